What follows belongs to an exercise in optimizing a design on an open flow for small area and few clock cycles; a production flow would make more cautious choices. At most, simulation tests tie the RTL to the original design; equivalence was not proved. Order is by start time. A run may have started before the one above it ended, and the first run may already hold edits. The series may have gaps, and a smaller design here may also do less where the tests do not look. Only the layout flow was run in runs 4 and 15; the RTL was not checked for function there.

File: design/flow/run.sh
#!/bin/bash
# synth_recipe.tcl (not shown) runs the flow's synth.tcl, then flattens the netlist and writes it again
# the make line also repeats each setting of config.mk as NAME=value (left out here)
make -C /OpenROAD-flow-scripts/flow DESIGN_CONFIG=/design/flow/config.mk WORK_HOME=/design/flow/orfs CLKGATE_MAP_FILE= SYNTH_SCRIPT=/design/flow/synth_recipe.tcl finish
File: design/flow/config.mk
export PLATFORM = sky130hd
export DESIGN_NAME = ups_q1
export DESIGN_NICKNAME = ups_q1
export VERILOG_FILES = /design/flow/design.v
export SDC_FILE = /design/flow/constraint.sdc
export NUM_CORES = 4
export LEC_CHECK = 0
export CAP_MARGIN = 20
export CORE_MARGIN = 2
export CORE_UTILIZATION = 40
export SLEW_MARGIN = 20
File: design/flow/constraint.sdc
create_clock -name core_clock -period 12.0 [get_ports {clk}]
set_input_delay 2.4000 -clock core_clock [delete_from_list [all_inputs] [get_ports {clk}]]
set_output_delay 2.4000 -clock core_clock [all_outputs]
set_load 0.01 [all_outputs]
File: design/flow/design.v
module ups_q1 (
    input  wire        clk,
    input  wire        rst,
    input  wire        t_valid,
    input  wire [31:0] t_req,
    input  wire        t_byte_valid,
    input  wire [7:0]  t_byte,
    output wire        t_ready,
    input  wire        h_valid,
    input  wire [31:0] h_req,
    output wire        h_ready,
    output reg         h_resp_valid,
    output reg  [3:0]  h_resp_status,
    output reg  [31:0] h_resp_data,
    output reg         tx_valid,
    output reg  [2:0]  tx_len,
    output reg  [55:0] tx_bytes,
    output reg         evt_valid,
    output reg  [3:0]  evt_code,
    output reg  [31:0] evt_info
);
    localparam [7:0]  CHUNK_MAX       = 8'd64;
    localparam        FRAME_BUF_BYTES = 64;
    localparam [31:0] PARAMS_WORD     = 32'h0001_4040;
    localparam [1:0] ACC_IDLE   = 2'd0;
    localparam [1:0] ACC_STATUS = 2'd1;
    localparam [1:0] ACC_RATING = 2'd2;
    localparam [3:0] E_INVALID_ARG = 4'd1;
    localparam [3:0] E_UNEXPECTED  = 4'd2;
    localparam [3:0] E_OVERLAP     = 4'd3;
    localparam [3:0] E_DECODE      = 4'd4;
    localparam [3:0] E_ILLEGAL     = 4'd5;
    localparam [3:0] EV_DECODED    = 4'd8;
    localparam [1:0] T_WORD = 2'd0;    
    localparam [1:0] T_PAY  = 2'd1;    
    localparam [1:0] T_DEC  = 2'd2;    
    localparam [1:0] M_DISCARD = 2'd0;  
    localparam [1:0] M_START   = 2'd1;  
    localparam [1:0] M_APPEND  = 2'd2;  
    reg [1:0]  acc_state;
    reg [15:0] frame_len;
    reg        ovf;
    reg [7:0]  buf_mem [0:FRAME_BUF_BYTES-1];
    reg [19:0] st_in_v, st_in_fault_v, st_out_v, st_out_i, st_in_f, st_batt_v;
    reg [7:0]  st_flags;
    reg [19:0] rt_v, rt_i, rt_batt_v, rt_f;
    reg [15:0] stat_seq, rate_seq;
    reg [31:0] last_err;
    reg [1:0]  tstate;
    reg [7:0]  c_len;       
    reg [7:0]  c_cnt;       
    reg        c_illegal;   
    reg [7:0]  c_req_hi;    
    reg [1:0]  c_mode;      
    reg [3:0]  c_err;       
    reg [31:0] c_err_info;
    reg        c_term;      
    function is_digit;
        input [7:0] c;
        is_digit = (c >= 8'h30) && (c <= 8'h39);
    endfunction
    function is_trail_pad;
        input [7:0] c;
        is_trail_pad = (c == 8'h20) || (c == 8'h0D) || (c == 8'h00);
    endfunction
    function [20:0] read_decimal;
        input [39:0] s;
        input integer len;
        integer i;
        reg [4:0]  lead, trail;
        reg [16:0] mant;
        reg [2:0]  scale;
        reg [2:0]  nd;
        reg        dot, bad;
        reg [7:0]  c;
        begin
            for (i = 0; i < 5; i = i + 1) begin
                c = s[8*i +: 8];
                if (i == 0) lead[i] = (c == 8'h20);
                else        lead[i] = lead[i-1] && (c == 8'h20);
            end
            for (i = 4; i >= 0; i = i - 1) begin
                c = s[8*i +: 8];
                if (i >= len)          trail[i] = 1'b1;
                else if (i == len - 1) trail[i] = is_trail_pad(c);
                else                   trail[i] = trail[i+1] && is_trail_pad(c);
            end
            mant = 17'd0; scale = 3'd0; nd = 3'd0; dot = 1'b0; bad = 1'b0;
            for (i = 0; i < 5; i = i + 1) begin
                c = s[8*i +: 8];
                if (i < len && !lead[i] && !trail[i]) begin
                    if (is_digit(c)) begin
                        mant = mant * 17'd10 + {13'd0, c[3:0]};
                        nd = nd + 3'd1;
                        if (dot) scale = scale + 3'd1;
                    end else if (c == 8'h2E && !dot) begin
                        dot = 1'b1;
                    end else begin
                        bad = 1'b1;
                    end
                end
            end
            if (nd == 3'd0) bad = 1'b1;
            read_decimal = {bad, scale, mant};
        end
    endfunction
    function [20:0] read_percent;
        input [23:0] s;
        integer i;
        reg [2:0]  lead, trail;
        reg [16:0] n;
        reg        bad, any;
        reg [7:0]  c;
        begin
            for (i = 0; i < 3; i = i + 1) begin
                c = s[8*i +: 8];
                if (i == 0) lead[i] = (c == 8'h20);
                else        lead[i] = lead[i-1] && (c == 8'h20);
            end
            for (i = 2; i >= 0; i = i - 1) begin
                c = s[8*i +: 8];
                if (i == 2) trail[i] = is_trail_pad(c);
                else        trail[i] = trail[i+1] && is_trail_pad(c);
            end
            n = 17'd0; bad = 1'b0; any = 1'b0;
            for (i = 0; i < 3; i = i + 1) begin
                c = s[8*i +: 8];
                if (!lead[i] && !trail[i]) begin
                    any = 1'b1;
                    if (is_digit(c)) n = n * 17'd10 + {13'd0, c[3:0]};
                    else             bad = 1'b1;
                end
            end
            if (!any) bad = 1'b1;
            read_percent = {bad, 3'd2, n};
        end
    endfunction
    function [8:0] read_flags;
        input [63:0] s;
        integer i;
        reg [7:0] f;
        reg       bad;
        reg [7:0] c;
        begin
            bad = 1'b0;
            for (i = 0; i < 8; i = i + 1) begin
                c = s[8*i +: 8];
                if (c != 8'h30 && c != 8'h31) bad = 1'b1;
                f[7-i] = c[0];
            end
            read_flags = {bad, f};
        end
    endfunction
    function [18:0] time_token;
        input [7:0] t;
        begin
            if (t < 8'd2 || t > 8'd100)
                time_token = {1'b1, 2'd0, 16'h0000};
            else if (t < 8'd10)
                time_token = {1'b0, 2'd2, 8'h30 + t, 8'h30};
            else if (t == 8'd100)
                time_token = {1'b0, 2'd2, 8'h30, 8'h31};
            else
                time_token = {1'b0, 2'd1, 8'h00, 8'h30 + t / 8'd10};
        end
    endfunction
    function [39:0] buf_bytes5;
        input integer off;
        integer i;
        begin
            for (i = 0; i < 5; i = i + 1) buf_bytes5[8*i +: 8] = buf_mem[off + i];
        end
    endfunction
    function [23:0] buf_bytes3;
        input integer off;
        integer i;
        begin
            for (i = 0; i < 3; i = i + 1) buf_bytes3[8*i +: 8] = buf_mem[off + i];
        end
    endfunction
    function [63:0] buf_bytes8;
        input integer off;
        integer i;
        begin
            for (i = 0; i < 8; i = i + 1) buf_bytes8[8*i +: 8] = buf_mem[off + i];
        end
    endfunction
    function fits;
        input [15:0] flen;
        input integer end_off;
        fits = ({16'd0, flen} >= end_off);
    endfunction
    wire [20:0] sd0 = read_decimal(buf_bytes5(1), 5);
    wire [20:0] sd1 = read_decimal(buf_bytes5(7), 5);
    wire [20:0] sd2 = read_decimal(buf_bytes5(13), 5);
    wire [20:0] sd3 = read_percent(buf_bytes3(19));
    wire [20:0] sd4 = read_decimal(buf_bytes5(23), 4);
    wire [20:0] sd5 = read_decimal(buf_bytes5(28), 4);
    wire [8:0]  sd6 = read_flags(buf_bytes8(38));
    wire [20:0] rd0 = read_decimal(buf_bytes5(1), 5);
    wire [20:0] rd1 = read_percent(buf_bytes3(7));
    wire [20:0] rd2 = read_decimal(buf_bytes5(11), 5);
    wire [20:0] rd3 = read_decimal(buf_bytes5(17), 5);
    wire [6:0] s_oof = { !fits(frame_len, 46), !fits(frame_len, 32), !fits(frame_len, 27),
                         !fits(frame_len, 22), !fits(frame_len, 18), !fits(frame_len, 12),
                         !fits(frame_len, 6) };
    wire [6:0] s_bad = { sd6[8], sd5[20], sd4[20], sd3[20], sd2[20], sd1[20], sd0[20] };
    wire [3:0] r_oof = { !fits(frame_len, 22), !fits(frame_len, 16), !fits(frame_len, 10),
                         !fits(frame_len, 6) };
    wire [3:0] r_bad = { rd3[20], rd2[20], rd1[20], rd0[20] };
    reg        dec_fail;
    reg [2:0]  dec_field;
    reg        dec_cause;
    reg        dec_kind;
    integer    k;
    always @* begin
        dec_kind  = (acc_state == ACC_RATING);
        dec_fail  = 1'b0;
        dec_field = 3'd0;
        dec_cause = 1'b0;
        if (!dec_kind) begin
            for (k = 6; k >= 0; k = k - 1) begin
                if (s_oof[k] || s_bad[k]) begin
                    dec_fail  = 1'b1;
                    dec_field = k[2:0];
                    dec_cause = s_oof[k];
                end
            end
        end else begin
            for (k = 3; k >= 0; k = k - 1) begin
                if (r_oof[k] || r_bad[k]) begin
                    dec_fail  = 1'b1;
                    dec_field = k[2:0];
                    dec_cause = r_oof[k];
                end
            end
        end
    end
    wire [3:0] h_op  = h_req[31:28];
    wire [3:0] h_sel = h_req[27:24];
    wire [7:0] h_n   = h_req[7:0];
    wire [7:0] h_m   = h_req[15:8];
    wire [7:0] h_idx = h_req[7:0];
    wire h_is_cmd   = (h_op == 4'h2) && (h_req[23:16] == 8'd0) &&
                      ((((h_sel <= 4'd3) || (h_sel == 4'd6)) && h_n == 8'd0 && h_m == 8'd0) ||
                       ((h_sel == 4'd4) && h_m == 8'd0) ||
                       (h_sel == 4'd5));
    wire h_is_close = (h_op == 4'h3) && (h_req[27:0] == 28'd0);
    wire h_is_read  = (h_op == 4'h4) && (h_req[27:8] == 20'd0);
    wire [18:0] tok_n = time_token(h_n);
    wire [18:0] tok_m = time_token(h_m);
    reg        cmd_fail;
    reg        cmd_arg;
    reg [2:0]  cmd_len;
    reg [55:0] cmd_bytes;
    always @* begin
        cmd_fail  = 1'b0;
        cmd_arg   = 1'b0;
        cmd_len   = 3'd0;
        cmd_bytes = 56'd0;
        case (h_sel)
            4'd0: begin cmd_len = 3'd2; cmd_bytes[15:0] = {8'h0D, 8'h51}; end
            4'd1: begin cmd_len = 3'd2; cmd_bytes[15:0] = {8'h0D, 8'h54}; end
            4'd2: begin cmd_len = 3'd2; cmd_bytes[15:0] = {8'h0D, 8'h46}; end
            4'd3: begin cmd_len = 3'd3; cmd_bytes[23:0] = {8'h0D, 8'h53, 8'h51}; end
            4'd6: begin cmd_len = 3'd2; cmd_bytes[15:0] = {8'h0D, 8'h43}; end
            4'd4: begin
                if (tok_n[18]) begin
                    cmd_fail = 1'b1;
                end else if (tok_n[17:16] == 2'd1) begin
                    cmd_len = 3'd3; cmd_bytes[23:0] = {8'h0D, tok_n[7:0], 8'h53};
                end else begin
                    cmd_len = 3'd4; cmd_bytes[31:0] = {8'h0D, tok_n[15:0], 8'h53};
                end
            end
            4'd5: begin
                if (tok_n[18]) begin
                    cmd_fail = 1'b1;
                end else if (tok_m[18]) begin
                    cmd_fail = 1'b1;
                    cmd_arg  = 1'b1;
                end else begin
                    case ({tok_n[17:16] == 2'd2, tok_m[17:16] == 2'd2})
                        2'b00: begin cmd_len = 3'd5;
                            cmd_bytes[39:0] = {8'h0D, tok_m[7:0], 8'h52, tok_n[7:0], 8'h53}; end
                        2'b01: begin cmd_len = 3'd6;
                            cmd_bytes[47:0] = {8'h0D, tok_m[15:0], 8'h52, tok_n[7:0], 8'h53}; end
                        2'b10: begin cmd_len = 3'd6;
                            cmd_bytes[47:0] = {8'h0D, tok_m[7:0], 8'h52, tok_n[15:0], 8'h53}; end
                        default: begin cmd_len = 3'd7;
                            cmd_bytes = {8'h0D, tok_m[15:0], 8'h52, tok_n[15:0], 8'h53}; end
                    endcase
                end
            end
            default: ;
        endcase
    end
    reg        rd_ok;
    reg [31:0] rd_word;
    always @* begin
        rd_ok   = 1'b1;
        rd_word = 32'd0;
        case (h_idx)
            8'h00: rd_word = {frame_len, 13'd0, ovf, acc_state};
            8'h01: rd_word = last_err;
            8'h02: rd_word = {16'd0, stat_seq};
            8'h03: rd_word = {16'd0, rate_seq};
            8'h04: rd_word = PARAMS_WORD;
            8'h10: rd_word = {12'd0, st_in_v};
            8'h11: rd_word = {12'd0, st_in_fault_v};
            8'h12: rd_word = {12'd0, st_out_v};
            8'h13: rd_word = {12'd0, st_out_i};
            8'h14: rd_word = {12'd0, st_in_f};
            8'h15: rd_word = {12'd0, st_batt_v};
            8'h16: rd_word = {24'd0, st_flags};
            8'h20: rd_word = {12'd0, rt_v};
            8'h21: rd_word = {12'd0, rt_i};
            8'h22: rd_word = {12'd0, rt_batt_v};
            8'h23: rd_word = {12'd0, rt_f};
            default: rd_ok = 1'b0;
        endcase
    end
    assign h_ready = (tstate == T_WORD);
    assign t_ready = (tstate == T_PAY) || ((tstate == T_WORD) && !h_valid);
    wire h_fire  = h_valid && h_ready;
    wire tw_fire = t_valid && t_ready && (tstate == T_WORD);
    wire tb_fire = t_byte_valid && t_ready && (tstate == T_PAY);
    wire [7:0] tw_len   = t_req[7:0];
    wire       tw_legal = (t_req[31:28] == 4'h1) && (t_req[27:8] == 20'd0) && (tw_len <= CHUNK_MAX);
    wire       b_first   = (c_cnt == 8'd0);
    wire       b_last    = (c_cnt == c_len - 8'd1);
    wire       b_status  = (t_byte == 8'h28);
    wire       b_rating  = (t_byte == 8'h23);
    wire       b_marker  = b_status || b_rating;
    wire [1:0] b_newacc  = b_rating ? ACC_RATING : ACC_STATUS;
    reg [1:0]  b_mode;
    reg [3:0]  b_err;
    reg [31:0] b_err_info;
    always @* begin
        b_mode     = c_mode;
        b_err      = c_err;
        b_err_info = c_err_info;
        if (b_first) begin
            b_err      = 4'd0;
            b_err_info = 32'd0;
            if (c_illegal) begin
                b_mode     = M_DISCARD;
                b_err      = E_ILLEGAL;
                b_err_info = {8'd0, c_req_hi, 12'd0, E_ILLEGAL};
            end else if (acc_state == ACC_IDLE) begin
                if (b_marker) begin
                    b_mode = M_START;
                end else begin
                    b_mode     = M_DISCARD;
                    b_err      = E_UNEXPECTED;
                    b_err_info = {8'd0, t_byte, 12'd0, E_UNEXPECTED};
                end
            end else begin
                if (b_marker) begin
                    b_mode     = M_START;
                    b_err      = E_OVERLAP;
                    b_err_info = {18'd0, acc_state == ACC_RATING, 8'd0, b_rating, E_OVERLAP};
                end else begin
                    b_mode = M_APPEND;
                end
            end
        end
    end
    wire b_term = c_term || ((c_cnt == 8'd7) && (t_byte == 8'h00) && (b_mode == M_APPEND));
    always @(posedge clk) begin
        if (tb_fire && b_mode != M_DISCARD) begin
            if (b_mode == M_START && b_first)
                buf_mem[0] <= t_byte;
            else if (frame_len < FRAME_BUF_BYTES)
                buf_mem[frame_len[5:0]] <= t_byte;
        end
    end
    always @(posedge clk) begin
        if (rst) begin
            acc_state     <= ACC_IDLE;
            frame_len     <= 16'd0;
            ovf           <= 1'b0;
            st_in_v       <= 20'd0;
            st_in_fault_v <= 20'd0;
            st_out_v      <= 20'd0;
            st_out_i      <= 20'd0;
            st_in_f       <= 20'd0;
            st_batt_v     <= 20'd0;
            st_flags      <= 8'd0;
            rt_v          <= 20'd0;
            rt_i          <= 20'd0;
            rt_batt_v     <= 20'd0;
            rt_f          <= 20'd0;
            stat_seq      <= 16'd0;
            rate_seq      <= 16'd0;
            last_err      <= 32'd0;
            tstate        <= T_WORD;
            c_len         <= 8'd0;
            c_cnt         <= 8'd0;
            c_illegal     <= 1'b0;
            c_req_hi      <= 8'd0;
            c_mode        <= M_DISCARD;
            c_err         <= 4'd0;
            c_err_info    <= 32'd0;
            c_term        <= 1'b0;
            h_resp_valid  <= 1'b0;
            tx_valid      <= 1'b0;
            evt_valid     <= 1'b0;
        end else begin
            h_resp_valid <= 1'b0;
            tx_valid     <= 1'b0;
            evt_valid    <= 1'b0;
            if (h_fire) begin
                h_resp_valid  <= 1'b1;
                h_resp_status <= 4'd0;
                h_resp_data   <= 32'd0;
                if (h_is_cmd) begin
                    if (cmd_fail) begin
                        h_resp_status <= E_INVALID_ARG;
                        last_err      <= {19'd0, cmd_arg, h_sel[2:0], 5'd0, E_INVALID_ARG};
                        evt_valid     <= 1'b1;
                        evt_code      <= E_INVALID_ARG;
                        evt_info      <= {19'd0, cmd_arg, h_sel[2:0], 5'd0, E_INVALID_ARG};
                    end else begin
                        tx_valid <= 1'b1;
                        tx_len   <= cmd_len;
                        tx_bytes <= cmd_bytes;
                    end
                end else if (h_is_close) begin
                    acc_state <= ACC_IDLE;
                    frame_len <= 16'd0;
                    ovf       <= 1'b0;
                end else if (h_is_read && rd_ok) begin
                    h_resp_data <= rd_word;
                end else begin
                    h_resp_status <= E_ILLEGAL;
                    last_err      <= {8'd0, h_req[31:24], 12'd0, E_ILLEGAL};
                    evt_valid     <= 1'b1;
                    evt_code      <= E_ILLEGAL;
                    evt_info      <= {8'd0, h_req[31:24], 12'd0, E_ILLEGAL};
                end
            end
            case (tstate)
                T_WORD: begin
                    if (tw_fire) begin
                        if (tw_len == 8'd0) begin
                            if (!tw_legal) begin
                                last_err  <= {8'd0, t_req[31:24], 12'd0, E_ILLEGAL};
                                evt_valid <= 1'b1;
                                evt_code  <= E_ILLEGAL;
                                evt_info  <= {8'd0, t_req[31:24], 12'd0, E_ILLEGAL};
                            end
                        end else begin
                            tstate    <= T_PAY;
                            c_len     <= tw_len;
                            c_cnt     <= 8'd0;
                            c_illegal <= !tw_legal;
                            c_req_hi  <= t_req[31:24];
                            c_term    <= 1'b0;
                        end
                    end
                end
                T_PAY: begin
                    if (tb_fire) begin
                        c_cnt      <= c_cnt + 8'd1;
                        c_mode     <= b_mode;
                        c_err      <= b_err;
                        c_err_info <= b_err_info;
                        c_term     <= b_term;
                        if (b_mode == M_START && b_first) begin
                            acc_state <= b_newacc;
                            frame_len <= 16'd1;
                            ovf       <= 1'b0;
                        end else if (b_mode != M_DISCARD) begin
                            if (frame_len >= FRAME_BUF_BYTES) ovf <= 1'b1;
                            if (frame_len != 16'hFFFF) frame_len <= frame_len + 16'd1;
                        end
                        if (b_last) begin
                            if (b_err != 4'd0) begin
                                last_err  <= b_err_info;
                                evt_valid <= 1'b1;
                                evt_code  <= b_err;
                                evt_info  <= b_err_info;
                            end
                            if (b_mode == M_APPEND && b_term) tstate <= T_DEC;
                            else                              tstate <= T_WORD;
                        end
                    end
                end
                T_DEC: begin
                    tstate    <= T_WORD;
                    acc_state <= ACC_IDLE;
                    frame_len <= 16'd0;
                    ovf       <= 1'b0;
                    evt_valid <= 1'b1;
                    if (dec_fail) begin
                        last_err <= {23'd0, dec_cause, dec_field, dec_kind, E_DECODE};
                        evt_code <= E_DECODE;
                        evt_info <= {23'd0, dec_cause, dec_field, dec_kind, E_DECODE};
                    end else begin
                        evt_code <= EV_DECODED;
                        evt_info <= {27'd0, dec_kind, EV_DECODED};
                        if (!dec_kind) begin
                            st_in_v       <= sd0[19:0];
                            st_in_fault_v <= sd1[19:0];
                            st_out_v      <= sd2[19:0];
                            st_out_i      <= sd3[19:0];
                            st_in_f       <= sd4[19:0];
                            st_batt_v     <= sd5[19:0];
                            st_flags      <= sd6[7:0];
                            stat_seq      <= stat_seq + 16'd1;
                        end else begin
                            rt_v      <= rd0[19:0];
                            rt_i      <= rd1[19:0];
                            rt_batt_v <= rd2[19:0];
                            rt_f      <= rd3[19:0];
                            rate_seq  <= rate_seq + 16'd1;
                        end
                    end
                end
                default: tstate <= T_WORD;
            endcase
        end
    end
endmodule
==> impl_results.md, run 1 <==
- Cts hold-fix bufs: 0
- Count leader, synth: nand2_1
- Final setup margin: 1.33 ns
- Core area: 150,000 µm²
- Hold Path Class: flop to flop
- Number of synthesized flops with an enable pin: 405
- Nets@finish: 7,841
- Cells after DPL: 9,016
- Fin. Hold Viols: 0
- Synth cell types: 103
- Prevailing post-synth register cell: edfxtp_1
- Via count: 54,181
- Wire length per cell: 22.0 µm
- Yosys top cell area share: 20.2%
- Measured slew at the worst slew-check pin: 1.16 ns
- Routed Antenna Nets: 0
- IO Pins: 213
- Placement Cell Area: 64,500 µm²
- Slew headroom: 22.1%
- Worst stage delay on the critical path: 0.65 ns
- Status: finished clean
- Drt via density: 5.90
- GRT Total Usage: 25.6%
- Worst hold stages: 2
- Initial DRC Count: 5,068
- Sink Count: 755
- GRT Residual Overflow: 0
- Max Slew Vio Count: 0
- H-Tree Level Count: 3
- Worst skew pair latency: 0.75 ns
- Post-synthesis register bit count: 755
- Routed WL: 202,000 µm
- Worst setup path category: flop to flop
- Setup violators final: 0
- Clock Tree Buf Depth: 3
- CTS tree: built
- Cell Area, Synth: 60,300 µm²
- PostCTS Resize Cnt: 0
- DP Worst Slack: 1.28 ns
- Mapped Cells: 6,977
- Avg Inst Size Synth: 8.64 µm²
- CP Launch Type: flop
- P&R area growth vs syn: 11.9%
- RSZ-0062 raised after global routing: false
- Drt drc: 0
- Die ar.: 154,000 µm²
- Setup TNS: 0 ns
- Worst EP arrival: 11.31 ns
- CTS buffer count: 87
- Min-delay src: st_in_v[7]
- Post-synthesis sequential area ratio: 31.8%
- Hold-critical path endpoint: st_in_v[7]
- Die H: 392 µm
- Warnings from Yosys: 1
- Setup crit end kind: flop
- Reg2reg path depth: 42
- Cell row count: 142
- CP max-delay cell: nand3_1
- Buffers on Ports: 200
- Critical R2R Capture: rt_batt_v[16]
- Die Width: 392 µm
- Starting density of the core: 40.2%
- Clock Skew: 0.0711 ns
- Final Instance Area: 67,500 µm²
- Largest net degree at the start of global routing: 86
- Post-synth top area cell: edfxtp_1
- Async S/R FF share, synth: 0%
- Clock-pin slew on the worst setup and hold paths: 0.06 ns
- Setup Buffers After CTS: 0
- CP Max Fanout: 35
- Hpwl dp: 152,000 µm
- Most used cell, CP: ha_1
- Share of post-route cells with drive strength above 1: 5.65%
- F_max: 93.7 MHz
- Register-to-register setup slack: 1.33 ns
- Most frequent cells after synthesis: 758 x nand2_1, 686 x nor2_1, 613 x ha_1
- Initial antenna violation count: 9
- Worst EP required: 12.64 ns
- Root buf cell: clkbuf_16
- Vias in the first global route: 50,583
- Max_cap viols: 0
- Fin crit share: 88.9%
- Crit path time final: 10.67 ns
- Synth top area cells: edfxtp_1 20%, ha_1 13%, dfxtp_1 12%
- Pre-Repair DR Iteration Count: 7
- Reg2reg start: buf_mem[11][7]
- Finished Layout Cells: 9,184
- First-pass GRT wire length: 306,000 µm
- Gpl congestion: 0.941
worst max-delay path, delay by kind of cell (launching register included):
family                     cells  cell delay [ns]
xor gates and xnor gates       9             1.54
AOI/OAI and AO/OA              8             2.03
DFF                            1             0.38
buffers and inverters          2             0.73
adders and majority gates      9             3.05
and+or+nand+nor               14             2.83
final cells by class:
class | instances | area, µm²
diodes | 3 | 7.51
clock buffers | 106 | 2330
inverters | 259 | 973
multi-input cells | 5690 | 39100
repair buffers | 298 | 2720
flip-flops and latches | 755 | 19200
fillers | 14488 | 82300
clock inverters | 57 | 606
well taps | 2016 | 2520
sequential cells by signal, summed over array words and instances, names as in the netlist, 15 cells and up:
signal / cells
frame_len: 16
h_resp_data: 32
rt_v: 20
st_in_v: 20
rt_f: 20
rt_i: 15
st_out_v: 20
st_out_i: 15
stat_seq: 16
st_in_fault_v: 20
st_batt_v: 20
c_err_info: 32
tx_bytes: 44
rt_batt_v: 20
buf_mem: 288
rate_seq: 16
st_in_f: 20
evt_info: 32
last_err: 32
placed cells by master (no fill, tap or decap), types with 213 or more instances in the layout:
cell type / count
xnor2_1: 304
ha_1: 613
nand2_1: 758
dfxtp_1: 350
inv_1: 253
o21ai_0: 354
edfxtp_1: 405
xor2_1: 213
nor2_1: 679
a21oi_1: 500
per-stage QoR:
step	hold WS, ns	util (%)
after detailed placement	0.443	43.0
after CTS	0.451	45.0
after floorplan	0.420	-
after global routing	0.473	45.0
after global placement	0.437	43.0
final	0.451	45.0
metal layers:
metal / GRT usage [%] / part of all wire, %
met5: 0 / 0.011
met4: 7.69 / 3.0
met3: 4.51 / 8.1
met2: 40.4 / 44
met1: 35.5 / 45
cell families after synthesis:
| kind of cell | Yosys count | share of synthesized area, % |
|---|---|---|
| AOI/OAI and AO/OA | 1746 | 18.9 |
| xor gates and xnor gates | 521 | 7.66 |
| adders and majority gates | 675 | 14.8 |
| buffers and inverters | 555 | 3.60 |
| DFF | 755 | 31.8 |
| muxes | 125 | 2.22 |
| other | 1 | 0.00622 |
| and+or+nand+nor | 2599 | 21.1 |
how the worst max path moves through the flow:
| stage | slack [ns] | to | cells after the start | startpoint |
|---|---|---|---|---|
| floorplan | 3.05 | rt_f[16] | 41 | buf_mem[17][2] |
| global placement | 1.39 | rt_batt_v[16] | 41 | buf_mem[11][7] |
| detailed placement | 1.28 | rt_batt_v[16] | 41 | buf_mem[11][7] |
| CTS | 1.23 | rt_batt_v[16] | 41 | buf_mem[11][7] |
| global route | 0.17 | rt_batt_v[16] | 41 | buf_mem[11][7] |
| finish | 1.33 | rt_batt_v[16] | 42 | buf_mem[11][7] |
Testbench counts, summed over its fixed seeds: cycles 11,341.
Power of run 1 is not shown: the default activity estimate is doubtful for this run.
==> inputs of run 2 (changes only) <==
==> design/flow/design.v (replaced) <==
module ups_q1 (
    input  wire        clk,
    input  wire        rst,
    input  wire        t_valid,
    input  wire [31:0] t_req,
    input  wire        t_byte_valid,
    input  wire [7:0]  t_byte,
    output wire        t_ready,
    input  wire        h_valid,
    input  wire [31:0] h_req,
    output wire        h_ready,
    output reg         h_resp_valid,
    output reg  [3:0]  h_resp_status,
    output reg  [31:0] h_resp_data,
    output reg         tx_valid,
    output reg  [2:0]  tx_len,
    output reg  [55:0] tx_bytes,
    output reg         evt_valid,
    output reg  [3:0]  evt_code,
    output reg  [31:0] evt_info
);
    localparam [31:0] PARAMS_WORD = 32'h0001_4040;
    localparam [1:0] ACC_IDLE   = 2'd0;
    localparam [1:0] ACC_STATUS = 2'd1;
    localparam [1:0] ACC_RATING = 2'd2;
    localparam [3:0] E_INVALID_ARG = 4'd1;
    localparam [3:0] E_UNEXPECTED  = 4'd2;
    localparam [3:0] E_OVERLAP     = 4'd3;
    localparam [3:0] E_DECODE      = 4'd4;
    localparam [3:0] E_ILLEGAL     = 4'd5;
    localparam [3:0] EV_DECODED    = 4'd8;
    localparam [1:0] P_DEC  = 2'd0;
    localparam [1:0] P_PCT  = 2'd1;
    localparam [1:0] P_FLAG = 2'd2;
    reg [1:0]  acc_state;
    reg [15:0] frame_len;
    reg        ovf;
    reg [19:0] st_in_v, st_in_fault_v, st_out_v;
    reg [9:0]  st_out_i;
    reg [15:0] st_in_f, st_batt_v;
    reg [7:0]  st_flags;
    reg        st_written;
    reg [19:0] rt_v, rt_batt_v, rt_f;
    reg [9:0]  rt_i;
    reg        rt_written;
    reg [15:0] stat_seq, rate_seq;
    reg [31:0] last_err;
    reg [19:0] sg0, sg1, sg2;
    reg [9:0]  sg3;
    reg [15:0] sg4, sg5;
    reg [16:0] p_mant;
    reg [2:0]  p_scale;
    reg        p_started, p_pad, p_dot, p_dig, p_bad;
    reg [2:0]  fdone;       
    reg        badf;        
    reg [7:0]  rem;         
    reg [3:0]  pos;         
    reg        c_disc;      
    reg        c_app;       
    reg        c_perr;      
    reg        c_term;      
    reg        ev_v, ev_dec, ev_kind;
    wire [3:0] h_op  = h_req[31:28];
    wire [3:0] h_sel = h_req[27:24];
    wire [7:0] h_n   = h_req[7:0];
    wire [7:0] h_m   = h_req[15:8];
    wire [7:0] h_idx = h_req[7:0];
    wire h_is_cmd   = (h_op == 4'h2) && (h_req[23:16] == 8'd0) &&
                      ((((h_sel <= 4'd3) || (h_sel == 4'd6)) && h_n == 8'd0 && h_m == 8'd0) ||
                       ((h_sel == 4'd4) && h_m == 8'd0) ||
                       (h_sel == 4'd5));
    wire h_is_close = (h_op == 4'h3) && (h_req[27:0] == 28'd0);
    wire h_is_read  = (h_op == 4'h4) && (h_req[27:8] == 20'd0);
    function [17:0] time_token;
        input [7:0] t;
        begin
            if (t < 8'd2 || t > 8'd100)
                time_token = {1'b1, 1'b0, 16'h0000};
            else if (t < 8'd10)
                time_token = {1'b0, 1'b1, 8'h30 + t, 8'h30};
            else if (t == 8'd100)
                time_token = {1'b0, 1'b1, 8'h30, 8'h31};
            else
                time_token = {1'b0, 1'b0, 8'h00, 8'h30 + t / 8'd10};
        end
    endfunction
    wire [17:0] tok_n = time_token(h_n);
    wire [17:0] tok_m = time_token(h_m);
    reg        cmd_fail;
    reg        cmd_arg;
    reg [2:0]  cmd_len;
    reg [55:0] cmd_bytes;
    always @* begin
        cmd_fail  = 1'b0;
        cmd_arg   = 1'b0;
        cmd_len   = 3'd0;
        cmd_bytes = 56'd0;
        case (h_sel)
            4'd0: begin cmd_len = 3'd2; cmd_bytes[15:0] = {8'h0D, 8'h51}; end
            4'd1: begin cmd_len = 3'd2; cmd_bytes[15:0] = {8'h0D, 8'h54}; end
            4'd2: begin cmd_len = 3'd2; cmd_bytes[15:0] = {8'h0D, 8'h46}; end
            4'd3: begin cmd_len = 3'd3; cmd_bytes[23:0] = {8'h0D, 8'h53, 8'h51}; end
            4'd6: begin cmd_len = 3'd2; cmd_bytes[15:0] = {8'h0D, 8'h43}; end
            4'd4: begin
                if (tok_n[17]) begin
                    cmd_fail = 1'b1;
                end else if (!tok_n[16]) begin
                    cmd_len = 3'd3; cmd_bytes[23:0] = {8'h0D, tok_n[7:0], 8'h53};
                end else begin
                    cmd_len = 3'd4; cmd_bytes[31:0] = {8'h0D, tok_n[15:0], 8'h53};
                end
            end
            4'd5: begin
                if (tok_n[17]) begin
                    cmd_fail = 1'b1;
                end else if (tok_m[17]) begin
                    cmd_fail = 1'b1;
                    cmd_arg  = 1'b1;
                end else begin
                    case ({tok_n[16], tok_m[16]})
                        2'b00: begin cmd_len = 3'd5;
                            cmd_bytes[39:0] = {8'h0D, tok_m[7:0], 8'h52, tok_n[7:0], 8'h53}; end
                        2'b01: begin cmd_len = 3'd6;
                            cmd_bytes[47:0] = {8'h0D, tok_m[15:0], 8'h52, tok_n[7:0], 8'h53}; end
                        2'b10: begin cmd_len = 3'd6;
                            cmd_bytes[47:0] = {8'h0D, tok_m[7:0], 8'h52, tok_n[15:0], 8'h53}; end
                        default: begin cmd_len = 3'd7;
                            cmd_bytes = {8'h0D, tok_m[15:0], 8'h52, tok_n[15:0], 8'h53}; end
                    endcase
                end
            end
            default: ;
        endcase
    end
    reg        rd_ok;
    reg [31:0] rd_word;
    always @* begin
        rd_ok   = h_is_read;
        rd_word = 32'd0;
        case ({h_is_read, h_idx})
            9'h100: rd_word = {frame_len, 13'd0, ovf, acc_state};
            9'h101: rd_word = last_err;
            9'h102: rd_word = {16'd0, stat_seq};
            9'h103: rd_word = {16'd0, rate_seq};
            9'h104: rd_word = PARAMS_WORD;
            9'h110: rd_word = {12'd0, st_in_v};
            9'h111: rd_word = {12'd0, st_in_fault_v};
            9'h112: rd_word = {12'd0, st_out_v};
            9'h113: rd_word = {13'd0, st_written, 8'd0, st_out_i};
            9'h114: rd_word = {13'd0, st_in_f[15:14], 3'd0, st_in_f[13:0]};
            9'h115: rd_word = {13'd0, st_batt_v[15:14], 3'd0, st_batt_v[13:0]};
            9'h116: rd_word = {24'd0, st_flags};
            9'h120: rd_word = {12'd0, rt_v};
            9'h121: rd_word = {13'd0, rt_written, 8'd0, rt_i};
            9'h122: rd_word = {12'd0, rt_batt_v};
            9'h123: rd_word = {12'd0, rt_f};
            default: rd_ok = 1'b0;
        endcase
    end
    wire h_cmd_ok = h_is_cmd && !cmd_fail;
    wire h_ok     = h_cmd_ok || h_is_close || rd_ok;
    wire h_evt    = !h_ok;
    wire h_rd01   = h_idx[7:1] == 7'd0;
    wire in_pay = (rem != 8'd0);
    assign h_ready = !in_pay || h_cmd_ok || (rd_ok && !h_rd01);
    assign t_ready = in_pay || !(h_valid && h_evt);
    wire h_fire  = h_valid && h_ready;
    wire tw_fire = t_valid && !in_pay && !(h_valid && h_evt);
    wire tb_fire = t_byte_valid && in_pay;
    wire [7:0] tw_len   = t_req[7:0];
    wire       tw_legal = (t_req[31:28] == 4'h1) && (t_req[27:8] == 20'd0) && (tw_len <= 8'd64);
    always @* begin
        h_resp_valid  = h_fire;
        h_resp_status = h_ok ? 4'd0 : (h_is_cmd ? E_INVALID_ARG : E_ILLEGAL);
        h_resp_data   = rd_word;
        tx_valid      = h_fire && h_cmd_ok;
        tx_len        = cmd_len;
        tx_bytes      = cmd_bytes;
        evt_valid     = ev_v;
        evt_code      = ev_dec ? EV_DECODED : last_err[3:0];
        evt_info      = ev_dec ? {27'd0, ev_kind, EV_DECODED} : last_err;
    end
    wire       b_first  = (pos == 4'd0);
    wire       b_last   = (rem == 8'd1);
    wire       b_status = (t_byte == 8'h28);
    wire       b_rating = (t_byte == 8'h23);
    wire       b_marker = b_status || b_rating;
    wire       idle     = (acc_state == ACC_IDLE);
    wire       cls      = b_first && !c_disc;           
    wire       b_start  = cls && b_marker;
    wire       b_unexp  = cls && idle && !b_marker;
    wire       b_ovl    = cls && !idle && b_marker;
    wire       b_disc   = c_disc || b_unexp;
    wire       b_app    = cls ? (!idle && !b_marker) : c_app;
    wire       b_term   = c_term || (b_app && (pos == 4'd7) && (t_byte == 8'h00));
    wire       b_decode = b_app && b_term;
    wire       kind = acc_state[1];
    wire [5:0] off  = frame_len[5:0];
    wire       low  = (frame_len[15:6] == 10'd0);
    reg        f_in, f_first, f_last;
    reg [2:0]  f_idx;
    reg [1:0]  f_type;
    always @* begin
        f_in = 1'b0; f_first = 1'b0; f_last = 1'b0; f_idx = 3'd0; f_type = P_DEC;
        if (!kind) begin
            if (off >= 6'd1 && off <= 6'd5) begin
                f_in = 1'b1; f_idx = 3'd0; f_first = (off == 6'd1); f_last = (off == 6'd5);
            end else if (off >= 6'd7 && off <= 6'd11) begin
                f_in = 1'b1; f_idx = 3'd1; f_first = (off == 6'd7); f_last = (off == 6'd11);
            end else if (off >= 6'd13 && off <= 6'd17) begin
                f_in = 1'b1; f_idx = 3'd2; f_first = (off == 6'd13); f_last = (off == 6'd17);
            end else if (off >= 6'd19 && off <= 6'd21) begin
                f_in = 1'b1; f_idx = 3'd3; f_first = (off == 6'd19); f_last = (off == 6'd21);
                f_type = P_PCT;
            end else if (off >= 6'd23 && off <= 6'd26) begin
                f_in = 1'b1; f_idx = 3'd4; f_first = (off == 6'd23); f_last = (off == 6'd26);
            end else if (off >= 6'd28 && off <= 6'd31) begin
                f_in = 1'b1; f_idx = 3'd5; f_first = (off == 6'd28); f_last = (off == 6'd31);
            end else if (off >= 6'd38 && off <= 6'd45) begin
                f_in = 1'b1; f_idx = 3'd6; f_first = (off == 6'd38); f_last = (off == 6'd45);
                f_type = P_FLAG;
            end
        end else begin
            if (off >= 6'd1 && off <= 6'd5) begin
                f_in = 1'b1; f_idx = 3'd0; f_first = (off == 6'd1); f_last = (off == 6'd5);
            end else if (off >= 6'd7 && off <= 6'd9) begin
                f_in = 1'b1; f_idx = 3'd1; f_first = (off == 6'd7); f_last = (off == 6'd9);
                f_type = P_PCT;
            end else if (off >= 6'd11 && off <= 6'd15) begin
                f_in = 1'b1; f_idx = 3'd2; f_first = (off == 6'd11); f_last = (off == 6'd15);
            end else if (off >= 6'd17 && off <= 6'd21) begin
                f_in = 1'b1; f_idx = 3'd3; f_first = (off == 6'd17); f_last = (off == 6'd21);
            end
        end
        f_in = f_in && low;
    end
    wire [7:0] c      = t_byte;
    wire       c_dig  = (c >= 8'h30) && (c <= 8'h39);
    wire       c_sp   = (c == 8'h20);
    wire       c_pad  = c_sp || (c == 8'h0D) || (c == 8'h00);
    wire       c_pt   = (c == 8'h2E);
    wire       c_bit  = (c[7:1] == 7'h18);
    wire [16:0] m0 = f_first ? 17'd0 : p_mant;
    wire [2:0]  s0 = f_first ? 3'd0  : p_scale;
    wire        st0 = !f_first && p_started;
    wire        pd0 = !f_first && p_pad;
    wire        dt0 = !f_first && p_dot;
    wire        dg0 = !f_first && p_dig;
    wire        bd0 = !f_first && p_bad;
    reg [16:0] m1;
    reg [2:0]  s1;
    reg        st1, pd1, dt1, dg1, bd1;
    always @* begin
        m1 = m0; s1 = s0; st1 = st0; pd1 = pd0; dt1 = dt0; dg1 = dg0; bd1 = bd0;
        if (f_type == P_FLAG) begin
            m1  = {m0[15:0], c[0]};
            dg1 = 1'b1;
            bd1 = bd0 || !c_bit;
        end else if (st0 || !c_sp) begin
            st1 = 1'b1;
            if (c_pad) begin
                pd1 = 1'b1;
            end else begin
                if (pd0) bd1 = 1'b1;
                if (c_dig) begin
                    m1  = {m0[13:0], 3'd0} + {m0[15:0], 1'b0} + {13'd0, c[3:0]};
                    dg1 = 1'b1;
                    s1  = s0 + {2'd0, dt0};
                end else if (c_pt && !dt0 && f_type == P_DEC) begin
                    dt1 = 1'b1;
                end else begin
                    bd1 = 1'b1;
                end
            end
        end
    end
    wire f_ok = dg1 && !bd1;
    wire [2:0] fdone_n = (f_in && f_last && !badf && f_ok) ? fdone + 3'd1 : fdone;
    wire       badf_n  = badf || (f_in && f_last && !f_ok);
    wire [2:0] nfields = kind ? 3'd4 : 3'd7;
    wire       dec_ok  = !badf_n && (fdone_n == nfields);
    always @(posedge clk) begin
        if (tw_fire) begin
            pos    <= 4'd0;
            c_disc <= !tw_legal;
            c_app  <= 1'b0;
            c_perr <= !tw_legal;
            c_term <= 1'b0;
        end else if (tb_fire) begin
            if (pos != 4'd8) pos <= pos + 4'd1;
            c_disc <= b_disc;
            c_app  <= b_app;
            c_perr <= c_perr || b_unexp || b_ovl;
            c_term <= b_term;
        end
        if (tb_fire && !b_disc) begin
            if (b_start) begin
                fdone <= 3'd0;
                badf  <= 1'b0;
            end else if (f_in) begin
                p_mant    <= m1;
                p_scale   <= s1;
                p_started <= st1;
                p_pad     <= pd1;
                p_dot     <= dt1;
                p_dig     <= dg1;
                p_bad     <= bd1;
                fdone     <= fdone_n;
                badf      <= badf_n;
                if (f_last) begin
                    case (f_idx)
                        3'd0: sg0 <= {s1, m1};
                        3'd1: sg1 <= {s1, m1};
                        3'd2: sg2 <= {s1, m1};
                        3'd3: sg3 <= m1[9:0];
                        3'd4: sg4 <= {s1[1:0], m1[13:0]};
                        3'd5: sg5 <= {s1[1:0], m1[13:0]};
                        default: ;
                    endcase
                end
            end
        end
    end
    wire [16:0] fin_mant  = f_in ? m1 : p_mant;
    wire [2:0]  fin_scale = f_in ? s1 : p_scale;
    always @(posedge clk) begin
        if (rst) begin
            acc_state     <= ACC_IDLE;
            frame_len     <= 16'd0;
            ovf           <= 1'b0;
            st_in_v       <= 20'd0;
            st_in_fault_v <= 20'd0;
            st_out_v      <= 20'd0;
            st_out_i      <= 10'd0;
            st_in_f       <= 16'd0;
            st_batt_v     <= 16'd0;
            st_flags      <= 8'd0;
            st_written    <= 1'b0;
            rt_v          <= 20'd0;
            rt_i          <= 10'd0;
            rt_batt_v     <= 20'd0;
            rt_f          <= 20'd0;
            rt_written    <= 1'b0;
            stat_seq      <= 16'd0;
            rate_seq      <= 16'd0;
            last_err      <= 32'd0;
            rem           <= 8'd0;
            ev_v          <= 1'b0;
        end else begin
            ev_v <= 1'b0;
            if (h_fire) begin
                if (h_is_close) begin
                    acc_state <= ACC_IDLE;
                    frame_len <= 16'd0;
                    ovf       <= 1'b0;
                end
                if (h_evt) begin
                    last_err <= h_is_cmd ? {19'd0, cmd_arg, h_sel[2:0], 5'd0, E_INVALID_ARG}
                                         : {8'd0, h_req[31:24], 12'd0, E_ILLEGAL};
                    ev_v     <= 1'b1;
                    ev_dec   <= 1'b0;
                end
            end
            if (tw_fire) begin
                rem <= tw_len;
                if (!tw_legal) begin
                    last_err <= {8'd0, t_req[31:24], 12'd0, E_ILLEGAL};
                    if (tw_len == 8'd0) begin
                        ev_v   <= 1'b1;
                        ev_dec <= 1'b0;
                    end
                end
            end
            if (tb_fire) begin
                rem <= rem - 8'd1;
                if (b_unexp)
                    last_err <= {8'd0, t_byte, 12'd0, E_UNEXPECTED};
                if (b_ovl)
                    last_err <= {18'd0, acc_state == ACC_RATING, 8'd0, b_rating, E_OVERLAP};
                if (!b_disc) begin
                    if (b_start) begin
                        acc_state <= b_rating ? ACC_RATING : ACC_STATUS;
                        frame_len <= 16'd1;
                        ovf       <= 1'b0;
                    end else begin
                        if (!low) ovf <= 1'b1;
                        if (frame_len != 16'hFFFF) frame_len <= frame_len + 16'd1;
                    end
                end
                if (b_last) begin
                    if (c_perr || b_unexp || b_ovl) begin
                        ev_v   <= 1'b1;
                        ev_dec <= 1'b0;
                    end
                    if (b_decode) begin
                        acc_state <= ACC_IDLE;
                        frame_len <= 16'd0;
                        ovf       <= 1'b0;
                        ev_v      <= 1'b1;
                        ev_dec    <= dec_ok;
                        ev_kind   <= kind;
                        if (!dec_ok) begin
                            last_err <= {23'd0, !badf_n, fdone_n, kind, E_DECODE};
                        end else if (!kind) begin
                            st_in_v       <= sg0;
                            st_in_fault_v <= sg1;
                            st_out_v      <= sg2;
                            st_out_i      <= sg3;
                            st_in_f       <= sg4;
                            st_batt_v     <= sg5;
                            st_flags      <= fin_mant[7:0];
                            st_written    <= 1'b1;
                            stat_seq      <= stat_seq + 16'd1;
                        end else begin
                            rt_v       <= sg0;
                            rt_i       <= sg1[9:0];
                            rt_batt_v  <= sg2;
                            rt_f       <= {fin_scale, fin_mant};
                            rt_written <= 1'b1;
                            rate_seq   <= rate_seq + 16'd1;
                        end
                    end
                end
            end
        end
    end
endmodule
==> impl_results.md, run 2 <==
- Status: finished clean
- Register area: 9660 µm²
- Reg2reg start: frame_len[0]
- Largest net degree at the start of global routing: 196
- CP delay by family, top: simple AND/OR/NAND/NOR gates
- Yosys top cell area share: 26.4%
- Worst EP arrival: 7.34 ns
- Clock Tree Buf Depth: 3
- Post-synth top area cell: dfxtp_1
- F_max: 103 MHz
- GRT Residual Overflow: 0
- Placement Cell Area: 23,700 µm²
- IO Pins: 213
- Hold-critical path endpoint: rt_batt_v[3]
- Register-to-register setup slack: 5.38 ns
- Mapped Cells: 2,458
- Starting density of the core: 40.5%
- Number of fill cells: 5,036
- Drt via density: 5.97
- Avg Inst Size Synth: 8.65 µm²
- Reg2reg path depth: 19
- Most used cell, CP: clkdlybuf4s50_1
- CP Launch Type: input pin
- Final Instance Area: 25,100 µm²
- Cell row count: 84
- Wire length per cell: 22.0 µm
- Synth top area cells: dfxtp_1 26%, edfxtp_1 19%, nand2_1 8.3%
- Measured slew at the worst slew-check pin: 1.18 ns
- Slew headroom: 21.5%
- CP Max Fanout: 13
- Worst setup path category: input pin to output pin
- Via count: 19,639
- Drt drc: 0
- CP max-delay cell: nor2_1
- Count leader, synth: nand2_1
- Synth cell types: 89
- Max_cap viols: 0
- Largest Register: last_err
- Post-synthesis register bit count: 415
- Gpl congestion: 0.896
- Die H: 235 µm
- Clock Skew: 0.0222 ns
- Setup Buffers After CTS: 0
- Max Slew Vio Count: 0
- Nets@finish: 2,696
- Cts hold-fix bufs: 0
- Die Width: 235 µm
- Root buf cell: clkbuf_16
- Critical R2R Capture: rt_f[14]
- Crit path time final: 9.74 ns
- CP Cell Sequence: clkdlybuf4s50_1 -> inv_1 -> ha_1 -> or3b_2 -> nand3b_1 -> nor4_1 -> and2_1 -> nand2_1 -> nor2_1 -> buf_4 -> a22o_1 -> a221oi_1 -> nand4_1 -> clkdlybuf4s50_1
- CTS buffer count: 45
- Commonest non-fill, non-tap cells in the layout: 473 x nand2_1, 281 x a21oi_1, 280 x dfxtp_1
- Worst skew pair latency: 0.59 ns
- Multi-input gate area: 10,700 µm²
- Number of synthesized flops with an enable pin: 135
- Core area: 52,600 µm²
- H-Tree Level Count: 2
- CTS tree: built
- Share of post-route cells with drive strength above 1: 7.03%
- Routed WL: 72,300 µm
- Die ar.: 55,000 µm²
- Post-synthesis sequential area ratio: 45.4%
- Max FFs per register: 32
- RSZ-0062 raised after global routing: false
- Worst EP required: 9.60 ns
- Fin crit share: 81.2%
- Worst stage delay on the critical path: 0.89 ns
- PostCTS Resize Cnt: 0
- Initial DRC Count: 2,260
- Prevailing post-synth register cell: dfxtp_1
- Min-delay src: rt_batt_v[3]
- Cell Area, Synth: 21,300 µm²
- Worst hold stages: 2
- Most common cell after layout, fill and taps aside: nand2_1
- Most frequent cells after synthesis: 473 x nand2_1, 281 x a21oi_1, 280 x dfxtp_1
- Hold Path Class: flop to flop
- Pre-Repair DR Iteration Count: 8
- Initial antenna violation count: 0
- Async S/R FF share, synth: 0%
- Buffers on Ports: 195
- Fin. Hold Viols: 0
- Setup crit end kind: output pin
- First-pass GRT wire length: 108,000 µm
- Setup violators final: 0
- Ant. Diodes: 0
- P&R area growth vs syn: 18.2%
- CP bufs+invs: 4
- Hpwl dp: 50,000 µm
- GRT Total Usage: 25.4%
- Sink Count: 415
- Setup TNS: 0 ns
- Routed Antenna Nets: 0
- Warnings from Yosys: 1
- Vias in the first global route: 18,153
- Clock-pin slew on the worst setup and hold paths: 0.06 ns
run 2: worst max path at each step:
stage	startpoint	end	depth (start not counted)
after global routing	h_req[12]	h_resp_data[11]	14
after floorplan	h_req[10]	tx_bytes[21]	11
final	h_req[12]	h_resp_data[11]	14
after CTS	h_req[12]	h_resp_data[11]	14
after global placement	h_req[12]	h_resp_data[8]	14
after detailed placement	h_req[12]	h_resp_data[11]	14
run 2: cells by family after synthesis:
group	count (synthesis)	share of synthesized area [%]
buffers and inverters	247	5.04
AO/OA/AOI/OAI	688	21.2
AND/OR/NAND/NOR	989	22.1
adder cells (fa/ha/maj)	55	3.28
flip-flops	415	45.4
multiplexers	29	1.52
XOR/XNOR	34	1.40
other	1	0.0176
run 2: cell type report:
type / count / share of cell area [%]
multi-input combinational: 1812 / 42.4
sequential: 415 / 38.4
timing repair buffer: 233 / 8.95
clock buffer: 64 / 5.08
tap: 688 / 3.42
inverter: 59 / 0.881
clock inverter: 20 / 0.811
run 2: per-layer routing:
metal	track usage, %	wire length [µm]
met1	33.0	29900
met2	43.0	33900
met3	4.18	6150
met4	8.20	2330
met5	0	0
run 2: through the flow:
step                hold WS (ns)  std cells  worst slack, ns  utilization, %
global placement           0.439       3207             2.47            45.0
finish                     0.454       3291             2.26            47.9
detailed placement         0.445       3207             2.42            45.0
global route               0.467       3291             2.07            47.9
floorplan                  0.431       2474             4.11               -
CTS                        0.454       3291             2.40            47.9
run 2: worst register-to-register path, stage by stage, from the launching register on:
cell,delay (ns)
dfxtp_1,0.61
inv_1,0.15
ha_1,0.34
or4bb_1,0.53
a41oi_2,0.29
a2111o_1,0.20
a211o_1,0.51
and3_1,0.32
fa_1,0.48
fa_1,0.48
a21o_1,0.23
a311oi_1,0.35
o311ai_0,0.30
a21o_1,0.26
a21o_1,0.20
xnor2_1,0.14
o22ai_1,0.54
mux2_2,0.30
nand2_1,0.13
a21oi_1,0.19
Testbench counts for the RTL of run 2, summed over its fixed seeds: cycles 9,304.
Power of run 2 is not shown: the default activity estimate is doubtful for this run.
==> inputs of run 3 (changes only) <==
==> design/flow/design.v (replaced) <==
module ups_q1 (
    input  wire        clk,
    input  wire        rst,
    input  wire        t_valid,
    input  wire [31:0] t_req,
    input  wire        t_byte_valid,
    input  wire [7:0]  t_byte,
    output wire        t_ready,
    input  wire        h_valid,
    input  wire [31:0] h_req,
    output wire        h_ready,
    output reg         h_resp_valid,
    output reg  [3:0]  h_resp_status,
    output reg  [31:0] h_resp_data,
    output reg         tx_valid,
    output reg  [2:0]  tx_len,
    output reg  [55:0] tx_bytes,
    output reg         evt_valid,
    output reg  [3:0]  evt_code,
    output reg  [31:0] evt_info
);
    localparam [31:0] PARAMS_WORD = 32'h0001_4040;
    localparam [1:0] ACC_IDLE   = 2'd0;
    localparam [1:0] ACC_STATUS = 2'd1;
    localparam [1:0] ACC_RATING = 2'd2;
    localparam [3:0] E_INVALID_ARG = 4'd1;
    localparam [3:0] E_UNEXPECTED  = 4'd2;
    localparam [3:0] E_OVERLAP     = 4'd3;
    localparam [3:0] E_DECODE      = 4'd4;
    localparam [3:0] E_ILLEGAL     = 4'd5;
    localparam [3:0] EV_DECODED    = 4'd8;
    localparam [1:0] P_DEC  = 2'd0;
    localparam [1:0] P_PCT  = 2'd1;
    localparam [1:0] P_FLAG = 2'd2;
    reg [1:0]  acc_state;
    reg [15:0] frame_len;
    reg        ovf;
    reg [19:0] st_in_v, st_in_fault_v, st_out_v;
    reg [9:0]  st_out_i;
    reg [15:0] st_in_f, st_batt_v;
    reg [7:0]  st_flags;
    reg        st_written;
    reg [19:0] rt_v, rt_batt_v, rt_f;
    reg [9:0]  rt_i;
    reg        rt_written;
    reg [15:0] stat_seq, rate_seq;
    reg [2:0]  le_code;
    reg [7:0]  le_p;
    reg [19:0] sg0, sg1, sg2;
    reg [9:0]  sg3;
    reg [15:0] sg4;
    reg [7:0]  sg6;         
    reg [16:0] p_mant;
    reg [2:0]  p_scale;
    reg        p_pad, p_dot, p_dig, p_bad;
    reg [2:0]  fdone;       
    reg        badf;        
    reg [7:0]  rem;         
    reg [3:0]  pos;         
    reg        c_disc;      
    reg        c_app;       
    reg        c_perr;      
    reg        c_term;      
    reg        ev_v, ev_dec, ev_kind;
    wire [3:0] h_op  = h_req[31:28];
    wire [3:0] h_sel = h_req[27:24];
    wire [7:0] h_n   = h_req[7:0];
    wire [7:0] h_m   = h_req[15:8];
    wire [7:0] h_idx = h_req[7:0];
    wire h_is_cmd   = (h_op == 4'h2) && (h_req[23:16] == 8'd0) &&
                      ((((h_sel <= 4'd3) || (h_sel == 4'd6)) && h_n == 8'd0 && h_m == 8'd0) ||
                       ((h_sel == 4'd4) && h_m == 8'd0) ||
                       (h_sel == 4'd5));
    wire h_is_close = (h_op == 4'h3) && (h_req[27:0] == 28'd0);
    wire h_is_read  = (h_op == 4'h4) && (h_req[27:8] == 20'd0);
    function tk_bad;
        input [7:0] t;
        tk_bad = (t < 8'd2) || (t > 8'd100);
    endfunction
    function tk_two;
        input [7:0] t;
        tk_two = (t < 8'd10) || (t[6:2] == 5'd25);
    endfunction
    function [7:0] tk_b0;
        input [7:0] t;
        tk_b0 = (t[6:2] == 5'd25) ? 8'h31 : 8'h30 + t[6:0] / 7'd10;
    endfunction
    function [7:0] tk_b1;
        input [7:0] t;
        tk_b1 = {4'h3, (t < 8'd10) ? t[3:0] : 4'd0};
    endfunction
    wire       n_bad = tk_bad(h_n);
    wire       m_bad = tk_bad(h_m);
    wire       n_two = tk_two(h_n);
    wire       m_two = tk_two(h_m);
    wire [7:0] n_b0  = tk_b0(h_n);
    wire [7:0] n_b1  = tk_b1(h_n);
    wire [7:0] m_b0  = tk_b0(h_m);
    wire [7:0] m_b1  = tk_b1(h_m);
    wire       sel_tok = h_sel[2] && !h_sel[1];             
    wire       sel5    = sel_tok && h_sel[0];
    wire       cmd_fail = sel_tok && (n_bad || (h_sel[0] && m_bad));
    wire       cmd_arg  = !n_bad;
    reg  [7:0] cb0;
    always @* begin
        case (h_sel[2:0])
            3'd0, 3'd3: cb0 = 8'h51;
            3'd1:       cb0 = 8'h54;
            3'd2:       cb0 = 8'h46;
            3'd4, 3'd5: cb0 = 8'h53;
            default:    cb0 = 8'h43;
        endcase
    end
    wire [7:0] cb1 = sel_tok ? n_b0 : ((h_sel[1] && h_sel[0]) ? 8'h53 : 8'h0D);
    wire [7:0] cb2 = (h_sel[2] && n_two) ? n_b1 : (sel5 ? 8'h52 : 8'h0D);
    wire [7:0] cb3 = h_sel[0] ? (n_two ? 8'h52 : m_b0) : 8'h0D;
    wire [7:0] cb4 = n_two ? m_b0 : (m_two ? m_b1 : 8'h0D);
    wire [7:0] cb5 = (n_two && m_two) ? m_b1 : 8'h0D;
    wire [55:0] cmd_bytes = {8'h0D, cb5, cb4, cb3, cb2, cb1, cb0};
    wire [2:0]  cmd_len = !sel_tok ? ((h_sel[1:0] == 2'd3) ? 3'd3 : 3'd2) :
                          !h_sel[0] ? 3'd3 + {2'd0, n_two} :
                          3'd5 + {2'd0, n_two} + {2'd0, m_two};
    function [31:0] le_word;
        input [2:0] c;
        input [7:0] p;
        reg i1, i3, i4, id;
        begin
            i1 = (c == 3'd1);
            i3 = (c == 3'd3);
            i4 = (c == 3'd4);
            id = (c == 3'd2) || (c == 3'd5);
            le_word = {8'd0, p & {8{id}}, 2'd0, p[5] & i3, p[7] & i1, i1, 1'b0, p[6] & i1,
                       p[4] & i4, p[3:1] & {3{i4}}, p[0] & (i3 || i4), 1'b0, c};
        end
    endfunction
    reg        rd_ok;
    reg [31:0] rd_word;
    always @* begin
        rd_ok   = h_is_read;
        rd_word = 32'd0;
        case ({h_is_read, h_idx})
            9'h100: rd_word = {frame_len, 13'd0, ovf, acc_state};
            9'h101: rd_word = le_word(le_code, le_p);
            9'h102: rd_word = {16'd0, stat_seq};
            9'h103: rd_word = {16'd0, rate_seq};
            9'h104: rd_word = PARAMS_WORD;
            9'h110: rd_word = st_written ? {12'd0, st_in_v} : 32'd0;
            9'h111: rd_word = st_written ? {12'd0, st_in_fault_v} : 32'd0;
            9'h112: rd_word = st_written ? {12'd0, st_out_v} : 32'd0;
            9'h113: rd_word = st_written ? {13'd0, st_written, 8'd0, st_out_i} : 32'd0;
            9'h114: rd_word = st_written ? {13'd0, st_in_f[15:14], 3'd0, st_in_f[13:0]} : 32'd0;
            9'h115: rd_word = st_written ? {13'd0, st_batt_v[15:14], 3'd0, st_batt_v[13:0]} : 32'd0;
            9'h116: rd_word = st_written ? {24'd0, st_flags} : 32'd0;
            9'h120: rd_word = rt_written ? {12'd0, rt_v} : 32'd0;
            9'h121: rd_word = rt_written ? {13'd0, rt_written, 8'd0, rt_i} : 32'd0;
            9'h122: rd_word = rt_written ? {12'd0, rt_batt_v} : 32'd0;
            9'h123: rd_word = rt_written ? {12'd0, rt_f} : 32'd0;
            default: rd_ok = 1'b0;
        endcase
    end
    wire h_cmd_ok = h_is_cmd && !cmd_fail;
    wire h_ok     = h_cmd_ok || h_is_close || rd_ok;
    wire h_evt    = !h_ok;
    wire h_rd01   = h_idx[7:1] == 7'd0;
    wire in_pay = (rem != 8'd0);
    assign h_ready = !in_pay || h_cmd_ok || (rd_ok && !h_rd01);
    assign t_ready = in_pay || !(h_valid && h_evt);
    wire h_fire  = h_valid && h_ready;
    wire tw_fire = t_valid && !in_pay && !(h_valid && h_evt);
    wire tb_fire = t_byte_valid && in_pay;
    wire [7:0] tw_len   = t_req[7:0];
    wire       tw_legal = (t_req[31:28] == 4'h1) && (t_req[27:8] == 20'd0) && (tw_len <= 8'd64);
    always @* begin
        h_resp_valid  = h_fire;
        h_resp_status = h_ok ? 4'd0 : (h_is_cmd ? E_INVALID_ARG : E_ILLEGAL);
        h_resp_data   = rd_word;
        tx_valid      = h_fire && h_cmd_ok;
        tx_len        = cmd_len;
        tx_bytes      = cmd_bytes;
        evt_valid     = ev_v;
        evt_code      = ev_dec ? EV_DECODED : {1'b0, le_code};
        evt_info      = ev_dec ? {27'd0, ev_kind, EV_DECODED} : le_word(le_code, le_p);
    end
    wire       b_first  = (pos == 4'd0);
    wire       b_last   = (rem == 8'd1);
    wire       b_status = (t_byte == 8'h28);
    wire       b_rating = (t_byte == 8'h23);
    wire       b_marker = b_status || b_rating;
    wire       idle     = (acc_state == ACC_IDLE);
    wire       cls      = b_first && !c_disc;           
    wire       b_start  = cls && b_marker;
    wire       b_unexp  = cls && idle && !b_marker;
    wire       b_ovl    = cls && !idle && b_marker;
    wire       b_disc   = c_disc || b_unexp;
    wire       b_app    = cls ? (!idle && !b_marker) : c_app;
    wire       b_term   = c_term || (b_app && (pos == 4'd7) && (t_byte == 8'h00));
    wire       b_decode = b_app && b_term;
    wire       kind = acc_state[1];
    wire [5:0] off  = frame_len[5:0];
    wire       low  = (frame_len[15:6] == 10'd0);
    reg        f_in, f_first, f_last;
    reg [2:0]  f_idx;
    reg [1:0]  f_type;
    always @* begin
        f_in = 1'b0; f_first = 1'b0; f_last = 1'b0; f_idx = 3'd0; f_type = P_DEC;
        if (!kind) begin
            if (off >= 6'd1 && off <= 6'd5) begin
                f_in = 1'b1; f_idx = 3'd0; f_first = (off == 6'd1); f_last = (off == 6'd5);
            end else if (off >= 6'd7 && off <= 6'd11) begin
                f_in = 1'b1; f_idx = 3'd1; f_first = (off == 6'd7); f_last = (off == 6'd11);
            end else if (off >= 6'd13 && off <= 6'd17) begin
                f_in = 1'b1; f_idx = 3'd2; f_first = (off == 6'd13); f_last = (off == 6'd17);
            end else if (off >= 6'd19 && off <= 6'd21) begin
                f_in = 1'b1; f_idx = 3'd3; f_first = (off == 6'd19); f_last = (off == 6'd21);
                f_type = P_PCT;
            end else if (off >= 6'd23 && off <= 6'd26) begin
                f_in = 1'b1; f_idx = 3'd4; f_first = (off == 6'd23); f_last = (off == 6'd26);
            end else if (off >= 6'd28 && off <= 6'd31) begin
                f_in = 1'b1; f_idx = 3'd5; f_first = (off == 6'd28); f_last = (off == 6'd31);
            end else if (off >= 6'd38 && off <= 6'd45) begin
                f_in = 1'b1; f_idx = 3'd6; f_first = (off == 6'd38); f_last = (off == 6'd45);
                f_type = P_FLAG;
            end
        end else begin
            if (off >= 6'd1 && off <= 6'd5) begin
                f_in = 1'b1; f_idx = 3'd0; f_first = (off == 6'd1); f_last = (off == 6'd5);
            end else if (off >= 6'd7 && off <= 6'd9) begin
                f_in = 1'b1; f_idx = 3'd1; f_first = (off == 6'd7); f_last = (off == 6'd9);
                f_type = P_PCT;
            end else if (off >= 6'd11 && off <= 6'd15) begin
                f_in = 1'b1; f_idx = 3'd2; f_first = (off == 6'd11); f_last = (off == 6'd15);
            end else if (off >= 6'd17 && off <= 6'd21) begin
                f_in = 1'b1; f_idx = 3'd3; f_first = (off == 6'd17); f_last = (off == 6'd21);
            end
        end
        f_in = f_in && low;
    end
    wire [7:0] c      = t_byte;
    wire       c_dig  = (c >= 8'h30) && (c <= 8'h39);
    wire       c_sp   = (c == 8'h20);
    wire       c_pad  = c_sp || (c == 8'h0D) || (c == 8'h00);
    wire       c_pt   = (c == 8'h2E);
    wire       c_bit  = (c[7:1] == 7'h18);
    wire [16:0] m0 = f_first ? 17'd0 : p_mant;
    wire [2:0]  s0 = f_first ? 3'd0  : p_scale;
    wire        pd0 = !f_first && p_pad;
    wire        dt0 = !f_first && p_dot;
    wire        dg0 = !f_first && p_dig;
    wire        bd0 = !f_first && p_bad;
    reg [16:0] m1;
    reg [2:0]  s1;
    reg        pd1, dt1, dg1, bd1;
    always @* begin
        m1 = m0; s1 = s0; pd1 = pd0; dt1 = dt0; dg1 = dg0; bd1 = bd0;
        if (f_type == P_FLAG) begin
            dg1 = 1'b1;
            bd1 = bd0 || !c_bit;
        end else if (pd0 || dt0 || dg0 || bd0 || !c_sp) begin
            if (c_pad) begin
                pd1 = 1'b1;
            end else begin
                if (pd0) bd1 = 1'b1;
                if (c_dig) begin
                    m1  = {m0[13:0], 3'd0} + {m0[15:0], 1'b0} + {13'd0, c[3:0]};
                    dg1 = 1'b1;
                    s1  = s0 + {2'd0, dt0};
                end else if (c_pt && !dt0 && f_type == P_DEC) begin
                    dt1 = 1'b1;
                end else begin
                    bd1 = 1'b1;
                end
            end
        end
    end
    wire f_ok = dg1 && !bd1;
    wire [2:0] fdone_n = (f_in && f_last && !badf && f_ok) ? fdone + 3'd1 : fdone;
    wire       badf_n  = badf || (f_in && f_last && !f_ok);
    wire [2:0] nfields = kind ? 3'd4 : 3'd7;
    wire       dec_ok  = !badf_n && (fdone_n == nfields);
    wire [16:0] fin_mant  = f_in ? m1 : p_mant;
    wire [7:0]  fin_flags = (f_in && f_type == P_FLAG) ? {sg6[6:0], c[0]} : sg6;
    wire [2:0]  fin_scale = f_in ? s1 : p_scale;
    always @(posedge clk) begin
        if (tw_fire) begin
            pos    <= 4'd0;
            c_disc <= !tw_legal;
            c_app  <= 1'b0;
            c_perr <= !tw_legal;
            c_term <= 1'b0;
        end else if (tb_fire) begin
            if (pos != 4'd8) pos <= pos + 4'd1;
            c_disc <= b_disc;
            c_app  <= b_app;
            c_perr <= c_perr || b_unexp || b_ovl;
            c_term <= b_term;
        end
        if (tb_fire && !b_disc) begin
            if (b_start) begin
                fdone <= 3'd0;
                badf  <= 1'b0;
            end else if (f_in) begin
                if (f_type == P_FLAG) begin
                    sg6 <= fin_flags;
                end else begin
                    p_mant  <= m1;
                    p_scale <= s1;
                end
                p_pad     <= pd1;
                p_dot     <= dt1;
                p_dig     <= dg1;
                p_bad     <= bd1;
                fdone     <= fdone_n;
                badf      <= badf_n;
                if (f_last) begin
                    case (f_idx)
                        3'd0: sg0 <= {s1, m1};
                        3'd1: sg1 <= {s1, m1};
                        3'd2: sg2 <= {s1, m1};
                        3'd3: sg3 <= m1[9:0];
                        3'd4: sg4 <= {s1[1:0], m1[13:0]};
                        default: ;
                    endcase
                end
            end
        end
    end
    wire h_err    = h_fire && h_evt;                         
    wire tw_err   = tw_fire && !tw_legal;                    
    wire tw_evt   = tw_err && (tw_len == 8'd0);
    wire tb_end   = tb_fire && b_last;                       
    wire tb_evt   = tb_end && (c_perr || b_unexp || b_ovl);
    wire dec      = tb_end && b_decode;
    wire commit   = dec && dec_ok;
    wire frm_clr  = (h_fire && h_is_close) || dec;
    reg        le_we;
    reg [2:0]  le_c;
    reg [7:0]  le_d;
    always @* begin
        le_we = 1'b1;
        if (h_err) begin
            le_c = h_is_cmd ? 3'd1 : 3'd5;
            le_d = h_is_cmd ? {cmd_arg, h_sel[0], 6'd0} : h_req[31:24];
        end else if (tw_err) begin
            le_c = 3'd5;
            le_d = t_req[31:24];
        end else if (tb_fire && b_unexp) begin
            le_c = 3'd2;
            le_d = t_byte;
        end else if (tb_fire && b_ovl) begin
            le_c = 3'd3;
            le_d = {2'd0, kind, 4'd0, b_rating};
        end else begin
            le_c  = 3'd4;
            le_d  = {3'd0, !badf_n, fdone_n, kind};
            le_we = dec && !dec_ok;
        end
    end
    always @(posedge clk) begin
        if (le_we) le_p <= le_d;
        if (h_err || tw_evt || tb_evt || dec) begin
            ev_dec  <= dec && dec_ok;
            ev_kind <= kind;
        end
        if (commit && !kind) begin
            st_in_v       <= sg0;
            st_in_fault_v <= sg1;
            st_out_v      <= sg2;
            st_out_i      <= sg3;
            st_in_f       <= sg4;
            st_batt_v     <= {p_scale[1:0], p_mant[13:0]};
            st_flags      <= fin_flags;
        end
        if (commit && kind) begin
            rt_v      <= sg0;
            rt_i      <= sg1[9:0];
            rt_batt_v <= sg2;
            rt_f      <= {fin_scale, fin_mant};
        end
    end
    always @(posedge clk) begin
        if (rst) begin
            acc_state  <= ACC_IDLE;
            frame_len  <= 16'd0;
            ovf        <= 1'b0;
            st_written <= 1'b0;
            rt_written <= 1'b0;
            stat_seq   <= 16'd0;
            rate_seq   <= 16'd0;
            le_code    <= 3'd0;
            rem        <= 8'd0;
            ev_v       <= 1'b0;
        end else begin
            ev_v <= h_err || tw_evt || tb_evt || dec;
            if (le_we) le_code <= le_c;
            if (tw_fire) rem <= tw_len;
            else if (tb_fire) rem <= rem - 8'd1;
            if (frm_clr) begin
                acc_state <= ACC_IDLE;
                frame_len <= 16'd0;
                ovf       <= 1'b0;
            end else if (tb_fire && !b_disc) begin
                if (b_start) begin
                    acc_state <= b_rating ? ACC_RATING : ACC_STATUS;
                    frame_len <= 16'd1;
                    ovf       <= 1'b0;
                end else begin
                    if (!low) ovf <= 1'b1;
                    if (frame_len != 16'hFFFF) frame_len <= frame_len + 16'd1;
                end
            end
            if (commit && !kind) begin
                st_written <= 1'b1;
                stat_seq   <= stat_seq + 16'd1;
            end
            if (commit && kind) begin
                rt_written <= 1'b1;
                rate_seq   <= rate_seq + 16'd1;
            end
        end
    end
endmodule
==> impl_results.md, run 3 <==
- F_max: 102 MHz
- Largest net degree at the start of global routing: 86
- Setup crit end kind: output pin
- Status: finished clean
- Register-to-register setup slack: 5.31 ns
- Worst EP arrival: 7.45 ns
- IO Pins: 213
- CP max-delay cell: or4_1
- Synth top area cells: edfxtp_1 50%, dfxtp_1 7.5%, nor2_1 2.9%
- Worst skew pair latency: 0.57 ns
- Fin crit share: 82.1%
- Post-synthesis sequential area ratio: 57.0%
- Min-delay src: sg1[15]
- Async S/R FF share, synth: 0%
- Count leader, synth: edfxtp_1
- Cts hold-fix bufs: 0
- Clock-pin slew on the worst setup and hold paths: 0.06 ns
- Setup TNS: 0 ns
- CP delay by family, top: simple AND/OR/NAND/NOR gates
- CTS tree: built
- Ant. Diodes: 0
- Yosys top cell area share: 49.5%
- Pre-Repair DR Iteration Count: 8
- Post-synth top area cell: edfxtp_1
- Drt drc: 0
- First-pass GRT wire length: 84,700 µm
- Routed WL: 57,300 µm
- Sink Count: 385
- Worst setup path category: input pin to output pin
- Die H: 222 µm
- Commonest non-fill, non-tap cells in the layout: 314 x edfxtp_1, 177 x clkdlybuf4s50_1, 140 x nor2_1
- CP Max Fanout: 9
- Avg Inst Size Synth: 11.5 µm²
- Crit path launch: h_req[12]
- Max_cap viols: 0
- Fin. Hold Viols: 0
- Initial antenna violation count: 1
- Measured slew at the worst slew-check pin: 1.15 ns
- Vias in the first global route: 13,572
- Die ar.: 49,300 µm²
- Initial DRC Count: 1,677
- Hold Path Class: flop to flop
- Layout Utilization: 48.6%
- Most frequent cells after synthesis: 314 x edfxtp_1, 147 x nor2_1, 131 x nand2_1
- Post-synthesis register bit count: 385
- Reg2reg start: frame_len[1]
- Most common cell after layout, fill and taps aside: edfxtp_1
- Clock Skew: 0.0264 ns
- CTS buffer count: 41
- CP Launch Type: input pin
- Number of fill cells: 4,184
- Die Width: 222 µm
- Most used cell, CP: or4_1
- Prevailing post-synth register cell: edfxtp_1
- RSZ-0062 raised after global routing: false
- Cell Area, Synth: 19,000 µm²
- CP bufs+invs: 3
- Gpl congestion: 0.890
- Min Hold Slack: 0.409 ns
- Synth cell types: 95
- Wire length per cell: 23.4 µm
- Number of synthesized flops with an enable pin: 314
- Finished Layout Cells: 2,451
- Routed Antenna Nets: 0
- Register area: 10,900 µm²
- Share of post-route cells with drive strength above 1: 9.60%
- Setup Buffers After CTS: 0
- Multi-input gate area: 7460 µm²
- Nets@finish: 1,934
- Cell row count: 79
- Buffers on Ports: 180
- GRT Residual Overflow: 0
- GRT Total Usage: 22.6%
- Setup violators final: 0
- P&R area growth vs syn: 19.5%
- Warnings from Yosys: 1
- Hpwl dp: 39,800 µm
- Slew headroom: 22.9%
- Max Slew Vio Count: 0
- Via count: 14,344
- Worst EP required: 9.60 ns
- Clock Tree Buf Depth: 3
- PostCTS Resize Cnt: 0
- Mapped Cells: 1,656
- Crit path time final: 9.85 ns
- CP Cell Sequence: clkdlybuf4s50_1 -> or4_1 -> or4_1 -> or4_1 -> nor3_1 -> nand4b_1 -> nor2_1 -> buf_4 -> nand2_1 -> o21ai_0 -> nand2_1 -> o211ai_1 -> clkdlybuf4s50_1
- H-Tree Level Count: 2
- Drt via density: 5.85
- Core area: 46,800 µm²
- Starting density of the core: 40.7%
- Root buf cell: clkbuf_16
- Cells after DPL: 2,376
- Worst stage delay on the critical path: 0.61 ns
==> run 3: changes by cell type after synthesis, moves of 19 or more <==
cell	before	now
and2_1	22	45
nand3_1	46	27
mux2i_1	3	24
clkbuf_1	127	58
edfxtp_1	135	314
nand2_1	473	131
dfxtp_1	280	71
nor2b_1	47	18
a21oi_1	281	67
a22oi_1	59	24
and3_1	60	25
==> run 3: kinds of logic (layout without fill, tap and decap cells) <==
| group | count (synthesis) | count (layout) | synth area share [%] |
|---|---|---|---|
| AND/OR/NAND/NOR | 560 | 560 | 15.3 |
| flip-flops | 385 | 385 | 57.0 |
| AO/OA/AOI/OAI | 359 | 359 | 13.4 |
| buffers and inverters | 180 | 338 | 4.70 |
| multiplexers | 67 | 67 | 3.88 |
| XOR/XNOR | 58 | 58 | 2.67 |
| adder cells (fa/ha/maj) | 45 | 45 | 3.04 |
| other | 2 | 32 | 0.0395 |
==> run 3: layout make-up <==
type / count / area share, %
multi-input cells: 1121 / 32.8
repair buffers: 208 / 8.93
flip-flops and latches: 385 / 47.7
inverters: 55 / 0.908
well taps: 607 / 3.34
clock inverters: 24 / 1.30
clock buffers: 51 / 5.00
==> run 3: metrics by stage <==
stage / worst slack, ns / cell area [µm²]
floorplan: 2.17 / 19100
global placement: 2.00 / 21300
detailed placement: 2.00 / 21300
CTS: 1.93 / 22700
global route: 1.94 / 22700
finish: 2.15 / 22700
==> run 3: worst paths after layout <==
| kind | endpoint | cells after the start |
|---|---|---|
| setup / recovery | h_resp_data[17] | 13 |
| hold / removal | st_in_fault_v[15] | 0 |
| setup reg to reg | sg2[16] | 21 |
| hold reg to reg | st_in_fault_v[15] | 0 |
==> run 3: layer usage <==
metal	global-route usage, %	part of all wire, %	vias up
met5	0	0.021	-
met2	37.8	48	717
met1	29.3	41	7000
met4	7.39	2.8	2
met3	4.55	8.3	100
li1	-	-	6525
==> run 3: worst register-to-register path: stages, from the launching register on <==
cell and delay, ns:
dfxtp_1 0.44, inv_1 0.24, ha_1 0.45, and2b_1 0.28, nor4b_4 0.31, nor3_1 0.10
o221ai_1 0.18, o211a_2 0.72, and2_1 0.36, fa_1 0.50, fa_1 0.47, a21o_1 0.19
a21o_1 0.19, a21o_1 0.19, a21o_1 0.22, a21oi_1 0.23, o211ai_1 0.18, a21o_1 0.21
a21oi_1 0.21, o21ai_0 0.16, xnor2_1 0.17, o21ai_0 0.44
Testbench counts for the RTL of run 3, summed over its fixed seeds: cycles 9,304.
Power of run 3 is not shown: the default activity estimate is doubtful for this run.
==> inputs of run 4 (changes only) <==
--- a/design/flow/design.v
+++ b/design/flow/design.v
@@ -62,6 +62,7 @@
     reg        c_perr;      
     reg        c_term;      
     reg        ev_v, ev_dec, ev_kind;
+    reg        cpend;
     wire [3:0] h_op  = h_req[31:28];
     wire [3:0] h_sel = h_req[27:24];
     wire [7:0] h_n   = h_req[7:0];
@@ -163,7 +164,7 @@
     wire h_evt    = !h_ok;
     wire h_rd01   = h_idx[7:1] == 7'd0;
     wire in_pay = (rem != 8'd0);
-    assign h_ready = !in_pay || h_cmd_ok || (rd_ok && !h_rd01);
+    assign h_ready = !cpend && (!in_pay || h_cmd_ok || (rd_ok && !h_rd01));
     assign t_ready = in_pay || !(h_valid && h_evt);
     wire h_fire  = h_valid && h_ready;
     wire tw_fire = t_valid && !in_pay && !(h_valid && h_evt);
@@ -199,41 +200,44 @@
     wire [5:0] off  = frame_len[5:0];
     wire       low  = (frame_len[15:6] == 10'd0);
     reg        f_in, f_first, f_last;
-    reg [2:0]  f_idx;
     reg [1:0]  f_type;
+    reg [4:0]  f_sep;
     always @* begin
-        f_in = 1'b0; f_first = 1'b0; f_last = 1'b0; f_idx = 3'd0; f_type = P_DEC;
+        f_in = 1'b0; f_first = 1'b0; f_last = 1'b0; f_type = P_DEC; f_sep = 5'd0;
         if (!kind) begin
             if (off >= 6'd1 && off <= 6'd5) begin
-                f_in = 1'b1; f_idx = 3'd0; f_first = (off == 6'd1); f_last = (off == 6'd5);
+                f_in = 1'b1; f_first = (off == 6'd1); f_last = (off == 6'd5);
             end else if (off >= 6'd7 && off <= 6'd11) begin
-                f_in = 1'b1; f_idx = 3'd1; f_first = (off == 6'd7); f_last = (off == 6'd11);
+                f_in = 1'b1; f_first = (off == 6'd7); f_last = (off == 6'd11);
             end else if (off >= 6'd13 && off <= 6'd17) begin
-                f_in = 1'b1; f_idx = 3'd2; f_first = (off == 6'd13); f_last = (off == 6'd17);
+                f_in = 1'b1; f_first = (off == 6'd13); f_last = (off == 6'd17);
             end else if (off >= 6'd19 && off <= 6'd21) begin
-                f_in = 1'b1; f_idx = 3'd3; f_first = (off == 6'd19); f_last = (off == 6'd21);
+                f_in = 1'b1; f_first = (off == 6'd19); f_last = (off == 6'd21);
                 f_type = P_PCT;
             end else if (off >= 6'd23 && off <= 6'd26) begin
-                f_in = 1'b1; f_idx = 3'd4; f_first = (off == 6'd23); f_last = (off == 6'd26);
+                f_in = 1'b1; f_first = (off == 6'd23); f_last = (off == 6'd26);
             end else if (off >= 6'd28 && off <= 6'd31) begin
-                f_in = 1'b1; f_idx = 3'd5; f_first = (off == 6'd28); f_last = (off == 6'd31);
+                f_in = 1'b1; f_first = (off == 6'd28); f_last = (off == 6'd31);
             end else if (off >= 6'd38 && off <= 6'd45) begin
-                f_in = 1'b1; f_idx = 3'd6; f_first = (off == 6'd38); f_last = (off == 6'd45);
+                f_in = 1'b1; f_first = (off == 6'd38); f_last = (off == 6'd45);
                 f_type = P_FLAG;
             end
+            f_sep = {off == 6'd27, off == 6'd22, off == 6'd18, off == 6'd12, off == 6'd6};
         end else begin
             if (off >= 6'd1 && off <= 6'd5) begin
-                f_in = 1'b1; f_idx = 3'd0; f_first = (off == 6'd1); f_last = (off == 6'd5);
+                f_in = 1'b1; f_first = (off == 6'd1); f_last = (off == 6'd5);
             end else if (off >= 6'd7 && off <= 6'd9) begin
-                f_in = 1'b1; f_idx = 3'd1; f_first = (off == 6'd7); f_last = (off == 6'd9);
+                f_in = 1'b1; f_first = (off == 6'd7); f_last = (off == 6'd9);
                 f_type = P_PCT;
             end else if (off >= 6'd11 && off <= 6'd15) begin
-                f_in = 1'b1; f_idx = 3'd2; f_first = (off == 6'd11); f_last = (off == 6'd15);
+                f_in = 1'b1; f_first = (off == 6'd11); f_last = (off == 6'd15);
             end else if (off >= 6'd17 && off <= 6'd21) begin
-                f_in = 1'b1; f_idx = 3'd3; f_first = (off == 6'd17); f_last = (off == 6'd21);
+                f_in = 1'b1; f_first = (off == 6'd17); f_last = (off == 6'd21);
             end
+            f_sep = {2'b00, off == 6'd16, off == 6'd10, off == 6'd6};
         end
-        f_in = f_in && low;
+        f_in  = f_in && low;
+        f_sep = f_sep & {5{low}};
     end
     wire [7:0] c      = t_byte;
     wire       c_dig  = (c >= 8'h30) && (c <= 8'h39);
@@ -241,17 +245,18 @@
     wire       c_pad  = c_sp || (c == 8'h0D) || (c == 8'h00);
     wire       c_pt   = (c == 8'h2E);
     wire       c_bit  = (c[7:1] == 7'h18);
-    wire [16:0] m0 = f_first ? 17'd0 : p_mant;
-    wire [2:0]  s0 = f_first ? 3'd0  : p_scale;
+    wire [13:0] m0   = f_first ? 14'd0 : p_mant[13:0];    
+    wire [3:0]  dd   = c_dig ? c[3:0] : 4'd0;
+    wire [16:0] m_d  = {{1'b0, m0, 2'd0} + {3'd0, m0} + {14'd0, dd[3:1]}, dd[0]};
+    wire [2:0]  s_d  = (f_first ? 3'd0 : p_scale) + {2'd0, c_dig && p_dot && !f_first};
+    wire        m_we = f_in && (f_type != P_FLAG) && (f_first || c_dig);
     wire        pd0 = !f_first && p_pad;
     wire        dt0 = !f_first && p_dot;
     wire        dg0 = !f_first && p_dig;
     wire        bd0 = !f_first && p_bad;
-    reg [16:0] m1;
-    reg [2:0]  s1;
     reg        pd1, dt1, dg1, bd1;
     always @* begin
-        m1 = m0; s1 = s0; pd1 = pd0; dt1 = dt0; dg1 = dg0; bd1 = bd0;
+        pd1 = pd0; dt1 = dt0; dg1 = dg0; bd1 = bd0;
         if (f_type == P_FLAG) begin
             dg1 = 1'b1;
             bd1 = bd0 || !c_bit;
@@ -261,9 +266,7 @@
             end else begin
                 if (pd0) bd1 = 1'b1;
                 if (c_dig) begin
-                    m1  = {m0[13:0], 3'd0} + {m0[15:0], 1'b0} + {13'd0, c[3:0]};
                     dg1 = 1'b1;
-                    s1  = s0 + {2'd0, dt0};
                 end else if (c_pt && !dt0 && f_type == P_DEC) begin
                     dt1 = 1'b1;
                 end else begin
@@ -277,9 +280,6 @@
     wire       badf_n  = badf || (f_in && f_last && !f_ok);
     wire [2:0] nfields = kind ? 3'd4 : 3'd7;
     wire       dec_ok  = !badf_n && (fdone_n == nfields);
-    wire [16:0] fin_mant  = f_in ? m1 : p_mant;
-    wire [7:0]  fin_flags = (f_in && f_type == P_FLAG) ? {sg6[6:0], c[0]} : sg6;
-    wire [2:0]  fin_scale = f_in ? s1 : p_scale;
     always @(posedge clk) begin
         if (tw_fire) begin
             pos    <= 4'd0;
@@ -298,29 +298,25 @@
             if (b_start) begin
                 fdone <= 3'd0;
                 badf  <= 1'b0;
-            end else if (f_in) begin
-                if (f_type == P_FLAG) begin
-                    sg6 <= fin_flags;
-                end else begin
-                    p_mant  <= m1;
-                    p_scale <= s1;
+            end else begin
+                if (f_in) begin
+                    p_pad <= pd1;
+                    p_dot <= dt1;
+                    p_dig <= dg1;
+                    p_bad <= bd1;
+                    fdone <= fdone_n;
+                    badf  <= badf_n;
+                    if (f_type == P_FLAG) sg6 <= {sg6[6:0], c[0]};
                 end
-                p_pad     <= pd1;
-                p_dot     <= dt1;
-                p_dig     <= dg1;
-                p_bad     <= bd1;
-                fdone     <= fdone_n;
-                badf      <= badf_n;
-                if (f_last) begin
-                    case (f_idx)
-                        3'd0: sg0 <= {s1, m1};
-                        3'd1: sg1 <= {s1, m1};
-                        3'd2: sg2 <= {s1, m1};
-                        3'd3: sg3 <= m1[9:0];
-                        3'd4: sg4 <= {s1[1:0], m1[13:0]};
-                        default: ;
-                    endcase
+                if (m_we) begin
+                    p_mant  <= m_d;
+                    p_scale <= s_d;
                 end
+                if (f_sep[0]) sg0 <= {p_scale, p_mant};
+                if (f_sep[1]) sg1 <= {p_scale, p_mant};
+                if (f_sep[2]) sg2 <= {p_scale, p_mant};
+                if (f_sep[3]) sg3 <= p_mant[9:0];
+                if (f_sep[4]) sg4 <= {p_scale[1:0], p_mant[13:0]};
             end
         end
     end
@@ -361,20 +357,20 @@
             ev_dec  <= dec && dec_ok;
             ev_kind <= kind;
         end
-        if (commit && !kind) begin
+        if (cpend && !ev_kind) begin
             st_in_v       <= sg0;
             st_in_fault_v <= sg1;
             st_out_v      <= sg2;
             st_out_i      <= sg3;
             st_in_f       <= sg4;
             st_batt_v     <= {p_scale[1:0], p_mant[13:0]};
-            st_flags      <= fin_flags;
+            st_flags      <= sg6;
         end
-        if (commit && kind) begin
+        if (cpend && ev_kind) begin
             rt_v      <= sg0;
             rt_i      <= sg1[9:0];
             rt_batt_v <= sg2;
-            rt_f      <= {fin_scale, fin_mant};
+            rt_f      <= {p_scale, p_mant};
         end
     end
     always @(posedge clk) begin
@@ -389,8 +385,10 @@
             le_code    <= 3'd0;
             rem        <= 8'd0;
             ev_v       <= 1'b0;
+            cpend      <= 1'b0;
         end else begin
             ev_v <= h_err || tw_evt || tb_evt || dec;
+            cpend <= commit;
             if (le_we) le_code <= le_c;
             if (tw_fire) rem <= tw_len;
             else if (tb_fire) rem <= rem - 8'd1;
@@ -408,11 +406,11 @@
                     if (frame_len != 16'hFFFF) frame_len <= frame_len + 16'd1;
                 end
             end
-            if (commit && !kind) begin
+            if (cpend && !ev_kind) begin
                 st_written <= 1'b1;
                 stat_seq   <= stat_seq + 16'd1;
             end
-            if (commit && kind) begin
+            if (cpend && ev_kind) begin
                 rt_written <= 1'b1;
                 rate_seq   <= rate_seq + 16'd1;
             end
--- a/design/flow/config.mk
+++ b/design/flow/config.mk
@@ -7,5 +7,8 @@
 export LEC_CHECK = 0
 export CAP_MARGIN = 20
 export CORE_MARGIN = 2
-export CORE_UTILIZATION = 40
+export CORE_UTILIZATION = 55
+export CTS_BUF_LIST = sky130_fd_sc_hd__clkbuf_16
+export CTS_CLUSTER_DIAMETER = 60
+export CTS_CLUSTER_SIZE = 30
 export SLEW_MARGIN = 20
==> impl_results.md, run 4 <==
- Critical R2R Capture: p_mant[16]
- Prevailing post-synth register cell: edfxtp_1
- CP Max Fanout: 14
- Post-synthesis register bit count: 386
- GRT Residual Overflow: 0
- H-Tree Level Count: 1
- Sink Count: 386
- Setup violators final: 0
- Synth top area cells: edfxtp_1 51%, dfxtp_1 7.9%, nor2_1 2.9%
- Cell row count: 66
- Gpl congestion: 0.904
- Most common cell after layout, fill and taps aside: edfxtp_1
- RSZ-0062 raised after global routing: false
- Measured slew at the worst slew-check pin: 1.06 ns
- Die ar.: 34,800 µm²
- Via count: 13,240
- Share of post-route cells with drive strength above 1: 6.82%
- CTS tree: built
- Initial DRC Count: 1,648
- Routed WL: 49,300 µm
- Routed Antenna Nets: 0
- Clock Skew: 0.0177 ns
- GRT Total Usage: 27.8%
- IO Pins: 213
- DP Worst Slack: 3.15 ns
- Avg Inst Size Synth: 11.7 µm²
- Max Slew Vio Count: 0
- Root buf cell: clkbuf_16
- PostCTS Resize Cnt: 0
- Async S/R FF share, synth: 0%
- Initial antenna violation count: 2
- P&R area growth vs syn: 16.7%
- Register-to-register setup slack: 5.80 ns
- Setup TNS: 0 ns
- Slew headroom: 29.5%
- Worst EP arrival: 6.49 ns
- Warnings from Yosys: 1
- Final setup margin: 3.11 ns
- Wire length per cell: 22.7 µm
- CP Launch Type: input pin
- Post-synthesis sequential area ratio: 59.3%
- Mapped Cells: 1,565
- Reg2reg start: frame_len[1]
- Hpwl dp: 34,600 µm
- Crit path launch: h_req[9]
- Largest net degree at the start of global routing: 78
- Hold Path Class: flop to flop
- Status: finished clean
- Die H: 187 µm
- Worst EP required: 9.60 ns
- Drt via density: 6.10
- Vias in the first global route: 12,256
- Ant. Diodes: 0
- Setup crit end kind: output pin
- Count leader, synth: edfxtp_1
- Clock Tree Buf Depth: 3
- Worst setup path category: input pin to output pin
- Worst skew pair latency: 0.57 ns
- Number of synthesized flops with an enable pin: 314
- Fin. Hold Viols: 0
- Nets@finish: 1,830
- Buffers on Ports: 180
- Max_cap viols: 0
- Yosys top cell area share: 51.4%
- Post-synth top area cell: edfxtp_1
- Cts hold-fix bufs: 0
- Min-delay src: sg4[10]
- Worst hold stages: 0
- Pre-Repair DR Iteration Count: 8
- Synth cell types: 90
- CP Capture Point: h_resp_data[3]
- Finished Layout Cells: 2,172
- Fin crit share: 74.1%
- First-pass GRT wire length: 74,400 µm
- Cells after DPL: 2,122
- Cell Area, Synth: 18,300 µm²
- CTS buffer count: 27
- Most frequent cells after synthesis: 314 x edfxtp_1, 141 x nor2_1, 126 x nand2_1
- Setup Buffers After CTS: 0
- Crit path time final: 8.89 ns
- F_max: 112 MHz
- Die Width: 187 µm
- Commonest non-fill, non-tap cells in the layout: 314 x edfxtp_1, 180 x clkdlybuf4s50_1, 139 x nor2_1
- Starting density of the core: 56.1%
- Reg2reg path depth: 21
- Clock-pin slew on the worst setup and hold paths: 0.09 ns
- Core area: 32,700 µm²
- Drt drc: 0
-- run 4: final cells by class --
type | count | area [µm²]
Inverter | 47 | 179
Fill cell | 2544 | 11300
Multi-Input combinational cell | 1043 | 6780
Clock buffer | 27 | 676
Timing Repair Buffer | 204 | 1980
Sequential cell | 386 | 10900
Tap cell | 442 | 553
Clock inverter | 23 | 359
-- run 4: how the worst min path moves through the flow --
stage | to
after global placement | st_in_f[12]
after CTS | st_in_f[10]
final | st_in_f[10]
after floorplan | st_flags[7]
after global routing | st_in_f[3]
after detailed placement | st_in_f[11]
-- run 4: stage by stage --
stage                     utilization, %  hold slack [ns]  cell area [µm²]
after global placement              62.2            0.400            20400
final                               65.4            0.411            21400
after detailed placement            62.3            0.405            20400
after CTS                           65.4            0.413            21400
after floorplan                        -            0.400            18400
after global routing                65.4            0.426            21400
-- run 4: layer usage --
layer  GRT usage [%]  wire length, µm
met5               0                0
met4            7.11             1370
met3            4.04             4670
met2            44.5            22800
met1            40.0            20500
-- run 4: logic make-up (layout without fill, tap and decap cells) --
| logic type | Yosys count | after routing | synth area share, % |
|---|---|---|---|
| AOI/OAI and AO/OA | 328 | 328 | 13.0 |
| adders and majority gates | 44 | 44 | 3.09 |
| other | 2 | 32 | 0.0410 |
| DFF | 386 | 386 | 59.3 |
| buffers and inverters | 166 | 301 | 4.72 |
| and+or+nand+nor | 547 | 547 | 15.3 |
| muxes | 24 | 24 | 1.31 |
| xor gates and xnor gates | 68 | 68 | 3.25 |
-- run 4: worst max-delay path, cell delays in order --
cell and delay (ns):
clkdlybuf4s50_1 0.55, nor4_1 0.56, nand3_1 0.31, nor4_4 0.41, nand3_1 0.24, nor2_1 0.56
buf_4 0.38, a22oi_1 0.13, nand2_1 0.08, a222oi_1 0.06, o21ai_0 0.20, clkdlybuf4s50_1 0.61
Power of run 4 is not shown: the default activity estimate is doubtful for this run.
==> inputs of run 5 (changes only) <==
--- a/design/flow/design.v
+++ b/design/flow/design.v
@@ -247,7 +247,20 @@
     wire       c_bit  = (c[7:1] == 7'h18);
     wire [13:0] m0   = f_first ? 14'd0 : p_mant[13:0];    
     wire [3:0]  dd   = c_dig ? c[3:0] : 4'd0;
-    wire [16:0] m_d  = {{1'b0, m0, 2'd0} + {3'd0, m0} + {14'd0, dd[3:1]}, dd[0]};
+    wire [15:0] r_a = {m0, dd[2:1]};             
+    wire [15:0] r_b = {2'd0, m0};
+    wire [16:0] r_c;
+    wire [15:0] r_s;
+    assign r_c[0] = 1'b0;
+    genvar gi;
+    generate
+        for (gi = 0; gi < 16; gi = gi + 1) begin : g_fa
+            wire cin = (gi == 2) ? (r_c[gi] | dd[3]) : r_c[gi];
+            assign r_s[gi]   = r_a[gi] ^ r_b[gi] ^ cin;
+            assign r_c[gi+1] = (r_a[gi] & r_b[gi]) | (r_a[gi] & cin) | (r_b[gi] & cin);
+        end
+    endgenerate
+    wire [16:0] m_d  = {r_s, dd[0]};
     wire [2:0]  s_d  = (f_first ? 3'd0 : p_scale) + {2'd0, c_dig && p_dot && !f_first};
     wire        m_we = f_in && (f_type != P_FLAG) && (f_first || c_dig);
     wire        pd0 = !f_first && p_pad;
@@ -320,6 +333,15 @@
             end
         end
     end
+    wire [16:0] fl_c;
+    wire [15:0] fl_inc;
+    assign fl_c[0] = 1'b1;
+    generate
+        for (gi = 0; gi < 16; gi = gi + 1) begin : g_inc
+            assign fl_inc[gi]  = frame_len[gi] ^ fl_c[gi];
+            assign fl_c[gi+1]  = frame_len[gi] & fl_c[gi];
+        end
+    endgenerate
     wire h_err    = h_fire && h_evt;                         
     wire tw_err   = tw_fire && !tw_legal;                    
     wire tw_evt   = tw_err && (tw_len == 8'd0);
@@ -403,7 +425,7 @@
                     ovf       <= 1'b0;
                 end else begin
                     if (!low) ovf <= 1'b1;
-                    if (frame_len != 16'hFFFF) frame_len <= frame_len + 16'd1;
+                    if (!fl_c[16]) frame_len <= fl_inc;
                 end
             end
             if (cpend && !ev_kind) begin
==> design/flow/flow/run.sh (new file) <==
#!/bin/bash
# The standard layout (standard.sh, unchanged synthesis), with:
# - the port buffers made from the smallest buffer cell;
# - clock tree: large sink clusters, no dummy loads.
export BUFFER_PORTS_ARGS="-buffer_cell sky130_fd_sc_hd__buf_1"
export CTS_ARGS="-sink_clustering_enable -repair_clock_nets -sink_clustering_size 30 -sink_clustering_max_diameter 60 -buf_list sky130_fd_sc_hd__clkbuf_16 -dont_use_dummy_load"
bash standard.sh finish > standard.log 2>&1
==> design/flow/standard.sh (new file) <==
#!/bin/bash
# synth_recipe.tcl (not shown) runs the flow's synth.tcl, then flattens the netlist and writes it again
# the make line also repeats each setting of config.mk as NAME=value (left out here)
make -C /OpenROAD-flow-scripts/flow DESIGN_CONFIG=/design/flow/config.mk WORK_HOME=/design/flow/orfs CLKGATE_MAP_FILE= SYNTH_SCRIPT=/design/flow/synth_recipe.tcl "${@:-finish}"
--- a/design/flow/config.mk
+++ b/design/flow/config.mk
@@ -8,7 +8,4 @@
 export CAP_MARGIN = 20
 export CORE_MARGIN = 2
 export CORE_UTILIZATION = 55
-export CTS_BUF_LIST = sky130_fd_sc_hd__clkbuf_16
-export CTS_CLUSTER_DIAMETER = 60
-export CTS_CLUSTER_SIZE = 30
 export SLEW_MARGIN = 20
removed: design/flow/run.sh
==> impl_results.md, run 5 <==
- Max_cap viols: 0
- Clock Skew: 0.0690 ns
- Most common cell after layout, fill and taps aside: edfxtp_1
- Sink Count: 386
- F_max: 114 MHz
- First-pass GRT wire length: 71,300 µm
- Number of synthesized flops with an enable pin: 314
- Post-synthesis sequential area ratio: 60.8%
- Warnings from Yosys: 1
- Ant. Diodes: 0
- PostCTS Resize Cnt: 0
- Worst EP arrival: 9.10 ns
- Synth cell types: 93
- Status: finished clean
- Number of fill cells: 2,659
- Largest family of logic cells by synthesized area: simple AND/OR/NAND/NOR gates
- Root buf cell: clkbuf_16
- Gpl congestion: 0.925
- Prevailing post-synth register cell: edfxtp_1
- Starting density of the core: 55.4%
- Max Slew Vio Count: 0
- Most frequent cells after synthesis: 314 x edfxtp_1, 139 x nor2_1, 119 x nand2_1
- Synth top area cells: edfxtp_1 53%, dfxtp_1 8.1%, nor2_1 2.9%
- Wire length per cell: 23.2 µm
- Clock Tree Buf Depth: 3
- Placement Cell Area: 18,800 µm²
- Initial DRC Count: 1,248
- Measured slew at the worst slew-check pin: 1.11 ns
- CTS buffer count: 28
- Yosys top cell area share: 52.7%
- Avg Inst Size Synth: 12.1 µm²
- CP Max Fanout: 20
- Post-synthesis compound-gate area fraction: 12.9%
- Die ar.: 34,000 µm²
- Worst stage delay on the critical path: 0.62 ns
- Clock-pin slew on the worst setup and hold paths: 0.10 ns
- Setup Buffers After CTS: 0
- Buffers on Ports: 180
- Pre-Repair DR Iteration Count: 7
- Nets@finish: 1,755
- GRT Residual Overflow: 0
- Die H: 184 µm
- Fin. Hold Viols: 0
- Cell row count: 66
- Post-synth top area cell: edfxtp_1
- Post-synthesis mux area share: 1.44%
- Crit path time final: 8.78 ns
- Cts hold-fix bufs: 0
- Drt via density: 6.12
- H-Tree Level Count: 1
- Simple-gate portion of the synthesized area: 14.5%
- Final setup margin: 3.22 ns
- Routed Antenna Nets: 0
- Largest net degree at the start of global routing: 74
- Share of post-route cells with drive strength above 1: 5.76%
- Most used cell, CP: fa_1
- Initial antenna violation count: 0
- DP Worst Slack: 2.77 ns
- GRT Total Usage: 28.1%
- Worst EP required: 12.32 ns
- Hpwl dp: 33,300 µm
- Async S/R FF share, synth: 0%
- Vias in the first global route: 11,651
- Routed WL: 48,200 µm
- Drt drc: 0
- CTS tree: built
- Cell Area, Synth: 17,900 µm²
- Post-synthesis register bit count: 386
- RSZ-0062 raised after global routing: false
- Setup crit end kind: flop
- IO Pins: 213
- P&R area growth vs syn: 9.17%
- CP Launch Type: flop
- Setup violators final: 0
- Slew headroom: 26.3%
- Hold Path Class: flop to flop
- Via count: 12,694
- Xor and xnor fraction of the mapped netlist area: 2.11%
- Mapped Cells: 1,482
- CP max-delay cell: dfxtp_1
- Post-synthesis adder-cell area fraction: 3.68%
- Count leader, synth: edfxtp_1
- Die Width: 184 µm
- Fin crit share: 73.2%
- Worst skew pair latency: 0.58 ns
- Worst setup path category: flop to flop
- Setup TNS: 0 ns
- Commonest non-fill, non-tap cells in the layout: 314 x edfxtp_1, 179 x buf_1, 136 x nor2_1
- Core area: 32,300 µm²
- Final Instance Area: 19,500 µm²
run 5: worst paths after layout:
path,from,end,slack (ns),cells after the start
setup / recovery,frame_len[1],p_mant[16],3.22,27
hold / removal,sg3[0],st_out_i[0],0.39,0
setup reg to reg,frame_len[1],p_mant[16],3.22,27
hold reg to reg,sg3[0],st_out_i[0],0.39,0
run 5: routing by layer:
metal	global-route usage, %	share of wire [%]	up-vias	wire length (µm)
met2	46.5	47	505	22900
met3	3.64	7.1	63	3420
met4	6.11	2.0	0	949
li1	-	-	5823	-
met1	40.1	43	6303	20900
met5	0	0	-	0
run 5: area by class of cell:
| cell class | instances | area, µm² | area share (%) |
|---|---|---|---|
| multi-input cells | 969 | 6370 | 32.6 |
| well taps | 442 | 553 | 2.83 |
| inverters | 43 | 161 | 0.826 |
| repair buffers | 206 | 873 | 4.47 |
| clock buffers | 28 | 701 | 3.59 |
| flip-flops and latches | 386 | 10900 | 55.7 |
run 5: worst max-delay path, delay by kind of cell (launching register included):
family / cells / cell delay (ns)
adders and majority gates: 16 / 5.40
AOI/OAI and AO/OA: 3 / 1.09
and+or+nand+nor: 4 / 1.04
DFF: 1 / 0.62
xor gates and xnor gates: 1 / 0.16
buffers and inverters: 3 / 0.24
run 5: kinds of logic (layout without fill, tap and decap cells):
family                     Yosys count  after routing
DFF                                386            386
muxes                               25             25
AOI/OAI and AO/OA                  318            318
buffers and inverters              157            277
other                                2             32
xor gates and xnor gates            43             43
adders and majority gates           45             45
and+or+nand+nor                    506            506
run 5: metrics by stage:
stage                     utilization, %  instances  hold slack [ns]
after floorplan                        -       1512            0.400
after global placement              58.3       2044            0.400
after global routing                60.5       2074            0.387
after detailed placement            58.3       2045            0.405
after CTS                           60.4       2073            0.390
final                               60.5       2074            0.387
Testbench counts for the RTL of run 5, summed over its fixed seeds: cycles 9,304.
Power of run 5 is not shown: the default activity estimate is doubtful for this run.
==> inputs of run 6 (changes only) <==
==> design/flow/flow/run.sh (replaced) <==
#!/bin/bash
# The standard layout (standard.sh, unchanged synthesis), with:
# - the port buffers made from the smallest buffer cell;
# - clock tree: large sink clusters, no dummy loads.
export BUFFER_PORTS_ARGS="-buffer_cell sky130_fd_sc_hd__buf_1"
export CTS_ARGS="-sink_clustering_enable -repair_clock_nets -sink_clustering_size 34 -sink_clustering_max_diameter 60 -buf_list sky130_fd_sc_hd__clkbuf_16 -tree_buf sky130_fd_sc_hd__clkbuf_8 -root_buf sky130_fd_sc_hd__clkbuf_8 -dont_use_dummy_load"
bash standard.sh finish > standard.log 2>&1
--- a/design/flow/config.mk
+++ b/design/flow/config.mk
@@ -7,5 +7,5 @@
 export LEC_CHECK = 0
 export CAP_MARGIN = 20
 export CORE_MARGIN = 2
-export CORE_UTILIZATION = 55
+export CORE_UTILIZATION = 70
 export SLEW_MARGIN = 20
==> impl_results.md, run 6 <==
- Setup crit end kind: flop
- Vias in the first global route: 12,427
- Post-synthesis register bit count: 386
- Slew headroom: 25.4%
- P&R area growth vs syn: 7.69%
- Root buf cell: clkbuf_8
- Max_cap viols: 0
- IO Pins: 213
- Starting density of the core: 71.3%
- Cts hold-fix bufs: 0
- Drt via density: 6.72
- CP max-delay cell: dfxtp_1
- First-pass GRT wire length: 72,300 µm
- Cell Area, Synth: 17,900 µm²
- CP Launch Type: flop
- Initial antenna violation count: 2
- Most frequent cells after synthesis: 314 x edfxtp_1, 139 x nor2_1, 119 x nand2_1
- RSZ-0062 raised after global routing: false
- PostCTS Resize Cnt: 0
- Synth cell types: 93
- Commonest non-fill, non-tap cells in the layout: 314 x edfxtp_1, 179 x buf_1, 138 x nor2_1
- Sink Count: 386
- Worst EP arrival: 9.21 ns
- Die H: 164 µm
- Routed WL: 48,200 µm
- Clock Skew: 0.106 ns
- Die Width: 164 µm
- Setup violators final: 0
- Worst EP required: 12.41 ns
- Setup TNS: 0 ns
- Nets@finish: 1,751
- Synth top area cells: edfxtp_1 53%, dfxtp_1 8.1%, nor2_1 2.9%
- Max Slew Vio Count: 0
- Pre-Repair DR Iteration Count: 8
- Largest net degree at the start of global routing: 77
- Worst setup path category: flop to flop
- Most common cell after layout, fill and taps aside: edfxtp_1
- Yosys top cell area share: 52.7%
- Count leader, synth: edfxtp_1
- Clock-pin slew on the worst setup and hold paths: 0.11 ns
- Fin. Hold Viols: 0
- Post-synth top area cell: edfxtp_1
- Status: finished clean
- Routed Antenna Nets: 0
- Min-delay src: sg1[19]
- Reg2reg start: frame_len[1]
- Worst skew pair latency: 0.65 ns
- Prevailing post-synth register cell: edfxtp_1
- Mapped Cells: 1,482
- Wire length per cell: 24.6 µm
- Post-synthesis sequential area ratio: 60.8%
- GRT Residual Overflow: 0
- CTS buffer count: 25
- Fin crit share: 73.4%
- Warnings from Yosys: 1
- CP bufs+invs: 3
- CP Max Fanout: 20
- Hpwl dp: 32,700 µm
- Worst stage delay on the critical path: 0.59 ns
- Gpl congestion: 0.929
- Most used cell, CP: fa_1
- Buffers on Ports: 180
- H-Tree Level Count: 1
- Via count: 13,160
- CTS tree: built
- Cell row count: 58
- Initial DRC Count: 1,837
- Measured slew at the worst slew-check pin: 1.11 ns
- Share of post-route cells with drive strength above 1: 5.41%
- Async S/R FF share, synth: 0%
- CP delay by family, top: adder cells
- Crit path launch: frame_len[1]
- Clock Tree Buf Depth: 3
- Drt drc: 0
- Core area: 25,100 µm²
- Avg Inst Size Synth: 12.1 µm²
- Number of synthesized flops with an enable pin: 314
- Crit path time final: 8.80 ns
- Hold Path Class: flop to flop
- GRT Total Usage: 36.1%
- F_max: 114 MHz
- Die ar.: 26,900 µm²
- Setup Buffers After CTS: 0
[run 6: cell counts after synthesis]
Identical to the previous run, type by type.
[run 6: final cells by class]
| class | count | area [µm²] |
|---|---|---|
| diodes | 1 | 2.50 |
| repair buffers | 205 | 872 |
| inverters | 43 | 161 |
| clock buffers | 25 | 592 |
| flip-flops and latches | 386 | 10900 |
| fillers | 1612 | 5840 |
| multi-input cells | 969 | 6350 |
| well taps | 330 | 413 |
[run 6: routing by layer]
metal / GRT usage, % / vias up / share of wire, %
met5: 0 / - / 0.017
met4: 14.6 / 2 / 3.9
met3: 7.60 / 125 / 11
met2: 56.8 / 887 / 46
met1: 49.7 / 6323 / 39
li1: - / 5823 / -
[run 6: worst paths after layout]
check / to / slack (ns) / depth (start not counted)
setup / recovery: p_mant[16] / 3.20 / 27
hold / removal: st_in_fault_v[19] / 0.42 / 0
setup reg to reg: p_mant[16] / 3.20 / 27
hold reg to reg: st_in_fault_v[19] / 0.42 / 0
[run 6: logic make-up (layout without fill, tap and decap cells)]
| family | count (synthesis) | after routing | synth area share, % |
|---|---|---|---|
| other | 2 | 33 | 0.0420 |
| DFF | 386 | 386 | 60.8 |
| adders and majority gates | 45 | 45 | 3.68 |
| AOI/OAI and AO/OA | 318 | 318 | 12.9 |
| buffers and inverters | 157 | 273 | 4.57 |
| and+or+nand+nor | 506 | 506 | 14.5 |
| muxes | 25 | 25 | 1.44 |
| xor gates and xnor gates | 43 | 43 | 2.11 |
[run 6: per-stage QoR]
| stage | hold slack (ns) | utilization, % | std cells | area (µm²) | worst slack, ns |
|---|---|---|---|---|---|
| detailed placement | 0.405 | 74.4 | 1933 | 18700 | 2.79 |
| global placement | 0.400 | 74.3 | 1932 | 18700 | 3.01 |
| CTS | 0.415 | 76.7 | 1958 | 19300 | 3.27 |
| finish | 0.417 | 76.7 | 1959 | 19300 | 3.20 |
| floorplan | 0.400 | - | 1512 | 18000 | 3.54 |
| global route | 0.419 | 76.7 | 1959 | 19300 | 2.88 |
Power of run 6 is not shown: the default activity estimate is doubtful for this run.
==> inputs of run 7 (changes only) <==
==> design/flow/flow/run.sh (replaced) <==
#!/bin/bash
# The standard layout (standard.sh, unchanged synthesis), with:
# - the port buffers made from the smallest buffer cell;
# - clock tree: large sink clusters, no dummy loads.
export BUFFER_PORTS_ARGS="-buffer_cell sky130_fd_sc_hd__buf_1"
export CTS_ARGS="-sink_clustering_enable -repair_clock_nets -sink_clustering_size 30 -sink_clustering_max_diameter 60 -buf_list sky130_fd_sc_hd__clkbuf_16 -tree_buf sky130_fd_sc_hd__clkbuf_8 -root_buf sky130_fd_sc_hd__clkbuf_8 -dont_use_dummy_load"
bash standard.sh finish > standard.log 2>&1
--- a/design/flow/config.mk
+++ b/design/flow/config.mk
@@ -5,7 +5,8 @@
 export SDC_FILE = /design/flow/constraint.sdc
 export NUM_CORES = 4
 export LEC_CHECK = 0
-export CAP_MARGIN = 20
+export CAP_MARGIN = 0
 export CORE_MARGIN = 2
 export CORE_UTILIZATION = 70
-export SLEW_MARGIN = 20
+export GPL_TIMING_DRIVEN = 0
+export SLEW_MARGIN = 0
==> impl_results.md, run 7 <==
- Finished Layout Cells: 2,057
- Setup TNS: 0 ns
- Async S/R FF share, synth: 0%
- Worst skew pair latency: 0.68 ns
- GRT Residual Overflow: 0
- Cell row count: 58
- Cts hold-fix bufs: 0
- Via count: 13,669
- Mapped Cells: 1,482
- Clock Skew: 0.125 ns
- Die Width: 164 µm
- Hold Path Class: flop to flop
- Routed Antenna Nets: 0
- Fin crit share: 76.1%
- CP max-delay cell: clkbuf_1
- Number of synthesized flops with an enable pin: 314
- Min Hold Slack: 0.400 ns
- Worst EP arrival: 9.54 ns
- First-pass GRT wire length: 73,500 µm
- Worst setup path category: flop to flop
- Cells after DPL: 2,031
- CP Max Fanout: 10
- Die H: 164 µm
- P&R area growth vs syn: 11.1%
- CTS tree: built
- GRT Total Usage: 36.9%
- Buffers on Ports: 177
- Hpwl dp: 36,500 µm
- Post-synth top area cell: edfxtp_1
- Drt via density: 6.65
- Setup crit end kind: flop
- CP Launch Type: flop
- Reg2reg start: frame_len[1]
- Synth top area cells: edfxtp_1 53%, dfxtp_1 8.1%, nor2_1 2.9%
- Crit path launch: frame_len[1]
- Avg Inst Size Synth: 12.1 µm²
- H-Tree Level Count: 1
- CP delay by family, top: adder cells
- Max Slew Vio Count: 0
- Pre-Repair DR Iteration Count: 7
- Core area: 25,100 µm²
- Cell Area, Synth: 17,900 µm²
- Nets@finish: 1,849
- Setup Buffers After CTS: 0
- Initial antenna violation count: 1
- Post-synthesis register bit count: 386
- Wire length per cell: 24.4 µm
- Slew headroom: 12.5%
- Clock Tree Buf Depth: 3
- Most frequent cells after synthesis: 314 x edfxtp_1, 139 x nor2_1, 119 x nand2_1
- Worst EP required: 12.41 ns
- PostCTS Resize Cnt: 0
- Yosys top cell area share: 52.7%
- Placement Cell Area: 19,300 µm²
- Min-delay src: sg4[4]
- Vias in the first global route: 12,728
- F_max: 110 MHz
- Measured slew at the worst slew-check pin: 1.30 ns
- Largest net degree at the start of global routing: 62
- Clock-pin slew on the worst setup and hold paths: 0.10 ns
- Crit path time final: 9.13 ns
- Warnings from Yosys: 1
- Synth cell types: 93
- IO Pins: 213
- Root buf cell: clkbuf_8
- CP bufs+invs: 5
- Share of post-route cells with drive strength above 1: 8.23%
- Drt drc: 0
- Die ar.: 26,900 µm²
- Commonest non-fill, non-tap cells in the layout: 314 x edfxtp_1, 179 x buf_1, 138 x nor2_1
- Routed WL: 50,100 µm
- CTS buffer count: 25
- Sink Count: 386
- Gpl congestion: 0.949
- Fin. Hold Viols: 0
- Post-synthesis sequential area ratio: 60.8%
- Most common cell after layout, fill and taps aside: edfxtp_1
- Setup violators final: 0
- Final Instance Area: 19,900 µm²
- Count leader, synth: edfxtp_1
- Max_cap viols: 0
- Starting density of the core: 71.3%
- Prevailing post-synth register cell: edfxtp_1
- Worst stage delay on the critical path: 0.46 ns
- RSZ-0062 raised after global routing: false
- Status: finished clean
- Initial DRC Count: 2,299
- Most used cell, CP: fa_1
[run 7: cell types whose count changed in the layout (fill, tap and decap cells not counted), sizes merged]
| cell | change |
|---|---|
| buf | +55 |
| clkbuf | +43 |
[run 7: metrics by stage]
stage               worst slack [ns]  util (%)
floorplan                       3.54         -
global placement                2.54      76.0
detailed placement              2.43      76.8
CTS                             3.02      79.2
global route                    2.54      79.2
finish                          2.87      79.2
[run 7: worst paths after layout]
path / slack [ns] / depth (start not counted) / to
max: 2.87 / 29 / p_mant[16]
min reg2reg: 0.40 / 0 / st_in_f[4]
max reg2reg: 2.87 / 29 / p_mant[16]
min: 0.40 / 0 / st_in_f[4]
[run 7: logic make-up after synthesis]
| logic type | count (synthesis) | share of synthesized area [%] |
|---|---|---|
| and+or+nand+nor | 506 | 14.5 |
| adders and majority gates | 45 | 3.68 |
| xor gates and xnor gates | 43 | 2.11 |
| DFF | 386 | 60.8 |
| buffers and inverters | 157 | 4.57 |
| other | 2 | 0.0420 |
| muxes | 25 | 1.44 |
| AOI/OAI and AO/OA | 318 | 12.9 |
[run 7: layout make-up]
type                            instances  area [µm²]
Clock buffer                           25         592
Fill cell                            1571        5230
Inverter                               43         161
Antenna cell                            1        2.50
Buffer                                114         663
Sequential cell                       386       10900
Multi-Input combinational cell        969        6350
Timing Repair Buffer                  189         827
Tap cell                              330         413
[run 7: worst reg2reg max path: cells and delay by family (launching register included)]
| kind | cells | cell delay [ns] |
|---|---|---|
| XOR/XNOR | 1 | 0.16 |
| adder cells (fa/ha/maj) | 16 | 5.52 |
| buffers and inverters | 5 | 1.07 |
| flip-flops | 1 | 0.37 |
| AO/OA/AOI/OAI | 3 | 0.79 |
| AND/OR/NAND/NOR | 4 | 1.04 |
[run 7: routing by layer]
metal / global-route usage [%] / vias to the layer above / wire (µm) / part of all wire (%)
li1: - / 6026 / - / -
met1: 49.8 / 6501 / 18400 / 37
met2: 60.4 / 1005 / 23700 / 47
met3: 7.60 / 137 / 6290 / 13
met4: 12.7 / 0 / 1720 / 3.4
met5: 0 / - / 0 / 0
Power of run 7 is not shown: the default activity estimate is doubtful for this run.
==> inputs of run 8 (changes only) <==
==> design/flow/config.mk (replaced) <==
export PLATFORM = sky130hd
export DESIGN_NAME = ups_q1
export DESIGN_NICKNAME = ups_q1
export VERILOG_FILES = /design/flow/design.v
export SDC_FILE = /design/flow/constraint.sdc
export NUM_CORES = 4
export LEC_CHECK = 0
export CAP_MARGIN = 20
export CORE_MARGIN = 2
export CORE_UTILIZATION = 70
export SLEW_MARGIN = 20
==> impl_results.md, run 8 <==
- Status: finished clean
- Critical R2R Capture: p_mant[16]
- Worst setup path category: flop to flop
- Register-to-register setup slack: 3.22 ns
- Grt met1 use: 49.8%
- Avg Inst Size Synth: 12.1 µm²
- Core area: 25,100 µm²
- Post-synthesis mux area share: 1.44%
- Prevailing post-synth register cell: edfxtp_1
- Fin crit share: 73.1%
- Clock Tree Buf Depth: 3
- Die Width: 164 µm
- Measured slew at the worst slew-check pin: 1.12 ns
- Async S/R FF share, synth: 0%
- Root buf cell: clkbuf_8
- Nets@finish: 1,751
- Post-synthesis sequential area ratio: 60.8%
- Drt via density: 6.71
- Hold Path Class: flop to flop
- Starting density of the core: 71.3%
- Most used cell, CP: fa_1
- CP max-delay cell: dfxtp_1
- Setup TNS: 0 ns
- Largest family of logic cells by synthesized area: simple AND/OR/NAND/NOR gates
- Share of post-route cells with drive strength above 1: 5.41%
- Setup violators final: 0
- Die ar.: 26,900 µm²
- P&R area growth vs syn: 7.69%
- Setup Buffers After CTS: 0
- PostCTS Resize Cnt: 0
- Vias in the first global route: 12,412
- Pre-Repair DR Iteration Count: 6
- Number of synthesized flops with an enable pin: 314
- CTS buffer count: 25
- Via count: 13,142
- Initial DRC Count: 1,916
- Worst EP arrival: 9.20 ns
- Routed Antenna Nets: 0
- Initial antenna violation count: 2
- Gpl congestion: 0.929
- RSZ-0062 raised after global routing: false
- Crit path launch: frame_len[0]
- Worst EP required: 12.42 ns
- GR Util met2: 56.8%
- Post-synthesis register bit count: 386
- Worst skew pair latency: 0.65 ns
- First-pass GRT wire length: 72,400 µm
- F_max: 114 MHz
- Worst path depth: 26
- Mapped Cells: 1,482
- Reg2reg start: frame_len[0]
- Warnings from Yosys: 1
- CP Max Fanout: 20
- Max Slew Vio Count: 0
- Simple-gate portion of the synthesized area: 14.5%
- Sink Count: 386
- Post-synth top area cell: edfxtp_1
- Slew headroom: 24.9%
- H-Tree Level Count: 1
- Clock Skew: 0.113 ns
- Die H: 164 µm
- Wire length per cell: 24.5 µm
- GRT Total Usage: 36.1%
- CTS tree: built
- Cts hold-fix bufs: 0
- Cell row count: 58
- Count leader, synth: edfxtp_1
- CP Launch Type: flop
- Synth cell types: 93
- Crit path time final: 8.78 ns
- Fin. Hold Viols: 0
- Hpwl dp: 32,700 µm
- GRT Residual Overflow: 0
- Yosys top cell area share: 52.7%
- Post-synthesis compound-gate area fraction: 12.9%
- Reg2reg path depth: 26
- Synth top area cells: edfxtp_1 53%, dfxtp_1 8.1%, nor2_1 2.9%
- CP Capture Point: p_mant[16]
- Most common cell after layout, fill and taps aside: edfxtp_1
- Setup crit end kind: flop
- CP delay by family, top: adder cells
- CP bufs+invs: 2
- Largest net degree at the start of global routing: 77
- IO Pins: 213
- Cell Area, Synth: 17,900 µm²
- Met3 Use GR: 7.60%
- Busiest grt layer: met2
- Most frequent cells after synthesis: 314 x edfxtp_1, 139 x nor2_1, 119 x nand2_1
- Post-synthesis adder-cell area fraction: 3.68%
- Buffers on Ports: 180
- Clock-pin slew on the worst setup and hold paths: 0.11 ns
- Max_cap viols: 0
- Routed WL: 48,100 µm
- Worst stage delay on the critical path: 0.67 ns
- Drt drc: 0
- Xor and xnor fraction of the mapped netlist area: 2.11%
- Commonest non-fill, non-tap cells in the layout: 314 x edfxtp_1, 179 x buf_1, 138 x nor2_1
==> run 8: worst min path at each step <==
stage / from / endpoint / slack, ns / depth (start not counted)
finish: sg1[19] / st_in_fault_v[19] / 0.41 / 0
global route: sg1[10] / st_in_fault_v[10] / 0.42 / 0
CTS: sg4[6] / st_in_f[6] / 0.42 / 0
detailed placement: sg1[13] / st_in_fault_v[13] / 0.40 / 0
global placement: sg4[13] / st_in_f[13] / 0.40 / 0
floorplan: sg6[7] / st_flags[7] / 0.40 / 0
==> run 8: area by class of cell <==
type | instances | area [µm²]
Inverter | 43 | 161
Tap cell | 330 | 413
Timing Repair Buffer | 205 | 872
Fill cell | 1613 | 5840
Multi-Input combinational cell | 969 | 6350
Sequential cell | 386 | 10900
Clock buffer | 25 | 592
Antenna cell | 1 | 2.50
==> run 8: per-stage QoR <==
stage / worst slack, ns / cell area [µm²] / hold WS [ns] / util (%) / std cells
finish: 3.22 / 19300 / 0.414 / 76.7 / 1959
detailed placement: 2.79 / 18700 / 0.405 / 74.4 / 1933
floorplan: 3.54 / 18000 / 0.400 / - / 1512
global route: 2.88 / 19300 / 0.419 / 76.7 / 1959
global placement: 3.01 / 18700 / 0.400 / 74.3 / 1932
CTS: 3.26 / 19300 / 0.415 / 76.7 / 1958
==> run 8: per-layer routing <==
layer,share of wire [%],up-vias
met3,11,129
met4,4.0,2
met2,46,845
met1,39,6342
li1,-,5824
met5,0.017,-
==> run 8: cell families after synthesis <==
logic type      count (synthesis)
simple gates                  506
xor+xnor                       43
other cells                     2
mux                            25
compound gates                318
fa+ha+maj                      45
flops                         386
buf+inv                       157
Power of run 8 is not shown: the default activity estimate is doubtful for this run.
==> inputs of run 9 (changes only) <==
--- a/design/flow/config.mk
+++ b/design/flow/config.mk
@@ -7,5 +7,5 @@
 export LEC_CHECK = 0
 export CAP_MARGIN = 20
 export CORE_MARGIN = 2
-export CORE_UTILIZATION = 70
+export CORE_UTILIZATION = 80
 export SLEW_MARGIN = 20
==> impl_results.md, run 9 <==
- Measured slew at the worst slew-check pin: 1.10 ns
- Starting density of the core: 81.7%
- First-pass GRT wire length: 78,400 µm
- Pre-Repair DR Iteration Count: 7
- Core area: 21,900 µm²
- Hold Path Class: flop to flop
- Worst EP required: 12.45 ns
- Final setup margin: 2.88 ns
- Max Slew Vio Count: 0
- Die Width: 154 µm
- Cell Area, Synth: 17,900 µm²
- Fin. Hold Viols: 0
- Cts hold-fix bufs: 0
- Avg Inst Size Synth: 12.1 µm²
- CP max-delay cell: dfxtp_1
- RSZ-0062 raised after global routing: false
- Setup TNS: 0 ns
- CP delay by family, top: adder cells
- Initial antenna violation count: 1
- Die ar.: 23,600 µm²
- CP Max Fanout: 20
- Status: finished clean
- Hpwl dp: 34,700 µm
- Gpl congestion: 0.995
- Post-synth top area cell: edfxtp_1
- Most frequent cells after synthesis: 314 x edfxtp_1, 139 x nor2_1, 119 x nand2_1
- Sink Count: 386
- IO Pins: 213
- DP Worst Slack: 2.81 ns
- Initial DRC Count: 2,582
- Setup violators final: 0
- F_max: 110 MHz
- Root buf cell: clkbuf_8
- CTS tree: built
- Worst setup path category: flop to flop
- Synth cell types: 93
- Crit path time final: 9.12 ns
- Largest net degree at the start of global routing: 77
- Slew headroom: 26.7%
- Post-synthesis register bit count: 386
- Drt via density: 7.37
- Most common cell after layout, fill and taps aside: edfxtp_1
- Cell row count: 54
- Post-synthesis sequential area ratio: 60.8%
- Clock-pin slew on the worst setup and hold paths: 0.11 ns
- P&R area growth vs syn: 7.08%
- Most used cell, CP: fa_1
- Worst skew pair latency: 0.69 ns
- Drt drc: 0
- H-Tree Level Count: 1
- GRT Total Usage: 44.1%
- Max_cap viols: 0
- Routed WL: 52,600 µm
- Worst stage delay on the critical path: 0.69 ns
- Worst EP arrival: 9.57 ns
- Routed Antenna Nets: 0
- CTS buffer count: 24
- Wire length per cell: 27.6 µm
- PostCTS Resize Cnt: 0
- Setup crit end kind: flop
- GRT Residual Overflow: 0
- Clock Tree Buf Depth: 3
- Synth top area cells: edfxtp_1 53%, dfxtp_1 8.1%, nor2_1 2.9%
- Yosys top cell area share: 52.7%
- Fin crit share: 76.0%
- CP Launch Type: flop
- Mapped Cells: 1,482
- Commonest non-fill, non-tap cells in the layout: 314 x edfxtp_1, 179 x buf_1, 138 x nor2_1
- Warnings from Yosys: 1
- Async S/R FF share, synth: 0%
- Die H: 154 µm
- Prevailing post-synth register cell: edfxtp_1
- Setup Buffers After CTS: 0
- Number of synthesized flops with an enable pin: 314
- Count leader, synth: edfxtp_1
- Vias in the first global route: 13,395
- Clock Skew: 0.130 ns
- Via count: 14,058
- Layout Utilization: 87.5%
- Buffers on Ports: 180
- CP bufs+invs: 2
- Nets@finish: 1,748
- Share of post-route cells with drive strength above 1: 5.23%
## run 9: per-layer routing
metal / track usage (%) / part of all wire (%) / routed length, µm / up-vias
li1: - / - / - / 5810
met1: 55.7 / 32 / 16700 / 6466
met3: 10.7 / 15 / 7840 / 317
met5: 0 / 0 / 0 / -
met2: 71.0 / 46 / 24300 / 1465
met4: 24.4 / 7.0 / 3670 / 0
## run 9: area by class of cell
type	count	area, µm²
inverters	43	161
diodes	2	5.00
multi-input cells	969	6350
flip-flops and latches	386	10900
repair buffers	203	850
clock buffers	24	567
fillers	966	2730
well taps	280	350
## run 9: logic make-up after synthesis
| group | share of synthesized area [%] |
|---|---|
| fa+ha+maj | 3.68 |
| mux | 1.44 |
| xor+xnor | 2.11 |
| buf+inv | 4.57 |
| compound gates | 12.9 |
| simple gates | 14.5 |
| flops | 60.8 |
| other cells | 0.0420 |
## run 9: metrics by stage
step,hold WS [ns],instance area (µm²),std cells
floorplan,0.400,18000,1512
global placement,0.400,18600,1881
detailed placement,0.405,18600,1881
CTS,0.376,19200,1905
global route,0.402,19200,1905
finish,0.392,19200,1907
## run 9: path summary, 6_finish.rpt
kind	end	cells past startpoint	slack (ns)	start
setup / recovery	p_mant[16]	26	2.88	frame_len[0]
hold / removal	st_in_f[0]	0	0.39	sg4[0]
setup reg to reg	p_mant[16]	26	2.88	frame_len[0]
hold reg to reg	st_in_f[0]	0	0.39	sg4[0]
## run 9: worst reg2reg max path, delay by kind of cell (launching register included)
family | cells | cell delay [ns]
AO/OA/AOI/OAI | 3 | 1.24
XOR/XNOR | 1 | 0.16
adder cells (fa/ha/maj) | 16 | 5.76
buffers and inverters | 2 | 0.14
flip-flops | 1 | 0.69
AND/OR/NAND/NOR | 4 | 0.94
Power of run 9 is not shown: the default activity estimate is doubtful for this run.
==> inputs of run 10 (changes only) <==
==> design/flow/flow/run.sh (replaced) <==
#!/bin/bash
# The standard layout (standard.sh, unchanged synthesis), with:
# - the port buffers made from the smallest buffer cell;
# - clock tree: large sink clusters, no dummy loads.
export BUFFER_PORTS_ARGS="-buffer_cell sky130_fd_sc_hd__buf_1"
export CTS_ARGS="-sink_clustering_enable -repair_clock_nets -sink_clustering_size 16 -sink_clustering_max_diameter 45 -buf_list sky130_fd_sc_hd__clkbuf_8 -tree_buf sky130_fd_sc_hd__clkbuf_8 -root_buf sky130_fd_sc_hd__clkbuf_8 -dont_use_dummy_load"
bash standard.sh finish > standard.log 2>&1
--- a/design/flow/config.mk
+++ b/design/flow/config.mk
@@ -7,5 +7,5 @@
 export LEC_CHECK = 0
 export CAP_MARGIN = 20
 export CORE_MARGIN = 2
-export CORE_UTILIZATION = 80
+export CORE_UTILIZATION = 70
 export SLEW_MARGIN = 20
==> impl_results.md, run 10 <==
- Status: finished clean
- Buffers on Ports: 180
- Most common cell after layout, fill and taps aside: edfxtp_1
- Post-synthesis register bit count: 386
- Yosys top cell area share: 52.7%
- Min-delay src: sg4[2]
- Die ar.: 26,900 µm²
- Worst EP arrival: 9.10 ns
- Setup violators final: 0
- Clock Tree Buf Depth: 3
- GRT Residual Overflow: 0
- Worst EP required: 12.31 ns
- Final Instance Area: 19,200 µm²
- Cell Area, Synth: 17,900 µm²
- P&R area growth vs syn: 7.32%
- Drt via density: 6.67
- CP max-delay cell: dfxtp_1
- Initial antenna violation count: 1
- Commonest non-fill, non-tap cells in the layout: 314 x edfxtp_1, 179 x buf_1, 138 x nor2_1
- Hpwl dp: 32,700 µm
- Critical R2R Capture: p_mant[16]
- CTS tree: built
- CP Launch Type: flop
- Nets@finish: 1,764
- Die Width: 164 µm
- Measured slew at the worst slew-check pin: 1.19 ns
- Crit path time final: 8.79 ns
- Pre-Repair DR Iteration Count: 8
- Drt drc: 0
- Clock-pin slew on the worst setup and hold paths: 0.09 ns
- Slew headroom: 20.2%
- Worst setup path category: flop to flop
- Async S/R FF share, synth: 0%
- Routed WL: 47,400 µm
- Hold-critical path endpoint: st_in_f[2]
- Starting density of the core: 71.3%
- Most frequent cells after synthesis: 314 x edfxtp_1, 139 x nor2_1, 119 x nand2_1
- Worst hold stages: 0
- Register-to-register setup slack: 3.21 ns
- Initial DRC Count: 1,672
- Die H: 164 µm
- First-pass GRT wire length: 71,600 µm
- Warnings from Yosys: 1
- Fin crit share: 73.2%
- Via count: 13,158
- Worst skew pair latency: 0.56 ns
- Sink Count: 386
- Reg2reg start: frame_len[0]
- CTS buffer count: 38
- H-Tree Level Count: 2
- Post-synthesis sequential area ratio: 60.8%
- Wire length per cell: 24.0 µm
- Count leader, synth: edfxtp_1
- Fin. Hold Viols: 0
- Cts hold-fix bufs: 0
- Hold Path Class: flop to flop
- GRT Total Usage: 35.6%
- Synth cell types: 93
- Setup TNS: 0 ns
- Share of post-route cells with drive strength above 1: 6.15%
- Number of synthesized flops with an enable pin: 314
- Root buf cell: clkbuf_8
- RSZ-0062 raised after global routing: false
- Max Slew Vio Count: 0
- Max_cap viols: 0
- CP delay by family, top: adder cells
- Gpl congestion: 0.929
- Most used cell, CP: fa_1
- CP Max Fanout: 20
- PostCTS Resize Cnt: 0
- Prevailing post-synth register cell: edfxtp_1
- CP bufs+invs: 3
- Worst stage delay on the critical path: 0.72 ns
- Synth top area cells: edfxtp_1 53%, dfxtp_1 8.1%, nor2_1 2.9%
- Post-synth top area cell: edfxtp_1
- Vias in the first global route: 12,516
- Setup Buffers After CTS: 0
- Largest net degree at the start of global routing: 77
- IO Pins: 213
- Core area: 25,100 µm²
- Placement Cell Area: 18,700 µm²
- Setup crit end kind: flop
- Routed Antenna Nets: 0
- Mapped Cells: 1,482
- Reg2reg path depth: 27
- Cell row count: 58
- Clock Skew: 0.0918 ns
- Avg Inst Size Synth: 12.1 µm²
- F_max: 114 MHz
[run 10: cell families after synthesis]
logic type | Yosys count | share of synthesized area, %
AOI/OAI and AO/OA | 318 | 12.9
and+or+nand+nor | 506 | 14.5
buffers and inverters | 157 | 4.57
DFF | 386 | 60.8
xor gates and xnor gates | 43 | 2.11
other | 2 | 0.0420
muxes | 25 | 1.44
adders and majority gates | 45 | 3.68
[run 10: layer usage]
layer / part of all wire [%] / track usage (%) / up-vias / routed length (µm)
li1: - / - / 5839 / -
met1: 38 / 48.1 / 6344 / 18200
met2: 46 / 54.8 / 822 / 21700
met3: 11 / 9.29 / 153 / 5320
met4: 4.6 / 16.7 / 0 / 2170
met5: 0 / 0 / - / 0
[run 10: worst register-to-register path: stages, from the launching register on]
cell	delay [ns]
dfxtp_1	0.72
inv_1	0.18
ha_1	0.32
or2_1	0.31
and3_1	0.20
o2111ai_1	0.19
nand4_1	0.20
o21a_1	0.49
and2_1	0.33
ha_1	0.18
inv_1	0.06
fa_1	0.15
a21boi_0	0.39
fa_1	0.28
fa_1	0.17
inv_1	0.05
fa_1	0.38
fa_1	0.41
fa_1	0.39
fa_1	0.38
fa_1	0.41
fa_1	0.41
fa_1	0.40
fa_1	0.42
fa_1	0.40
fa_1	0.37
ha_1	0.21
xor2_1	0.17
[run 10: worst max path at each step]
stage | start | end | slack, ns | cells after the start
2_1_floorplan | t_byte[3] | p_mant[16] | 3.54 | 23
3_3_place_gp | t_byte[3] | p_mant[16] | 3.01 | 23
3_5_place_dp | t_byte[3] | p_mant[16] | 2.79 | 23
4_1_cts | frame_len[1] | p_mant[16] | 3.35 | 27
5_1_grt | frame_len[0] | p_mant[16] | 2.91 | 27
6_report | frame_len[0] | p_mant[16] | 3.21 | 27
[run 10: cell type report]
| class | instances | area [µm²] |
|---|---|---|
| sequential | 386 | 10900 |
| multi-input combinational | 969 | 6350 |
| fill | 1613 | 5910 |
| timing repair buffer | 205 | 872 |
| clock buffer | 38 | 523 |
| tap | 330 | 413 |
| inverter | 43 | 161 |
| antenna | 2 | 5.00 |
[run 10: per-stage QoR]
step | cells | setup slack [ns] | hold slack (ns) | util, %
after global placement | 1932 | 3.01 | 0.400 | 74.3
after detailed placement | 1933 | 2.79 | 0.405 | 74.4
after global routing | 1973 | 2.91 | 0.380 | 76.5
final | 1973 | 3.21 | 0.385 | 76.5
after floorplan | 1512 | 3.54 | 0.400 | -
after CTS | 1971 | 3.35 | 0.382 | 76.4
Power of run 10 is not shown: the default activity estimate is doubtful for this run.
==> inputs of run 11 (changes only) <==
==> design/flow/flow/run.sh (replaced) <==
#!/bin/bash
# The standard layout (standard.sh, unchanged synthesis), with:
# - the port buffers made from the smallest buffer cell;
# - clock tree: large sink clusters, no dummy loads.
export BUFFER_PORTS_ARGS="-buffer_cell sky130_fd_sc_hd__buf_1"
export CTS_ARGS="-sink_clustering_enable -repair_clock_nets -sink_clustering_size 10 -sink_clustering_max_diameter 35 -buf_list sky130_fd_sc_hd__clkbuf_4 -tree_buf sky130_fd_sc_hd__clkbuf_8 -root_buf sky130_fd_sc_hd__clkbuf_8 -dont_use_dummy_load"
bash standard.sh finish > standard.log 2>&1
==> impl_results.md, run 11 <==
- Clock Skew: 0.0909 ns
- Clock-pin slew on the worst setup and hold paths: 0.10 ns
- Core area: 25,100 µm²
- Avg Inst Size Synth: 12.1 µm²
- Measured slew at the worst slew-check pin: 1.12 ns
- Status: finished clean
- Async S/R FF share, synth: 0%
- Sink Count: 386
- Warnings from Yosys: 1
- Die H: 164 µm
- GRT Residual Overflow: 0
- Count leader, synth: edfxtp_1
- Root buf cell: clkbuf_8
- Worst skew pair latency: 0.57 ns
- IO Pins: 213
- Most common cell after layout, fill and taps aside: edfxtp_1
- RSZ-0062 raised after global routing: false
- CP Max Fanout: 20
- Prevailing post-synth register cell: edfxtp_1
- Commonest non-fill, non-tap cells in the layout: 314 x edfxtp_1, 179 x buf_1, 138 x nor2_1
- Synth cell types: 93
- Post-synth top area cell: edfxtp_1
- Worst EP arrival: 9.11 ns
- Most frequent cells after synthesis: 314 x edfxtp_1, 139 x nor2_1, 119 x nand2_1
- Setup crit end kind: flop
- Die ar.: 26,900 µm²
- PostCTS Resize Cnt: 0
- Max_cap viols: 0
- Cts hold-fix bufs: 0
- Post-synthesis register bit count: 386
- Most used cell, CP: fa_1
- Crit path time final: 8.79 ns
- Gpl congestion: 0.929
- Fin crit share: 73.3%
- Number of synthesized flops with an enable pin: 314
- Clock Tree Buf Depth: 3
- Pre-Repair DR Iteration Count: 6
- Setup Buffers After CTS: 0
- Share of post-route cells with drive strength above 1: 7.12%
- Yosys top cell area share: 52.7%
- Buffers on Ports: 180
- Drt via density: 6.67
- Slew headroom: 24.7%
- Drt drc: 0
- Via count: 13,259
- Hold Path Class: flop to flop
- Setup TNS: 0 ns
- Synth top area cells: edfxtp_1 53%, dfxtp_1 8.1%, nor2_1 2.9%
- GRT Total Usage: 36.0%
- Initial DRC Count: 1,740
- Max Slew Vio Count: 0
- H-Tree Level Count: 2
- Setup violators final: 0
- Routed WL: 47,700 µm
- Worst EP required: 12.32 ns
- Fin. Hold Viols: 0
- Mapped Cells: 1,482
- Vias in the first global route: 12,514
- Min Hold Slack: 0.390 ns
- F_max: 114 MHz
- Wire length per cell: 24.0 µm
- CTS tree: built
- Largest net degree at the start of global routing: 77
- CTS buffer count: 55
- Worst stage delay on the critical path: 0.68 ns
- DP Worst Slack: 2.79 ns
- CP Launch Type: flop
- Routed Antenna Nets: 0
- Die Width: 164 µm
- CP max-delay cell: dfxtp_1
- Cell row count: 58
- Cell Area, Synth: 17,900 µm²
- Starting density of the core: 71.3%
- Worst setup path category: flop to flop
- First-pass GRT wire length: 72,200 µm
- Hpwl dp: 32,700 µm
- Initial antenna violation count: 2
- Final setup margin: 3.21 ns
- Nets@finish: 1,781
- P&R area growth vs syn: 6.86%
- Post-synthesis sequential area ratio: 60.8%
## run 11: final cells by class
cell class                      instances  area (µm²)
Sequential cell                       386       10900
Multi-Input combinational cell        969        6350
Fill cell                            1638        5990
Timing Repair Buffer                  205         872
Clock buffer                           55         444
Tap cell                              330         413
Inverter                               43         161
Antenna cell                            1        2.50
## run 11: final timing paths
| kind | endpoint | slack (ns) | startpoint | depth (start not counted) |
|---|---|---|---|---|
| min | st_out_i[6] | 0.39 | sg3[6] | 0 |
| max | p_mant[16] | 3.21 | frame_len[0] | 26 |
| max reg2reg | p_mant[16] | 3.21 | frame_len[0] | 26 |
| min reg2reg | st_out_i[6] | 0.39 | sg3[6] | 0 |
## run 11: worst max-delay path, delay by kind of cell (launching register included)
family / cells / cell delay (ns)
compound gates: 3 / 1.21
xor+xnor: 1 / 0.17
fa+ha+maj: 16 / 5.51
buf+inv: 2 / 0.11
flops: 1 / 0.68
simple gates: 4 / 0.83
## run 11: per-layer routing
metal | vias up | share of wire (%) | global-route usage (%)
met4 | 2 | 4.2 | 16.1
met5 | - | 0.025 | 0
met3 | 136 | 12 | 8.66
met1 | 6322 | 39 | 49.7
met2 | 901 | 46 | 54.9
li1 | 5898 | - | -
## run 11: cell families after synthesis
family | share of synthesized area (%)
AOI/OAI and AO/OA | 12.9
xor gates and xnor gates | 2.11
adders and majority gates | 3.68
buffers and inverters | 4.57
DFF | 60.8
muxes | 1.44
other | 0.0420
and+or+nand+nor | 14.5
## run 11: per-stage QoR
step,utilization [%],instance area [µm²],instances
after floorplan,-,18000,1512
final,76.1,19100,1989
after detailed placement,74.4,18700,1933
after global routing,76.1,19100,1989
after global placement,74.3,18700,1932
after CTS,76.1,19100,1988
Power of run 11 is not shown: the default activity estimate is doubtful for this run.
==> inputs of run 12 (changes only) <==
==> design/flow/flow/run.sh (replaced) <==
#!/bin/bash
# The standard layout (standard.sh, unchanged synthesis), with:
# - the port buffers made from the smallest buffer cell;
# - clock tree: small sink clusters on small clock buffers, no dummy loads.
export BUFFER_PORTS_ARGS="-buffer_cell sky130_fd_sc_hd__buf_1"
export CTS_ARGS="-sink_clustering_enable -repair_clock_nets -sink_clustering_size 10 -sink_clustering_max_diameter 35 -buf_list sky130_fd_sc_hd__clkbuf_4 -tree_buf sky130_fd_sc_hd__clkbuf_8 -root_buf sky130_fd_sc_hd__clkbuf_8 -dont_use_dummy_load"
bash standard.sh finish > standard.log 2>&1
--- a/design/flow/config.mk
+++ b/design/flow/config.mk
@@ -5,7 +5,7 @@
 export SDC_FILE = /design/flow/constraint.sdc
 export NUM_CORES = 4
 export LEC_CHECK = 0
-export CAP_MARGIN = 20
+export CAP_MARGIN = 0
 export CORE_MARGIN = 2
 export CORE_UTILIZATION = 70
-export SLEW_MARGIN = 20
+export SLEW_MARGIN = 0
==> impl_results.md, run 12 <==
- Status: finished clean
- Buffers on Ports: 180
- Ant. Diodes: 0
- PostCTS Resize Cnt: 0
- Routed WL: 47,300 µm
- Worst path depth: 10
- Yosys top cell area share: 52.7%
- Warnings from Yosys: 1
- Initial antenna violation count: 0
- Drt drc: 0
- Number of synthesized flops with an enable pin: 314
- Pre-Repair DR Iteration Count: 6
- Worst stage delay on the critical path: 1.04 ns
- CP bufs+invs: 2
- Synth cell types: 93
- CP max-delay cell: nor2_2
- Commonest non-fill, non-tap cells in the layout: 314 x edfxtp_1, 179 x buf_1, 138 x nor2_1
- Vias in the first global route: 12,554
- Sink Count: 386
- Die H: 164 µm
- Prevailing post-synth register cell: edfxtp_1
- Most used cell, CP: buf_1
- Via count: 13,198
- RSZ-0062 raised after global routing: false
- Critical R2R Capture: p_mant[16]
- Setup violators final: 0
- Most common cell after layout, fill and taps aside: edfxtp_1
- Largest net degree at the start of global routing: 77
- CP Cell Sequence: buf_1 -> nor4_1 -> nand4_1 -> or4_4 -> or3_1 -> nor2_2 -> a222oi_1 -> and3_1 -> o221ai_1 -> buf_1
- Crit path launch: h_req[18]
- GRT Total Usage: 35.8%
- Max_cap viols: 0
- Worst setup path category: input pin to output pin
- Share of post-route cells with drive strength above 1: 7.00%
- CTS tree: built
- Reg2reg start: frame_len[1]
- Clock-pin slew on the worst setup and hold paths: 0.10 ns
- Most frequent cells after synthesis: 314 x edfxtp_1, 139 x nor2_1, 119 x nand2_1
- Mapped Cells: 1,482
- Reg2reg path depth: 27
- Clock Skew: 0.102 ns
- Routed Antenna Nets: 0
- Synth top area cells: edfxtp_1 53%, dfxtp_1 8.1%, nor2_1 2.9%
- Post-synthesis sequential area ratio: 60.8%
- Initial DRC Count: 1,808
- CP delay by family, top: simple AND/OR/NAND/NOR gates
- Setup crit end kind: output pin
- Die ar.: 26,900 µm²
- Slew headroom: 13.4%
- Hpwl dp: 32,600 µm
- Max Slew Vio Count: 0
- Register-to-register setup slack: 3.37 ns
- Fin. Hold Viols: 0
- Placement Cell Area: 18,700 µm²
- First-pass GRT wire length: 71,800 µm
- Fin crit share: 75.0%
- Setup TNS: 0 ns
- Async S/R FF share, synth: 0%
- Worst EP required: 9.60 ns
- Count leader, synth: edfxtp_1
- Cell Area, Synth: 17,900 µm²
- Crit path time final: 9.00 ns
- Measured slew at the worst slew-check pin: 1.30 ns
- Worst skew pair latency: 0.59 ns
- Post-synthesis register bit count: 386
- Setup Buffers After CTS: 0
- Cts hold-fix bufs: 0
- IO Pins: 213
- P&R area growth vs syn: 6.72%
- Worst EP arrival: 6.60 ns
- Starting density of the core: 71.3%
- Gpl congestion: 0.929
- CP Max Fanout: 20
- F_max: 111 MHz
- Final Instance Area: 19,100 µm²
- Cell row count: 58
- Root buf cell: clkbuf_8
- Die Width: 164 µm
- Post-synth top area cell: edfxtp_1
- CP Launch Type: input pin
- Avg Inst Size Synth: 12.1 µm²
- GRT Residual Overflow: 0
- CP Capture Point: h_resp_data[7]
- CTS buffer count: 54
- Core area: 25,100 µm²
- H-Tree Level Count: 2
- Drt via density: 6.65
- Nets@finish: 1,779
- Clock Tree Buf Depth: 3
- Wire length per cell: 23.8 µm
- Hold Path Class: flop to flop
## run 12: cell counts after synthesis
Identical to the previous run, type by type.
## run 12: kinds of logic after synthesis
group                      count (synthesis)  share of synthesized area, %
and+or+nand+nor                          506                          14.5
DFF                                      386                          60.8
AOI/OAI and AO/OA                        318                          12.9
buffers and inverters                    157                          4.57
adders and majority gates                 45                          3.68
xor gates and xnor gates                  43                          2.11
muxes                                     25                          1.44
other                                      2                        0.0420
## run 12: worst min-delay path by stage
| stage | startpoint | end | depth (start not counted) |
|---|---|---|---|
| detailed placement | sg3[8] | st_out_i[8] | 0 |
| finish | sg3[6] | st_out_i[6] | 0 |
| floorplan | sg6[7] | st_flags[7] | 0 |
| global placement | sg4[13] | st_in_f[13] | 0 |
| global route | sg2[2] | st_out_v[2] | 0 |
| CTS | sg3[6] | st_out_i[6] | 0 |
## run 12: per-stage QoR
step / utilization [%] / setup WS, ns / std cells / hold slack, ns
after detailed placement: 74.3 / 2.81 / 1932 / 0.405
after global placement: 74.3 / 3.01 / 1932 / 0.400
after global routing: 76.0 / 2.93 / 1986 / 0.384
after floorplan: - / 3.54 / 1512 / 0.400
final: 76.0 / 3.00 / 1986 / 0.389
after CTS: 76.0 / 3.37 / 1986 / 0.390
## run 12: layer usage
| metal | up-vias | wire [µm] | global-route usage (%) |
|---|---|---|---|
| met2 | 846 | 21200 | 54.2 |
| met5 | - | 0 | 0 |
| met3 | 147 | 5380 | 8.36 |
| met4 | 0 | 2370 | 18.0 |
| met1 | 6317 | 18400 | 49.1 |
| li1 | 5888 | - | - |
## run 12: layout make-up
cell class              count  area, µm²
inverters                  43        161
repair buffers            204        857
flip-flops and latches    386      10900
well taps                 330        413
clock buffers              54        437
multi-input cells         969       6350
fillers                  1662       6020
## run 12: worst register-to-register path, delay by kind of cell (launching register included)
kind                     cells  cell delay, ns
adder cells (fa/ha/maj)     16            5.33
flip-flops                   1            0.60
AO/OA/AOI/OAI                3            1.03
buffers and inverters        3            0.24
AND/OR/NAND/NOR              4            1.09
XOR/XNOR                     1            0.16
Power of run 12 is not shown: the default activity estimate is doubtful for this run.
==> inputs of run 13 (changes only) <==
--- a/design/flow/design.v
+++ b/design/flow/design.v
@@ -34,19 +34,19 @@
     localparam [1:0] P_FLAG = 2'd2;
     reg [1:0]  acc_state;
     reg [15:0] frame_len;
-    reg        ovf;
-    reg [19:0] st_in_v, st_in_fault_v, st_out_v;
+    wire       ovf = (frame_len[15:7] != 9'd0) || (frame_len[6] && frame_len[5:0] != 6'd0);
+    reg [17:0] st_in_v, st_in_fault_v, st_out_v;
     reg [9:0]  st_out_i;
     reg [15:0] st_in_f, st_batt_v;
     reg [7:0]  st_flags;
     reg        st_written;
-    reg [19:0] rt_v, rt_batt_v, rt_f;
+    reg [17:0] rt_v, rt_batt_v, rt_f;
     reg [9:0]  rt_i;
     reg        rt_written;
     reg [15:0] stat_seq, rate_seq;
     reg [2:0]  le_code;
     reg [7:0]  le_p;
-    reg [19:0] sg0, sg1, sg2;
+    reg [17:0] sg0, sg1, sg2;
     reg [9:0]  sg3;
     reg [15:0] sg4;
     reg [7:0]  sg6;         
@@ -61,7 +61,7 @@
     reg        c_app;       
     reg        c_perr;      
     reg        c_term;      
-    reg        ev_v, ev_dec, ev_kind;
+    reg        ev_v, ev_kind;
     reg        cpend;
     wire [3:0] h_op  = h_req[31:28];
     wire [3:0] h_sel = h_req[27:24];
@@ -134,6 +134,10 @@
                        p[4] & i4, p[3:1] & {3{i4}}, p[0] & (i3 || i4), 1'b0, c};
         end
     endfunction
+    function [19:0] dec5_dec;
+        input [17:0] e;
+        dec5_dec = {e[17] ? e[16:14] : 3'd0, e[17] ? 3'd0 : e[16:14], e[13:0]};
+    endfunction
     reg        rd_ok;
     reg [31:0] rd_word;
     always @* begin
@@ -145,17 +149,17 @@
             9'h102: rd_word = {16'd0, stat_seq};
             9'h103: rd_word = {16'd0, rate_seq};
             9'h104: rd_word = PARAMS_WORD;
-            9'h110: rd_word = st_written ? {12'd0, st_in_v} : 32'd0;
-            9'h111: rd_word = st_written ? {12'd0, st_in_fault_v} : 32'd0;
-            9'h112: rd_word = st_written ? {12'd0, st_out_v} : 32'd0;
+            9'h110: rd_word = st_written ? {12'd0, dec5_dec(st_in_v)} : 32'd0;
+            9'h111: rd_word = st_written ? {12'd0, dec5_dec(st_in_fault_v)} : 32'd0;
+            9'h112: rd_word = st_written ? {12'd0, dec5_dec(st_out_v)} : 32'd0;
             9'h113: rd_word = st_written ? {13'd0, st_written, 8'd0, st_out_i} : 32'd0;
             9'h114: rd_word = st_written ? {13'd0, st_in_f[15:14], 3'd0, st_in_f[13:0]} : 32'd0;
             9'h115: rd_word = st_written ? {13'd0, st_batt_v[15:14], 3'd0, st_batt_v[13:0]} : 32'd0;
             9'h116: rd_word = st_written ? {24'd0, st_flags} : 32'd0;
-            9'h120: rd_word = rt_written ? {12'd0, rt_v} : 32'd0;
+            9'h120: rd_word = rt_written ? {12'd0, dec5_dec(rt_v)} : 32'd0;
             9'h121: rd_word = rt_written ? {13'd0, rt_written, 8'd0, rt_i} : 32'd0;
-            9'h122: rd_word = rt_written ? {12'd0, rt_batt_v} : 32'd0;
-            9'h123: rd_word = rt_written ? {12'd0, rt_f} : 32'd0;
+            9'h122: rd_word = rt_written ? {12'd0, dec5_dec(rt_batt_v)} : 32'd0;
+            9'h123: rd_word = rt_written ? {12'd0, dec5_dec(rt_f)} : 32'd0;
             default: rd_ok = 1'b0;
         endcase
     end
@@ -179,8 +183,8 @@
         tx_len        = cmd_len;
         tx_bytes      = cmd_bytes;
         evt_valid     = ev_v;
-        evt_code      = ev_dec ? EV_DECODED : {1'b0, le_code};
-        evt_info      = ev_dec ? {27'd0, ev_kind, EV_DECODED} : le_word(le_code, le_p);
+        evt_code      = cpend ? EV_DECODED : {1'b0, le_code};
+        evt_info      = cpend ? {27'd0, ev_kind, EV_DECODED} : le_word(le_code, le_p);
     end
     wire       b_first  = (pos == 4'd0);
     wire       b_last   = (rem == 8'd1);
@@ -263,6 +267,8 @@
     wire [16:0] m_d  = {r_s, dd[0]};
     wire [2:0]  s_d  = (f_first ? 3'd0 : p_scale) + {2'd0, c_dig && p_dot && !f_first};
     wire        m_we = f_in && (f_type != P_FLAG) && (f_first || c_dig);
+    wire        p_scnz = (p_scale != 3'd0);
+    wire [17:0] p_enc  = {p_scnz, p_scnz ? p_scale : p_mant[16:14], p_mant[13:0]};
     wire        pd0 = !f_first && p_pad;
     wire        dt0 = !f_first && p_dot;
     wire        dg0 = !f_first && p_dig;
@@ -325,9 +331,9 @@
                     p_mant  <= m_d;
                     p_scale <= s_d;
                 end
-                if (f_sep[0]) sg0 <= {p_scale, p_mant};
-                if (f_sep[1]) sg1 <= {p_scale, p_mant};
-                if (f_sep[2]) sg2 <= {p_scale, p_mant};
+                if (f_sep[0]) sg0 <= p_enc;
+                if (f_sep[1]) sg1 <= p_enc;
+                if (f_sep[2]) sg2 <= p_enc;
                 if (f_sep[3]) sg3 <= p_mant[9:0];
                 if (f_sep[4]) sg4 <= {p_scale[1:0], p_mant[13:0]};
             end
@@ -375,10 +381,7 @@
     end
     always @(posedge clk) begin
         if (le_we) le_p <= le_d;
-        if (h_err || tw_evt || tb_evt || dec) begin
-            ev_dec  <= dec && dec_ok;
-            ev_kind <= kind;
-        end
+        if (dec) ev_kind <= kind;
         if (cpend && !ev_kind) begin
             st_in_v       <= sg0;
             st_in_fault_v <= sg1;
@@ -392,14 +395,13 @@
             rt_v      <= sg0;
             rt_i      <= sg1[9:0];
             rt_batt_v <= sg2;
-            rt_f      <= {p_scale, p_mant};
+            rt_f      <= p_enc;
         end
     end
     always @(posedge clk) begin
         if (rst) begin
             acc_state  <= ACC_IDLE;
             frame_len  <= 16'd0;
-            ovf        <= 1'b0;
             st_written <= 1'b0;
             rt_written <= 1'b0;
             stat_seq   <= 16'd0;
@@ -417,14 +419,11 @@
             if (frm_clr) begin
                 acc_state <= ACC_IDLE;
                 frame_len <= 16'd0;
-                ovf       <= 1'b0;
             end else if (tb_fire && !b_disc) begin
                 if (b_start) begin
                     acc_state <= b_rating ? ACC_RATING : ACC_STATUS;
                     frame_len <= 16'd1;
-                    ovf       <= 1'b0;
-                end else begin
-                    if (!low) ovf <= 1'b1;
+                    end else begin
                     if (!fl_c[16]) frame_len <= fl_inc;
                 end
             end
--- a/design/flow/config.mk
+++ b/design/flow/config.mk
@@ -5,7 +5,7 @@
 export SDC_FILE = /design/flow/constraint.sdc
 export NUM_CORES = 4
 export LEC_CHECK = 0
-export CAP_MARGIN = 0
+export CAP_MARGIN = 20
 export CORE_MARGIN = 2
 export CORE_UTILIZATION = 70
-export SLEW_MARGIN = 0
+export SLEW_MARGIN = 20
==> impl_results.md, run 13 <==
- Min Hold Slack: 0.422 ns
- P&R area growth vs syn: 6.92%
- CP Launch Type: flop
- Pre-Repair DR Iteration Count: 7
- Wire length per cell: 23.2 µm
- Max Slew Vio Count: 0
- Most common cell after layout, fill and taps aside: edfxtp_1
- Cell Area, Synth: 17,500 µm²
- Status: finished clean
- Worst setup path category: flop to flop
- Synth top area cells: edfxtp_1 51%, dfxtp_1 8.1%, nor2_1 2.6%
- Drt drc: 0
- Hold Path Class: flop to flop
- Number of synthesized flops with an enable pin: 295
- Worst EP arrival: 9.11 ns
- Routed Antenna Nets: 0
- Commonest non-fill, non-tap cells in the layout: 295 x edfxtp_1, 179 x buf_1, 123 x nor2_1
- Buffers on Ports: 180
- Routed WL: 45,800 µm
- Number of fill cells: 1,641
- Most frequent cells after synthesis: 295 x edfxtp_1, 123 x nor2_1, 96 x nand2_1
- Multi-input gate area: 6590 µm²
- Clock Tree Buf Depth: 3
- Largest net degree at the start of global routing: 70
- Register area: 10,300 µm²
- Hpwl dp: 31,600 µm
- Layout Utilization: 76.5%
- Root buf cell: clkbuf_8
- Clock Skew: 0.0603 ns
- Vias in the first global route: 12,247
- Sink Count: 366
- H-Tree Level Count: 2
- Setup violators final: 0
- Worst skew pair latency: 0.57 ns
- GRT Residual Overflow: 0
- Share of post-route cells with drive strength above 1: 7.01%
- IO Pins: 213
- F_max: 114 MHz
- Synth cell types: 92
- Post-synth top area cell: edfxtp_1
- Mapped Cells: 1,485
- Worst EP required: 12.33 ns
- Setup Buffers After CTS: 0
- Measured slew at the worst slew-check pin: 1.23 ns
- Fin crit share: 73.2%
- Most used cell, CP: fa_1
- CTS tree: built
- Cells after DPL: 1,927
- Initial DRC Count: 2,013
- Yosys top cell area share: 50.6%
- Setup crit end kind: flop
- Worst stage delay on the critical path: 0.65 ns
- Core area: 24,500 µm²
- Warnings from Yosys: 1
- Gpl congestion: 0.954
- Die H: 162 µm
- Nets@finish: 1,782
- Starting density of the core: 71.6%
- Initial antenna violation count: 1
- Setup TNS: 0 ns
- Post-synthesis register bit count: 366
- GRT Total Usage: 34.8%
- Crit path time final: 8.78 ns
- RSZ-0062 raised after global routing: false
- Prevailing post-synth register cell: edfxtp_1
- Avg Inst Size Synth: 11.8 µm²
- Async S/R FF share, synth: 0%
- First-pass GRT wire length: 69,500 µm
- Count leader, synth: edfxtp_1
- Finished Layout Cells: 1,979
- Slew headroom: 18.2%
- Post-synthesis sequential area ratio: 58.7%
- Cell row count: 57
- CTS buffer count: 51
- Die ar.: 26,300 µm²
- Drt via density: 6.72
- CP Max Fanout: 21
- Clock-pin slew on the worst setup and hold paths: 0.10 ns
- Via count: 13,307
- Max_cap viols: 0
- Fin. Hold Viols: 0
- Cts hold-fix bufs: 0
- Die Width: 162 µm
- PostCTS Resize Cnt: 0
- CP max-delay cell: dfxtp_1
[run 13: final timing paths]
path                                   start                end  slack, ns  depth (start not counted)
worst max-delay path            frame_len[1]         p_mant[16]       3.22                         27
worst min-delay path                 sg1[16]  st_in_fault_v[16]       0.42                          0
worst max register to register  frame_len[1]         p_mant[16]       3.22                         27
worst min register to register       sg1[16]  st_in_fault_v[16]       0.42                          0
[run 13: cell families (layout without fill, tap and decap cells)]
kind of cell             after synthesis  in the layout  share of synthesized area (%)
AO/OA/AOI/OAI                        344            344                           14.5
XOR/XNOR                              45             45                           2.25
adder cells (fa/ha/maj)               52             52                           4.23
buffers and inverters                164            303                           4.60
flip-flops                           366            366                           58.7
multiplexers                           7              7                          0.407
other                                  2             33                         0.0429
AND/OR/NAND/NOR                      505            505                           15.2
[run 13: per-stage QoR]
stage / worst slack (ns) / area (µm²)
final: 3.22 / 18700
after detailed placement: 2.97 / 18300
after floorplan: 3.60 / 17600
after global placement: 3.20 / 18300
after global routing: 2.87 / 18700
after CTS: 3.29 / 18700
[run 13: area by class of cell]
| class | count | area share [%] |
|---|---|---|
| antenna | 1 | 0.0134 |
| clock buffer | 51 | 2.21 |
| inverter | 52 | 1.04 |
| multi-input combinational | 985 | 35.2 |
| sequential | 366 | 54.9 |
| tap | 324 | 2.17 |
| timing repair buffer | 200 | 4.44 |
[run 13: per-layer routing]
layer	part of all wire, %	GRT usage [%]
met1	40	50.3
met2	46	53.5
met3	11	6.79
met4	2.9	12.6
met5	0	0
[run 13: critical path: cells and delay by family (launching register included)]
| family | cells | cell delay (ns) |
|---|---|---|
| compound gates | 5 | 1.44 |
| xor+xnor | 1 | 0.16 |
| fa+ha+maj | 16 | 5.34 |
| buf+inv | 3 | 0.29 |
| flops | 1 | 0.65 |
| simple gates | 2 | 0.68 |
Testbench counts for the RTL of run 13, summed over its fixed seeds: cycles 9,304.
Power of run 13 is not shown: the default activity estimate is doubtful for this run.
==> inputs of run 14 (changes only) <==
--- a/design/flow/design.v
+++ b/design/flow/design.v
@@ -50,8 +50,7 @@
     reg [9:0]  sg3;
     reg [15:0] sg4;
     reg [7:0]  sg6;         
-    reg [16:0] p_mant;
-    reg [2:0]  p_scale;
+    reg [17:0] p_val;       
     reg        p_pad, p_dot, p_dig, p_bad;
     reg [2:0]  fdone;       
     reg        badf;        
@@ -249,7 +248,8 @@
     wire       c_pad  = c_sp || (c == 8'h0D) || (c == 8'h00);
     wire       c_pt   = (c == 8'h2E);
     wire       c_bit  = (c[7:1] == 7'h18);
-    wire [13:0] m0   = f_first ? 14'd0 : p_mant[13:0];    
+    wire [2:0]  p_scale = p_val[17] ? p_val[16:14] : 3'd0;
+    wire [13:0] m0   = f_first ? 14'd0 : p_val[13:0];     
     wire [3:0]  dd   = c_dig ? c[3:0] : 4'd0;
     wire [15:0] r_a = {m0, dd[2:1]};             
     wire [15:0] r_b = {2'd0, m0};
@@ -266,9 +266,11 @@
     endgenerate
     wire [16:0] m_d  = {r_s, dd[0]};
     wire [2:0]  s_d  = (f_first ? 3'd0 : p_scale) + {2'd0, c_dig && p_dot && !f_first};
+    wire        s_nz = (s_d != 3'd0);
+    wire [17:0] v_d  = {s_nz, s_nz ? s_d : m_d[16:14], m_d[13:0]};
     wire        m_we = f_in && (f_type != P_FLAG) && (f_first || c_dig);
-    wire        p_scnz = (p_scale != 3'd0);
-    wire [17:0] p_enc  = {p_scnz, p_scnz ? p_scale : p_mant[16:14], p_mant[13:0]};
+    wire [17:0] p_enc  = p_val;
+    wire [15:0] p_dec4 = {p_scale[1:0], p_val[13:0]};      
     wire        pd0 = !f_first && p_pad;
     wire        dt0 = !f_first && p_dot;
     wire        dg0 = !f_first && p_dig;
@@ -328,14 +330,13 @@
                     if (f_type == P_FLAG) sg6 <= {sg6[6:0], c[0]};
                 end
                 if (m_we) begin
-                    p_mant  <= m_d;
-                    p_scale <= s_d;
+                    p_val <= v_d;
                 end
                 if (f_sep[0]) sg0 <= p_enc;
                 if (f_sep[1]) sg1 <= p_enc;
                 if (f_sep[2]) sg2 <= p_enc;
-                if (f_sep[3]) sg3 <= p_mant[9:0];
-                if (f_sep[4]) sg4 <= {p_scale[1:0], p_mant[13:0]};
+                if (f_sep[3]) sg3 <= p_val[9:0];
+                if (f_sep[4]) sg4 <= p_dec4;
             end
         end
     end
@@ -388,7 +389,7 @@
             st_out_v      <= sg2;
             st_out_i      <= sg3;
             st_in_f       <= sg4;
-            st_batt_v     <= {p_scale[1:0], p_mant[13:0]};
+            st_batt_v     <= p_dec4;
             st_flags      <= sg6;
         end
         if (cpend && ev_kind) begin
==> impl_results.md, run 14 <==
- Setup TNS: 0 ns
- Clock Tree Buf Depth: 3
- Avg Inst Size Synth: 11.7 µm²
- Min Hold Slack: 0.398 ns
- Cell row count: 57
- Post-synthesis register bit count: 364
- Hpwl dp: 32,900 µm
- Commonest non-fill, non-tap cells in the layout: 293 x edfxtp_1, 179 x buf_1, 148 x nor2_1
- Post-synth top area cell: edfxtp_1
- Layout Utilization: 75.8%
- Initial DRC Count: 1,956
- Setup crit end kind: flop
- Register-to-register setup slack: 3.28 ns
- Sink Count: 364
- Reg2reg path depth: 27
- Worst skew pair latency: 0.57 ns
- Fin crit share: 75.6%
- H-Tree Level Count: 2
- Clock Skew: 0.0685 ns
- Largest net degree at the start of global routing: 71
- PostCTS Resize Cnt: 0
- Cts hold-fix bufs: 0
- Mapped Cells: 1,482
- Final setup margin: 2.93 ns
- Clock-pin slew on the worst setup and hold paths: 0.10 ns
- Setup Buffers After CTS: 0
- RSZ-0062 raised after global routing: false
- CTS tree: built
- Buffers on Ports: 180
- Die H: 161 µm
- GRT Residual Overflow: 0
- CTS buffer count: 47
- Post-synthesis sequential area ratio: 59.1%
- IO Pins: 213
- Drt drc: 0
- Min-delay src: sg2[0]
- Reg2reg start: frame_len[1]
- Number of synthesized flops with an enable pin: 293
- Fin. Hold Viols: 0
- Worst EP arrival: 9.40 ns
- CP Max Fanout: 9
- DP Worst Slack: 2.40 ns
- Async S/R FF share, synth: 0%
- Warnings from Yosys: 1
- Die ar.: 26,000 µm²
- Routed Antenna Nets: 0
- F_max: 110 MHz
- Setup violators final: 0
- Gpl congestion: 1.01
- Prevailing post-synth register cell: edfxtp_1
- Synth cell types: 84
- Max_cap viols: 0
- Crit path time final: 9.07 ns
- Pre-Repair DR Iteration Count: 9
- Worst hold stages: 0
- Cell Area, Synth: 17,300 µm²
- Nets@finish: 1,761
- Vias in the first global route: 12,256
- Yosys top cell area share: 50.8%
- Drt via density: 6.73
- Via count: 13,213
- First-pass GRT wire length: 70,500 µm
- Worst setup path category: input pin to flop
- Most frequent cells after synthesis: 293 x edfxtp_1, 156 x nor2_1, 109 x nand2_1
- Number of fill cells: 1,649
- Core area: 24,300 µm²
- Die Width: 161 µm
- Initial antenna violation count: 2
- Hold-critical path endpoint: rt_batt_v[0]
- Most common cell after layout, fill and taps aside: edfxtp_1
- Worst EP required: 12.33 ns
- Wire length per cell: 23.9 µm
- Max Slew Vio Count: 0
- Root buf cell: clkbuf_8
- Critical R2R Capture: p_val[16]
- Hold Path Class: flop to flop
- Synth top area cells: edfxtp_1 51%, dfxtp_1 8.2%, nor2_1 3.4%
- GRT Total Usage: 35.9%
- Share of post-route cells with drive strength above 1: 6.41%
- CP Launch Type: input pin
- Slew headroom: 19.6%
- Starting density of the core: 71.2%
- Measured slew at the worst slew-check pin: 1.21 ns
- Routed WL: 46,900 µm
- Count leader, synth: edfxtp_1
- Status: finished clean
- P&R area growth vs syn: 6.55%
==> run 14: area by class of cell <==
cell class | count | area [µm²] | area share, %
Antenna cell | 3 | 7.51 | 0.0407
Clock buffer | 47 | 384 | 2.08
Inverter | 41 | 154 | 0.835
Multi-Input combinational cell | 985 | 6440 | 34.9
Sequential cell | 364 | 10200 | 55.4
Tap cell | 324 | 405 | 2.20
Timing Repair Buffer | 200 | 827 | 4.49
==> run 14: critical path, cell delays in order <==
cell,delay [ns]
buf_1,0.34
o21ai_0,0.20
and4_1,0.30
and2_1,0.18
ha_1,0.19
fa_1,0.35
a21oi_1,0.27
fa_1,0.23
inv_1,0.05
fa_1,0.39
fa_1,0.40
fa_1,0.40
fa_1,0.40
fa_1,0.39
fa_1,0.40
fa_1,0.39
fa_1,0.42
fa_1,0.39
fa_1,0.39
fa_1,0.37
ha_1,0.20
xor2_1,0.16
a21o_1,0.19
==> run 14: cell families after synthesis <==
logic type	Yosys count	synth area share (%)
mux	5	0.289
buf+inv	163	4.74
fa+ha+maj	46	3.88
compound gates	324	13.9
flops	364	59.1
simple gates	534	15.9
other cells	2	0.0434
xor+xnor	44	2.23
==> run 14: worst max path at each step <==
stage          depth (start not counted)      start   endpoint  slack, ns
4_1_cts                               23  t_byte[3]  p_val[16]       3.02
3_3_place_gp                          23  t_byte[3]  p_val[16]       2.60
5_1_grt                               23  t_byte[3]  p_val[16]       2.81
6_report                              23  t_byte[3]  p_val[16]       2.93
2_1_floorplan                         23  t_byte[3]  p_val[16]       3.05
3_5_place_dp                          23  t_byte[3]  p_val[16]       2.40
==> run 14: per-layer routing <==
| metal | routed length, µm | track usage [%] | up-vias |
|---|---|---|---|
| li1 | - | - | 5876 |
| met1 | 18000 | 49.6 | 6311 |
| met2 | 21700 | 56.6 | 877 |
| met3 | 5340 | 7.47 | 149 |
| met4 | 1910 | 14.3 | 0 |
| met5 | 0 | 0 | - |
==> run 14: through the flow <==
stage / cells / area (µm²)
after global placement: 1914 / 18000
after detailed placement: 1914 / 18000
final: 1964 / 18400
after global routing: 1962 / 18400
after CTS: 1961 / 18400
after floorplan: 1512 / 17400
Testbench counts for the RTL of run 14, summed over its fixed seeds: cycles 9,304.
Power of run 14 is not shown: the default activity estimate is doubtful for this run.
==> inputs of run 15 (changes only) <==
--- a/design/flow/design.v
+++ b/design/flow/design.v
@@ -129,7 +129,7 @@
             i3 = (c == 3'd3);
             i4 = (c == 3'd4);
             id = (c == 3'd2) || (c == 3'd5);
-            le_word = {8'd0, p & {8{id}}, 2'd0, p[5] & i3, p[7] & i1, i1, 1'b0, p[6] & i1,
+            le_word = {8'd0, p & {8{id}}, 2'd0, p[5] & i3, p[7] & i1, i1, 1'b0, p[0] & i1,
                        p[4] & i4, p[3:1] & {3{i4}}, p[0] & (i3 || i4), 1'b0, c};
         end
     endfunction
@@ -364,7 +364,7 @@
         le_we = 1'b1;
         if (h_err) begin
             le_c = h_is_cmd ? 3'd1 : 3'd5;
-            le_d = h_is_cmd ? {cmd_arg, h_sel[0], 6'd0} : h_req[31:24];
+            le_d = {h_is_cmd ? cmd_arg : h_req[31], h_req[30:24]};    
         end else if (tw_err) begin
             le_c = 3'd5;
             le_d = t_req[31:24];
==> impl_results.md, run 15 <==
- Worst EP arrival: 9.10 ns
- Most common cell after layout, fill and taps aside: edfxtp_1
- Die Width: 161 µm
- Largest family of logic cells by synthesized area: simple AND/OR/NAND/NOR gates
- Avg Inst Size Synth: 11.8 µm²
- P&R area growth vs syn: 6.97%
- Count leader, synth: edfxtp_1
- Setup crit end kind: flop
- Initial antenna violation count: 2
- Post-synthesis register bit count: 364
- Status: finished clean
- RSZ-0062 raised after global routing: false
- CTS tree: built
- Cts hold-fix bufs: 0
- Ant. Diodes: 0
- Hpwl dp: 30,800 µm
- Clock-pin slew on the worst setup and hold paths: 0.09 ns
- Max_cap viols: 0
- Fin crit share: 73.3%
- PostCTS Resize Cnt: 0
- Yosys top cell area share: 51.1%
- Die ar.: 25,900 µm²
- Setup violators final: 0
- Layout Utilization: 76.0%
- IO Pins: 213
- First-pass GRT wire length: 68,300 µm
- Largest net degree at the start of global routing: 71
- F_max: 114 MHz
- Post-synth top area cell: edfxtp_1
- Xor and xnor fraction of the mapped netlist area: 2.29%
- Slew headroom: 23.5%
- Cell row count: 57
- Prevailing post-synth register cell: edfxtp_1
- Pre-Repair DR Iteration Count: 6
- Starting density of the core: 71.1%
- CP Launch Type: input pin
- Worst EP required: 12.30 ns
- Clock Tree Buf Depth: 3
- Sink Count: 364
- H-Tree Level Count: 2
- Mapped Cells: 1,458
- GRT Total Usage: 34.4%
- Post-synthesis compound-gate area fraction: 14.2%
- Post-synthesis mux area share: 0.349%
- Commonest non-fill, non-tap cells in the layout: 293 x edfxtp_1, 179 x buf_1, 125 x nor2_1
- Gpl congestion: 0.974
- Async S/R FF share, synth: 0%
- Synth cell types: 91
- CTS buffer count: 51
- Simple-gate portion of the synthesized area: 15.2%
- Measured slew at the worst slew-check pin: 1.15 ns
- Vias in the first global route: 12,071
- CP Max Fanout: 10
- Setup TNS: 0 ns
- Fin. Hold Viols: 0
- Post-synthesis adder-cell area fraction: 3.95%
- Buffers on Ports: 180
- Worst setup path category: input pin to flop
- Cell Area, Synth: 17,200 µm²
- Max Slew Vio Count: 0
- Drt via density: 6.69
- Routed WL: 44,600 µm
- Most frequent cells after synthesis: 293 x edfxtp_1, 135 x nor2_1, 104 x nand2_1
- Via count: 13,040
- Initial DRC Count: 1,894
- Clock Skew: 0.0676 ns
- Share of post-route cells with drive strength above 1: 6.53%
- Worst skew pair latency: 0.57 ns
- Register-to-register setup slack: 3.38 ns
- Final Instance Area: 18,400 µm²
- Post-synthesis sequential area ratio: 59.3%
- Drt drc: 0
- Placement Cell Area: 18,000 µm²
- Warnings from Yosys: 1
- Wire length per cell: 22.9 µm
- Setup Buffers After CTS: 0
- Die H: 161 µm
- Number of synthesized flops with an enable pin: 293
- Nets@finish: 1,748
- Hold Path Class: flop to flop
- Min Hold Slack: 0.402 ns
- Root buf cell: clkbuf_8
- Synth top area cells: edfxtp_1 51%, dfxtp_1 8.2%, nor2_1 2.9%
- Crit path time final: 8.80 ns
- GRT Residual Overflow: 0
- Core area: 24,200 µm²
- Routed Antenna Nets: 0
run 15: changes by cell type after synthesis, moves of 8 or more:
cell / change
nor4_1: -8
and2_1: +15
nor2_1: -21
and3_1: -10
clkbuf_1: -10
run 15: area by class of cell:
class	count	area, µm²
clock buffers	51	414
fillers	1621	5820
inverters	46	173
multi-input cells	964	6400
flip-flops and latches	364	10200
well taps	324	405
repair buffers	199	820
run 15: final timing paths:
kind | startpoint | end | cells past startpoint
worst max-delay path | t_byte[3] | p_val[16] | 23
worst min-delay path | sg3[6] | st_out_i[6] | 0
worst max register to register | frame_len[1] | p_val[16] | 27
worst min register to register | sg3[6] | st_out_i[6] | 0
run 15: kinds of logic (layout without fill, tap and decap cells):
| family | after synthesis | in the layout |
|---|---|---|
| simple gates | 507 | 507 |
| flops | 364 | 364 |
| compound gates | 327 | 327 |
| buf+inv | 160 | 296 |
| fa+ha+maj | 47 | 47 |
| xor+xnor | 45 | 45 |
| mux | 6 | 6 |
| other cells | 2 | 32 |
run 15: stage by stage:
stage / worst slack, ns / cells
3_5_place_dp: 2.62 / 1897
6_report: 3.20 / 1948
5_1_grt: 2.92 / 1948
3_3_place_gp: 2.87 / 1897
4_1_cts: 3.23 / 1948
2_1_floorplan: 3.12 / 1488
run 15: worst max-delay path, cell delays in order:
cell	delay, ns
buf_1	0.31
o21ai_0	0.19
and4_1	0.29
and2_1	0.18
ha_1	0.19
fa_1	0.36
a21oi_1	0.21
fa_1	0.20
inv_1	0.05
fa_1	0.38
fa_1	0.40
fa_1	0.39
fa_1	0.39
fa_1	0.39
fa_1	0.38
fa_1	0.40
fa_1	0.40
fa_1	0.38
fa_1	0.39
fa_1	0.38
ha_1	0.20
xnor2_1	0.14
o21ai_0	0.08
run 15: per-layer routing:
| layer | GRT usage [%] | up-vias | part of all wire, % | wire length [µm] |
|---|---|---|---|---|
| met2 | 53.2 | 827 | 46 | 20500 |
| met4 | 11.0 | 4 | 2.8 | 1230 |
| li1 | - | 5813 | - | - |
| met3 | 6.64 | 95 | 11 | 4890 |
| met5 | 0 | - | 0.056 | 25 |
| met1 | 50.2 | 6301 | 40 | 17900 |
Power of run 15 is not shown: the default activity estimate is doubtful for this run.
==> inputs of run 16 (changes only) <==
--- a/design/flow/design.v
+++ b/design/flow/design.v
@@ -129,7 +129,7 @@
             i3 = (c == 3'd3);
             i4 = (c == 3'd4);
             id = (c == 3'd2) || (c == 3'd5);
-            le_word = {8'd0, p & {8{id}}, 2'd0, p[5] & i3, p[7] & i1, i1, 1'b0, p[0] & i1,
+            le_word = {8'd0, p & {8{id}}, 2'd0, p[5] & i3, p[7] & i1, i1, 1'b0, p[6] & i1,
                        p[4] & i4, p[3:1] & {3{i4}}, p[0] & (i3 || i4), 1'b0, c};
         end
     endfunction
@@ -364,7 +364,7 @@
         le_we = 1'b1;
         if (h_err) begin
             le_c = h_is_cmd ? 3'd1 : 3'd5;
-            le_d = {h_is_cmd ? cmd_arg : h_req[31], h_req[30:24]};    
+            le_d = h_is_cmd ? {cmd_arg, h_sel[0], 6'd0} : h_req[31:24];
         end else if (tw_err) begin
             le_c = 3'd5;
             le_d = t_req[31:24];
--- a/design/flow/config.mk
+++ b/design/flow/config.mk
@@ -7,5 +7,5 @@
 export LEC_CHECK = 0
 export CAP_MARGIN = 20
 export CORE_MARGIN = 2
-export CORE_UTILIZATION = 70
+export CORE_UTILIZATION = 80
 export SLEW_MARGIN = 20
==> impl_results.md, run 16 <==
- Status: finished clean
- Root buf cell: clkbuf_8
- Clock-pin slew on the worst setup and hold paths: 0.10 ns
- Clock Skew: 0.0720 ns
- RSZ-0062 raised after global routing: false
- Worst stage delay on the critical path: 0.41 ns
- CP Cell Sequence: buf_1 -> o21ai_0 -> and4_1 -> and2_1 -> ha_1 -> fa_1 -> a21oi_1 -> fa_1 -> inv_1 -> fa_1 -> fa_1 -> fa_1 -> fa_1 -> fa_1 -> fa_1 -> fa_1 -> fa_1 -> fa_1 -> fa_1 -> fa_1 -> ha_1 -> xor2_1 -> a21o_1
- P&R area growth vs syn: 6.35%
- Cell Area, Synth: 17,300 µm²
- Largest net degree at the start of global routing: 88
- Pre-Repair DR Iteration Count: 12
- Warnings from Yosys: 1
- Routed WL: 50,100 µm
- Most used cell, CP: fa_1
- Met2 wire len: 22,100 µm
- Cts hold-fix bufs: 0
- Post-synth top area cell: edfxtp_1
- Number of synthesized flops with an enable pin: 293
- H-Tree Level Count: 2
- CP max-delay cell: fa_1
- Final setup margin: 2.76 ns
- Clock Tree Buf Depth: 3
- Max_cap viols: 0
- Worst skew pair latency: 0.58 ns
- Count leader, synth: edfxtp_1
- Commonest non-fill, non-tap cells in the layout: 293 x edfxtp_1, 179 x buf_1, 148 x nor2_1
- DP Worst Slack: 2.33 ns
- Buffers on Ports: 180
- Measured slew at the worst slew-check pin: 1.20 ns
- CP Launch Type: input pin
- Drt drc: 0
- Wire length per cell: 26.1 µm
- Initial antenna violation count: 3
- Worst setup path category: input pin to flop
- Post-synthesis sequential area ratio: 59.1%
- Crit path time final: 9.24 ns
- Fin. Hold Viols: 0
- CTS buffer count: 49
- IO Pins: 213
- Synth cell types: 84
- Most frequent cells after synthesis: 293 x edfxtp_1, 156 x nor2_1, 109 x nand2_1
- Fin crit share: 77.0%
- Gpl congestion: 1.04
- Vias in the first global route: 13,011
- Register-to-register setup slack: 3.11 ns
- Share of post-route cells with drive strength above 1: 6.53%
- GRT Residual Overflow: 0
- Layout Utilization: 87.0%
- First-pass GRT wire length: 73,100 µm
- Wl on met1: 16,300 µm
- Worst EP required: 12.31 ns
- Yosys top cell area share: 50.8%
- Async S/R FF share, synth: 0%
- Die H: 151 µm
- Nets@finish: 1,762
- Via count: 14,095
- Post-synthesis register bit count: 364
- Hold Path Class: flop to flop
- Top routing layer used: met5
- GRT Total Usage: 43.3%
- Initial DRC Count: 2,823
- Routed Antenna Nets: 0
- Setup Buffers After CTS: 0
- Setup violators final: 0
- Sink Count: 364
- Prevailing post-synth register cell: edfxtp_1
- F_max: 108 MHz
- CP Max Fanout: 9
- PostCTS Resize Cnt: 0
- Most common cell after layout, fill and taps aside: edfxtp_1
- Die Width: 151 µm
- Mapped Cells: 1,482
- Core area: 21,200 µm²
- Synth top area cells: edfxtp_1 51%, dfxtp_1 8.2%, nor2_1 3.4%
- Slew headroom: 20.1%
- Max Slew Vio Count: 0
- Cell row count: 53
- Setup TNS: 0 ns
- Avg Inst Size Synth: 11.7 µm²
- Drt via density: 7.35
- Met3 routed WL: 8150 µm
- Hpwl dp: 34,100 µm
- Worst EP arrival: 9.55 ns
- CTS tree: built
- Setup crit end kind: flop
- Die ar.: 22,800 µm²
- Starting density of the core: 81.8%
run 16: changes by cell type after synthesis, moves of 5 or more:
cell and delta:
nor2_1 +21, and2_1 -15, and3_1 +10, clkbuf_1 +10, nor4_1 +8, a21oi_1 +5
a22oi_1 +5, a32oi_1 -5, nand2_1 +5, nand3b_1 +5, nor3_1 -5
run 16: critical path: cells and delay by family:
family | cells | cell delay [ns]
fa+ha+maj | 15 | 5.39
compound gates | 3 | 0.70
simple gates | 2 | 0.49
buf+inv | 2 | 0.41
xor+xnor | 1 | 0.17
run 16: kinds of logic (layout without fill, tap and decap cells):
| group | after synthesis | after routing | share of synthesized area [%] |
|---|---|---|---|
| AO/OA/AOI/OAI | 324 | 324 | 13.9 |
| XOR/XNOR | 44 | 44 | 2.23 |
| adder cells (fa/ha/maj) | 46 | 46 | 3.88 |
| buffers and inverters | 163 | 289 | 4.74 |
| flip-flops | 364 | 364 | 59.1 |
| multiplexers | 5 | 5 | 0.289 |
| other | 2 | 37 | 0.0434 |
| AND/OR/NAND/NOR | 534 | 534 | 15.9 |
run 16: final cells by class:
type	instances	area, µm²
antenna	5	12.5
clock buffer	49	399
fill	1021	2750
inverter	41	154
multi-input combinational	985	6450
sequential	364	10200
tap	275	344
timing repair buffer	199	823
run 16: path summary, 6_finish.rpt:
kind / depth (start not counted) / to / start
hold / removal: 0 / st_in_f[0] / sg4[0]
setup reg to reg: 27 / p_val[16] / frame_len[1]
setup / recovery: 23 / p_val[16] / t_byte[3]
hold reg to reg: 0 / st_in_f[0] / sg4[0]
run 16: layer usage:
| layer | global-route usage (%) | up-vias |
|---|---|---|
| met5 | 0 | - |
| met1 | 57.1 | 6423 |
| met2 | 64.6 | 1460 |
| met3 | 13.8 | 348 |
| met4 | 23.5 | 2 |
| li1 | - | 5862 |
run 16: stage by stage:
step | hold WS (ns) | cells | instance area, µm²
finish | 0.381 | 1918 | 18400
global route | 0.404 | 1914 | 18400
CTS | 0.376 | 1913 | 18400
detailed placement | 0.405 | 1864 | 18000
global placement | 0.400 | 1864 | 18000
floorplan | 0.400 | 1512 | 17400
Testbench counts for the RTL of run 16, summed over its fixed seeds: cycles 9,304.
Power of run 16 is not shown: the default activity estimate is doubtful for this run.

what the ideal ports hide:
In the flow no input, the clock included, has a driving cell. The finished layouts below were timed again as built, in two steps.
Step 1 sets driving cells, clkbuf_16 on the clock port and buf_2 on the other inputs (assumed; they add their load-dependent delay and slew).
Step 2 adds t to the input delays and takes it off the output delays; t is the mean of the earliest and latest rising clock arrival at the registers after step 1. Input paths then give back, and output paths get back, about the clock's delay inside the block.
a / b / c = ideal / step 1 / step 2; a / b = the first two.
run	t (ns)	setup slack, ns	worst hold slack (ns)	worst setup path at the end	latest minus earliest clock arrival (ns)
run 1	0.799	1.327 / 1.327 / 1.327	0.451 / 0.451 / 0.451	register to register	0.071 / 0.071
run 2	0.637	2.262 / 2.237 / 2.237	0.454 / 0.454 / 0.454	input to output	0.028 / 0.027
run 3	0.613	2.148 / 2.124 / 2.124	0.409 / 0.409 / 0.409	input to output	0.028 / 0.028
run 4	0.608	3.109 / 3.086 / 3.086	0.411 / 0.411 / 0.411	input to output	0.017 / 0.018
run 5	0.599	3.219 / 3.219 / 2.759	0.387 / 0.387 / 0.387	input to register	0.069 / 0.069
run 6	0.654	3.197 / 3.197 / 2.726	0.417 / 0.417 / 0.417	input to register	0.132 / 0.132
run 7	0.658	2.872 / 2.872 / 2.277	0.400 / 0.400 / 0.400	input to register	0.129 / 0.129
run 8	0.655	3.225 / 3.225 / 2.769	0.414 / 0.414 / 0.414	input to register	0.141 / 0.140
run 9	0.672	2.880 / 2.880 / 2.681	0.392 / 0.392 / 0.392	input to register	0.130 / 0.131
run 10	0.558	3.210 / 3.210 / 2.825	0.385 / 0.385 / 0.385	input to register	0.092 / 0.092
run 11	0.576	3.207 / 3.207 / 2.797	0.390 / 0.390 / 0.390	input to register	0.091 / 0.091
run 12	0.585	2.996 / 2.975 / 2.855	0.389 / 0.389 / 0.389	input to register	0.102 / 0.102
run 13	0.577	3.218 / 3.218 / 2.889	0.422 / 0.422 / 0.422	input to register	0.079 / 0.079
run 14	0.586	2.932 / 2.918 / 2.332	0.398 / 0.398 / 0.398	input to register	0.069 / 0.068
run 15	0.583	3.199 / 3.189 / 2.606	0.402 / 0.402 / 0.402	input to register	0.068 / 0.068
run 16	0.596	2.764 / 2.743 / 2.147	0.381 / 0.381 / 0.381	input to register	0.072 / 0.072
After both steps setup and hold are still met in every run listed. The setup slack of run 16, which loses most, moves by -0.021 ns with the drivers and by -0.617 ns with both steps.
